Source: an optimization exercise on an open RTL-to-GDS flow (aim: small area). Production flows keep margins and buffers that such runs may drop.
Only simulation tests tie the RTL to the original design; equivalence was not proved.
Runs are listed by start time; runs that overlapped did not see each other's results, and the first one shown may already differ from the original design.
The series may have gaps, and a smaller design here may also do less where the tests do not look.
Power and IR drop assume default switching activity.

[config.mk]
export PLATFORM = sky130hd
export DESIGN_NAME = cfc
export DESIGN_NICKNAME = cfc
export VERILOG_FILES = /design/flow/design.v
export SDC_FILE = /design/flow/constraint.sdc
export NUM_CORES = 4
export LEC_CHECK = 0
export CAP_MARGIN = 20
export CORE_MARGIN = 2
export CORE_UTILIZATION = 40
export SLEW_MARGIN = 20
[constraint.sdc]
create_clock -name core_clock -period 10.0 [get_ports {clk}]
set_input_delay 2.0000 -clock core_clock [delete_from_list [all_inputs] [get_ports {clk}]]
set_output_delay 2.0000 -clock core_clock [all_outputs]
set_load 0.01 [all_outputs]
[design.v]
module cfc (
    input  wire        clk,
    input  wire        rst,             
    input  wire        tx_we,
    input  wire [3:0]  tx_waddr,
    input  wire [15:0] tx_wdata,
    input  wire        start,
    input  wire [3:0]  start_cnt_m1,    
    input  wire [15:0] start_timeout,   
    input  wire        line_in,
    output reg         line_out,
    input  wire        abort_ok,
    input  wire [5:0]  rx_raddr,
    output reg  [15:0] rx_rdata,
    output wire        busy,
    output reg         done,
    output reg  [1:0]  outcome,         
    output reg  [5:0]  rx_len,
    output wire        halted,
    output reg  [15:0] perrcnt
);
    localparam TX_CAP          = 16;
    localparam RX_SLOTS        = 33;    
    localparam [2:0] ACK_LAST = 3'd7;    
    localparam [1:0] OUT_COMPLETED = 2'd0;
    localparam [1:0] OUT_TIMEOUT   = 2'd1;
    localparam [1:0] OUT_FATAL     = 2'd2;
    localparam [2:0] T_IDLE     = 3'd0;
    localparam [2:0] T_ARMED    = 3'd1;
    localparam [2:0] T_INFLIGHT = 3'd2;
    localparam [2:0] T_TEARDOWN = 3'd3;
    localparam [2:0] T_HALTED   = 3'd4;
    localparam [2:0] TX_IDLE  = 3'd0;
    localparam [2:0] TX_SYNC  = 3'd1;
    localparam [2:0] TX_START = 3'd2;
    localparam [2:0] TX_WORD  = 3'd3;
    localparam [2:0] TX_END   = 3'd4;
    localparam [3:0] RX_OFF   = 4'd0;
    localparam [3:0] RX_QUIET = 4'd1;
    localparam [3:0] RX_ARM   = 4'd2;
    localparam [3:0] RX_HIGH  = 4'd3;
    localparam [3:0] RX_Z     = 4'd4;
    localparam [3:0] RX_P1    = 4'd5;
    localparam [3:0] RX_P2    = 4'd6;
    localparam [3:0] RX_P3    = 4'd7;
    localparam [3:0] RX_WS_A  = 4'd8;
    localparam [3:0] RX_WS_B  = 4'd9;
    localparam [3:0] RX_BIT_A = 4'd10;
    localparam [3:0] RX_BIT_B = 4'd11;
    localparam [3:0] RX_STALL = 4'd12;
    reg [2:0]  tst;
    reg [3:0]  txcnt;
    reg [15:0] timeout_r;
    reg [16:0] timer;
    reg [2:0]  ack_cnt;
    reg [31:0] txbuf [0:TX_CAP-1];      
    reg [15:0] rxbuf [0:RX_SLOTS-1];    
    reg [5:0]  rxwp;
    reg [2:0]  txst;
    reg [4:0]  txpos;
    reg [3:0]  txidx;
    reg [31:0] txsr;
    reg [3:0]  rxst;
    reg        rxa;
    reg [9:0]  rxsr;
    reg [3:0]  rxnb;
    assign busy   = (tst == T_ARMED) || (tst == T_INFLIGHT) || (tst == T_TEARDOWN);
    assign halted = (tst == T_HALTED);
    reg [31:0] wenc;
    integer k;
    always @* begin
        wenc = 32'd0;
        wenc[31:30] = 2'b01;
        for (k = 0; k < 10; k = k + 1) begin
            wenc[29 - 2*k] = ~tx_wdata[9 - k];
            wenc[28 - 2*k] =  tx_wdata[9 - k];
        end
        wenc[9] = ^tx_wdata[9:0];      
        wenc[8] = ~^tx_wdata[9:0];
    end
    reg       found;
    reg [5:0] found_idx;
    integer j;
    always @* begin
        found     = 1'b0;
        found_idx = 6'd0;
        for (j = RX_SLOTS - 1; j >= 0; j = j - 1) begin
            if (rxbuf[j] == 16'hFFFF) begin
                found     = 1'b1;
                found_idx = j[5:0];
            end
        end
    end
    wire poll_tick = (tst == T_INFLIGHT) && (timer[3:0] == 4'd0);
    wire exit_done = poll_tick && found;
    wire exit_to   = poll_tick && !found && (timer >= {1'b0, timeout_r});
    wire run_tick  = (tst == T_INFLIGHT) && !exit_done && !exit_to;
    reg tx_chip;
    always @* begin
        case (txst)
            TX_SYNC:  tx_chip = txpos[0];
            TX_START: tx_chip = (txpos >= 5'd2);
            TX_WORD:  tx_chip = txsr[31];
            TX_END:   tx_chip = (txpos >= 5'd2);
            default:  tx_chip = 1'b0;
        endcase
    end
    wire        c        = line_in;
    wire [9:0]  rx_word  = rxsr;                 
    wire        rx_full  = (rxwp >= RX_SLOTS);
    wire        rx_store_word = run_tick && (rxst == RX_BIT_B) && (rxnb == 4'd10);
    wire        rx_store_term = run_tick && (rxst == RX_WS_B) && !(!rxa && c);
    integer m;
    always @(posedge clk) begin
        if (!rst && !busy && tx_we)
            txbuf[tx_waddr] <= wenc;
        if (!rst && tst == T_ARMED) begin
            for (m = 0; m < RX_SLOTS; m = m + 1)
                rxbuf[m] <= 16'h0000;
        end else if (!rst && rx_store_word && !rx_full) begin
            rxbuf[rxwp] <= {6'd0, rx_word};
        end else if (!rst && rx_store_term && !rx_full) begin
            rxbuf[rxwp] <= 16'hFFFF;
        end
    end
    always @* begin
        if (rx_raddr < RX_SLOTS)
            rx_rdata = rxbuf[rx_raddr];
        else
            rx_rdata = 16'h0000;
    end
    always @(posedge clk) begin
        if (rst) begin
            tst       <= T_IDLE;
            txcnt     <= 4'd0;
            timeout_r <= 16'd0;
            timer     <= 17'd0;
            ack_cnt   <= 3'd0;
            rxwp      <= 6'd0;
            txst      <= TX_IDLE;
            txpos     <= 5'd0;
            txidx     <= 4'd0;
            txsr      <= 32'd0;
            rxst      <= RX_OFF;
            rxa       <= 1'b0;
            rxsr      <= 10'd0;
            rxnb      <= 4'd0;
            line_out  <= 1'b0;
            done      <= 1'b0;
            outcome   <= OUT_COMPLETED;
            rx_len    <= 6'd0;
            perrcnt   <= 16'd0;
        end else begin
            done     <= 1'b0;
            line_out <= 1'b0;
            case (tst)
                T_IDLE: begin
                    if (start) begin
                        txcnt     <= start_cnt_m1;
                        timeout_r <= start_timeout;
                        tst       <= T_ARMED;
                    end
                end
                T_ARMED: begin
                    rxwp  <= 6'd0;
                    timer <= 17'd0;
                    txst  <= TX_SYNC;
                    txpos <= 5'd0;
                    txidx <= 4'd0;
                    rxst  <= RX_QUIET;
                    rxnb  <= 4'd0;
                    rxsr  <= 10'd0;
                    tst   <= T_INFLIGHT;
                end
                T_INFLIGHT: begin
                    if (exit_done || exit_to) begin
                        txst    <= TX_IDLE;
                        rxst    <= RX_OFF;
                        ack_cnt <= 3'd0;
                        tst     <= T_TEARDOWN;
                        if (exit_done) begin
                            outcome <= OUT_COMPLETED;
                            rx_len  <= found_idx;
                        end else begin
                            outcome <= OUT_TIMEOUT;
                        end
                    end else begin
                        timer <= timer + 17'd1;
                        line_out <= tx_chip;
                        case (txst)
                            TX_SYNC: begin
                                if (txpos == 5'd9) begin
                                    txst  <= TX_START;
                                    txpos <= 5'd0;
                                end else begin
                                    txpos <= txpos + 5'd1;
                                end
                            end
                            TX_START: begin
                                if (txpos == 5'd4) begin
                                    txst  <= TX_WORD;
                                    txpos <= 5'd0;
                                    txidx <= 4'd0;
                                    txsr  <= txbuf[0];
                                end else begin
                                    txpos <= txpos + 5'd1;
                                end
                            end
                            TX_WORD: begin
                                txsr <= {txsr[30:0], 1'b0};
                                if (txpos < 5'd23) begin
                                    txpos <= txpos + 5'd1;
                                end else if (txidx < txcnt) begin
                                    txidx <= txidx + 4'd1;
                                    txpos <= 5'd0;
                                    txsr  <= txbuf[txidx + 4'd1];
                                end else begin
                                    txst  <= TX_END;
                                    txpos <= 5'd0;
                                end
                            end
                            TX_END: begin
                                if (txpos == 5'd3)
                                    txst <= TX_IDLE;
                                else
                                    txpos <= txpos + 5'd1;
                            end
                            default: ;
                        endcase
                        case (rxst)
                            RX_QUIET: if (!c) rxst <= RX_ARM;
                            RX_ARM:   if (c)  rxst <= RX_HIGH;
                            RX_HIGH:  if (!c) rxst <= RX_Z;
                            RX_Z:     rxst <= c ? RX_HIGH : RX_P1;
                            RX_P1:    rxst <= c ? RX_P2 : RX_ARM;
                            RX_P2:    rxst <= c ? RX_P3 : RX_Z;
                            RX_P3:    rxst <= c ? RX_WS_A : RX_Z;
                            RX_WS_A: begin
                                rxa  <= c;
                                rxst <= RX_WS_B;
                            end
                            RX_WS_B: begin
                                if (!rxa && c) begin
                                    rxsr <= 10'd0;
                                    rxnb <= 4'd0;
                                    rxst <= RX_BIT_A;
                                end else if (!rx_full) begin
                                    rxwp <= rxwp + 6'd1;
                                    rxst <= RX_QUIET;
                                end else begin
                                    rxst <= RX_STALL;
                                end
                            end
                            RX_BIT_A: rxst <= RX_BIT_B;
                            RX_BIT_B: begin
                                rxsr <= {rxsr[8:0], c};
                                rxnb <= rxnb + 4'd1;
                                if (rxnb == 4'd10) begin
                                    if (!rx_full) begin
                                        rxwp <= rxwp + 6'd1;
                                        if (c != ~^rx_word && perrcnt != 16'hFFFF)
                                            perrcnt <= perrcnt + 16'd1;
                                        rxst <= RX_WS_A;
                                    end else begin
                                        rxst <= RX_STALL;
                                    end
                                end else begin
                                    rxst <= RX_BIT_A;
                                end
                            end
                            default: ;
                        endcase
                    end
                end
                T_TEARDOWN: begin
                    if (abort_ok) begin
                        tst  <= T_IDLE;
                        done <= 1'b1;
                    end else if (ack_cnt == ACK_LAST) begin
                        tst     <= T_HALTED;
                        outcome <= OUT_FATAL;
                        done    <= 1'b1;
                    end else begin
                        ack_cnt <= ack_cnt + 3'd1;
                    end
                end
                T_HALTED: begin
                    if (start) begin
                        outcome <= OUT_FATAL;
                        done    <= 1'b1;
                    end
                end
                default: tst <= T_IDLE;
            endcase
        end
    end
endmodule
[run.sh]
#!/bin/bash
# synth_recipe.tcl (not shown) runs the flow's synth.tcl, then flattens the netlist and writes it again
# the make line also repeats each setting of config.mk as NAME=value (left out here)
make -C /OpenROAD-flow-scripts/flow DESIGN_CONFIG=/design/flow/config.mk WORK_HOME=/design/flow/orfs CLKGATE_MAP_FILE= SYNTH_SCRIPT=/design/flow/synth_recipe.tcl finish
==> reports/metrics.yaml, run 1 <==
setup_path:
  worstPathRequired_ns: 8.00
  timing.rr.start: "rxbuf[14][2]"
  r2r_cells: 12
  r2r_setup_slack_ns: 4.91
  critPathMaxFanout: 58
  worst_setup_path_end_kind: "output port"
  arrival_ns: 5.32
  crit_type: "input port to output port"
  crit_path_start: "rx_raddr[0]"
  crit_path_start_kind: "input port"
  r2r-end: "rxbuf[11][1]"
placement:
  dp_cells: 3961
  placed_cell_area_mm2: 0.0404
  io_buffers: 89
  gp_congestion: 0.905
  dp_hpwl_um: 62300
yosys:
  syn_area_per_cell_um2: 13.8
  seq_area_frac_synth_pct: 63.2
  synth_ff_type: "edfxtp_1"
  yosys.area.top_type: "edfxtp_1"
  yosysWarnings: 1
  synth-seq-cells: 845
  ys_types: 73
  synth_top_area_share_pct: 56.4
  syn_area_mm2: 0.0381
  ys_async_sr_fraction_pct: 0
  syn-instance-count: 2763
  synth-edff-count: 715
  synth_area_leaders: "edfxtp_1 (56%), mux4_2 (13%), dfxtp_1 (6.8%), nor3_1 (3.1%), nor2_1 (2.6%)"
pwr:
  power_mw: 7.81
  p_comb_share_pct: 5.8
  power_leakage_nw: 13.7
  power.density_mw_per_mm2: 180
  irDropWorstVdd_mv: 0.182
  internal-power_mw: 6.11
  swShare_pct: 21.8
  p_sw_mw: 1.70
  pwr-share-seq_pct: 50.5
  clkPwrFrac_pct: 43.7
clocking:
  insertion_delay_ns: 0.65
  cts_buffer_depth: 3
  clockRootBuffer: "clkbuf_16"
  holdBufCountCts: 0
  post_cts_resized: 0
  post_cts_buffers: 0
  cts_tree: "built"
  clkTransAtPathRegs_ns: 0.06
  cts_made_buffers: 89
  cts_max_level: 3
  clock_sinks: 845
global_routing:
  track_usage_pct: 19.9
  antenna_found_initial: 0
  grt_pass1_wl_um: 149000
  grt.overflow.total: 0
  grt_max_degree: 70
  first_global_vias: 24200
layout:
  diodes: 0
  layout-drive-gt1-share_pct: 16.8
  nets: 2877
  stdcell_count: 4129
  syn_to_final_growth_pct: 14.2
  final_area_mm2: 0.0435
  final_cell_mix: "edfxtp_1 (715), nor2_1 (248), nor3_1 (234)"
  mostFrequentLayoutCell: "edfxtp_1"
worst_hold_path:
  hold-path-endpoint: "timeout_r[8]"
  min_path_type: "flop to flop"
  hold_depth: 2
  hold_path_startpoint: "timeout_r[8]"
sta:
  skew_ns: 0.0240
  min_period_over_period_pct: 73.2
  hold_slack_ns: 0.461
  final_hold_viol_count: 0
  maxSlewViolCount: 0
  max_freq_mhz: 137
  relSlewSlack_pct: 25.2
  fin_setup_tns_ns: 0
  rsz0062_at_grt: "no"
  tightest_slew_ns: 1.12
  fin_crit_ns: 7.32
  setup_viol: 0
detailed_routing:
  num_vias: 24400
  route.detailed.drc: 0
  wl_um: 98200
  dr.pass1.iters: 6
  drt-initial-drc-count: 2575
  postRouteAntennaNets: 0
  via_per_inst: 5.91
  routedWlPerCell_um: 23.8
floorplanning:
  initial_core_util_pct: 40.2
  ios: 96
  dieWidth_um: 313
  die_y_um: 313
  coreArea_mm2: 0.0947
  rows: 113
  dieArea_mm2: 0.0977
run_status:
  status: "timing/DRC/antenna clean"
job:
  drv_cap: 0
## worst max path at each step
stage / slack, ns / endpoint / cells after the start
2_1_floorplan: 3.29 / rx_rdata[11] / 8
3_3_place_gp: 2.73 / rx_rdata[10] / 7
3_5_place_dp: 2.67 / rx_rdata[11] / 7
4_1_cts: 2.67 / rx_rdata[11] / 7
5_1_grt: 2.40 / rx_rdata[10] / 7
6_report: 2.68 / rx_rdata[11] / 7
## cell type report
type                       count  area [µm²]
timing repair buffer         158        1410
multi-input combinational   1631       13200
inverter                      63         236
tap                         1265        1580
clock buffer                 114        2430
clock inverter                53         593
fill                        8310       51200
sequential                   845       24100
## metrics by stage
stage / util, % / setup WS [ns]
finish: 45.9 / 2.68
global route: 45.9 / 2.40
floorplan: - / 3.29
global placement: 42.7 / 2.73
detailed placement: 42.7 / 2.67
CTS: 45.9 / 2.67
## layer usage
metal	track usage (%)	vias up	routed length (µm)
met1	26.0	12300	39500
met2	34.3	1067	49300
met5	0	-	0
met4	6.13	0	2640
met3	2.94	158	6740
li1	-	10800	-
## logic make-up (layout without fill, tap and decap cells)
logic type | Yosys count | count (layout) | share of synthesized area, %
multiplexers | 255 | 255 | 13.9
AO/OA/AOI/OAI | 322 | 322 | 5.06
XOR/XNOR | 32 | 32 | 0.736
flip-flops | 845 | 845 | 63.2
adder cells (fa/ha/maj) | 37 | 37 | 1.22
buffers and inverters | 287 | 388 | 3.01
AND/OR/NAND/NOR | 985 | 985 | 12.8
## power groups by stage
stage	Combinational, mW	Clock (mW)	Sequential (mW)
global route	0.491	3.59	3.95
global placement	0.436	0	4.01
floorplan	0.300	0	3.99
detailed placement	0.451	0	4.02
finish	0.454	3.41	3.95
CTS	0.453	3.46	3.94
## state kept, by name, indices dropped and copies added (netlist names)
name	flops
ack_cnt	3
done	1
line_out	1
outcome	2
perrcnt	16
rx_len	6
rxa	1
rxbuf	363
rxnb	4
rxsr	10
rxst	4
rxwp	6
timeout_r	16
timer	17
tst	3
txbuf	352
txcnt	4
txidx	4
txpos	5
txsr	24
txst	3
## cell usage after synthesis, types with 13 or more instances
| cell type | number |
|---|---|
| nor2b_1 | 18 |
| or3_1 | 13 |
| o31ai_1 | 16 |
| clkbuf_1 | 167 |
| nand4_1 | 88 |
| nand4b_1 | 20 |
| xnor2_1 | 21 |
| inv_1 | 63 |
| or4_1 | 16 |
| a21oi_1 | 104 |
| and3_1 | 14 |
| nor4_1 | 25 |
| buf_1 | 23 |
| buf_2 | 27 |
| o21ai_0 | 104 |
| mux2i_1 | 31 |
| mux4_2 | 219 |
| nand2_1 | 143 |
| nor3_1 | 238 |
| nor2_1 | 262 |
| dfxtp_1 | 130 |
| a22oi_1 | 15 |
| edfxtp_1 | 715 |
| nand3_1 | 94 |
| ha_1 | 37 |
## critical path, cell delays in order
cell and delay [ns]:
buf_6 0.55, buf_4 0.62, mux4_2 0.64, mux4_2 0.50, a22oi_1 0.18, o22ai_1 0.20
clkdlybuf4s50_1 0.54
==> run 2, diff against run 1 <==
==> design.v (replaced) <==
module cfc (
    input  wire        clk,
    input  wire        rst,             
    input  wire        tx_we,
    input  wire [3:0]  tx_waddr,
    input  wire [15:0] tx_wdata,
    input  wire        start,
    input  wire [3:0]  start_cnt_m1,    
    input  wire [15:0] start_timeout,   
    input  wire        line_in,
    output reg         line_out,
    input  wire        abort_ok,
    input  wire [5:0]  rx_raddr,
    output wire [15:0] rx_rdata,
    output wire        busy,
    output reg         done,
    output reg  [1:0]  outcome,         
    output reg  [5:0]  rx_len,
    output wire        halted,
    output reg  [15:0] perrcnt
);
    localparam [2:0] S_IDLE = 3'b000;
    localparam [2:0] S_ARM  = 3'b001;
    localparam [2:0] S_FLY  = 3'b011;
    localparam [2:0] S_TD   = 3'b010;
    localparam [2:0] S_HALT = 3'b100;
    localparam [1:0] TX_PRE  = 2'd0;    
    localparam [1:0] TX_WORD = 2'd1;
    localparam [1:0] TX_END  = 2'd2;
    localparam [1:0] TX_OFF  = 2'd3;
    localparam [3:0] RX_QUIET = 4'd0;
    localparam [3:0] RX_ARM   = 4'd1;
    localparam [3:0] RX_HIGH  = 4'd2;
    localparam [3:0] RX_Z     = 4'd3;
    localparam [3:0] RX_P1    = 4'd4;
    localparam [3:0] RX_P2    = 4'd5;
    localparam [3:0] RX_P3    = 4'd6;
    localparam [3:0] RX_WS_A  = 4'd7;
    localparam [3:0] RX_WS_B  = 4'd8;
    localparam [3:0] RX_BIT_A = 4'd9;
    localparam [3:0] RX_BIT_B = 4'd10;
    localparam [3:0] RX_STALL = 4'd11;
    reg [2:0]   st;
    wire idle   = (st == S_IDLE);
    wire armed  = (st == S_ARM);
    wire fly    = (st == S_FLY);
    wire td     = (st == S_TD);
    wire hlt    = st[2];
    assign busy   = st[0] | st[1];
    assign halted = hlt;
    reg [9:0]   txb [0:15];
    reg [319:0] rxc;
    always @(posedge clk)
        if (!rst && !busy && tx_we)
            txb[tx_waddr] <= tx_wdata[9:0];
    wire [4:0] rx_pos = rx_len[4:0] + ~rx_raddr[4:0];
    wire [9:0] rx_word_out = rxc[rx_pos*10 +: 10];
    assign rx_rdata = {6'd0, rx_word_out};
    reg [3:0]  ph;         
    reg [11:0] tblk;       
    reg        tfrac;      
    reg        term;       
    wire poll      = fly && (ph == 4'd0);
    wire t_expired = (tblk == 12'd0) && !tfrac;
    wire exit_done = poll && term;
    wire exit_to   = poll && !term && t_expired;
    wire run       = fly && !exit_done && !exit_to;
    reg [1:0] txs;
    reg [4:0] tp;
    reg [3:0] ti;
    reg [3:0] tcnt;
    wire [9:0] tw = txb[ti];
    wire [3:0] tq = tp[4:1];
    reg        tb_bit;
    always @* begin
        case (tq)
            4'd0:    tb_bit = 1'b1;
            4'd1:    tb_bit = tw[9];
            4'd2:    tb_bit = tw[8];
            4'd3:    tb_bit = tw[7];
            4'd4:    tb_bit = tw[6];
            4'd5:    tb_bit = tw[5];
            4'd6:    tb_bit = tw[4];
            4'd7:    tb_bit = tw[3];
            4'd8:    tb_bit = tw[2];
            4'd9:    tb_bit = tw[1];
            4'd10:   tb_bit = tw[0];
            default: tb_bit = ~^tw;
        endcase
    end
    reg tx_chip;
    always @* begin
        case (txs)
            TX_PRE:  tx_chip = (tp < 5'd10) ? tp[0] : (tp >= 5'd12);
            TX_WORD: tx_chip = tp[0] ? tb_bit : ~tb_bit;
            TX_END:  tx_chip = tp[1];
            default: tx_chip = 1'b0;
        endcase
    end
    reg [3:0] rxs;
    reg       rxa;
    reg [3:0] rnb;
    reg       rpar;        
    reg [5:0] rxwp;
    wire c       = line_in;
    wire rx_full = (rxwp >= 6'd33);
    always @(posedge clk) begin
        if (idle) begin
            tcnt  <= start_cnt_m1;
            tblk  <= start_timeout[15:4];
            tfrac <= |start_timeout[3:0];
        end
        if (armed)
            ph <= 4'd0;
        else if (run || (td && !abort_ok))
            ph <= ph + 4'd1;
        if (poll && !exit_done && !exit_to) begin
            if (tblk != 12'd0)
                tblk <= tblk - 12'd1;
            else
                tfrac <= 1'b0;
        end
        if (armed) begin
            txs <= TX_PRE;
            tp  <= 5'd0;
            ti  <= 4'd0;
        end else if (run) begin
            case (txs)
                TX_PRE: begin
                    if (tp == 5'd14) begin
                        txs <= TX_WORD;
                        tp  <= 5'd0;
                    end else begin
                        tp <= tp + 5'd1;
                    end
                end
                TX_WORD: begin
                    if (tp == 5'd23) begin
                        tp <= 5'd0;
                        if (ti == tcnt)
                            txs <= TX_END;
                        else
                            ti <= ti + 4'd1;
                    end else begin
                        tp <= tp + 5'd1;
                    end
                end
                TX_END: begin
                    if (tp == 5'd3)
                        txs <= TX_OFF;
                    else
                        tp <= tp + 5'd1;
                end
                default: ;
            endcase
        end
        if (armed) begin
            rxs  <= RX_QUIET;
            rxwp <= 6'd0;
            term <= 1'b0;
        end else if (run) begin
            case (rxs)
                RX_QUIET: if (!c) rxs <= RX_ARM;
                RX_ARM:   if (c)  rxs <= RX_HIGH;
                RX_HIGH:  if (!c) rxs <= RX_Z;
                RX_Z:     rxs <= c ? RX_HIGH : RX_P1;
                RX_P1:    rxs <= c ? RX_P2 : RX_ARM;
                RX_P2:    rxs <= c ? RX_P3 : RX_Z;
                RX_P3:    rxs <= c ? RX_WS_A : RX_Z;
                RX_WS_A: begin
                    rxa <= c;
                    rxs <= RX_WS_B;
                end
                RX_WS_B: begin
                    if (!rxa && c) begin
                        rnb  <= 4'd0;
                        rpar <= 1'b0;
                        rxs  <= RX_BIT_A;
                    end else if (!rx_full) begin
                        if (!term)
                            rx_len <= rxwp;
                        term <= 1'b1;
                        rxwp <= rxwp + 6'd1;
                        rxs  <= RX_QUIET;
                    end else begin
                        rxs <= RX_STALL;
                    end
                end
                RX_BIT_A: rxs <= RX_BIT_B;
                RX_BIT_B: begin
                    rnb <= rnb + 4'd1;
                    if (rnb == 4'd10) begin
                        if (!rx_full) begin
                            rxwp <= rxwp + 6'd1;
                            if (c == rpar && perrcnt != 16'hFFFF)
                                perrcnt <= perrcnt + 16'd1;
                            rxs <= RX_WS_A;
                        end else begin
                            rxs <= RX_STALL;
                        end
                    end else begin
                        rpar <= rpar ^ c;
                        if (!term)
                            rxc <= {rxc[318:0], c};
                        rxs <= RX_BIT_A;
                    end
                end
                default: ;
            endcase
        end
        done     <= 1'b0;
        line_out <= run & tx_chip;
        case (st)
            S_IDLE: if (start) st <= S_ARM;
            S_ARM:  st <= S_FLY;
            S_FLY: begin
                if (exit_done || exit_to) begin
                    st      <= S_TD;
                    outcome <= {1'b0, exit_to};
                end
            end
            S_TD: begin
                if (abort_ok) begin
                    st   <= S_IDLE;
                    done <= 1'b1;
                end else if (ph[2:0] == 3'd7) begin
                    st      <= S_HALT;
                    outcome <= 2'd2;
                    done    <= 1'b1;
                end
            end
            S_HALT: if (start) done <= 1'b1;
            default: st <= S_IDLE;
        endcase
        if (rst) begin
            st       <= S_IDLE;
            line_out <= 1'b0;
            done     <= 1'b0;
            outcome  <= 2'd0;
            rx_len   <= 6'd0;
            perrcnt  <= 16'd0;
        end
    end
endmodule
==> run 2 against run 1 <==
  * Sequential share of layout area is 5.9 points higher
  * Register-to-register slack better by 1.4 ns
  * Utilization is 1.0 points higher
  * Clock skew is 0.00073 ns higher
  * Combinational power is 59% lower
  * Highest routed layer unchanged
  * Fmax is 9.3% lower
  * Total power is 37% lower
  * Worst setup slack worse by 0.75 ns
  * Still clean on timing, DRC and antenna
  * Sequential cell count is 283 lower
  * First-iteration DRC count is 67% lower
==> reports/metrics.yaml, run 2 <==
global_routing:
  antenna_found_initial: 2
  first_global_vias: 11800
  grt_pass1_wl_um: 68300
  grt_max_degree: 182
  track_usage_pct: 15.0
  grt.overflow.total: 0
yosys:
  ys_types: 63
  seq_area_frac_synth_pct: 71.2
  synth_top_area_share_pct: 64.9
  synth-seq-cells: 562
  yosys.area.top_type: "edfxtp_1"
  synth-edff-count: 490
  yosys.cell_count.top_type: "edfxtp_1"
  syn-instance-count: 1244
  synthTopCellsByCount: "edfxtp_1 (490), mux4_2 (137), nor2_1 (90), dfxtp_1 (72), nand2_1 (40)"
  syn_area_mm2: 0.0227
  yosysWarnings: 1
  ys_async_sr_fraction_pct: 0
  synth_ff_type: "edfxtp_1"
  synth_area_leaders: "edfxtp_1 (65%), mux4_2 (14%), dfxtp_1 (6.4%), nor2_1 (1.5%), ha_1 (1.2%)"
  syn_area_per_cell_um2: 18.2
clocking:
  cts_max_level: 2
  cts_buffer_depth: 3
  insertion_delay_ns: 0.61
  cts_made_buffers: 58
  post_cts_buffers: 0
  clock_sinks: 562
  clkTransAtPathRegs_ns: 0.06
  cts_tree: "built"
  clockRootBuffer: "clkbuf_16"
  holdBufCountCts: 0
  post_cts_resized: 0
detailed_routing:
  num_vias: 11600
  via_per_inst: 5.37
  postRouteAntennaNets: 0
  routedWlPerCell_um: 20.5
  dr.pass1.iters: 5
  drt-initial-drc-count: 859
  wl_um: 44200
  route.detailed.drc: 0
sta:
  maxSlewViolCount: 0
  hold_slack_ns: 0.439
  relSlewSlack_pct: 22.7
  fin_crit_ns: 8.07
  rsz0062_at_grt: "no"
  final_hold_viol_count: 0
  min_period_over_period_pct: 80.7
  tightest_slew_ns: 1.16
  layout_setup_ws_ns: 1.93
  setup_viol: 0
  skew_ns: 0.0247
  max_freq_mhz: 124
  fin_setup_tns_ns: 0
pwr:
  internal-power_mw: 3.90
  power_mw: 4.91
  power_leakage_nw: 7.28
  p_comb_share_pct: 3.8
  swShare_pct: 20.5
  p_sw_mw: 1.01
  irDropWorstVdd_mv: 0.136
  clkPwrFrac_pct: 43.8
  pwr-share-seq_pct: 52.4
  power.density_mw_per_mm2: 186
layout:
  num-fill-cells: 4808
  largest_reg_flops: 320
  reg.largest.list: "rxc x320, txb x160, perrcnt x16"
  syn_to_final_growth_pct: 16.3
  layout-drive-gt1-share_pct: 20.1
  nets: 1426
  mostFrequentLayoutCell: "edfxtp_1"
  final_cell_mix: "edfxtp_1 (490), mux4_2 (137), nor2_1 (85)"
  diodes: 0
  stdcell_count: 2152
  seq_area_mm2: 0.0162
  multi_input_area_mm2: 0.00628
  max_flop_register: "rxc"
floorplanning:
  dieArea_mm2: 0.0586
  initial_core_util_pct: 40.4
  coreArea_mm2: 0.0562
  rows: 87
  ios: 96
  dieWidth_um: 242
  die_y_um: 242
placement:
  gp_congestion: 0.770
  dp_hpwl_um: 27800
  dp_slack_ns: 1.89
  io_buffers: 82
  dp_cells: 2047
worst_hold_path:
  hold_path_startpoint: "rxc[279]"
  min_path_type: "flop to flop"
run_status:
  status: "timing/DRC/antenna clean"
setup_path:
  slowest_delay_ns: 1.23
  worst_setup_path_end_kind: "output port"
  crit_buf_inv: 5
  crit_path_start_kind: "input port"
  arrival_ns: 6.07
  crit_type: "input port to output port"
  r2r_cells: 9
  crit_path_start: "rx_raddr[0]"
  worstPathCellList: "clkdlybuf4s50_1, inv_1, ha_4, inv_1, fa_4, buf_4, mux4_2, mux4_2, mux2_2, clkdlybuf4s50_1"
  crit_end: "rx_rdata[0]"
  r2r_setup_slack_ns: 6.35
  crit_slowest_cell: "fa_4"
  critPathMaxFanout: 42
  worstPathRequired_ns: 8.00
  r2r-end: "line_out"
  cp.depth: 10
  cpLargestDelayFamily: "buffers and inverters"
job:
  drv_cap: 0
-- run 2: cell count changes in the layout (fill, tap and decap cells not counted), moves of 62 or more --
cell / change
nor2_1: -163
nand3_1: -71
nor3_1: -217
o21ai_0: -85
nand2_1: -102
nand4_1: -79
mux4_2: -82
a21oi_1: -62
edfxtp_1: -225
-- run 2: power groups by stage --
| stage | clock, mW | sequential [mW] | combinational, mW |
|---|---|---|---|
| after global routing | 2.31 | 2.58 | 0.205 |
| final | 2.15 | 2.58 | 0.185 |
| after CTS | 2.22 | 2.57 | 0.188 |
| after global placement | 0 | 2.62 | 0.183 |
| after detailed placement | 0 | 2.62 | 0.187 |
| after floorplan | 0 | 2.62 | 0.126 |
-- run 2: worst min-delay path by stage --
stage	end	slack, ns	cells past startpoint
2_1_floorplan	rxc[10]	0.42	0
3_3_place_gp	rxc[202]	0.42	0
3_5_place_dp	rxc[99]	0.43	0
4_1_cts	rxc[280]	0.43	0
5_1_grt	rxc[280]	0.44	0
6_report	rxc[280]	0.44	0
-- run 2: metal layers --
| metal | share of wire (%) | vias up | track usage [%] |
|---|---|---|---|
| li1 | - | 5217 | - |
| met2 | 47 | 290 | 23.4 |
| met4 | 1.9 | 0 | 4.21 |
| met5 | 0 | - | 0 |
| met3 | 5.0 | 60 | 2.63 |
| met1 | 46 | 5998 | 21.6 |
-- run 2: stage by stage --
step | cell area [µm²] | utilization (%)
2_1_floorplan | 22800 | -
3_3_place_gp | 24500 | 43.6
3_5_place_dp | 24500 | 43.6
4_1_cts | 26400 | 46.9
5_1_grt | 26400 | 47.0
6_report | 26400 | 47.0
-- run 2: worst register-to-register path, stage by stage (launching register included) --
cell      delay (ns)
dfxtp_2         0.31
buf_4           0.55
mux4_2          0.62
a22o_1          0.26
a221oi_1        0.48
o22ai_1         0.18
a21o_1          0.20
a221o_1         0.33
o211ai_1        0.09
or3b_1          0.47
-- run 2: area by class of cell --
| cell class | count | share of cell area (%) |
|---|---|---|
| clock buffers | 71 | 5.69 |
| clock inverters | 34 | 1.49 |
| inverters | 28 | 0.398 |
| multi-input cells | 600 | 23.8 |
| flip-flops and latches | 562 | 61.3 |
| well taps | 756 | 3.59 |
| repair buffers | 101 | 3.76 |
-- run 2: cell families after synthesis --
kind of cell / share of synthesized area (%)
AO/OA/AOI/OAI: 3.67
multiplexers: 15.1
XOR/XNOR: 1.64
AND/OR/NAND/NOR: 5.31
other: 0.0165
adder cells (fa/ha/maj): 1.30
flip-flops: 71.2
buffers and inverters: 1.69
==> run 3, diff against run 2 <==
--- a/config.mk
+++ b/config.mk
@@ -8,4 +8,7 @@
 export CAP_MARGIN = 20
 export CORE_MARGIN = 2
 export CORE_UTILIZATION = 40
+export CTS_BUF_LIST = sky130_fd_sc_hd__clkbuf_16
+export CTS_CLUSTER_DIAMETER = 60
+export CTS_CLUSTER_SIZE = 28
 export SLEW_MARGIN = 20
==> run 3 against run 2 <==
  * Still clean
  * Total power decreased by 8.1%
  * Area after synthesis unchanged
  * Design area decreased by 1.8%
  * Fmax decreased by 0.26%
  * Worst setup slack got worse by 0.021 ns
  * Critical path depth unchanged
  * Cell count decreased by 1.6%
  * Sequential cell count unchanged
  * Critical path type unchanged
  * Critical endpoint is now rx_rdata[8]
==> reports/metrics.yaml, run 3 <==
run_status:
  status: "timing/DRC/antenna clean"
clocking:
  cts_buffer_depth: 3
  clockRootBuffer: "clkbuf_16"
  post_cts_resized: 0
  insertion_delay_ns: 0.60
  cts_made_buffers: 39
  clock_sinks: 562
  cts_tree: "built"
  holdBufCountCts: 0
  clkTransAtPathRegs_ns: 0.10
  post_cts_buffers: 0
  cts_max_level: 2
detailed_routing:
  dr.pass1.iters: 5
  routedWlPerCell_um: 20.6
  route.detailed.drc: 0
  wl_um: 43700
  via_per_inst: 5.38
  num_vias: 11400
  drt-initial-drc-count: 890
  postRouteAntennaNets: 0
setup_path:
  crit_path_start: "rx_raddr[0]"
  r2r_setup_slack_ns: 6.36
  worstPathRequired_ns: 8.00
  worst_setup_path_end_kind: "output port"
  crit_end: "rx_rdata[8]"
  crit_type: "input port to output port"
  critPathMaxFanout: 42
  arrival_ns: 6.09
  crit_path_start_kind: "input port"
  r2r-end: "line_out"
  r2r_cells: 9
job:
  drv_cap: 0
layout:
  nets: 1407
  syn_to_final_growth_pct: 14.3
  mostFrequentLayoutCell: "edfxtp_1"
  max_flop_register: "rxc"
  largest_reg_flops: 320
  final_cell_mix: "edfxtp_1 (490), mux4_2 (137), nor2_1 (85)"
  reg.largest.list: "rxc x320, txb x160, perrcnt x16"
  layout-drive-gt1-share_pct: 19.5
  num-fill-cells: 4857
  final_util_pct: 46.1
  final_area_mm2: 0.0259
  diodes: 0
placement:
  dp_slack_ns: 1.89
  placed_cell_area_mm2: 0.0245
  gp_congestion: 0.770
  io_buffers: 82
  dp_hpwl_um: 27800
sta:
  fin_crit_ns: 8.09
  max_freq_mhz: 124
  final_hold_viol_count: 0
  min_period_over_period_pct: 80.9
  setup_viol: 0
  layout_setup_ws_ns: 1.91
  maxSlewViolCount: 0
  hold_slack_ns: 0.427
  skew_ns: 0.0398
  fin_setup_tns_ns: 0
  tightest_slew_ns: 1.14
  rsz0062_at_grt: "no"
  relSlewSlack_pct: 23.8
floorplanning:
  die_y_um: 242
  initial_core_util_pct: 40.4
  dieArea_mm2: 0.0586
  rows: 87
  coreArea_mm2: 0.0562
  dieWidth_um: 242
  ios: 96
pwr:
  irDropWorstVdd_mv: 0.165
  swShare_pct: 22.7
  clkPwrFrac_pct: 39.0
  p_comb_share_pct: 4.1
  power.density_mw_per_mm2: 174
  p_sw_mw: 1.02
  internal-power_mw: 3.49
  pwr-share-seq_pct: 56.9
  power_leakage_nw: 7.06
yosys:
  syn_area_mm2: 0.0227
  synth-seq-cells: 562
  yosysWarnings: 1
  synth-edff-count: 490
  syn_area_per_cell_um2: 18.2
  ys_types: 63
  ys_async_sr_fraction_pct: 0
  syn-instance-count: 1244
  synth_area_leaders: "edfxtp_1 (65%), mux4_2 (14%), dfxtp_1 (6.4%), nor2_1 (1.5%), ha_1 (1.2%)"
  synthTopCellsByCount: "edfxtp_1 (490), mux4_2 (137), nor2_1 (90), dfxtp_1 (72), nand2_1 (40)"
  synth_ff_type: "edfxtp_1"
  yosys.area.top_type: "edfxtp_1"
  synth_top_area_share_pct: 64.9
  seq_area_frac_synth_pct: 71.2
  yosys.cell_count.top_type: "edfxtp_1"
global_routing:
  grt.overflow.total: 0
  antenna_found_initial: 1
  grt_pass1_wl_um: 67600
  grt_max_degree: 182
  first_global_vias: 11500
  track_usage_pct: 14.8
worst_hold_path:
  hold_depth: 0
  min_path_type: "flop to flop"
[run 3: cell count changes in the layout (fill, tap and decap cells not counted), sizes merged]
cell / delta
clkbuf: -30
inv: +16
clkinv: -15
bufinv: -6
clkinvlp: +1
[run 3: cell families after synthesis]
| family | count (synthesis) | synth area share, % |
|---|---|---|
| multiplexers | 165 | 15.1 |
| AND/OR/NAND/NOR | 246 | 5.31 |
| adder cells (fa/ha/maj) | 23 | 1.30 |
| AO/OA/AOI/OAI | 119 | 3.67 |
| XOR/XNOR | 41 | 1.64 |
| buffers and inverters | 87 | 1.69 |
| other | 1 | 0.0165 |
| flip-flops | 562 | 71.2 |
[run 3: worst min-delay path by stage]
stage,startpoint,end,slack (ns)
global route,rxc[243],rxc[244],0.42
CTS,rxc[107],rxc[108],0.43
floorplan,rxc[9],rxc[10],0.42
global placement,rxc[201],rxc[202],0.42
detailed placement,rxc[98],rxc[99],0.43
finish,rxc[243],rxc[244],0.43
[run 3: worst max-delay path: stages]
cell,delay (ns)
clkdlybuf4s50_1,0.39
inv_1,0.09
ha_4,0.14
inv_1,0.05
fa_4,1.22
buf_4,0.44
mux4_2,0.40
mux4_2,0.51
mux2_2,0.31
clkdlybuf4s50_1,0.49
[run 3: cell type report]
cell class | instances | area [µm²] | share of cell area, %
clock inverters | 30 | 402 | 1.55
repair buffers | 101 | 992 | 3.83
inverters | 28 | 105 | 0.406
well taps | 756 | 946 | 3.65
clock buffers | 41 | 1030 | 3.96
multi-input cells | 600 | 6280 | 24.2
flip-flops and latches | 562 | 16200 | 62.4
[run 3: per-stage QoR]
step	total power, mW	std cells
2_1_floorplan	2.74	1249
3_3_place_gp	2.81	2047
3_5_place_dp	2.81	2047
4_1_cts	4.58	2118
5_1_grt	4.69	2118
6_report	4.52	2118
[run 3: power by group through the flow]
stage	combinational [mW]	clock, mW	sequential [mW]
finish	0.185	1.76	2.57
global route	0.205	1.91	2.58
CTS	0.188	1.82	2.57
floorplan	0.126	0	2.62
detailed placement	0.187	0	2.62
global placement	0.183	0	2.62
[run 3: per-layer routing]
layer	GRT usage [%]	vias to the layer above	wire, µm	share of wire [%]
li1	-	5173	-	-
met1	21.8	5936	20600	47
met2	23.1	232	20400	47
met3	2.35	62	1870	4.3
met4	4.08	0	858	2.0
met5	0	-	0	0
==> run 4, diff against run 3 <==
--- a/config.mk
+++ b/config.mk
@@ -8,7 +8,7 @@
 export CAP_MARGIN = 20
 export CORE_MARGIN = 2
 export CORE_UTILIZATION = 40
-export CTS_BUF_LIST = sky130_fd_sc_hd__clkbuf_16
+export CTS_BUF_LIST = sky130_fd_sc_hd__clkbuf_8
 export CTS_CLUSTER_DIAMETER = 60
-export CTS_CLUSTER_SIZE = 28
+export CTS_CLUSTER_SIZE = 18
 export SLEW_MARGIN = 20
==> run 4 against run 3 <==
  * Fmax about the same
  * Routed wire length up 0.43%
  * Sequential cell count unchanged
  * Critical endpoint unchanged
==> reports/metrics.yaml, run 4 <==
layout:
  reg.largest.list: "rxc x320, txb x160, perrcnt x16"
  final_util_pct: 45.3
  max_flop_register: "rxc"
  mostFrequentLayoutCell: "edfxtp_1"
  num-fill-cells: 4919
  seq_area_mm2: 0.0162
  final_area_mm2: 0.0254
  layout-drive-gt1-share_pct: 19.6
  final_cell_mix: "edfxtp_1 (490), mux4_2 (137), nor2_1 (85)"
  syn_to_final_growth_pct: 12.2
  multi_input_area_mm2: 0.00628
  largest_reg_flops: 320
  nets: 1413
pwr:
  power.density_mw_per_mm2: 162
  power_leakage_nw: 6.85
  irDropWorstVdd_mv: 0.112
clocking:
  clockRootBuffer: "clkbuf_8"
  post_cts_buffers: 0
  clock_sinks: 562
  cts_tree: "built"
  cts_made_buffers: 45
  holdBufCountCts: 0
  post_cts_resized: 0
  insertion_delay_ns: 0.65
  cts_buffer_depth: 3
  cts_max_level: 2
  clkTransAtPathRegs_ns: 0.11
setup_path:
  critPathMaxFanout: 42
  crit_path_start_kind: "input port"
  worst_setup_path_end_kind: "output port"
  arrival_ns: 6.08
  worstPathRequired_ns: 8.00
  r2r_setup_slack_ns: 6.33
  crit_type: "input port to output port"
  r2r-end: "line_out"
  worstPathCellList: "clkdlybuf4s50_1, inv_1, ha_4, inv_1, fa_4, buf_4, mux4_2, mux4_2, mux2_2, clkdlybuf4s50_1"
  r2r_cells: 9
  slowest_delay_ns: 1.23
  crit_slowest_cell: "fa_4"
yosys:
  synthSimpleGateAreaFrac_pct: 5.31
  synth_ff_type: "edfxtp_1"
  syn_area_mm2: 0.0227
  synth_comb_area_leader: "multiplexers"
  yosys.area.top_type: "edfxtp_1"
  synth-edff-count: 490
  yosys.cell_count.top_type: "edfxtp_1"
  synth_compound_gate_area_share_pct: 3.67
  synth-seq-cells: 562
  ys_async_sr_fraction_pct: 0
  synth_xor_area_share_pct: 1.64
  synth_top_area_share_pct: 64.9
  synth_fa_ha_area_share_pct: 1.30
  syn-instance-count: 1244
  seq_area_frac_synth_pct: 71.2
  synthMuxAreaShare_pct: 15.1
  syn_area_per_cell_um2: 18.2
  synthTopCellsByCount: "edfxtp_1 (490), mux4_2 (137), nor2_1 (90), dfxtp_1 (72), nand2_1 (40)"
  ys_types: 63
  yosysWarnings: 1
  synth_area_leaders: "edfxtp_1 (65%), mux4_2 (14%), dfxtp_1 (6.4%), nor2_1 (1.5%), ha_1 (1.2%)"
detailed_routing:
  route.detailed.drc: 0
  dr.pass1.iters: 5
  drt-initial-drc-count: 929
  num_vias: 11400
  routedWlPerCell_um: 20.7
  postRouteAntennaNets: 0
  wl_um: 43900
  via_per_inst: 5.36
floorplanning:
  rows: 87
  dieWidth_um: 242
  coreArea_mm2: 0.0562
  die_y_um: 242
  ios: 96
  dieArea_mm2: 0.0586
  initial_core_util_pct: 40.4
sta:
  fin_setup_tns_ns: 0
  relSlewSlack_pct: 23.9
  fin_crit_ns: 8.08
  final_hold_viol_count: 0
  skew_ns: 0.0394
  min_period_over_period_pct: 80.8
  rsz0062_at_grt: "no"
  layout_setup_ws_ns: 1.92
  max_freq_mhz: 124
  tightest_slew_ns: 1.14
  maxSlewViolCount: 0
  setup_viol: 0
placement:
  dp_slack_ns: 1.89
  gp_congestion: 0.770
  io_buffers: 82
  dp_hpwl_um: 27800
  placed_cell_area_mm2: 0.0245
worst_hold_path:
  hold_depth: 0
  hold_path_startpoint: "rxc[191]"
  hold-path-endpoint: "rxc[192]"
  min_path_type: "flop to flop"
global_routing:
  grt_max_degree: 182
  grt.overflow.total: 0
  antenna_found_initial: 1
  track_usage_pct: 14.9
  grt_pass1_wl_um: 67900
  first_global_vias: 11500
run_status:
  status: "timing/DRC/antenna clean"
job:
  drv_cap: 0
==> run 4: how the worst max path moves through the flow <==
| stage | endpoint | depth (start not counted) | from |
|---|---|---|---|
| after floorplan | rxc[0] | 6 | tblk[0] |
| after global placement | rx_rdata[0] | 10 | rx_raddr[0] |
| after detailed placement | rx_rdata[8] | 10 | rx_raddr[0] |
| after CTS | rx_rdata[8] | 10 | rx_raddr[0] |
| after global routing | rx_rdata[0] | 10 | rx_raddr[0] |
| final | rx_rdata[8] | 10 | rx_raddr[0] |
==> run 4: layout make-up <==
type,count,area share [%]
clock inverter,29,1.34
multi-input combinational,600,24.7
sequential,562,63.5
clock buffer,45,2.43
timing repair buffer,101,3.90
antenna,1,0.00983
tap,756,3.72
inverter,28,0.413
==> run 4: power breakdown <==
group	internal [mW]	switching [mW]
Combinational	0.0859	0.0990
Sequential	2.54	0.0263
Clock	0.555	0.800
Total	3.19	0.925
==> run 4: routing by layer <==
metal  up-vias  share of wire (%)  track usage, %
li1       5162                  -               -
met1      5913                 46            21.5
met2       248                 47            23.3
met3        54                4.9            2.63
met4         0                1.8            4.03
met5         -                  0               0
==> run 4: logic make-up after synthesis <==
group           after synthesis
flops                       562
xor+xnor                     41
simple gates                246
compound gates              119
other cells                   1
buf+inv                      87
fa+ha+maj                    23
mux                         165
==> run 4: critical path: cells and delay by family <==
| family | cells | cell delay (ns) |
|---|---|---|
| buffers and inverters | 5 | 1.47 |
| adder cells (fa/ha/maj) | 2 | 1.37 |
| multiplexers | 3 | 1.21 |
==> run 4: metrics by stage <==
stage / total power [mW] / instances / hold slack, ns
2_1_floorplan: 2.74 / 1249 / 0.421
3_3_place_gp: 2.81 / 2047 / 0.422
3_5_place_dp: 2.81 / 2047 / 0.431
4_1_cts: 4.17 / 2121 / 0.423
5_1_grt: 4.27 / 2122 / 0.420
6_report: 4.11 / 2122 / 0.430
==> run 5, diff against run 4 <==
==> flow/run.sh (new file) <==
#!/bin/bash
# Standard ORFS layout (standard.sh, standard synthesis unchanged) with two changes:
# - ports are buffered with the smallest buffer, sky130_fd_sc_hd__buf_1;
# - clock tree built from clkbuf_8 in small clusters, without dummy loads.
set -euo pipefail
bash standard.sh finish \
  "BUFFER_PORTS_ARGS=-buffer_cell sky130_fd_sc_hd__buf_1" \
  "CTS_ARGS=-sink_clustering_enable -repair_clock_nets -buf_list sky130_fd_sc_hd__clkbuf_8 -sink_clustering_size 18 -sink_clustering_max_diameter 60 -dont_use_dummy_load" \
  > standard_flow.log 2>&1
==> standard.sh (new file) <==
#!/bin/bash
# synth_recipe.tcl (not shown) runs the flow's synth.tcl, then flattens the netlist and writes it again
# the make line also repeats each setting of config.mk as NAME=value (left out here)
make -C /OpenROAD-flow-scripts/flow DESIGN_CONFIG=/design/flow/config.mk WORK_HOME=/design/flow/orfs CLKGATE_MAP_FILE= SYNTH_SCRIPT=/design/flow/synth_recipe.tcl "${@:-finish}"
--- a/config.mk
+++ b/config.mk
@@ -8,7 +8,4 @@
 export CAP_MARGIN = 20
 export CORE_MARGIN = 2
 export CORE_UTILIZATION = 40
-export CTS_BUF_LIST = sky130_fd_sc_hd__clkbuf_8
-export CTS_CLUSTER_DIAMETER = 60
-export CTS_CLUSTER_SIZE = 18
 export SLEW_MARGIN = 20
removed: run.sh
==> run 5 against run 4 <==
  * Still clean
  * Cell count fell by 1.4%
  * First-iteration DRC count fell by 8.2%
  * Die area did not move
  * Critical path depth did not move
  * Worst setup slack improved by 0.53 ns
  * Sequential cell count did not move
  * Clock-buffer cell count fell by 1
  * Synthesized cell count did not move
  * Largest cell class unchanged
  * Largest power group unchanged
==> reports/metrics.yaml, run 5 <==
clocking:
  clockRootBuffer: "clkbuf_8"
  cts_max_level: 2
  clkTransAtPathRegs_ns: 0.10
  clock_sinks: 562
  insertion_delay_ns: 0.65
  cts_tree: "built"
  holdBufCountCts: 0
  post_cts_resized: 0
  cts_buffer_depth: 3
  cts_made_buffers: 44
  post_cts_buffers: 0
yosys:
  synth-seq-cells: 562
  syn-instance-count: 1244
  synthMuxAreaShare_pct: 15.1
  synthSimpleGateAreaFrac_pct: 5.31
  ys_async_sr_fraction_pct: 0
  synth_fa_ha_area_share_pct: 1.30
  synth_ff_type: "edfxtp_1"
  syn_area_mm2: 0.0227
  synth_area_leaders: "edfxtp_1 (65%), mux4_2 (14%), dfxtp_1 (6.4%), nor2_1 (1.5%), ha_1 (1.2%)"
  syn_area_per_cell_um2: 18.2
  synth_comb_area_leader: "multiplexers"
  synth_compound_gate_area_share_pct: 3.67
  synth_xor_area_share_pct: 1.64
  yosys.area.top_type: "edfxtp_1"
  synth_top_area_share_pct: 64.9
  synthTopCellsByCount: "edfxtp_1 (490), mux4_2 (137), nor2_1 (90), dfxtp_1 (72), nand2_1 (40)"
  yosys.cell_count.top_type: "edfxtp_1"
  seq_area_frac_synth_pct: 71.2
  ys_types: 63
  synth-edff-count: 490
  yosysWarnings: 1
detailed_routing:
  wl_um: 43100
  dr.pass1.iters: 6
  via_per_inst: 5.40
  postRouteAntennaNets: 0
  routedWlPerCell_um: 20.6
  route.detailed.drc: 0
  num_vias: 11300
  drt-initial-drc-count: 853
setup_path:
  worstPathCellList: "buf_1, inv_1, ha_4, inv_1, fa_4, buf_4, mux4_2, mux4_2, mux2_2, buf_1"
  arrival_ns: 5.55
  r2r-end: "line_out"
  crit_slowest_cell: "fa_4"
  r2r_cells: 9
  crit_path_start: "rx_raddr[0]"
  slowest_delay_ns: 1.36
  cpLargestDelayFamily: "adder cells"
  crit_buf_inv: 5
  crit_type: "input port to output port"
  critPathMaxFanout: 57
  crit_end: "rx_rdata[0]"
  worstPathRequired_ns: 8.00
  cp.depth: 10
  crit_path_start_kind: "input port"
  r2r_setup_slack_ns: 6.45
  worst_setup_path_end_kind: "output port"
global_routing:
  antenna_found_initial: 1
  grt_pass1_wl_um: 66600
  first_global_vias: 11300
  grt.overflow.total: 0
  grt_max_degree: 90
  track_usage_pct: 14.6
layout:
  seq_area_mm2: 0.0162
  num-fill-cells: 4953
  stdcell_count: 2092
  final_area_mm2: 0.0246
  syn_to_final_growth_pct: 8.32
  max_flop_register: "rxc"
  nets: 1412
  largest_reg_flops: 320
  multi_input_area_mm2: 0.00628
  final_cell_mix: "edfxtp_1 (490), mux4_2 (137), nor2_1 (86)"
  layout-drive-gt1-share_pct: 18.2
  mostFrequentLayoutCell: "edfxtp_1"
  reg.largest.list: "rxc x320, txb x160, perrcnt x16"
floorplanning:
  ios: 96
  dieArea_mm2: 0.0586
  die_y_um: 242
  coreArea_mm2: 0.0562
  initial_core_util_pct: 40.4
  dieWidth_um: 242
  rows: 87
run_status:
  status: "timing/DRC/antenna clean"
sta:
  relSlewSlack_pct: 27.4
  maxSlewViolCount: 0
  final_hold_viol_count: 0
  max_freq_mhz: 132
  setup_viol: 0
  rsz0062_at_grt: "no"
  skew_ns: 0.0998
  min_period_over_period_pct: 75.5
  tightest_slew_ns: 1.09
  fin_crit_ns: 7.55
placement:
  dp_hpwl_um: 27600
  dp_cells: 2047
  gp_congestion: 0.738
  placed_cell_area_mm2: 0.0239
  io_buffers: 82
pwr:
  swShare_pct: 21.3
  irDropWorstVdd_mv: 0.126
  pwr-share-seq_pct: 67.2
  internal-power_mw: 3.01
  clkPwrFrac_pct: 28.4
  p_comb_share_pct: 4.5
  power.density_mw_per_mm2: 156
  power_leakage_nw: 6.46
  p_sw_mw: 0.815
worst_hold_path:
  min_path_type: "flop to flop"
job:
  drv_cap: 0
-- run 5: changes by cell type in the layout (fill, tap and decap cells not counted), moves of 3 or more --
cell             delta
buf_1              +82
clkdlybuf4s50_1    -82
clkinv_8            -5
bufinv_16           -4
clkinv_4            -4
inv_1               -4
clkinv_2            -3
clkinvlp_4          -3
inv_6               -3
-- run 5: logic make-up (layout without fill, tap and decap cells) --
group	Yosys count	count (layout)
AOI/OAI and AO/OA	119	119
DFF	562	562
adders and majority gates	23	23
other	1	7
xor gates and xnor gates	41	41
muxes	165	165
buffers and inverters	87	173
and+or+nand+nor	246	246
-- run 5: worst min path at each step --
stage / cells after the start / from / endpoint / slack [ns]
after global routing: 0 / rxc[241] / rxc[242] / 0.41
final: 0 / rxc[241] / rxc[242] / 0.40
after detailed placement: 0 / rxc[293] / rxc[294] / 0.43
after CTS: 0 / rxc[241] / rxc[242] / 0.40
after floorplan: 0 / rxc[9] / rxc[10] / 0.42
after global placement: 0 / rxc[254] / rxc[255] / 0.42
-- run 5: stage by stage --
step | hold WS (ns) | util [%] | worst slack (ns) | power, mW | TNS, ns
6_report | 0.399 | 43.7 | 2.45 | 3.83 | 0
5_1_grt | 0.406 | 43.7 | 2.33 | 3.98 | 0
4_1_cts | 0.402 | 43.7 | 2.36 | 3.88 | 0
3_5_place_dp | 0.429 | 42.6 | 2.36 | 2.80 | 0
3_3_place_gp | 0.423 | 42.6 | 2.39 | 2.79 | 0
2_1_floorplan | 0.421 | - | -1.55 | 2.74 | -496.37
-- run 5: per-layer routing --
metal,vias up,wire (µm),track usage [%]
li1,5135,-,-
met1,5867,20400,21.6
met2,222,20100,22.7
met3,63,1780,2.25
met4,0,838,3.89
met5,-,0,0
-- run 5: worst reg2reg max path: stages (launching register included) --
cell and delay, ns:
dfxtp_2 0.32, buf_4 0.54, mux4_2 0.61, a22o_1 0.26, a221oi_1 0.49, o22ai_1 0.18, a21o_1 0.20, a221o_1 0.33
o211ai_1 0.09, or3b_1 0.41
-- run 5: cell type report --
cell class / instances / share of cell area, %
diodes: 1 / 0.0102
clock buffers: 44 / 2.47
inverters: 28 / 0.428
multi-input cells: 600 / 25.6
flip-flops and latches: 562 / 65.8
well taps: 756 / 3.85
repair buffers: 101 / 1.88
-- run 5: power groups by stage --
stage	clock network [mW]	logic, mW	registers [mW]
after floorplan	0	0.126	2.62
after global placement	0	0.169	2.62
after detailed placement	0	0.174	2.62
after CTS	1.14	0.175	2.57
after global routing	1.21	0.193	2.57
final	1.09	0.171	2.57
==> run 6, diff against run 5 <==
==> design.v (replaced) <==
module cfc (
    input  wire        clk,
    input  wire        rst,             
    input  wire        tx_we,
    input  wire [3:0]  tx_waddr,
    input  wire [15:0] tx_wdata,
    input  wire        start,
    input  wire [3:0]  start_cnt_m1,    
    input  wire [15:0] start_timeout,   
    input  wire        line_in,
    output reg         line_out,
    input  wire        abort_ok,
    input  wire [5:0]  rx_raddr,
    output wire [15:0] rx_rdata,
    output wire        busy,
    output reg         done,
    output reg  [1:0]  outcome,         
    output reg  [5:0]  rx_len,
    output wire        halted,
    output reg  [15:0] perrcnt
);
    localparam [2:0] S_IDLE = 3'b000;
    localparam [2:0] S_ARM  = 3'b001;
    localparam [2:0] S_FLY  = 3'b011;
    localparam [2:0] S_TD   = 3'b010;
    localparam [2:0] S_HALT = 3'b100;
    localparam [1:0] TX_PRE  = 2'd0;    
    localparam [1:0] TX_WORD = 2'd1;
    localparam [1:0] TX_END  = 2'd2;    
    localparam [1:0] TX_OFF  = 2'd3;
    localparam [2:0] RX_QUIET = 3'd0;
    localparam [2:0] RX_ARM   = 3'd1;
    localparam [2:0] RX_HIGH  = 3'd2;
    localparam [2:0] RX_Z     = 3'd3;
    localparam [2:0] RX_P1    = 3'd4;
    localparam [2:0] RX_P2    = 3'd5;
    localparam [2:0] RX_P3    = 3'd6;
    localparam [2:0] RX_FRAME = 3'd7;
    reg [2:0]   st;
    wire idle   = (st == S_IDLE);
    wire armed  = (st == S_ARM);
    wire fly    = (st == S_FLY);
    wire td     = (st == S_TD);
    wire hlt    = st[2];
    assign busy   = st[0] | st[1];
    assign halted = hlt;
    reg [9:0]   txb [0:15];
    always @(posedge clk)
        if (!rst && !busy && tx_we)
            txb[tx_waddr] <= tx_wdata[9:0];
    reg [319:0] rxr;        
    reg [4:0]  rq;
    reg [9:0]  rxs_sr;      
    reg [9:0]  rxh;         
    reg [4:0]  rxh_slot;
    reg        rxh_pend;
    wire [4:0] rxh_at = rxh_slot + rq + 5'd1;
    wire       rxh_go = rxh_pend && (rxh_at[3:0] == 4'd0);
    always @(posedge clk) begin
        rq <= rst ? 5'd0 : rq + 5'd1;
        rxr[159:10]  <= rxr[149:0];
        rxr[319:170] <= rxr[309:160];
        rxr[9:0]     <= (rxh_go && !rxh_at[4]) ? rxh : rxr[319:310];
        rxr[169:160] <= (rxh_go &&  rxh_at[4]) ? rxh : rxr[159:150];
    end
    wire [4:0] rx_pos = rx_raddr[4:0] + rq;
    wire [9:0] rx_word_out = (rxh_pend && rx_raddr[4:0] == rxh_slot) ? rxh : rxr[rx_pos*10 +: 10];
    assign rx_rdata = {6'd0, rx_word_out};
    reg [3:0]  ph;         
    reg [11:0] tblk;       
    reg        tfrac;      
    reg        term;       
    wire poll      = fly && (ph == 4'd0);
    wire t_expired = (tblk == 12'd0) && !tfrac;
    wire exit_done = poll && term;
    wire exit_to   = poll && !term && t_expired;
    wire run       = fly && !exit_done && !exit_to;
    reg [1:0] txs;
    reg [4:0] tp;
    reg [3:0] ti;
    reg [3:0] tcnt;
    wire [9:0] tw = txb[ti];
    wire [3:0] tq = tp[4:1];
    reg        tb_bit;
    always @* begin
        case (tq)
            4'd0:    tb_bit = 1'b1;
            4'd1:    tb_bit = tw[9];
            4'd2:    tb_bit = tw[8];
            4'd3:    tb_bit = tw[7];
            4'd4:    tb_bit = tw[6];
            4'd5:    tb_bit = tw[5];
            4'd6:    tb_bit = tw[4];
            4'd7:    tb_bit = tw[3];
            4'd8:    tb_bit = tw[2];
            4'd9:    tb_bit = tw[1];
            4'd10:   tb_bit = tw[0];
            default: tb_bit = ~^tw;
        endcase
    end
    reg tx_chip;
    always @* begin
        case (txs)
            TX_PRE:  tx_chip = (tp < 5'd19) ? ~tp[0] : (tp >= 5'd21);
            TX_WORD: tx_chip = tp[0] ? tb_bit : ~tb_bit;
            TX_END:  tx_chip = (tq == 4'd1);
            default: tx_chip = 1'b0;
        endcase
    end
    reg [2:0] rxs;
    reg [4:0] rc;          
    reg       rpar;        
    reg [5:0] rxwp;
    wire c       = line_in;
    wire rx_full = rxwp[5] & rxwp[0];       
    wire rc_last = (rc == 5'd23);
    always @(posedge clk) begin
        if (idle) begin
            tcnt  <= start_cnt_m1;
            tblk  <= start_timeout[15:4];
            tfrac <= |start_timeout[3:0];
        end
        if (armed)
            ph <= 4'd0;
        else if (run || (td && !abort_ok))
            ph <= ph + 4'd1;
        if (poll && !exit_done && !exit_to) begin
            if (tblk != 12'd0)
                tblk <= tblk - 12'd1;
            else
                tfrac <= 1'b0;
        end
        if (armed) begin
            txs <= TX_PRE;
            tp  <= 5'd9;
            ti  <= 4'd0;
        end else if (run) begin
            if (tp == 5'd23) begin
                tp <= 5'd0;
                case (txs)
                    TX_PRE:  txs <= TX_WORD;
                    TX_WORD: if (ti == tcnt) txs <= TX_END; else ti <= ti + 4'd1;
                    default: txs <= TX_OFF;
                endcase
            end else begin
                tp <= tp + 5'd1;
            end
        end
        if (rxh_go)
            rxh_pend <= 1'b0;
        if (armed) begin
            rxs  <= RX_QUIET;
            rxwp <= 6'd0;
            term <= 1'b0;
            rxh_pend <= 1'b0;
        end else if (run) begin
            case (rxs)
                RX_QUIET: if (!c) rxs <= RX_ARM;
                RX_ARM:   if (c)  rxs <= RX_HIGH;
                RX_HIGH:  if (!c) rxs <= RX_Z;
                RX_Z:     rxs <= c ? RX_HIGH : RX_P1;
                RX_P1:    rxs <= c ? RX_P2 : RX_ARM;
                RX_P2:    rxs <= c ? RX_P3 : RX_Z;
                RX_P3: begin
                    rc <= 5'd0;
                    rxs <= c ? RX_FRAME : RX_Z;
                end
                default: begin
                    rc <= rc_last ? 5'd0 : rc + 5'd1;
                    if (rc == 5'd0) begin
                        rpar <= c;
                    end else if (rc == 5'd1) begin
                        rpar <= 1'b0;
                        if (rpar || !c) begin
                            rxs <= RX_QUIET;
                            if (!rx_full) begin
                                if (!term)
                                    rx_len <= rxwp;
                                term <= 1'b1;
                                rxwp <= rxwp + 6'd1;
                            end
                        end
                    end else if (rc[0]) begin
                        if (rc_last) begin
                            if (!rx_full) begin
                                rxwp <= rxwp + 6'd1;
                                if (!term && !rxwp[5]) begin
                                    rxh      <= rxs_sr;
                                    rxh_slot <= rxwp[4:0];
                                    rxh_pend <= 1'b1;
                                end
                                if (c == rpar && perrcnt != 16'hFFFF)
                                    perrcnt <= perrcnt + 16'd1;
                            end
                        end else begin
                            rpar <= rpar ^ c;
                            rxs_sr <= {rxs_sr[8:0], c};
                        end
                    end
                end
            endcase
        end
        done     <= 1'b0;
        line_out <= run & tx_chip;
        case (st)
            S_IDLE: if (start) st <= S_ARM;
            S_ARM:  st <= S_FLY;
            S_FLY: begin
                if (exit_done || exit_to) begin
                    st      <= S_TD;
                    outcome <= {1'b0, exit_to};
                end
            end
            S_TD: begin
                if (abort_ok) begin
                    st   <= S_IDLE;
                    done <= 1'b1;
                end else if (ph[2:0] == 3'd7) begin
                    st      <= S_HALT;
                    outcome <= 2'd2;
                    done    <= 1'b1;
                end
            end
            S_HALT: if (start) done <= 1'b1;
            default: st <= S_IDLE;
        endcase
        if (rst) begin
            st       <= S_IDLE;
            line_out <= 1'b0;
            done     <= 1'b0;
            outcome  <= 2'd0;
            rx_len   <= 6'd0;
            perrcnt  <= 16'd0;
        end
    end
endmodule
==> run 6 against run 5 <==
  * Still clean
  * Sequential power down 2%
  * Area after synthesis fell by 8.2%
  * Non-clock buffer count is 9 higher
  * Clock power about the same
  * Worst hold slack got worse by 0.083 ns
  * Largest cell class unchanged
==> reports/metrics.yaml, run 6 <==
run_status:
  status: "timing/DRC/antenna clean"
pwr:
  power.density_mw_per_mm2: 170
  irDropWorstVdd_mv: 0.108
  power_leakage_nw: 7.73
  power_mw: 3.84
clocking:
  post_cts_buffers: 0
  insertion_delay_ns: 0.64
  cts_buffer_depth: 3
  cts_tree: "built"
  clockRootBuffer: "clkbuf_8"
  clock_sinks: 592
  cts_max_level: 2
  post_cts_resized: 0
  cts_made_buffers: 43
  holdBufCountCts: 0
  clkTransAtPathRegs_ns: 0.10
detailed_routing:
  drt-initial-drc-count: 631
  num_vias: 10700
  dr.pass1.iters: 7
  routedWlPerCell_um: 18.3
  via_per_inst: 5.09
  route.detailed.drc: 0
  wl_um: 38500
  postRouteAntennaNets: 0
worst_hold_path:
  hold_depth: 0
  min_path_type: "flop to flop"
layout:
  syn_to_final_growth_pct: 8.36
  layout-drive-gt1-share_pct: 16.9
  max_flop_register: "rxr"
  mostFrequentLayoutCell: "dfxtp_1"
  final_cell_mix: "dfxtp_1 (395), edfxtp_1 (195), mux4_2 (135)"
  nets: 1506
  num-fill-cells: 4590
  reg.largest.list: "rxr x320, txb x160, perrcnt x16"
  diodes: 0
  largest_reg_flops: 320
sta:
  maxSlewViolCount: 0
  fin_crit_ns: 7.55
  rsz0062_at_grt: "no"
  final_hold_viol_count: 0
  fin_setup_tns_ns: 0
  min_period_over_period_pct: 75.5
  relSlewSlack_pct: 27.2
  max_freq_mhz: 133
  setup_viol: 0
  skew_ns: 0.0729
  tightest_slew_ns: 1.08
global_routing:
  first_global_vias: 11200
  grt_pass1_wl_um: 62300
  grt.overflow.total: 0
  antenna_found_initial: 0
  grt_max_degree: 81
  track_usage_pct: 14.7
yosys:
  synth-edff-count: 195
  synth_top_area_share_pct: 38.2
  synth_ff_type: "dfxtp_1"
  ys_async_sr_fraction_pct: 0
  synth_area_leaders: "dfxtp_1 (38%), edfxtp_1 (28%), mux4_2 (15%), nor2_1 (1.7%), mux2i_1 (1.7%)"
  synth-seq-cells: 592
  syn_area_per_cell_um2: 15.6
  yosysWarnings: 1
  yosys.cell_count.top_type: "dfxtp_1"
  syn-instance-count: 1335
  ys_types: 60
  seq_area_frac_synth_pct: 66.3
  yosys.area.top_type: "dfxtp_1"
  syn_area_mm2: 0.0208
  synthTopCellsByCount: "dfxtp_1 (397), edfxtp_1 (195), mux4_2 (135), nor2_1 (94), nand2_1 (52)"
setup_path:
  worstPathRequired_ns: 8.00
  r2r_setup_slack_ns: 6.49
  critPathMaxFanout: 62
  worst_setup_path_end_kind: "output port"
  r2r_cells: 9
  crit_slowest_cell: "fa_4"
  arrival_ns: 5.55
  crit_type: "input port to output port"
  slowest_delay_ns: 1.42
  worstPathCellList: "buf_1, ha_4, fa_4, buf_4, mux4_2, mux4_2, mux2i_1, o21ai_0, buf_1"
  crit_path_start_kind: "input port"
placement:
  io_buffers: 82
  gp_congestion: 0.763
  dp_hpwl_um: 24000
floorplanning:
  dieArea_mm2: 0.0539
  rows: 83
  dieWidth_um: 232
  coreArea_mm2: 0.0514
  ios: 96
  initial_core_util_pct: 40.5
  die_y_um: 232
job:
  drv_cap: 0
-- run 6: through the flow --
| step | hold slack, ns | util (%) | instances | instance area, µm² | setup WS (ns) |
|---|---|---|---|---|---|
| after floorplan | 0.326 | - | 1340 | 20800 | 3.70 |
| after global placement | 0.331 | 42.7 | 2066 | 22000 | 2.41 |
| after detailed placement | 0.331 | 42.7 | 2066 | 22000 | 2.40 |
| after CTS | 0.309 | 43.9 | 2109 | 22600 | 2.41 |
| after global routing | 0.303 | 43.9 | 2109 | 22600 | 2.28 |
| final | 0.316 | 43.9 | 2109 | 22600 | 2.45 |
-- run 6: per-layer routing --
layer	wire length [µm]	part of all wire, %	track usage (%)	vias up
li1	-	-	-	5134
met1	18100	47	20.2	5415
met2	18200	47	23.8	147
met3	1580	4.1	2.87	49
met4	655	1.7	3.75	0
met5	0	0	0	-
-- run 6: worst paths after layout --
kind	from	end
worst max-delay path	rx_raddr[0]	rx_rdata[6]
worst min-delay path	rxr[177]	rxr[187]
worst max register to register	flop	line_out
worst min register to register	rxr[177]	rxr[187]
-- run 6: cell type report --
cell class / instances / area [µm²] / area share, %
clock buffer: 43 / 592 / 2.62
tap: 680 / 851 / 3.77
timing repair buffer: 110 / 532 / 2.36
sequential: 592 / 13800 / 61.2
inverter: 20 / 75.1 / 0.333
multi-input combinational: 664 / 6710 / 29.7
-- run 6: cell families after synthesis --
kind of cell | after synthesis | synth area share [%]
AOI/OAI and AO/OA | 113 | 3.46
xor gates and xnor gates | 50 | 2.17
adders and majority gates | 23 | 1.42
buffers and inverters | 84 | 1.82
DFF | 592 | 66.3
muxes | 199 | 18.5
other | 1 | 0.0180
and+or+nand+nor | 273 | 6.32
-- run 6: critical path: cells and delay by family --
family / cells / cell delay [ns]
compound gates: 1 / 0.19
fa+ha+maj: 2 / 1.61
mux: 3 / 0.95
buf+inv: 3 / 0.76
-- run 6: report_power, final --
part | internal (mW) | switching [mW] | total, mW
logic | 0.0976 | 0.138 | 0.236
clock network | 0.387 | 0.702 | 1.09
registers | 2.50 | 0.0222 | 2.52
==> run 7, diff against run 6 <==
--- a/flow/run.sh
+++ b/flow/run.sh
@@ -5,5 +5,5 @@
 set -euo pipefail
 bash standard.sh finish \
   "BUFFER_PORTS_ARGS=-buffer_cell sky130_fd_sc_hd__buf_1" \
-  "CTS_ARGS=-sink_clustering_enable -repair_clock_nets -buf_list sky130_fd_sc_hd__clkbuf_8 -sink_clustering_size 18 -sink_clustering_max_diameter 60 -dont_use_dummy_load" \
+  "CTS_ARGS=-sink_clustering_enable -repair_clock_nets -buf_list sky130_fd_sc_hd__clkbuf_8 -sink_clustering_size 20 -sink_clustering_max_diameter 40 -dont_use_dummy_load" \
   > standard_flow.log 2>&1
--- a/config.mk
+++ b/config.mk
@@ -7,5 +7,5 @@
 export LEC_CHECK = 0
 export CAP_MARGIN = 20
 export CORE_MARGIN = 2
-export CORE_UTILIZATION = 40
+export CORE_UTILIZATION = 60
 export SLEW_MARGIN = 20
==> run 7 against run 6 <==
  * Still clean
  * Area after synthesis is the same
  * Cell count down 9.5%
  * Largest power group unchanged
  * Routed wire length is 1.3% lower
  * First-iteration DRC count increased by 2.9%
  * Clock skew down 0.013 ns
  * Worst setup slack improved by 0.047 ns
  * Global-route usage up 7.1 points
  * Fmax is 0.63% higher
==> reports/metrics.yaml, run 7 <==
run_status:
  status: "timing/DRC/antenna clean"
placement:
  io_buffers: 82
  dp_hpwl_um: 23900
  placed_cell_area_mm2: 0.0217
  dp_slack_ns: 2.42
  gp_congestion: 0.774
setup_path:
  worstPathRequired_ns: 8.00
  r2r-end: "line_out"
  arrival_ns: 5.50
  worstPathCellList: "buf_1, ha_4, fa_4, buf_4, mux4_2, mux4_2, mux2i_1, o21ai_0, buf_1"
  crit_path_start_kind: "input port"
  crit_buf_inv: 3
  r2r_setup_slack_ns: 6.64
  crit_slowest_cell: "fa_4"
  crit_type: "input port to output port"
  slowest_delay_ns: 1.34
  r2r_cells: 9
  cpLargestDelayFamily: "adder cells"
  worst_setup_path_end_kind: "output port"
  critPathMaxFanout: 57
detailed_routing:
  wl_um: 38000
  route.detailed.drc: 0
  wl_met1_um: 17400
  dr.pass1.iters: 7
  drt-initial-drc-count: 649
  met2_wirelength_um: 17800
  wl_met3_um: 1890
  via_per_inst: 5.72
  postRouteAntennaNets: 0
  routedWlPerCell_um: 19.9
  top_layer: "met4"
  num_vias: 10900
floorplanning:
  initial_core_util_pct: 60.6
  dieArea_mm2: 0.0362
  die_y_um: 190
  ios: 96
  rows: 68
  dieWidth_um: 190
  coreArea_mm2: 0.0344
global_routing:
  grt_max_degree: 58
  grt_pass1_wl_um: 60700
  grt.overflow.total: 0
  first_global_vias: 11200
  track_usage_pct: 21.8
  antenna_found_initial: 0
yosys:
  syn_area_per_cell_um2: 15.6
  ys_types: 60
  synthTopCellsByCount: "dfxtp_1 (397), edfxtp_1 (195), mux4_2 (135), nor2_1 (94), nand2_1 (52)"
  ys_async_sr_fraction_pct: 0
  synth-seq-cells: 592
  syn_area_mm2: 0.0208
  synth_area_leaders: "dfxtp_1 (38%), edfxtp_1 (28%), mux4_2 (15%), nor2_1 (1.7%), mux2i_1 (1.7%)"
  synth_ff_type: "dfxtp_1"
  yosys.area.top_type: "dfxtp_1"
  yosysWarnings: 1
  synth-edff-count: 195
  yosys.cell_count.top_type: "dfxtp_1"
  syn-instance-count: 1335
  seq_area_frac_synth_pct: 66.3
  synth_top_area_share_pct: 38.2
worst_hold_path:
  hold_path_startpoint: "rxr[223]"
  hold-path-endpoint: "rxr[233]"
  min_path_type: "flop to flop"
  hold_depth: 0
layout:
  syn_to_final_growth_pct: 8.53
  reg.largest.list: "rxr x320, txb x160, perrcnt x16"
  nets: 1531
  final_cell_mix: "dfxtp_1 (395), edfxtp_1 (195), mux4_2 (135)"
  mostFrequentLayoutCell: "dfxtp_1"
  max_flop_register: "rxr"
  layout-drive-gt1-share_pct: 18.4
  final_area_mm2: 0.0226
  num-fill-cells: 2493
  largest_reg_flops: 320
  diodes: 0
clocking:
  clock_sinks: 592
  insertion_delay_ns: 0.61
  clockRootBuffer: "clkbuf_8"
  holdBufCountCts: 0
  post_cts_buffers: 0
  post_cts_resized: 0
  cts_max_level: 3
  cts_tree: "built"
  cts_buffer_depth: 3
  clkTransAtPathRegs_ns: 0.08
  cts_made_buffers: 66
sta:
  relSlewSlack_pct: 29.3
  tightest_slew_ns: 1.05
  layout_setup_ws_ns: 2.50
  fin_setup_tns_ns: 0
  skew_ns: 0.0597
  fin_crit_ns: 7.50
  max_freq_mhz: 133
  min_period_over_period_pct: 75.0
  maxSlewViolCount: 0
  final_hold_viol_count: 0
  hold_slack_ns: 0.316
  rsz0062_at_grt: "no"
  setup_viol: 0
pwr:
  power.density_mw_per_mm2: 180
  power_leakage_nw: 7.90
  irDropWorstVdd_mv: 0.137
job:
  drv_cap: 0
==> run 7: cell count changes in the layout (fill, tap and decap cells not counted), sizes merged <==
cell    before  now
buf        109  111
clkbuf      44   67
==> run 7: where the power goes <==
part	internal, mW	total [mW]	switching, mW
sequential	2.50	2.52	0.0221
clock	0.588	1.32	0.734
combinational	0.0978	0.234	0.136
total	3.18	4.08	0.892
==> run 7: per-layer routing <==
metal / GRT usage [%] / up-vias
met3: 4.62 / 73
met1: 30.9 / 5397
met2: 34.2 / 260
li1: - / 5192
met4: 6.77 / 0
met5: 0 / -
==> run 7: final cells by class <==
cell class                 count  area [µm²]  area share, %
clock buffer                  66         908           4.02
inverter                      20        75.1          0.332
multi-input combinational    664        6710           29.7
sequential                   592       13800           61.1
tap                          455         569           2.52
timing repair buffer         112         534           2.36
==> run 7: logic make-up after synthesis <==
logic type | after synthesis | synth area share (%)
other cells | 1 | 0.0180
simple gates | 273 | 6.32
buf+inv | 84 | 1.82
fa+ha+maj | 23 | 1.42
mux | 199 | 18.5
flops | 592 | 66.3
compound gates | 113 | 3.46
xor+xnor | 50 | 2.17
==> run 7: worst max path at each step <==
stage | from | endpoint | slack, ns | cells past startpoint
6_report | rx_raddr[0] | rx_rdata[0] | 2.50 | 9
5_1_grt | rx_raddr[0] | rx_rdata[0] | 2.34 | 9
4_1_cts | rx_raddr[0] | rx_rdata[0] | 2.43 | 9
3_5_place_dp | rx_raddr[0] | rx_rdata[0] | 2.42 | 9
3_3_place_gp | rx_raddr[0] | rx_rdata[0] | 2.42 | 9
2_1_floorplan | rx_raddr[0] | rx_rdata[0] | 3.70 | 8
==> run 7: through the flow <==
step	power [mW]	instances	utilization [%]
finish	4.08	1909	65.7
CTS	4.13	1909	65.7
floorplan	2.74	1340	-
global route	4.24	1909	65.7
detailed placement	2.81	1843	63.1
global placement	2.81	1843	63.1
==> run 8, diff against run 7 <==
--- a/design.v
+++ b/design.v
@@ -52,9 +52,11 @@
     reg [4:0]  rq;
     reg [9:0]  rxs_sr;      
     reg [9:0]  rxh;         
-    reg [4:0]  rxh_slot;
+    reg [5:0]  rxwp;        
+    reg        term;        
     reg        rxh_pend;
-    wire [4:0] rxh_at = rxh_slot + rq + 5'd1;
+    wire [4:0] rxh_base = term ? rx_len[4:0] : rxwp[4:0];
+    wire [4:0] rxh_at = rxh_base + rq;
     wire       rxh_go = rxh_pend && (rxh_at[3:0] == 4'd0);
     always @(posedge clk) begin
         rq <= rst ? 5'd0 : rq + 5'd1;
@@ -64,12 +66,11 @@
         rxr[169:160] <= (rxh_go &&  rxh_at[4]) ? rxh : rxr[159:150];
     end
     wire [4:0] rx_pos = rx_raddr[4:0] + rq;
-    wire [9:0] rx_word_out = (rxh_pend && rx_raddr[4:0] == rxh_slot) ? rxh : rxr[rx_pos*10 +: 10];
+    wire [9:0] rx_word_out = (rxh_pend && rx_raddr[4:0] + 5'd1 == rxh_base) ? rxh : rxr[rx_pos*10 +: 10];
     assign rx_rdata = {6'd0, rx_word_out};
     reg [3:0]  ph;         
     reg [11:0] tblk;       
     reg        tfrac;      
-    reg        term;       
     wire poll      = fly && (ph == 4'd0);
     wire t_expired = (tblk == 12'd0) && !tfrac;
     wire exit_done = poll && term;
@@ -110,7 +111,6 @@
     reg [2:0] rxs;
     reg [4:0] rc;          
     reg       rpar;        
-    reg [5:0] rxwp;
     wire c       = line_in;
     wire rx_full = rxwp[5] & rxwp[0];       
     wire rc_last = (rc == 5'd23);
@@ -186,7 +186,6 @@
                                 rxwp <= rxwp + 6'd1;
                                 if (!term && !rxwp[5]) begin
                                     rxh      <= rxs_sr;
-                                    rxh_slot <= rxwp[4:0];
                                     rxh_pend <= 1'b1;
                                 end
                                 if (c == rpar && perrcnt != 16'hFFFF)
--- a/flow/run.sh
+++ b/flow/run.sh
@@ -5,5 +5,5 @@
 set -euo pipefail
 bash standard.sh finish \
   "BUFFER_PORTS_ARGS=-buffer_cell sky130_fd_sc_hd__buf_1" \
-  "CTS_ARGS=-sink_clustering_enable -repair_clock_nets -buf_list sky130_fd_sc_hd__clkbuf_8 -sink_clustering_size 20 -sink_clustering_max_diameter 40 -dont_use_dummy_load" \
+  "CTS_ARGS=-sink_clustering_enable -repair_clock_nets -buf_list sky130_fd_sc_hd__clkbuf_16 -sink_clustering_size 30 -sink_clustering_max_diameter 80 -dont_use_dummy_load" \
   > standard_flow.log 2>&1
--- a/config.mk
+++ b/config.mk
@@ -7,5 +7,5 @@
 export LEC_CHECK = 0
 export CAP_MARGIN = 20
 export CORE_MARGIN = 2
-export CORE_UTILIZATION = 60
+export CORE_UTILIZATION = 40
 export SLEW_MARGIN = 20
==> run 8 against run 7 <==
  * Cell count increased by 8.9%
  * Still clean on timing, DRC and antenna
  * Via count decreased by 2.1%
  * Area after synthesis decreased by 0.85%
  * Register-to-register slack got worse by 0.52 ns
  * Synthesized cell count decreased by 0.15%
  * Design area decreased by 0.91%
  * Highest routed layer unchanged
  * Total power decreased by 3.9%
  * Critical path depth unchanged
  * Clock-buffer cell count decreased by 39
==> reports/metrics.yaml, run 8 <==
run_status:
  status: "timing/DRC/antenna clean"
pwr:
  swShare_pct: 21.8
  pwr-share-seq_pct: 63.9
  p_comb_share_pct: 6.2
  clkPwrFrac_pct: 29.9
  irDropWorstVdd_mv: 0.145
  p_sw_mw: 0.855
  internal-power_mw: 3.06
  power_mw: 3.92
  power_leakage_nw: 7.70
  power.density_mw_per_mm2: 175
sta:
  maxSlewViolCount: 0
  min_period_over_period_pct: 75.6
  final_hold_viol_count: 0
  relSlewSlack_pct: 26.3
  skew_ns: 0.0628
  fin_setup_tns_ns: 0
  tightest_slew_ns: 1.10
  hold_slack_ns: 0.330
  max_freq_mhz: 132
  rsz0062_at_grt: "no"
  setup_viol: 0
  fin_crit_ns: 7.56
clocking:
  holdBufCountCts: 0
  clock_sinks: 587
  clockRootBuffer: "clkbuf_16"
  clkTransAtPathRegs_ns: 0.11
  post_cts_resized: 0
  cts_made_buffers: 27
  cts_buffer_depth: 3
  insertion_delay_ns: 0.60
  cts_max_level: 1
  cts_tree: "built"
  post_cts_buffers: 0
layout:
  final_util_pct: 43.7
  num-fill-cells: 4568
  final_cell_mix: "dfxtp_1 (396), edfxtp_1 (190), mux4_2 (140)"
  seq_area_mm2: 0.0137
  max_flop_register: "rxr"
  largest_reg_flops: 320
  reg.largest.list: "rxr x320, txb x160, perrcnt x16"
  syn_to_final_growth_pct: 8.47
  diodes: 0
  layout-drive-gt1-share_pct: 16.7
  multi_input_area_mm2: 0.00670
  mostFrequentLayoutCell: "dfxtp_1"
  nets: 1477
setup_path:
  crit_type: "input port to output port"
  arrival_ns: 5.56
  worstPathRequired_ns: 8.00
  critPathMaxFanout: 51
  worst_setup_path_end_kind: "output port"
  crit_path_start_kind: "input port"
yosys:
  synth-seq-cells: 587
  syn_area_per_cell_um2: 15.5
  seq_area_frac_synth_pct: 66.1
  ys_types: 65
  syn-instance-count: 1333
  synthTopCellsByCount: "dfxtp_1 (397), edfxtp_1 (190), mux4_2 (140), nor2_1 (110), a21oi_1 (43)"
  syn_area_mm2: 0.0206
  yosys.area.top_type: "dfxtp_1"
  synth-edff-count: 190
  synth_ff_type: "dfxtp_1"
  synth_top_area_share_pct: 38.5
  synth_area_leaders: "dfxtp_1 (38%), edfxtp_1 (28%), mux4_2 (15%), nor2_1 (2.0%), ha_1 (1.4%)"
  yosysWarnings: 1
  yosys.cell_count.top_type: "dfxtp_1"
  ys_async_sr_fraction_pct: 0
detailed_routing:
  drt-initial-drc-count: 658
  route.detailed.drc: 0
  dr.pass1.iters: 4
  postRouteAntennaNets: 0
  wl_um: 38000
  via_per_inst: 5.15
  num_vias: 10700
  routedWlPerCell_um: 18.3
floorplanning:
  rows: 83
  ios: 96
  dieArea_mm2: 0.0534
  coreArea_mm2: 0.0512
  dieWidth_um: 231
  die_y_um: 231
  initial_core_util_pct: 40.3
global_routing:
  grt_max_degree: 52
  first_global_vias: 10900
  track_usage_pct: 14.3
  grt_pass1_wl_um: 61100
  antenna_found_initial: 0
  grt.overflow.total: 0
job:
  drv_cap: 0
placement:
  gp_congestion: 0.805
  io_buffers: 82
  dp_hpwl_um: 24300
worst_hold_path:
  min_path_type: "flop to flop"
run 8: cell types whose count changed after synthesis, moves of 6 or more:
cell     previous run  this run
mux4_1              9         0
a22oi_1             8        16
nor2_1             94       110
o21ai_0            29        17
a21oi_1            37        43
mux2i_1            35        27
nand2_1            52        37
run 8: cell families (layout without fill, tap and decap cells):
kind of cell,Yosys count,count (layout),share of synthesized area [%]
buffers and inverters,86,146,1.85
other,1,6,0.0182
DFF,587,587,66.1
adders and majority gates,25,25,1.59
and+or+nand+nor,269,269,6.28
muxes,190,190,17.8
AOI/OAI and AO/OA,124,124,4.05
xor gates and xnor gates,51,51,2.23
run 8: final cells by class:
type                       instances  share of cell area [%]
timing repair buffer              97                    1.90
tap                              680                    3.80
clock buffer                      27                    3.02
inverter                          22                   0.369
multi-input combinational        665                    29.9
sequential                       587                    61.0
run 8: worst max-delay path: stages:
cell and delay [ns]:
buf_1 0.17, ha_4 0.21, fa_4 1.32, buf_4 0.54, mux4_2 0.39, mux4_2 0.50
mux2i_1 0.15, a21oi_1 0.09, buf_1 0.16
run 8: power groups by stage:
| stage | Sequential, mW | Combinational (mW) | Clock [mW] |
|---|---|---|---|
| floorplan | 2.55 | 0.182 | 0 |
| global placement | 2.55 | 0.245 | 0 |
| detailed placement | 2.56 | 0.249 | 0 |
| CTS | 2.50 | 0.249 | 1.21 |
| global route | 2.51 | 0.271 | 1.29 |
| finish | 2.50 | 0.244 | 1.17 |
run 8: layer usage:
metal  global-route usage (%)  wire, µm  vias up
met1                     20.1     18100     5428
met4                     2.88       692        0
met3                     2.36      1390       40
met5                        0         0        -
li1                         -         -     5091
met2                     23.5     17900      139
run 8: final timing paths:
path,start,endpoint,slack [ns],depth (start not counted)
worst max-delay path,rx_raddr[0],rx_rdata[8],2.44,9
worst min-delay path,rxr[32],rxr[42],0.33,0
worst min register to register,rxr[32],rxr[42],0.33,0
worst max register to register,term,rxr[169],6.12,10
run 8: stage by stage:
stage	instances	area (µm²)	setup slack [ns]
after detailed placement	2051	21700	2.41
after CTS	2078	22400	2.42
after global placement	2050	21700	2.38
after global routing	2078	22400	2.29
final	2078	22400	2.44
after floorplan	1338	20700	3.72
==> run 9, diff against run 8 <==
--- a/flow/run.sh
+++ b/flow/run.sh
@@ -5,5 +5,5 @@
 set -euo pipefail
 bash standard.sh finish \
   "BUFFER_PORTS_ARGS=-buffer_cell sky130_fd_sc_hd__buf_1" \
-  "CTS_ARGS=-sink_clustering_enable -repair_clock_nets -buf_list sky130_fd_sc_hd__clkbuf_16 -sink_clustering_size 30 -sink_clustering_max_diameter 80 -dont_use_dummy_load" \
+  "CTS_ARGS=-sink_clustering_enable -repair_clock_nets -buf_list {sky130_fd_sc_hd__clkbuf_4 sky130_fd_sc_hd__clkbuf_8 sky130_fd_sc_hd__clkbuf_16} -sink_clustering_size 20 -sink_clustering_max_diameter 60 -dont_use_dummy_load" \
   > standard_flow.log 2>&1
==> run 9 against run 8 <==
  * Largest power group unchanged
  * Global-route usage rose by 0.36 points
  * Fmax is essentially flat
  * Worst setup slack gained 0.0031 ns
  * First-iteration DRC count fell by 17%
==> reports/metrics.yaml, run 9 <==
run_status:
  status: "timing/DRC/antenna clean"
detailed_routing:
  num_vias: 10900
  drt-initial-drc-count: 546
  via_per_inst: 5.20
  wl_um: 38400
  route.detailed.drc: 0
  routedWlPerCell_um: 18.4
  dr.pass1.iters: 5
  postRouteAntennaNets: 0
worst_hold_path:
  hold_depth: 0
  min_path_type: "flop to flop"
setup_path:
  timing.rr.start: "term"
  slowest_delay_ns: 1.31
  r2r-end: "rxr[167]"
  worstPathRequired_ns: 8.00
  crit_end: "rx_rdata[5]"
  arrival_ns: 5.55
  crit_slowest_cell: "fa_4"
  crit_type: "input port to output port"
  r2r_setup_slack_ns: 5.99
  crit_path_start: "rx_raddr[0]"
  r2r_cells: 10
  worstPathCellList: "buf_1, ha_4, fa_4, buf_4, mux4_2, mux4_2, mux2i_1, a21oi_1, buf_1"
  worst_setup_path_end_kind: "output port"
  crit_path_start_kind: "input port"
  critPathMaxFanout: 51
yosys:
  yosysWarnings: 1
  synth-seq-cells: 587
  synth-edff-count: 190
  seq_area_frac_synth_pct: 66.1
  synth_xor_area_share_pct: 2.23
  ys_types: 65
  synth_ff_type: "dfxtp_1"
  yosys.cell_count.top_type: "dfxtp_1"
  syn_area_mm2: 0.0206
  syn_area_per_cell_um2: 15.5
  ys_async_sr_fraction_pct: 0
  synth_fa_ha_area_share_pct: 1.59
  synth_area_leaders: "dfxtp_1 (38%), edfxtp_1 (28%), mux4_2 (15%), nor2_1 (2.0%), ha_1 (1.4%)"
  syn-instance-count: 1333
  synthTopCellsByCount: "dfxtp_1 (397), edfxtp_1 (190), mux4_2 (140), nor2_1 (110), a21oi_1 (43)"
  synthSimpleGateAreaFrac_pct: 6.28
  synth_compound_gate_area_share_pct: 4.05
  synthMuxAreaShare_pct: 17.8
  synth_top_area_share_pct: 38.5
  yosys.area.top_type: "dfxtp_1"
  synth_comb_area_leader: "multiplexers"
layout:
  seq_area_mm2: 0.0137
  largest_reg_flops: 320
  final_area_mm2: 0.0227
  final_cell_mix: "dfxtp_1 (396), edfxtp_1 (190), mux4_2 (140)"
  diodes: 0
  nets: 1490
  reg.largest.list: "rxr x320, txb x160, perrcnt x16"
  max_flop_register: "rxr"
  multi_input_area_mm2: 0.00671
  layout-drive-gt1-share_pct: 17.5
  syn_to_final_growth_pct: 10.0
  mostFrequentLayoutCell: "dfxtp_1"
  num-fill-cells: 4541
pwr:
  power.density_mw_per_mm2: 184
  power_leakage_nw: 7.86
  irDropWorstVdd_mv: 0.139
clocking:
  insertion_delay_ns: 0.56
  post_cts_resized: 0
  clkTransAtPathRegs_ns: 0.07
  clockRootBuffer: "clkbuf_16"
  cts_tree: "built"
  holdBufCountCts: 0
  cts_made_buffers: 40
  cts_buffer_depth: 3
  clock_sinks: 587
  cts_max_level: 2
  post_cts_buffers: 0
placement:
  dp_hpwl_um: 24300
  placed_cell_area_mm2: 0.0217
  gp_congestion: 0.805
  io_buffers: 82
floorplanning:
  coreArea_mm2: 0.0512
  initial_core_util_pct: 40.3
  dieWidth_um: 231
  rows: 83
  ios: 96
  dieArea_mm2: 0.0534
  die_y_um: 231
sta:
  fin_setup_tns_ns: 0
  rsz0062_at_grt: "no"
  tightest_slew_ns: 1.11
  relSlewSlack_pct: 25.6
  setup_viol: 0
  maxSlewViolCount: 0
  final_hold_viol_count: 0
  skew_ns: 0.0407
  fin_crit_ns: 7.55
  max_freq_mhz: 132
  min_period_over_period_pct: 75.5
job:
  drv_cap: 0
global_routing:
  first_global_vias: 11100
  track_usage_pct: 14.6
  grt_max_degree: 52
  antenna_found_initial: 0
  grt_pass1_wl_um: 61900
  grt.overflow.total: 0
## run 9: area by class of cell
type | instances | area share, %
clock buffers | 40 | 4.41
multi-input cells | 665 | 29.5
repair buffers | 97 | 1.87
inverters | 22 | 0.363
flip-flops and latches | 587 | 60.1
well taps | 680 | 3.74
## run 9: kinds of logic (layout without fill, tap and decap cells)
| logic type | after synthesis | in the layout |
|---|---|---|
| flip-flops | 587 | 587 |
| XOR/XNOR | 51 | 51 |
| adder cells (fa/ha/maj) | 25 | 25 |
| buffers and inverters | 86 | 159 |
| AO/OA/AOI/OAI | 124 | 124 |
| AND/OR/NAND/NOR | 269 | 269 |
| other | 1 | 6 |
| multiplexers | 190 | 190 |
## run 9: per-layer routing
metal  part of all wire (%)  wire [µm]  track usage, %  vias to the layer above
met3                    4.5       1730            3.21                       49
met4                    2.1        810            3.75                        0
met2                     47      18100            23.7                      165
met5                      0          0               0                        -
li1                       -          -               -                     5125
met1                     46      17700            20.1                     5530
## run 9: through the flow
stage | utilization [%] | setup WS [ns] | cells | hold slack, ns | power, mW
floorplan | - | 3.72 | 1338 | 0.326 | 2.73
global placement | 42.4 | 2.38 | 2050 | 0.330 | 2.80
detailed placement | 42.4 | 2.41 | 2051 | 0.332 | 2.80
CTS | 44.4 | 2.41 | 2091 | 0.310 | 4.24
global route | 44.4 | 2.28 | 2091 | 0.318 | 4.36
finish | 44.4 | 2.45 | 2091 | 0.309 | 4.19
## run 9: worst max-delay path: cells and delay by family
| family | cells | cell delay (ns) |
|---|---|---|
| AOI/OAI and AO/OA | 1 | 0.12 |
| adders and majority gates | 2 | 1.52 |
| muxes | 3 | 1.00 |
| buffers and inverters | 3 | 0.89 |
## run 9: worst min path at each step
stage | start | to | slack [ns]
after detailed placement | rxr[261] | rxr[271] | 0.33
after global placement | rxr[183] | rxr[193] | 0.33
final | rxr[122] | rxr[132] | 0.31
after CTS | rxr[232] | rxr[242] | 0.31
after floorplan | rxr[100] | rxr[110] | 0.33
after global routing | rxr[160] | rxr[170] | 0.32
## run 9: power by group
part           internal (mW)  switching (mW)  total [mW]
clock                  0.709           0.735        1.44
sequential              2.48          0.0241        2.50
combinational          0.101           0.143       0.244
==> run 10, diff against run 9 <==
==> flow/run.sh (replaced) <==
#!/bin/bash
# Standard ORFS layout (standard.sh, standard synthesis unchanged) with two changes:
# - ports are buffered with the smallest buffer, sky130_fd_sc_hd__buf_1;
# - clock tree built from clkbuf_8 in small clusters, without dummy loads.
set -euo pipefail
bash standard.sh finish \
  "BUFFER_PORTS_ARGS=-buffer_cell sky130_fd_sc_hd__buf_1" \
  "CTS_ARGS=-sink_clustering_enable -repair_clock_nets -buf_list sky130_fd_sc_hd__clkbuf_4 -sink_clustering_size 10 -sink_clustering_max_diameter 40 -dont_use_dummy_load" \
  > standard_flow.log 2>&1
==> run 10 against run 9 <==
  * First-iteration DRC count decreased by 3.1%
  * Clock-buffer cell count increased by 42
  * Sequential share of layout area increased by 1.0 points
  * Utilization decreased by 0.75 points
  * Worst hold slack got worse by 0.017 ns
==> reports/metrics.yaml, run 10 <==
setup_path:
  worst_setup_path_end_kind: "output port"
  arrival_ns: 5.53
  slowest_delay_ns: 1.31
  worstPathCellList: "buf_1, ha_4, fa_4, buf_4, mux4_2, mux4_2, mux2i_1, a21oi_1, buf_1"
  cpLargestDelayFamily: "adder cells"
  crit_slowest_cell: "fa_4"
  worstPathRequired_ns: 8.00
  crit_buf_inv: 3
  crit_type: "input port to output port"
  critPathMaxFanout: 51
  crit_path_start_kind: "input port"
job:
  drv_cap: 0
sta:
  min_period_over_period_pct: 75.3
  maxSlewViolCount: 0
  skew_ns: 0.0985
  max_freq_mhz: 133
  tightest_slew_ns: 1.13
  setup_viol: 0
  final_hold_viol_count: 0
  layout_setup_ws_ns: 2.47
  fin_crit_ns: 7.53
  relSlewSlack_pct: 24.1
  fin_setup_tns_ns: 0
  rsz0062_at_grt: "no"
pwr:
  clkPwrFrac_pct: 28.6
  pwr-share-seq_pct: 65.1
  power_mw: 3.84
  p_comb_share_pct: 6.3
  swShare_pct: 23.1
  power_leakage_nw: 7.74
  internal-power_mw: 2.95
  p_sw_mw: 0.888
  power.density_mw_per_mm2: 172
  irDropWorstVdd_mv: 0.104
layout:
  max_flop_register: "rxr"
  mostFrequentLayoutCell: "dfxtp_1"
  nets: 1532
  layout-drive-gt1-share_pct: 19.8
  syn_to_final_growth_pct: 8.20
  final_cell_mix: "dfxtp_1 (396), edfxtp_1 (190), mux4_2 (140)"
  num-fill-cells: 4632
  reg.largest.list: "rxr x320, txb x160, perrcnt x16"
  largest_reg_flops: 320
  final_area_mm2: 0.0223
global_routing:
  antenna_found_initial: 2
  track_usage_pct: 14.9
  first_global_vias: 11400
  grt_pass1_wl_um: 62400
  grt_max_degree: 52
  grt.overflow.total: 0
yosys:
  synth_area_leaders: "dfxtp_1 (38%), edfxtp_1 (28%), mux4_2 (15%), nor2_1 (2.0%), ha_1 (1.4%)"
  synth-edff-count: 190
  syn-instance-count: 1333
  syn_area_per_cell_um2: 15.5
  ys_types: 65
  synthTopCellsByCount: "dfxtp_1 (397), edfxtp_1 (190), mux4_2 (140), nor2_1 (110), a21oi_1 (43)"
  yosys.area.top_type: "dfxtp_1"
  synth_top_area_share_pct: 38.5
  synth-seq-cells: 587
  synth_ff_type: "dfxtp_1"
  yosys.cell_count.top_type: "dfxtp_1"
  yosysWarnings: 1
  syn_area_mm2: 0.0206
  ys_async_sr_fraction_pct: 0
  seq_area_frac_synth_pct: 66.1
floorplanning:
  dieArea_mm2: 0.0534
  rows: 83
  coreArea_mm2: 0.0512
  ios: 96
  dieWidth_um: 231
  die_y_um: 231
  initial_core_util_pct: 40.3
placement:
  placed_cell_area_mm2: 0.0217
  dp_hpwl_um: 24300
  gp_congestion: 0.805
  io_buffers: 82
  dp_slack_ns: 2.41
detailed_routing:
  route.detailed.drc: 0
  wl_um: 38700
  drt-initial-drc-count: 529
  routedWlPerCell_um: 18.1
  num_vias: 11100
  dr.pass1.iters: 4
  via_per_inst: 5.19
  postRouteAntennaNets: 0
clocking:
  clkTransAtPathRegs_ns: 0.10
  cts_max_level: 3
  clockRootBuffer: "clkbuf_4"
  clock_sinks: 587
  post_cts_resized: 0
  insertion_delay_ns: 0.81
  holdBufCountCts: 0
  cts_made_buffers: 82
  cts_buffer_depth: 3
  cts_tree: "built"
  post_cts_buffers: 0
worst_hold_path:
  min_path_type: "flop to flop"
run_status:
  status: "timing/DRC/antenna clean"
[run 10: changes by cell type in the layout (fill, tap and decap cells not counted), sizes merged]
cell and change:
diode +2, clkbuf +42
[run 10: layer usage]
layer	GRT usage, %	vias up	wire length (µm)
li1	-	5239	-
met1	20.0	5564	17900
met2	23.5	212	18200
met3	3.88	65	1740
met4	4.72	0	859
met5	0	-	0
[run 10: final timing paths]
kind,start,slack [ns],cells after the start,endpoint
worst max-delay path,rx_raddr[0],2.47,9,rx_rdata[5]
worst min-delay path,rxr[193],0.29,0,rxr[203]
worst max register to register,term,6.09,10,rxr[167]
worst min register to register,rxr[193],0.29,0,rxr[203]
[run 10: power groups by stage]
stage | clock network [mW] | registers (mW) | logic (mW)
6_report | 1.10 | 2.50 | 0.244
5_1_grt | 1.24 | 2.51 | 0.271
4_1_cts | 1.15 | 2.50 | 0.249
3_5_place_dp | 0 | 2.56 | 0.249
3_3_place_gp | 0 | 2.55 | 0.245
2_1_floorplan | 0 | 2.55 | 0.182
[run 10: final cells by class]
cell class	count	area [µm²]	area share [%]
timing repair buffer	97	425	1.90
antenna	2	5.00	0.0224
sequential	587	13700	61.1
inverter	22	82.6	0.370
clock buffer	82	616	2.76
multi-input combinational	665	6700	30.0
tap	680	851	3.81
[run 10: stage by stage]
| step | hold slack [ns] | instances | utilization, % |
|---|---|---|---|
| 3_5_place_dp | 0.332 | 2051 | 42.4 |
| 5_1_grt | 0.279 | 2135 | 43.6 |
| 2_1_floorplan | 0.326 | 1338 | - |
| 3_3_place_gp | 0.330 | 2050 | 42.4 |
| 4_1_cts | 0.276 | 2133 | 43.6 |
| 6_report | 0.292 | 2135 | 43.6 |
[run 10: logic make-up after synthesis]
group | share of synthesized area, %
DFF | 66.1
xor gates and xnor gates | 2.23
buffers and inverters | 1.85
adders and majority gates | 1.59
muxes | 17.8
AOI/OAI and AO/OA | 4.05
other | 0.0182
and+or+nand+nor | 6.28
[run 10: worst reg2reg max path: stages, from the launching register on]
cell,delay (ns)
dfxtp_1,0.67
mux2i_1,0.50
inv_1,0.09
ha_1,0.28
a21o_1,0.18
a21oi_1,0.18
xnor2_1,0.08
nor4b_1,0.51
nand2_1,0.13
nor2_2,0.72
mux2_2,0.42
==> run 11, diff against run 10 <==
==> flow/run.sh (replaced) <==
#!/bin/bash
# Standard ORFS layout (standard.sh) with these changes:
# - synthesis: flow/synth.tcl, the standard synthesis script with ABC's final
#   buffering and gate sizing left out (registers and names unchanged);
# - ports are buffered with the smallest buffer, sky130_fd_sc_hd__buf_1;
# - clock tree built from clkbuf_8 in small clusters, without dummy loads.
set -euo pipefail
export FLOW_ABC_SCRIPT="$PWD/flow/abc_nobuf.script"
bash standard.sh finish \
  "SYNTH_SCRIPT=$PWD/flow/synth.tcl" \
  "BUFFER_PORTS_ARGS=-buffer_cell sky130_fd_sc_hd__buf_1" \
  "CTS_ARGS=-sink_clustering_enable -repair_clock_nets -buf_list sky130_fd_sc_hd__clkbuf_8 -sink_clustering_size 18 -sink_clustering_max_diameter 60 -dont_use_dummy_load" \
  > standard_flow.log 2>&1
==> flow/abc_nobuf.script (new file) <==
&get -n
&st
&dch
&nf
&st
&syn2
&if -g -K 6
&synch2
&nf
&st
&syn2
&if -g -K 6
&synch2
&nf
&st
&syn2
&if -g -K 6
&synch2
&nf
&st
&syn2
&if -g -K 6
&synch2
&nf
&st
&syn2
&if -g -K 6
&synch2
&nf
&put
==> flow/synth.tcl (new file) <==
# synth_recipe.tcl (the standard synthesis) with one change: the ABC mapping
# script is ORFS's abc_speed.script without its final buffering and sizing
# steps (buffer, topo, stime, upsize, dnsize); placement repairs drive strength.
proc synth {args} { yosys synth -nofsm -noshare {*}$args }
proc abc {args} {
  set i [lsearch -exact $args -script]
  if {$i >= 0} { set args [lreplace $args [expr {$i+1}] [expr {$i+1}] $::env(FLOW_ABC_SCRIPT)] }
  yosys abc {*}$args
}
source $::env(SCRIPTS_DIR)/synth.tcl
# left out here: clear keep_hierarchy, flatten, clean up, hide names made inside functions, write 1_2_yosys.v
==> run 11 against run 10 <==
  * Synthesized cell count is 4.4% lower
  * Utilization is 0.73 points higher
  * First-iteration DRC count is 6.8% higher
  * Clock-buffer cell count is 40 lower
  * Clock power hardly changed
  * Register-to-register slack better by 0.10 ns
  * Largest power group unchanged
  * Highest routed layer unchanged
==> reports/metrics.yaml, run 11 <==
sta:
  hold_slack_ns: 0.301
  relSlewSlack_pct: 31.6
  tightest_slew_ns: 1.03
  skew_ns: 0.0427
  setup_viol: 0
  fin_setup_tns_ns: 0
  maxSlewViolCount: 0
  max_freq_mhz: 133
  min_period_over_period_pct: 75.0
  rsz0062_at_grt: "no"
  layout_setup_ws_ns: 2.50
  final_hold_viol_count: 0
  fin_crit_ns: 7.50
detailed_routing:
  num_vias: 10800
  wl_um: 38000
  routedWlPerCell_um: 18.2
  via_per_inst: 5.17
  postRouteAntennaNets: 0
  route.detailed.drc: 0
  drt-initial-drc-count: 565
  dr.pass1.iters: 5
layout:
  syn_to_final_growth_pct: 9.44
  reg.largest.list: "rxr x320, txb x160, perrcnt x16"
  diodes: 0
  max_flop_register: "rxr"
  final_cell_mix: "dfxtp_1 (396), edfxtp_1 (190), mux4_2 (140)"
  largest_reg_flops: 320
  mostFrequentLayoutCell: "dfxtp_1"
  nets: 1495
  layout-drive-gt1-share_pct: 15.3
  num-fill-cells: 4553
floorplanning:
  dieArea_mm2: 0.0528
  initial_core_util_pct: 40.5
  dieWidth_um: 230
  die_y_um: 230
  coreArea_mm2: 0.0503
  ios: 96
  rows: 82
yosys:
  syn_area_per_cell_um2: 16.0
  yosys.area.top_type: "dfxtp_1"
  synthTopCellsByCount: "dfxtp_1 (397), edfxtp_1 (190), mux4_2 (140), nor2_1 (110), a21oi_1 (43)"
  synth-edff-count: 190
  ys_types: 58
  seq_area_frac_synth_pct: 67.0
  yosys.cell_count.top_type: "dfxtp_1"
  synth-seq-cells: 587
  synth_top_area_share_pct: 39.0
  ys_async_sr_fraction_pct: 0
  synth_area_leaders: "dfxtp_1 (39%), edfxtp_1 (28%), mux4_2 (15%), nor2_1 (2.0%), ha_1 (1.4%)"
  syn-instance-count: 1275
  syn_area_mm2: 0.0204
  synth_ff_type: "dfxtp_1"
  yosysWarnings: 1
setup_path:
  r2r-end: "rxr[160]"
  r2r_cells: 10
  crit_path_start_kind: "input port"
  worst_setup_path_end_kind: "output port"
  arrival_ns: 5.50
  timing.rr.start: "term"
  crit_type: "input port to output port"
  worstPathRequired_ns: 8.00
  r2r_setup_slack_ns: 6.19
  critPathMaxFanout: 56
worst_hold_path:
  hold_path_startpoint: "rxr[191]"
  hold-path-endpoint: "rxr[201]"
  hold_depth: 0
  min_path_type: "flop to flop"
pwr:
  irDropWorstVdd_mv: 0.146
  power_mw: 3.81
  power_leakage_nw: 7.66
  power.density_mw_per_mm2: 171
clocking:
  holdBufCountCts: 0
  cts_buffer_depth: 3
  clkTransAtPathRegs_ns: 0.11
  clockRootBuffer: "clkbuf_8"
  cts_max_level: 2
  post_cts_resized: 0
  post_cts_buffers: 0
  cts_made_buffers: 42
  insertion_delay_ns: 0.61
  cts_tree: "built"
  clock_sinks: 587
placement:
  gp_congestion: 0.772
  io_buffers: 82
  dp_hpwl_um: 23800
  dp_slack_ns: 2.43
global_routing:
  grt_max_degree: 57
  first_global_vias: 11300
  grt_pass1_wl_um: 61800
  track_usage_pct: 14.7
  antenna_found_initial: 0
  grt.overflow.total: 0
job:
  drv_cap: 0
run_status:
  status: "timing/DRC/antenna clean"
run 11: changes by cell type in the layout (fill, tap and decap cells not counted), sizes merged:
cell,change
buf,+3
inv,-21
clkbuf,-40
clkinv,+21
diode,-2
run 11: worst max path at each step:
stage | start | endpoint | cells past startpoint
CTS | rx_raddr[0] | rx_rdata[3] | 9
global placement | rx_raddr[0] | rx_rdata[3] | 9
global route | rx_raddr[0] | rx_rdata[3] | 9
floorplan | rx_raddr[0] | rx_rdata[0] | 5
finish | rx_raddr[0] | rx_rdata[3] | 9
detailed placement | rx_raddr[0] | rx_rdata[3] | 9
run 11: per-stage QoR:
step	instance area, µm²	instances	utilization, %
2_1_floorplan	20400	1280	-
5_1_grt	22300	2088	44.4
4_1_cts	22300	2088	44.4
3_3_place_gp	21700	2046	43.2
3_5_place_dp	21700	2046	43.2
6_report	22300	2088	44.4
run 11: kinds of logic after synthesis:
logic type | count (synthesis) | share of synthesized area, %
compound gates | 124 | 4.08
xor+xnor | 51 | 2.26
fa+ha+maj | 25 | 1.61
buf+inv | 28 | 0.626
flops | 587 | 67.0
mux | 190 | 18.1
other cells | 1 | 0.0184
simple gates | 269 | 6.34
run 11: area by class of cell:
| cell class | instances | area [µm²] | area share [%] |
|---|---|---|---|
| inverter | 22 | 82.6 | 0.370 |
| clock buffer | 42 | 578 | 2.59 |
| timing repair buffer | 100 | 444 | 1.99 |
| tap | 672 | 841 | 3.77 |
| multi-input combinational | 665 | 6700 | 30.0 |
| sequential | 587 | 13700 | 61.2 |
run 11: worst max-delay path, cell delays in order:
cell and delay (ns):
buf_1 0.16, ha_4 0.20, fa_4 1.35, buf_4 0.48, mux4_2 0.37, mux4_2 0.49
mux2i_1 0.15, a21oi_1 0.08, buf_1 0.17
run 11: power by group:
| part | internal (mW) | switching (mW) |
|---|---|---|
| Clock | 0.379 | 0.691 |
| Combinational | 0.0999 | 0.142 |
| Sequential | 2.48 | 0.0246 |
run 11: metal layers:
| layer | GRT usage, % | vias to the layer above | wire length, µm |
|---|---|---|---|
| met4 | 4.66 | 0 | 860 |
| met2 | 24.0 | 166 | 18000 |
| met3 | 2.42 | 47 | 1450 |
| li1 | - | 5128 | - |
| met5 | 0 | - | 0 |
| met1 | 20.1 | 5451 | 17800 |
==> run 12, diff against run 11 <==
==> flow/run.sh (replaced) <==
#!/bin/bash
# Standard ORFS layout (standard.sh, standard synthesis unchanged) with two changes:
# - ports are buffered with the smallest buffer, sky130_fd_sc_hd__buf_1;
# - clock tree built from clkbuf_8 in small clusters, without dummy loads.
set -euo pipefail
bash standard.sh finish \
  "BUFFER_PORTS_ARGS=-buffer_cell sky130_fd_sc_hd__buf_1" \
  "CTS_ARGS=-sink_clustering_enable -repair_clock_nets -buf_list sky130_fd_sc_hd__clkbuf_8 -sink_clustering_size 18 -sink_clustering_max_diameter 60 -dont_use_dummy_load" \
  > standard_flow.log 2>&1
removed: flow/abc_nobuf.script
removed: flow/synth.tcl
==> run 12 against run 11 <==
  * Clock-buffer cell count stayed put
  * Register-to-register slack worse by 0.12 ns
  * Cell count is 0.24% higher
  * Still clean
  * Global-route usage hardly changed
  * Sequential power hardly changed
  * Total power is 0.11% higher
  * Combinational power hardly changed
  * Critical endpoint is now rx_rdata[5]
  * Critical path type unchanged
  * Area after synthesis is 1.3% higher
  * Sequential share of layout area hardly changed
==> reports/metrics.yaml, run 12 <==
run_status:
  status: "timing/DRC/antenna clean"
yosys:
  yosysWarnings: 1
  seq_area_frac_synth_pct: 66.1
  yosys.area.top_type: "dfxtp_1"
  synth-edff-count: 190
  ys_async_sr_fraction_pct: 0
  yosys.cell_count.top_type: "dfxtp_1"
  synth_ff_type: "dfxtp_1"
  syn_area_per_cell_um2: 15.5
  synthTopCellsByCount: "dfxtp_1 (397), edfxtp_1 (190), mux4_2 (140), nor2_1 (110), a21oi_1 (43)"
  synth-seq-cells: 587
  synth_area_leaders: "dfxtp_1 (38%), edfxtp_1 (28%), mux4_2 (15%), nor2_1 (2.0%), ha_1 (1.4%)"
  ys_types: 65
  synth_top_area_share_pct: 38.5
  syn-instance-count: 1333
  syn_area_mm2: 0.0206
layout:
  final_cell_mix: "dfxtp_1 (396), edfxtp_1 (190), mux4_2 (140)"
  diodes: 0
  mostFrequentLayoutCell: "dfxtp_1"
  reg.largest.list: "rxr x320, txb x160, perrcnt x16"
  final_util_pct: 43.5
  layout-drive-gt1-share_pct: 17.6
  final_area_mm2: 0.0223
  max_flop_register: "rxr"
  largest_reg_flops: 320
  nets: 1492
  syn_to_final_growth_pct: 7.99
clocking:
  clkTransAtPathRegs_ns: 0.10
  cts_made_buffers: 42
  cts_max_level: 2
  holdBufCountCts: 0
  insertion_delay_ns: 0.64
  clockRootBuffer: "clkbuf_8"
  post_cts_resized: 0
  cts_tree: "built"
  post_cts_buffers: 0
  clock_sinks: 587
  cts_buffer_depth: 3
placement:
  placed_cell_area_mm2: 0.0217
  io_buffers: 82
  dp_hpwl_um: 24300
  gp_congestion: 0.805
  dp_slack_ns: 2.41
global_routing:
  grt_max_degree: 52
  antenna_found_initial: 0
  grt.overflow.total: 0
  first_global_vias: 11100
  grt_pass1_wl_um: 61800
  track_usage_pct: 14.6
setup_path:
  cpLargestDelayFamily: "adder cells"
  crit_path_start: "rx_raddr[0]"
  r2r-end: "rxr[169]"
  r2r_setup_slack_ns: 6.07
  critPathMaxFanout: 51
  worstPathRequired_ns: 8.00
  timing.rr.start: "term"
  worst_setup_path_end_kind: "output port"
  r2r_cells: 10
  crit_type: "input port to output port"
  crit_slowest_cell: "fa_4"
  crit_buf_inv: 3
  arrival_ns: 5.55
  worstPathCellList: "buf_1, ha_4, fa_4, buf_4, mux4_2, mux4_2, mux2i_1, a21oi_1, buf_1"
  crit_path_start_kind: "input port"
  slowest_delay_ns: 1.31
sta:
  final_hold_viol_count: 0
  tightest_slew_ns: 1.12
  layout_setup_ws_ns: 2.45
  min_period_over_period_pct: 75.5
  fin_setup_tns_ns: 0
  hold_slack_ns: 0.301
  skew_ns: 0.0725
  rsz0062_at_grt: "no"
  relSlewSlack_pct: 25.1
  maxSlewViolCount: 0
  fin_crit_ns: 7.55
  max_freq_mhz: 132
  setup_viol: 0
floorplanning:
  coreArea_mm2: 0.0512
  ios: 96
  rows: 83
  die_y_um: 231
  initial_core_util_pct: 40.3
  dieArea_mm2: 0.0534
  dieWidth_um: 231
job:
  drv_cap: 0
worst_hold_path:
  hold_depth: 0
  hold_path_startpoint: "rxr[260]"
  min_path_type: "flop to flop"
  hold-path-endpoint: "rxr[270]"
detailed_routing:
  wl_um: 38300
  drt-initial-drc-count: 554
  via_per_inst: 5.15
  dr.pass1.iters: 5
  num_vias: 10800
  postRouteAntennaNets: 0
  route.detailed.drc: 0
  routedWlPerCell_um: 18.3
pwr:
  irDropWorstVdd_mv: 0.107
  power.density_mw_per_mm2: 171
  power_leakage_nw: 7.67
## run 12: cell count changes after synthesis, moves of 10 or more
cell | previous run | this run
buf_1 | 0 | 10
clkbuf_1 | 0 | 39
clkinv_1 | 22 | 1
inv_1 | 0 | 21
mux2_1 | 23 | 0
mux2_2 | 0 | 23
## run 12: cell type report
type	instances	area, µm²
inverter	22	82.6
sequential	587	13700
fill	4597	28900
clock buffer	42	578
multi-input combinational	665	6700
timing repair buffer	97	425
tap	680	851
## run 12: logic make-up (layout without fill, tap and decap cells)
family          count (synthesis)  in the layout  synth area share [%]
compound gates                124            124                  4.05
xor+xnor                       51             51                  2.23
fa+ha+maj                      25             25                  1.59
buf+inv                        86            161                  1.85
flops                         587            587                  66.1
mux                           190            190                  17.8
other cells                     1              6                0.0182
simple gates                  269            269                  6.28
## run 12: metal layers
metal | up-vias | global-route usage, % | part of all wire (%)
li1 | 5110 | - | -
met3 | 54 | 2.82 | 3.9
met2 | 170 | 23.6 | 47
met4 | 0 | 4.19 | 2.1
met1 | 5447 | 20.1 | 47
met5 | - | 0 | 0
## run 12: worst max path at each step
stage / cells after the start / slack (ns) / endpoint
2_1_floorplan: 8 / 3.72 / rx_rdata[0]
6_report: 9 / 2.45 / rx_rdata[5]
3_3_place_gp: 9 / 2.38 / rx_rdata[5]
5_1_grt: 9 / 2.29 / rx_rdata[5]
3_5_place_dp: 9 / 2.41 / rx_rdata[5]
4_1_cts: 9 / 2.42 / rx_rdata[5]
## run 12: power breakdown
part           switching, mW  internal [mW]
sequential            0.0239           2.48
combinational          0.143          0.101
clock                  0.695          0.379
## run 12: through the flow
step                      power [mW]  std cells
after floorplan                 2.73       1338
after global placement          2.80       2050
after detailed placement        2.80       2051
after CTS                       3.87       2093
after global routing            3.98       2093
final                           3.82       2093
==> run 13, diff against run 12 <==
--- a/flow/run.sh
+++ b/flow/run.sh
@@ -5,5 +5,5 @@
 set -euo pipefail
 bash standard.sh finish \
   "BUFFER_PORTS_ARGS=-buffer_cell sky130_fd_sc_hd__buf_1" \
-  "CTS_ARGS=-sink_clustering_enable -repair_clock_nets -buf_list sky130_fd_sc_hd__clkbuf_8 -sink_clustering_size 18 -sink_clustering_max_diameter 60 -dont_use_dummy_load" \
+  "CTS_ARGS=-sink_clustering_enable -repair_clock_nets -buf_list sky130_fd_sc_hd__clkbuf_8 -sink_clustering_size 20 -sink_clustering_max_diameter 60 -dont_use_dummy_load" \
   > standard_flow.log 2>&1
==> run 13 against run 12 <==
  * Via count about the same
  * Critical path type unchanged
  * Clock-buffer cell count down 2
  * Register-to-register slack about the same
  * Highest routed layer unchanged
  * Clock skew down 0.010 ns
  * Largest power group unchanged
  * Routed wire length down 0.41%
  * Non-clock buffer count unchanged
  * Total power down 0.69%
  * Critical endpoint unchanged
  * Sequential share of layout area up 0.076 points
  * Synthesized cell count unchanged
  * Critical path depth unchanged
==> reports/metrics.yaml, run 13 <==
yosys:
  yosys.area.top_type: "dfxtp_1"
  synth_ff_type: "dfxtp_1"
  synth-seq-cells: 587
  syn_area_mm2: 0.0206
  syn_area_per_cell_um2: 15.5
  yosys.cell_count.top_type: "dfxtp_1"
  synth_area_leaders: "dfxtp_1 (38%), edfxtp_1 (28%), mux4_2 (15%), nor2_1 (2.0%), ha_1 (1.4%)"
  synthTopCellsByCount: "dfxtp_1 (397), edfxtp_1 (190), mux4_2 (140), nor2_1 (110), a21oi_1 (43)"
  synth-edff-count: 190
  yosysWarnings: 1
  seq_area_frac_synth_pct: 66.1
  ys_types: 65
  syn-instance-count: 1333
  ys_async_sr_fraction_pct: 0
  synth_top_area_share_pct: 38.5
clocking:
  holdBufCountCts: 0
  cts_tree: "built"
  post_cts_resized: 0
  cts_made_buffers: 40
  cts_buffer_depth: 3
  clkTransAtPathRegs_ns: 0.10
  clock_sinks: 587
  insertion_delay_ns: 0.63
  cts_max_level: 2
  clockRootBuffer: "clkbuf_8"
  post_cts_buffers: 0
setup_path:
  crit_path_start: "rx_raddr[0]"
  crit_type: "input port to output port"
  arrival_ns: 5.55
  worstPathRequired_ns: 8.00
  crit_path_start_kind: "input port"
  critPathMaxFanout: 51
  timing.rr.start: "term"
  worst_setup_path_end_kind: "output port"
pwr:
  clkPwrFrac_pct: 27.6
  irDropWorstVdd_mv: 0.117
  p_comb_share_pct: 6.4
  power.density_mw_per_mm2: 170
  pwr-share-seq_pct: 66.0
  power_mw: 3.79
  p_sw_mw: 0.852
  swShare_pct: 22.5
  power_leakage_nw: 7.65
  internal-power_mw: 2.94
detailed_routing:
  routedWlPerCell_um: 18.3
  num_vias: 10800
  route.detailed.drc: 0
  via_per_inst: 5.15
  wl_um: 38200
  postRouteAntennaNets: 0
  drt-initial-drc-count: 509
  dr.pass1.iters: 4
layout:
  nets: 1490
  final_area_mm2: 0.0223
  diodes: 0
  max_flop_register: "rxr"
  stdcell_count: 2091
  mostFrequentLayoutCell: "dfxtp_1"
  final_util_pct: 43.5
  largest_reg_flops: 320
  final_cell_mix: "dfxtp_1 (396), edfxtp_1 (190), mux4_2 (140)"
  layout-drive-gt1-share_pct: 17.4
  syn_to_final_growth_pct: 7.86
  reg.largest.list: "rxr x320, txb x160, perrcnt x16"
worst_hold_path:
  min_path_type: "flop to flop"
  hold_path_startpoint: "rxr[122]"
placement:
  dp_hpwl_um: 24300
  dp_slack_ns: 2.41
  dp_cells: 2051
  placed_cell_area_mm2: 0.0217
  io_buffers: 82
  gp_congestion: 0.805
global_routing:
  track_usage_pct: 14.5
  antenna_found_initial: 0
  grt.overflow.total: 0
  grt_pass1_wl_um: 61400
  first_global_vias: 11000
  grt_max_degree: 52
sta:
  max_freq_mhz: 132
  layout_setup_ws_ns: 2.45
  setup_viol: 0
  skew_ns: 0.0624
  fin_setup_tns_ns: 0
  hold_slack_ns: 0.296
  min_period_over_period_pct: 75.5
  final_hold_viol_count: 0
  fin_crit_ns: 7.55
  tightest_slew_ns: 1.12
  relSlewSlack_pct: 25.0
  rsz0062_at_grt: "no"
  maxSlewViolCount: 0
floorplanning:
  dieArea_mm2: 0.0534
  dieWidth_um: 231
  die_y_um: 231
  initial_core_util_pct: 40.3
  coreArea_mm2: 0.0512
  rows: 83
  ios: 96
job:
  drv_cap: 0
run_status:
  status: "timing/DRC/antenna clean"
## run 13: changes by cell type in the layout (fill, tap and decap cells not counted), sizes merged
cell,before,now
clkbuf,43,41
## run 13: final cells by class
type                            count  area [µm²]
Tap cell                          680         851
Multi-Input combinational cell    665        6700
Sequential cell                   587       13700
Inverter                           22        82.6
Fill cell                        4602       28900
Clock buffer                       40         551
Timing Repair Buffer               97         425
## run 13: worst paths after layout
path	slack [ns]	cells after the start	end
worst min-delay path	0.30	0	rxr[132]
worst max register to register	6.07	10	rxr[167]
worst max-delay path	2.45	9	rx_rdata[5]
worst min register to register	0.30	0	rxr[132]
## run 13: routing by layer
layer,wire (µm),part of all wire [%],GRT usage (%),vias up
li1,-,-,-,5113
met1,17800,47,20.0,5448
met2,17800,47,23.3,155
met3,1710,4.5,3.20,56
met4,824,2.2,3.79,0
met5,0,0,0,-
## run 13: cells by family (layout without fill, tap and decap cells)
kind of cell               count (synthesis)  after routing  synth area share [%]
DFF                                      587            587                  66.1
and+or+nand+nor                          269            269                  6.28
muxes                                    190            190                  17.8
AOI/OAI and AO/OA                        124            124                  4.05
buffers and inverters                     86            159                  1.85
xor gates and xnor gates                  51             51                  2.23
adders and majority gates                 25             25                  1.59
other                                      1              6                0.0182
## run 13: power groups by stage
stage	sequential, mW	combinational, mW	clock (mW)
finish	2.50	0.244	1.05
global route	2.51	0.271	1.18
CTS	2.50	0.249	1.09
detailed placement	2.56	0.249	0
global placement	2.55	0.245	0
floorplan	2.55	0.182	0
## run 13: worst max-delay path, stage by stage
cell     delay [ns]
buf_1          0.17
ha_4           0.21
fa_4           1.32
buf_4          0.53
mux4_2         0.36
mux4_2         0.48
mux2i_1        0.14
a21oi_1        0.12
buf_1          0.19
==> run 14, diff against run 13 <==
--- a/config.mk
+++ b/config.mk
@@ -5,7 +5,7 @@
 export SDC_FILE = /design/flow/constraint.sdc
 export NUM_CORES = 4
 export LEC_CHECK = 0
-export CAP_MARGIN = 20
+export CAP_MARGIN = 0
 export CORE_MARGIN = 2
 export CORE_UTILIZATION = 40
-export SLEW_MARGIN = 20
+export SLEW_MARGIN = 0
==> run 14 against run 13 <==
  * Sequential cell count stayed put
  * Via count is 0.58% lower
  * Clock skew is 0.0032 ns higher
  * Sequential share of layout area hardly changed
  * Worst hold slack worse by 0.018 ns
  * Sequential power hardly changed
  * First-iteration DRC count is 3.3% higher
  * Design area hardly changed
  * Still clean
  * Synthesized cell count stayed put
  * Clock power hardly changed
  * Non-clock buffer count is 1 lower
==> reports/metrics.yaml, run 14 <==
run_status:
  status: "timing/DRC/antenna clean"
placement:
  dp_hpwl_um: 24300
  gp_congestion: 0.805
  io_buffers: 82
yosys:
  synth-edff-count: 190
  syn-instance-count: 1333
  yosysWarnings: 1
  syn_area_mm2: 0.0206
  synthTopCellsByCount: "dfxtp_1 (397), edfxtp_1 (190), mux4_2 (140), nor2_1 (110), a21oi_1 (43)"
  synth-seq-cells: 587
  synth_ff_type: "dfxtp_1"
  yosys.area.top_type: "dfxtp_1"
  synth_area_leaders: "dfxtp_1 (38%), edfxtp_1 (28%), mux4_2 (15%), nor2_1 (2.0%), ha_1 (1.4%)"
  syn_area_per_cell_um2: 15.5
  yosys.cell_count.top_type: "dfxtp_1"
  ys_async_sr_fraction_pct: 0
  seq_area_frac_synth_pct: 66.1
  synth_top_area_share_pct: 38.5
  ys_types: 65
setup_path:
  crit_slowest_cell: "fa_4"
  timing.rr.start: "term"
  crit_path_start_kind: "input port"
  worst_setup_path_end_kind: "output port"
  worstPathCellList: "buf_1, ha_4, fa_4, buf_4, mux4_2, mux4_2, mux2i_1, a21oi_1, buf_1"
  arrival_ns: 5.54
  critPathMaxFanout: 51
  slowest_delay_ns: 1.31
  worstPathRequired_ns: 8.00
  cpLargestDelayFamily: "adder cells"
  crit_type: "input port to output port"
  crit_path_start: "rx_raddr[0]"
  crit_buf_inv: 3
clocking:
  cts_max_level: 2
  cts_buffer_depth: 3
  clkTransAtPathRegs_ns: 0.10
  insertion_delay_ns: 0.63
  cts_tree: "built"
  post_cts_resized: 0
  holdBufCountCts: 0
  clockRootBuffer: "clkbuf_8"
  clock_sinks: 587
  cts_made_buffers: 41
  post_cts_buffers: 0
detailed_routing:
  num_vias: 10700
  routedWlPerCell_um: 18.3
  route.detailed.drc: 0
  via_per_inst: 5.12
  postRouteAntennaNets: 0
  dr.pass1.iters: 5
  wl_um: 38200
  drt-initial-drc-count: 526
floorplanning:
  ios: 96
  dieArea_mm2: 0.0534
  dieWidth_um: 231
  rows: 83
  coreArea_mm2: 0.0512
  die_y_um: 231
  initial_core_util_pct: 40.3
pwr:
  irDropWorstVdd_mv: 0.105
  power.density_mw_per_mm2: 171
  power_leakage_nw: 7.65
  power_mw: 3.81
global_routing:
  grt.overflow.total: 0
  grt_pass1_wl_um: 61500
  track_usage_pct: 14.5
  first_global_vias: 11100
  antenna_found_initial: 0
  grt_max_degree: 52
layout:
  reg.largest.list: "rxr x320, txb x160, perrcnt x16"
  layout-drive-gt1-share_pct: 17.2
  mostFrequentLayoutCell: "dfxtp_1"
  diodes: 0
  final_cell_mix: "dfxtp_1 (396), edfxtp_1 (190), mux4_2 (140)"
  syn_to_final_growth_pct: 7.84
  num-fill-cells: 4578
  nets: 1490
  largest_reg_flops: 320
  max_flop_register: "rxr"
sta:
  relSlewSlack_pct: 19.4
  tightest_slew_ns: 1.21
  hold_slack_ns: 0.278
  fin_setup_tns_ns: 0
  maxSlewViolCount: 0
  skew_ns: 0.0656
  max_freq_mhz: 133
  rsz0062_at_grt: "no"
  final_hold_viol_count: 0
  setup_viol: 0
  min_period_over_period_pct: 75.4
  fin_crit_ns: 7.54
job:
  drv_cap: 0
worst_hold_path:
  hold_path_startpoint: "rxr[202]"
  min_path_type: "flop to flop"
## run 14: cell counts after synthesis
No cell type changed its count.
## run 14: metal layers
| metal | part of all wire, % | wire length [µm] | track usage, % |
|---|---|---|---|
| met5 | 0 | 0 | 0 |
| met4 | 2.3 | 872 | 3.91 |
| met3 | 4.5 | 1730 | 3.27 |
| met2 | 47 | 17900 | 23.6 |
| met1 | 46 | 17700 | 19.7 |
## run 14: layout make-up
type,instances,area (µm²),area share [%]
sequential,587,13700,61.3
inverter,22,82.6,0.371
timing repair buffer,96,414,1.86
multi-input combinational,665,6700,30.1
clock buffer,41,564,2.53
tap,680,851,3.82
## run 14: cells by family (layout without fill, tap and decap cells)
| logic type | count (synthesis) | after routing | share of synthesized area, % |
|---|---|---|---|
| flip-flops | 587 | 587 | 66.1 |
| AND/OR/NAND/NOR | 269 | 269 | 6.28 |
| multiplexers | 190 | 190 | 17.8 |
| AO/OA/AOI/OAI | 124 | 124 | 4.05 |
| buffers and inverters | 86 | 159 | 1.85 |
| XOR/XNOR | 51 | 51 | 2.23 |
| adder cells (fa/ha/maj) | 25 | 25 | 1.59 |
| other | 1 | 6 | 0.0182 |
## run 14: worst reg2reg max path, cell delays in order, from the launching register on
cell	delay (ns)
dfxtp_1	0.66
mux2i_1	0.52
inv_1	0.09
ha_1	0.29
a21o_1	0.18
a21oi_1	0.17
xnor2_1	0.08
nor4b_1	0.48
nand2_1	0.13
nor2_2	0.73
mux2_2	0.43
## run 14: stage by stage
stage / std cells / utilization [%] / setup WS [ns] / instance area (µm²)
global placement: 2050 / 42.4 / 2.38 / 21700
floorplan: 1338 / - / 3.72 / 20700
detailed placement: 2050 / 42.4 / 2.41 / 21700
finish: 2091 / 43.5 / 2.46 / 22300
global route: 2091 / 43.5 / 2.29 / 22300
CTS: 2091 / 43.5 / 2.42 / 22300
## run 14: final timing paths
check	depth (start not counted)	to	slack, ns
max reg2reg	10	rxr[162]	6.13
min reg2reg	0	rxr[212]	0.28
max	9	rx_rdata[5]	2.46
min	0	rxr[212]	0.28
## run 14: power by group
part | switching [mW] | total [mW] | internal (mW)
Clock | 0.692 | 1.06 | 0.370
Sequential | 0.0239 | 2.50 | 2.48
Combinational | 0.142 | 0.243 | 0.101
Total | 0.858 | 3.81 | 2.95
==> run 15, diff against run 14 <==
--- a/design.v
+++ b/design.v
@@ -14,7 +14,7 @@
     output wire [15:0] rx_rdata,
     output wire        busy,
     output reg         done,
-    output reg  [1:0]  outcome,         
+    output wire [1:0]  outcome,         
     output reg  [5:0]  rx_len,
     output wire        halted,
     output reg  [15:0] perrcnt
@@ -44,6 +44,8 @@
     wire hlt    = st[2];
     assign busy   = st[0] | st[1];
     assign halted = hlt;
+    reg    to_flag;
+    assign outcome = {hlt, to_flag & ~hlt};
     reg [9:0]   txb [0:15];
     always @(posedge clk)
         if (!rst && !busy && tx_we)
@@ -207,7 +209,7 @@
             S_FLY: begin
                 if (exit_done || exit_to) begin
                     st      <= S_TD;
-                    outcome <= {1'b0, exit_to};
+                    to_flag <= exit_to;
                 end
             end
             S_TD: begin
@@ -216,7 +218,6 @@
                     done <= 1'b1;
                 end else if (ph[2:0] == 3'd7) begin
                     st      <= S_HALT;
-                    outcome <= 2'd2;
                     done    <= 1'b1;
                 end
             end
@@ -227,7 +228,7 @@
             st       <= S_IDLE;
             line_out <= 1'b0;
             done     <= 1'b0;
-            outcome  <= 2'd0;
+            to_flag  <= 1'b0;
             rx_len   <= 6'd0;
             perrcnt  <= 16'd0;
         end
--- a/flow/run.sh
+++ b/flow/run.sh
@@ -1,7 +1,7 @@
 #!/bin/bash
 # Standard ORFS layout (standard.sh, standard synthesis unchanged) with two changes:
 # - ports are buffered with the smallest buffer, sky130_fd_sc_hd__buf_1;
-# - clock tree built from clkbuf_8 in small clusters, without dummy loads.
+# - clock tree built from clkbuf_8 in clusters of at most 20 sinks, without dummy loads.
 set -euo pipefail
 bash standard.sh finish \
   "BUFFER_PORTS_ARGS=-buffer_cell sky130_fd_sc_hd__buf_1" \
==> run 15 against run 14 <==
  * Global-route usage down 0.068 points
  * Critical endpoint is now rx_rdata[6]
  * Via count down 0.16%
  * Fmax down 0.36%
==> reports/metrics.yaml, run 15 <==
sta:
  relSlewSlack_pct: 20.0
  skew_ns: 0.0608
  fin_setup_tns_ns: 0
  tightest_slew_ns: 1.20
  setup_viol: 0
  max_freq_mhz: 132
  rsz0062_at_grt: "no"
  fin_crit_ns: 7.57
  final_hold_viol_count: 0
  maxSlewViolCount: 0
  min_period_over_period_pct: 75.7
worst_hold_path:
  hold_path_startpoint: "rxr[18]"
  hold_depth: 0
  min_path_type: "flop to flop"
  hold-path-endpoint: "rxr[28]"
clocking:
  cts_tree: "built"
  cts_made_buffers: 42
  holdBufCountCts: 0
  insertion_delay_ns: 0.63
  cts_max_level: 2
  cts_buffer_depth: 3
  post_cts_buffers: 0
  clockRootBuffer: "clkbuf_8"
  clkTransAtPathRegs_ns: 0.11
  clock_sinks: 586
  post_cts_resized: 0
global_routing:
  track_usage_pct: 14.5
  grt_max_degree: 59
  grt_pass1_wl_um: 61300
  antenna_found_initial: 0
  grt.overflow.total: 0
  first_global_vias: 11100
placement:
  gp_congestion: 0.761
  io_buffers: 82
  dp_hpwl_um: 23900
floorplanning:
  dieWidth_um: 231
  rows: 83
  dieArea_mm2: 0.0534
  coreArea_mm2: 0.0512
  initial_core_util_pct: 40.3
  die_y_um: 231
  ios: 96
setup_path:
  worst_setup_path_end_kind: "output port"
  r2r-end: "rxr[167]"
  crit_type: "input port to output port"
  r2r_cells: 10
  critPathMaxFanout: 58
  crit_slowest_cell: "fa_4"
  slowest_delay_ns: 1.36
  worstPathRequired_ns: 8.00
  arrival_ns: 5.57
  r2r_setup_slack_ns: 6.09
  worstPathCellList: "buf_1, ha_4, fa_4, buf_4, mux4_2, mux4_2, mux2i_1, a21oi_1, buf_1"
  crit_path_start_kind: "input port"
  timing.rr.start: "term"
pwr:
  power.density_mw_per_mm2: 170
  p_sw_mw: 0.848
  swShare_pct: 22.4
  p_comb_share_pct: 6.1
  pwr-share-seq_pct: 65.7
  clkPwrFrac_pct: 28.2
  power_mw: 3.79
  power_leakage_nw: 7.68
  internal-power_mw: 2.94
  irDropWorstVdd_mv: 0.121
layout:
  final_util_pct: 43.6
  multi_input_area_mm2: 0.00670
  reg.largest.list: "rxr x320, txb x160, perrcnt x16"
  max_flop_register: "rxr"
  seq_area_mm2: 0.0136
  layout-drive-gt1-share_pct: 18.2
  syn_to_final_growth_pct: 8.32
  mostFrequentLayoutCell: "dfxtp_1"
  largest_reg_flops: 320
  final_cell_mix: "dfxtp_1 (394), edfxtp_1 (190), mux4_2 (143)"
  num-fill-cells: 4543
  diodes: 0
  nets: 1488
detailed_routing:
  route.detailed.drc: 0
  top_layer: "met4"
  wl_met1_um: 18200
  dr.pass1.iters: 5
  routedWlPerCell_um: 18.2
  num_vias: 10700
  postRouteAntennaNets: 0
  wl_met3_um: 1500
  wl_um: 38000
  via_per_inst: 5.12
  drt-initial-drc-count: 670
  met2_wirelength_um: 17600
run_status:
  status: "timing/DRC/antenna clean"
yosys:
  syn-instance-count: 1316
  synth_top_area_share_pct: 38.4
  synthSimpleGateAreaFrac_pct: 6.10
  synth-edff-count: 190
  synth_area_leaders: "dfxtp_1 (38%), edfxtp_1 (28%), mux4_2 (16%), nor2_1 (1.8%), mux2i_1 (1.6%)"
  ys_types: 64
  yosysWarnings: 1
  synth_fa_ha_area_share_pct: 1.65
  ys_async_sr_fraction_pct: 0
  syn_area_mm2: 0.0206
  yosys.area.top_type: "dfxtp_1"
  yosys.cell_count.top_type: "dfxtp_1"
  synth-seq-cells: 586
  synth_comb_area_leader: "multiplexers"
  synth_ff_type: "dfxtp_1"
  synthTopCellsByCount: "dfxtp_1 (396), edfxtp_1 (190), mux4_2 (143), nor2_1 (98), a21oi_1 (42)"
  seq_area_frac_synth_pct: 66.1
  syn_area_per_cell_um2: 15.7
  synth_compound_gate_area_share_pct: 3.60
  synth_xor_area_share_pct: 2.19
  synthMuxAreaShare_pct: 18.5
job:
  drv_cap: 0
-- run 15: cell count changes after synthesis, moves of 4 or more --
cell and delta:
o21ai_0 -6, nor2_1 -12, a22oi_1 -9, o21ai_1 +8, or4_1 -4, mux2i_1 +6
-- run 15: power by group through the flow --
stage	registers [mW]	clock network (mW)	logic (mW)
final	2.49	1.07	0.231
after global placement	2.55	0	0.235
after floorplan	2.54	0	0.171
after detailed placement	2.55	0	0.237
after global routing	2.50	1.20	0.255
after CTS	2.49	1.12	0.237
-- run 15: layout make-up --
| cell class | instances | share of cell area [%] |
|---|---|---|
| clock buffer | 42 | 2.59 |
| inverter | 23 | 0.386 |
| multi-input combinational | 651 | 30.0 |
| sequential | 586 | 61.0 |
| tap | 680 | 3.81 |
| timing repair buffer | 106 | 2.18 |
-- run 15: layer usage --
| metal | up-vias | GRT usage (%) |
|---|---|---|
| met2 | 161 | 22.7 |
| met5 | - | 0 |
| met3 | 53 | 2.78 |
| met1 | 5402 | 20.5 |
| met4 | 0 | 4.23 |
| li1 | 5077 | - |
-- run 15: metrics by stage --
step,setup WS [ns],instances,hold WS (ns),instance area (µm²)
final,2.43,2088,0.299,22300
after global placement,2.34,2046,0.330,21800
after global routing,2.27,2088,0.300,22300
after CTS,2.40,2088,0.288,22300
after detailed placement,2.40,2046,0.331,21800
after floorplan,3.72,1321,0.326,20600
-- run 15: kinds of logic after synthesis --
| family | count (synthesis) |
|---|---|
| DFF | 586 |
| and+or+nand+nor | 256 |
| muxes | 200 |
| AOI/OAI and AO/OA | 113 |
| buffers and inverters | 84 |
| xor gates and xnor gates | 50 |
| adders and majority gates | 26 |
| other | 1 |
-- run 15: critical path, delay by kind of cell --
kind	cells	cell delay (ns)
adders and majority gates	2	1.57
muxes	3	0.99
AOI/OAI and AO/OA	1	0.12
buffers and inverters	3	0.84
-- run 15: how the worst max path moves through the flow --
stage / start / end / slack [ns] / cells after the start
after floorplan: rx_raddr[0] / rx_rdata[0] / 3.72 / 8
after global placement: rx_raddr[0] / rx_rdata[6] / 2.34 / 9
after detailed placement: rx_raddr[0] / rx_rdata[6] / 2.40 / 9
after CTS: rx_raddr[0] / rx_rdata[6] / 2.40 / 9
after global routing: rx_raddr[0] / rx_rdata[6] / 2.27 / 9
final: rx_raddr[0] / rx_rdata[6] / 2.43 / 9
==> run 16, diff against run 15 <==
--- a/design.v
+++ b/design.v
@@ -14,7 +14,7 @@
     output wire [15:0] rx_rdata,
     output wire        busy,
     output reg         done,
-    output wire [1:0]  outcome,         
+    output reg  [1:0]  outcome,         
     output reg  [5:0]  rx_len,
     output wire        halted,
     output reg  [15:0] perrcnt
@@ -44,8 +44,6 @@
     wire hlt    = st[2];
     assign busy   = st[0] | st[1];
     assign halted = hlt;
-    reg    to_flag;
-    assign outcome = {hlt, to_flag & ~hlt};
     reg [9:0]   txb [0:15];
     always @(posedge clk)
         if (!rst && !busy && tx_we)
@@ -61,7 +59,7 @@
     wire [4:0] rxh_at = rxh_base + rq;
     wire       rxh_go = rxh_pend && (rxh_at[3:0] == 4'd0);
     always @(posedge clk) begin
-        rq <= rst ? 5'd0 : rq + 5'd1;
+        rq <= (rst || armed) ? 5'd0 : rq + 5'd1;
         rxr[159:10]  <= rxr[149:0];
         rxr[319:170] <= rxr[309:160];
         rxr[9:0]     <= (rxh_go && !rxh_at[4]) ? rxh : rxr[319:310];
@@ -70,10 +68,9 @@
     wire [4:0] rx_pos = rx_raddr[4:0] + rq;
     wire [9:0] rx_word_out = (rxh_pend && rx_raddr[4:0] + 5'd1 == rxh_base) ? rxh : rxr[rx_pos*10 +: 10];
     assign rx_rdata = {6'd0, rx_word_out};
-    reg [3:0]  ph;         
     reg [11:0] tblk;       
     reg        tfrac;      
-    wire poll      = fly && (ph == 4'd0);
+    wire poll      = fly && (rq[3:0] == 4'd0);
     wire t_expired = (tblk == 12'd0) && !tfrac;
     wire exit_done = poll && term;
     wire exit_to   = poll && !term && t_expired;
@@ -122,10 +119,6 @@
             tblk  <= start_timeout[15:4];
             tfrac <= |start_timeout[3:0];
         end
-        if (armed)
-            ph <= 4'd0;
-        else if (run || (td && !abort_ok))
-            ph <= ph + 4'd1;
         if (poll && !exit_done && !exit_to) begin
             if (tblk != 12'd0)
                 tblk <= tblk - 12'd1;
@@ -209,15 +202,16 @@
             S_FLY: begin
                 if (exit_done || exit_to) begin
                     st      <= S_TD;
-                    to_flag <= exit_to;
+                    outcome <= {1'b0, exit_to};
                 end
             end
             S_TD: begin
                 if (abort_ok) begin
                     st   <= S_IDLE;
                     done <= 1'b1;
-                end else if (ph[2:0] == 3'd7) begin
+                end else if (rq[3]) begin    
                     st      <= S_HALT;
+                    outcome <= 2'd2;
                     done    <= 1'b1;
                 end
             end
@@ -228,7 +222,7 @@
             st       <= S_IDLE;
             line_out <= 1'b0;
             done     <= 1'b0;
-            to_flag  <= 1'b0;
+            outcome  <= 2'd0;
             rx_len   <= 6'd0;
             perrcnt  <= 16'd0;
         end
==> flow/run.sh (replaced) <==
#!/bin/bash
# Standard ORFS layout (standard.sh, standard synthesis unchanged) with two changes:
# - ports are buffered with the smallest buffer, sky130_fd_sc_hd__buf_1;
# - clock tree built from clkbuf_8 in small clusters, without dummy loads.
set -euo pipefail
bash standard.sh finish \
  "BUFFER_PORTS_ARGS=-buffer_cell sky130_fd_sc_hd__buf_1" \
  "CTS_ARGS=-sink_clustering_enable -repair_clock_nets -buf_list sky130_fd_sc_hd__clkbuf_8 -sink_clustering_size 18 -sink_clustering_max_diameter 60 -dont_use_dummy_load" \
  > standard_flow.log 2>&1
--- a/config.mk
+++ b/config.mk
@@ -5,7 +5,7 @@
 export SDC_FILE = /design/flow/constraint.sdc
 export NUM_CORES = 4
 export LEC_CHECK = 0
-export CAP_MARGIN = 0
+export CAP_MARGIN = 20
 export CORE_MARGIN = 2
 export CORE_UTILIZATION = 40
-export SLEW_MARGIN = 0
+export SLEW_MARGIN = 20
==> run 16 against run 15 <==
  * Still clean
  * Synthesized cell count decreased by 0.53%
  * Design area decreased by 0.32%
  * First-iteration DRC count increased by 9.7%
  * Clock power about the same
  * Largest cell class unchanged
==> reports/metrics.yaml, run 16 <==
setup_path:
  critPathMaxFanout: 62
  worstPathRequired_ns: 8.00
  crit_path_start: "rx_raddr[0]"
  arrival_ns: 5.55
  r2r_cells: 9
  r2r_setup_slack_ns: 6.29
  timing.rr.start: "term"
  worst_setup_path_end_kind: "output port"
  r2r-end: "rxr[6]"
  crit_type: "input port to output port"
  crit_path_start_kind: "input port"
  crit_end: "rx_rdata[0]"
pwr:
  power_leakage_nw: 7.73
  power.density_mw_per_mm2: 170
  irDropWorstVdd_mv: 0.112
  pwr-share-seq_pct: 65.4
  internal-power_mw: 2.94
  clkPwrFrac_pct: 28.4
  p_comb_share_pct: 6.2
  p_sw_mw: 0.847
  power_mw: 3.79
  swShare_pct: 22.4
clocking:
  clockRootBuffer: "clkbuf_8"
  cts_tree: "built"
  cts_buffer_depth: 3
  clkTransAtPathRegs_ns: 0.10
  post_cts_buffers: 0
  holdBufCountCts: 0
  clock_sinks: 583
  post_cts_resized: 0
  insertion_delay_ns: 0.65
  cts_max_level: 2
  cts_made_buffers: 43
yosys:
  syn_area_mm2: 0.0206
  synthTopCellsByCount: "dfxtp_1 (393), edfxtp_1 (190), mux4_2 (124), nor2_1 (91), a21oi_1 (45)"
  seq_area_frac_synth_pct: 65.9
  synthMuxAreaShare_pct: 18.6
  yosys.area.top_type: "dfxtp_1"
  synth_top_area_share_pct: 38.2
  synth_ff_type: "dfxtp_1"
  ys_async_sr_fraction_pct: 0
  synth_area_leaders: "dfxtp_1 (38%), edfxtp_1 (28%), mux4_2 (14%), mux4_1 (2.2%), nor2_1 (1.7%)"
  synth_xor_area_share_pct: 2.28
  synth-seq-cells: 583
  synth-edff-count: 190
  synth_fa_ha_area_share_pct: 1.47
  yosys.cell_count.top_type: "dfxtp_1"
  syn-instance-count: 1309
  ys_types: 63
  synth_comb_area_leader: "multiplexers"
  yosysWarnings: 1
  synthSimpleGateAreaFrac_pct: 6.13
  syn_area_per_cell_um2: 15.7
  synth_compound_gate_area_share_pct: 3.63
sta:
  max_freq_mhz: 132
  hold_slack_ns: 0.283
  maxSlewViolCount: 0
  fin_crit_ns: 7.55
  fin_setup_tns_ns: 0
  rsz0062_at_grt: "no"
  skew_ns: 0.0805
  final_hold_viol_count: 0
  setup_viol: 0
  min_period_over_period_pct: 75.5
  tightest_slew_ns: 1.06
  relSlewSlack_pct: 29.3
floorplanning:
  initial_core_util_pct: 40.3
  coreArea_mm2: 0.0511
  dieArea_mm2: 0.0533
  die_y_um: 231
  rows: 83
  dieWidth_um: 231
  ios: 96
detailed_routing:
  wl_um: 38400
  postRouteAntennaNets: 0
  dr.pass1.iters: 6
  drt-initial-drc-count: 735
  routedWlPerCell_um: 18.5
  route.detailed.drc: 0
  num_vias: 10700
  via_per_inst: 5.17
global_routing:
  grt_max_degree: 63
  first_global_vias: 11300
  grt_pass1_wl_um: 62000
  antenna_found_initial: 0
  grt.overflow.total: 0
  track_usage_pct: 14.7
placement:
  gp_congestion: 0.785
  dp_cells: 2033
  io_buffers: 82
  dp_hpwl_um: 24200
layout:
  stdcell_count: 2076
  syn_to_final_growth_pct: 8.09
  nets: 1473
  diodes: 0
  max_flop_register: "rxr"
  layout-drive-gt1-share_pct: 17.6
  final_cell_mix: "dfxtp_1 (392), edfxtp_1 (190), mux4_2 (124)"
  num-fill-cells: 4614
  reg.largest.list: "rxr x320, txb x160, perrcnt x16"
  largest_reg_flops: 320
  final_util_pct: 43.6
  multi_input_area_mm2: 0.00670
  seq_area_mm2: 0.0136
  mostFrequentLayoutCell: "dfxtp_1"
worst_hold_path:
  min_path_type: "flop to flop"
run_status:
  status: "timing/DRC/antenna clean"
job:
  drv_cap: 0
run 16: cell count changes after synthesis, sizes merged, moves of 4 or more:
cell and delta:
a311oi -4, nor2 -7, and2 +4, mux2i -4, nand3 +8, o221a +4
clkbuf +6
run 16: worst min path at each step:
stage,start,end,slack [ns],cells after the start
4_1_cts,rxr[179],rxr[189],0.28,0
3_3_place_gp,rxr[148],rxr[158],0.33,0
5_1_grt,rxr[179],rxr[189],0.29,0
3_5_place_dp,rxr[309],rxr[319],0.33,0
2_1_floorplan,rxr[100],rxr[110],0.33,0
6_report,rxr[179],rxr[189],0.28,0
run 16: kinds of logic after synthesis:
group / after synthesis
flops: 583
mux: 195
simple gates: 255
compound gates: 113
other cells: 1
buf+inv: 87
xor+xnor: 52
fa+ha+maj: 23
run 16: layer usage:
layer  vias up  share of wire [%]  track usage (%)
met5         -                  0                0
met4         0                1.8             3.85
met1      5422                 47             20.4
li1       5052                  -                -
met3        56                4.2             2.66
met2       194                 47             23.8
run 16: stage by stage:
stage / worst slack [ns] / cell area, µm²
global placement: 2.43 / 21600
global route: 2.31 / 22300
detailed placement: 2.41 / 21700
floorplan: 3.72 / 20600
CTS: 2.41 / 22300
finish: 2.45 / 22300
run 16: worst max-delay path, stage by stage:
cell and delay (ns):
buf_1 0.16, ha_4 0.21, fa_4 1.41, buf_4 0.43
mux4_2 0.35, mux4_2 0.48, mux2i_1 0.18, a21oi_1 0.12
buf_1 0.17
run 16: power by group through the flow:
stage | combinational (mW) | sequential (mW) | clock [mW]
2_1_floorplan | 0.176 | 2.52 | 0
3_3_place_gp | 0.237 | 2.53 | 0
3_5_place_dp | 0.242 | 2.53 | 0
4_1_cts | 0.242 | 2.48 | 1.12
5_1_grt | 0.260 | 2.48 | 1.21
6_report | 0.236 | 2.48 | 1.08
run 16: area by class of cell:
cell class	count	share of cell area, %
Clock buffer	43	2.66
Inverter	23	0.388
Multi-Input combinational cell	644	30.1
Sequential cell	583	60.9
Tap cell	680	3.82
Timing Repair Buffer	103	2.10

[what the ideal ports hide]
The flow's constraints put no driver on any port. The routed layouts listed below were extracted and timed again, unchanged, in two steps.
Step 1, drivers: a clkbuf_16 drives clk and a buf_2 each remaining input, both assumed.
Step 2 times the ports against the registers' clock, not the clock port: input delays grow and output delays shrink by t, the midpoint of the rising clock arrivals with the driver on.
Three values: no drivers, after step 1, after step 2; two values: the first two.
run	t (ns)	slack for setup (ns)	latest minus earliest clock arrival (ns)
run 1	0.694	2.683 / 2.634 / 2.634	0.025 / 0.025
run 2	0.658	1.933 / 1.911 / 1.911	0.029 / 0.030
run 3	0.633	1.912 / 1.890 / 1.890	0.043 / 0.043
run 4	0.689	1.916 / 1.895 / 1.895	0.045 / 0.045
run 5	0.654	2.450 / 2.430 / 2.430	0.100 / 0.099
run 6	0.661	2.454 / 2.426 / 2.426	0.086 / 0.085
run 7	0.629	2.501 / 2.473 / 2.473	0.060 / 0.060
run 8	0.624	2.442 / 2.404 / 2.404	0.067 / 0.066
run 9	0.597	2.445 / 2.407 / 2.407	0.053 / 0.053
run 10	0.821	2.472 / 2.435 / 2.435	0.120 / 0.120
run 11	0.650	2.499 / 2.475 / 2.475	0.060 / 0.060
run 12	0.639	2.452 / 2.415 / 2.415	0.103 / 0.103
run 13	0.651	2.447 / 2.410 / 2.410	0.072 / 0.072
run 14	0.647	2.456 / 2.420 / 2.420	0.085 / 0.085
run 15	0.653	2.429 / 2.406 / 2.406	0.064 / 0.064
run 16	0.641	2.446 / 2.410 / 2.410	0.129 / 0.129
After both steps every run listed still meets setup and hold. For run 1, which loses most, drivers alone change the setup slack by -0.049 ns; drivers and shift together by -0.049 ns.
